Context: an optimization exercise on an open-source flow, tuned for small area, a short achievable clock period and few clock cycles. The choices shown serve that exercise and are no tape-out recipe. RTL that was checked went through simulation tests only; none was proved equivalent to the original. Order is by start time. A run may have started before the one above it ended, and the first run may already hold edits. The series may have gaps, and a smaller design here may also do less where the tests do not look. The RTL of runs 8 to 11 and 14 was laid out without a check of its function. Power and IR drop assume default switching activity.

File: flow/design.v
module rsb_fieldmap (
    input  wire [7:0]  fid,
    output reg         fvalid,
    output reg  [3:0]  freg,
    output reg  [3:0]  flo,
    output reg  [15:0] fwmask
);
    always @* begin
        fvalid = 1'b1;
        freg   = 4'h0;
        flo    = 4'd0;
        fwmask = 16'h0000;
        case (fid)
            8'h00: begin freg = 4'h0; flo = 4'd12; fwmask = 16'h000F; end  
            8'h01: begin freg = 4'h0; flo = 4'd0;  fwmask = 16'h0FFF; end  
            8'h02: begin freg = 4'h1; flo = 4'd10; fwmask = 16'h003F; end  
            8'h03: begin freg = 4'h1; flo = 4'd6;  fwmask = 16'h000F; end  
            8'h04: begin freg = 4'h1; flo = 4'd0;  fwmask = 16'h003F; end  
            8'h05: begin freg = 4'h2; flo = 4'd15; fwmask = 16'h0001; end  
            8'h06: begin freg = 4'h2; flo = 4'd14; fwmask = 16'h0001; end  
            8'h07: begin freg = 4'h2; flo = 4'd13; fwmask = 16'h0001; end  
            8'h08: begin freg = 4'h2; flo = 4'd11; fwmask = 16'h0001; end  
            8'h09: begin freg = 4'h2; flo = 4'd10; fwmask = 16'h0001; end  
            8'h0A: begin freg = 4'h2; flo = 4'd9;  fwmask = 16'h0001; end  
            8'h0B: begin freg = 4'h2; flo = 4'd8;  fwmask = 16'h0001; end  
            8'h0C: begin freg = 4'h2; flo = 4'd6;  fwmask = 16'h0001; end  
            8'h0D: begin freg = 4'h2; flo = 4'd0;  fwmask = 16'h0001; end  
            8'h0E: begin freg = 4'h3; flo = 4'd15; fwmask = 16'h0001; end  
            8'h0F: begin freg = 4'h3; flo = 4'd0;  fwmask = 16'h03FF; end  
            8'h10: begin freg = 4'h4; flo = 4'd15; fwmask = 16'h0001; end  
            8'h11: begin freg = 4'h4; flo = 4'd14; fwmask = 16'h0001; end  
            8'h12: begin freg = 4'h4; flo = 4'd12; fwmask = 16'h0001; end  
            8'h13: begin freg = 4'h4; flo = 4'd11; fwmask = 16'h0001; end  
            8'h14: begin freg = 4'h4; flo = 4'd10; fwmask = 16'h0001; end  
            8'h15: begin freg = 4'h4; flo = 4'd6;  fwmask = 16'h0003; end  
            8'h16: begin freg = 4'h4; flo = 4'd4;  fwmask = 16'h0003; end  
            8'h17: begin freg = 4'h4; flo = 4'd2;  fwmask = 16'h0003; end  
            8'h18: begin freg = 4'h4; flo = 4'd0;  fwmask = 16'h0003; end  
            8'h19: begin freg = 4'h5; flo = 4'd8;  fwmask = 16'h00FF; end  
            8'h1A: begin freg = 4'h5; flo = 4'd6;  fwmask = 16'h0003; end  
            8'h1B: begin freg = 4'h5; flo = 4'd4;  fwmask = 16'h0003; end  
            8'h1C: begin freg = 4'h5; flo = 4'd0;  fwmask = 16'h000F; end  
            8'h1D: begin freg = 4'h6; flo = 4'd14; fwmask = 16'h0003; end  
            8'h1E: begin freg = 4'h6; flo = 4'd12; fwmask = 16'h0003; end  
            8'h1F: begin freg = 4'h6; flo = 4'd8;  fwmask = 16'h0001; end  
            8'h20: begin freg = 4'h6; flo = 4'd4;  fwmask = 16'h000F; end  
            8'h21: begin freg = 4'h6; flo = 4'd0;  fwmask = 16'h000F; end  
            8'h22: begin freg = 4'h7; flo = 4'd15; fwmask = 16'h0001; end  
            8'h23: begin freg = 4'h7; flo = 4'd14; fwmask = 16'h0001; end  
            8'h24: begin freg = 4'hA; flo = 4'd15; fwmask = 16'h0001; end  
            8'h25: begin freg = 4'hA; flo = 4'd14; fwmask = 16'h0001; end  
            8'h26: begin freg = 4'hA; flo = 4'd13; fwmask = 16'h0001; end  
            8'h27: begin freg = 4'hA; flo = 4'd12; fwmask = 16'h0001; end  
            8'h28: begin freg = 4'hA; flo = 4'd11; fwmask = 16'h0001; end  
            8'h29: begin freg = 4'hA; flo = 4'd9;  fwmask = 16'h0003; end  
            8'h2A: begin freg = 4'hA; flo = 4'd8;  fwmask = 16'h0001; end  
            8'h2B: begin freg = 4'hA; flo = 4'd0;  fwmask = 16'h00FF; end  
            8'h2C: begin freg = 4'hB; flo = 4'd14; fwmask = 16'h0003; end  
            8'h2D: begin freg = 4'hB; flo = 4'd12; fwmask = 16'h0003; end  
            8'h2E: begin freg = 4'hB; flo = 4'd10; fwmask = 16'h0003; end  
            8'h2F: begin freg = 4'hB; flo = 4'd0;  fwmask = 16'h03FF; end  
            8'h30: begin freg = 4'hC; flo = 4'd0;  fwmask = 16'hFFFF; end  
            8'h31: begin freg = 4'hD; flo = 4'd0;  fwmask = 16'hFFFF; end  
            8'h32: begin freg = 4'hE; flo = 4'd0;  fwmask = 16'hFFFF; end  
            8'h33: begin freg = 4'hF; flo = 4'd0;  fwmask = 16'hFFFF; end  
            default: fvalid = 1'b0;
        endcase
    end
endmodule
module rsb_busseq #(
    parameter [6:0] DEV_ADDR = 7'h10
) (
    input  wire        clk,
    input  wire        rst,
    input  wire        start_rd,
    input  wire        start_wr,
    output reg         done,         
    output reg  [1:0]  result,       
    output wire [3:0]  sh_ridx,      
    input  wire [15:0] sh_rword,
    output wire        sh_we,        
    output wire [3:0]  sh_widx,
    output wire [15:0] sh_wword,
    output reg         bus_req,
    output reg  [1:0]  bus_op,
    output reg  [7:0]  bus_wdata,
    output reg         bus_rnack,
    input  wire        bus_done,
    input  wire        bus_ack,
    input  wire [7:0]  bus_rdata
);
    localparam OP_BEGIN = 2'd0, OP_WRITE = 2'd1, OP_READ = 2'd2, OP_END = 2'd3;
    localparam B_IDLE = 2'd0, B_ISSUE = 2'd1, B_WAIT = 2'd2;
    localparam P_BEGIN = 3'd0, P_ADDR = 3'd1, P_HI = 3'd2, P_LO = 3'd3, P_END = 3'd4;
    reg [1:0] bstate;
    reg [2:0] step;
    reg       rd_mode;
    reg [3:0] ptr;
    reg [3:0] k;
    reg [7:0] hi;
    assign sh_ridx  = ptr;
    assign sh_we    = (bstate == B_WAIT) && bus_done && rd_mode && (step == P_LO);
    assign sh_widx  = ptr;
    assign sh_wword = {hi, bus_rdata};
    always @(posedge clk) begin
        if (rst) begin
            bstate  <= B_IDLE;
            step    <= P_BEGIN;
            rd_mode <= 1'b0;
            done    <= 1'b0;
            result  <= 2'd0;
            bus_req <= 1'b0;
            bus_op  <= OP_BEGIN;
            bus_wdata <= 8'h00;
            bus_rnack <= 1'b0;
        end else begin
            done <= 1'b0;
            case (bstate)
                B_IDLE: begin
                    if (start_rd || start_wr) begin
                        rd_mode <= start_rd;
                        result  <= 2'd0;
                        step    <= P_BEGIN;
                        bstate  <= B_ISSUE;
                    end
                end
                B_ISSUE: begin
                    bus_req   <= 1'b1;
                    bus_wdata <= 8'h00;
                    bus_rnack <= 1'b0;
                    case (step)
                        P_BEGIN: bus_op <= OP_BEGIN;
                        P_ADDR: begin
                            bus_op    <= OP_WRITE;
                            bus_wdata <= {DEV_ADDR, rd_mode};
                        end
                        P_HI: begin
                            if (rd_mode) begin
                                bus_op <= OP_READ;
                            end else begin
                                bus_op    <= OP_WRITE;
                                bus_wdata <= sh_rword[15:8];
                            end
                        end
                        P_LO: begin
                            if (rd_mode) begin
                                bus_op    <= OP_READ;
                                bus_rnack <= (k == 4'd15);
                            end else begin
                                bus_op    <= OP_WRITE;
                                bus_wdata <= sh_rword[7:0];
                            end
                        end
                        default: bus_op <= OP_END;
                    endcase
                    bstate <= B_WAIT;
                end
                B_WAIT: begin
                    if (bus_done) begin
                        bus_req <= 1'b0;
                        bstate  <= B_ISSUE;
                        case (step)
                            P_BEGIN: step <= P_ADDR;
                            P_ADDR: begin
                                if (!bus_ack) begin
                                    if (!rd_mode) result <= 2'd1;
                                    step <= P_END;
                                end else begin
                                    ptr  <= rd_mode ? 4'hA : 4'h2;
                                    k    <= 4'd0;
                                    step <= P_HI;
                                end
                            end
                            P_HI: begin
                                if (rd_mode) begin
                                    hi   <= bus_rdata;
                                    step <= P_LO;
                                end else if (!bus_ack) begin
                                    result <= 2'd2;
                                    step   <= P_END;
                                end else begin
                                    step <= P_LO;
                                end
                            end
                            P_LO: begin
                                if (!rd_mode && !bus_ack) begin
                                    result <= 2'd3;
                                    step   <= P_END;
                                end else if (k == (rd_mode ? 4'd15 : 4'd5)) begin
                                    step <= P_END;
                                end else begin
                                    ptr  <= ptr + 4'd1;    
                                    k    <= k + 4'd1;
                                    step <= P_HI;
                                end
                            end
                            default: begin
                                done   <= 1'b1;
                                bstate <= B_IDLE;
                            end
                        endcase
                    end
                end
                default: bstate <= B_IDLE;
            endcase
        end
    end
endmodule
module fm_rsb (
    input  wire        clk,
    input  wire        rst,
    input  wire        cmd_valid,
    output wire        cmd_ready,
    input  wire [31:0] cmd,
    output reg         rsp_valid,
    output reg  [31:0] rsp,
    output wire        bus_req,
    output wire [1:0]  bus_op,
    output wire [7:0]  bus_wdata,
    output wire        bus_rnack,
    input  wire        bus_done,
    input  wire        bus_ack,
    input  wire [7:0]  bus_rdata,
    output reg         dly_req,
    output reg  [9:0]  dly_ms,
    input  wire        dly_done
);
    localparam [9:0]  T_OSC_MS   = 10'd500;
    localparam [9:0]  T_PWRUP_MS = 10'd110;
    localparam [9:0]  T_PWRDN_MS = 10'd10;
    localparam [15:0] BAND0_START = 16'd8750, BAND0_END = 16'd10800;
    localparam [15:0] BAND1_START = 16'd7600, BAND1_END = 16'd10800;
    localparam [15:0] BAND2_START = 16'd7600, BAND2_END = 16'd9000;
    localparam [15:0] SPACE0 = 16'd20, SPACE1 = 16'd10, SPACE2 = 16'd5;
    localparam [7:0] OP_RDW = 8'h10, OP_WRW = 8'h11, OP_RDF = 8'h12, OP_WRF = 8'h13,
                     OP_RDALL = 8'h20, OP_WRCTL = 8'h21,
                     OP_PWRUP = 8'h30, OP_PWRDN = 8'h31, OP_RDPWR = 8'h32, OP_START = 8'h33,
                     OP_SETBAND = 8'h40, OP_SETSPACE = 8'h41,
                     OP_RDBSTART = 8'h42, OP_RDBEND = 8'h43, OP_RDSPACE = 8'h44;
    localparam [2:0] PWR_UNPOWERED = 3'd0, PWR_OSCEN = 3'd1, PWR_ENABLING = 3'd2,
                     PWR_OPERATING = 3'd3, PWR_DISABLING = 3'd4;
    localparam [2:0] PRG_RDALL = 3'd0, PRG_WRCTL = 3'd1, PRG_PWRUP = 3'd2,
                     PRG_PWRDN = 3'd3, PRG_START = 3'd4;
    localparam [2:0] U_END = 3'd0, U_RD = 3'd1, U_WR = 3'd2, U_MW = 3'd3,
                     U_DLY = 3'd4, U_PWR = 3'd5, U_BAND = 3'd6;
    localparam [2:0] S_IDLE = 3'd0, S_EXEC = 3'd1, S_RUN = 3'd2,
                     S_WAITSEQ = 3'd3, S_WAITDLY = 3'd4;
    reg [15:0] x [0:15];           
    reg [15:0] band_start, band_end, band_spacing;
    reg [2:0]  pwr;
    reg [2:0]  state;
    reg [31:0] cmd_q;
    reg [2:0]  prog;
    reg [4:0]  upc;
    reg [1:0]  wr_result;
    assign cmd_ready = (state == S_IDLE);
    wire [7:0]  op = cmd_q[31:24];
    wire [7:0]  a  = cmd_q[23:16];
    wire [15:0] d  = cmd_q[15:0];
    wire        fvalid;
    wire [3:0]  freg, flo;
    wire [15:0] fwmask;
    rsb_fieldmap u_fmap (.fid(a), .fvalid(fvalid), .freg(freg), .flo(flo), .fwmask(fwmask));
    wire [15:0] field_rd = (x[freg] >> flo) & fwmask;
    reg legal;
    always @* begin
        case (op)
            OP_RDW:      legal = (a[7:4] == 4'h0) && (d == 16'h0);
            OP_WRW:      legal = (a[7:4] == 4'h0);
            OP_RDF:      legal = fvalid && (d == 16'h0);
            OP_WRF:      legal = fvalid;
            OP_SETBAND, OP_SETSPACE:
                         legal = (d == 16'h0);
            OP_RDALL, OP_WRCTL, OP_PWRUP, OP_PWRDN, OP_RDPWR, OP_START,
            OP_RDBSTART, OP_RDBEND, OP_RDSPACE:
                         legal = (a == 8'h0) && (d == 16'h0);
            default:     legal = 1'b0;
        endcase
    end
    reg [2:0] u_kind;
    reg [2:0] u_arg;
    always @* begin
        u_kind = U_END;
        u_arg  = 3'd0;
        case (prog)
            PRG_RDALL: case (upc)
                5'd0: u_kind = U_RD;
                default: u_kind = U_END;
            endcase
            PRG_WRCTL: case (upc)
                5'd0: u_kind = U_WR;
                default: u_kind = U_END;
            endcase
            PRG_PWRUP: case (upc)
                5'd0:  begin u_kind = U_PWR; u_arg = PWR_OSCEN; end
                5'd1:  u_kind = U_RD;
                5'd2:  begin u_kind = U_MW;  u_arg = 3'd0; end
                5'd3:  u_kind = U_WR;
                5'd4:  begin u_kind = U_DLY; u_arg = 3'd0; end
                5'd5:  begin u_kind = U_PWR; u_arg = PWR_ENABLING; end
                5'd6:  u_kind = U_RD;
                5'd7:  begin u_kind = U_MW;  u_arg = 3'd1; end
                5'd8:  u_kind = U_WR;
                5'd9:  begin u_kind = U_DLY; u_arg = 3'd1; end
                5'd10: begin u_kind = U_PWR; u_arg = PWR_OPERATING; end
                default: u_kind = U_END;
            endcase
            PRG_PWRDN: case (upc)
                5'd0:  begin u_kind = U_PWR; u_arg = PWR_DISABLING; end
                5'd1:  u_kind = U_RD;
                5'd2:  begin u_kind = U_MW;  u_arg = 3'd2; end
                5'd3:  begin u_kind = U_MW;  u_arg = 3'd3; end
                5'd4:  begin u_kind = U_MW;  u_arg = 3'd4; end
                5'd5:  u_kind = U_WR;
                5'd6:  begin u_kind = U_DLY; u_arg = 3'd2; end
                5'd7:  begin u_kind = U_PWR; u_arg = PWR_UNPOWERED; end
                default: u_kind = U_END;
            endcase
            PRG_START: case (upc)
                5'd0:  u_kind = U_BAND;
                5'd1:  begin u_kind = U_PWR; u_arg = PWR_OSCEN; end
                5'd2:  u_kind = U_RD;
                5'd3:  begin u_kind = U_MW;  u_arg = 3'd0; end
                5'd4:  u_kind = U_WR;
                5'd5:  begin u_kind = U_DLY; u_arg = 3'd0; end
                5'd6:  begin u_kind = U_PWR; u_arg = PWR_ENABLING; end
                5'd7:  u_kind = U_RD;
                5'd8:  begin u_kind = U_MW;  u_arg = 3'd1; end
                5'd9:  u_kind = U_WR;
                5'd10: begin u_kind = U_DLY; u_arg = 3'd1; end
                5'd11: begin u_kind = U_PWR; u_arg = PWR_OPERATING; end
                5'd12: u_kind = U_RD;
                5'd13: begin u_kind = U_MW;  u_arg = 3'd5; end
                5'd14: begin u_kind = U_MW;  u_arg = 3'd6; end
                5'd15: begin u_kind = U_MW;  u_arg = 3'd7; end
                5'd16: u_kind = U_WR;
                default: u_kind = U_END;
            endcase
            default: u_kind = U_END;
        endcase
    end
    reg [3:0]  mw_idx;
    reg [15:0] mw_mask, mw_val;
    always @* begin
        case (u_arg)
            3'd0: begin mw_idx = 4'h7; mw_mask = 16'h8000; mw_val = 16'h8000; end  
            3'd1: begin mw_idx = 4'h2; mw_mask = 16'h4041; mw_val = 16'h0001; end  
            3'd2: begin mw_idx = 4'h7; mw_mask = 16'h4000; mw_val = 16'h4000; end  
            3'd3: begin mw_idx = 4'h4; mw_mask = 16'h003F; mw_val = 16'h0000; end  
            3'd4: begin mw_idx = 4'h2; mw_mask = 16'h4041; mw_val = 16'h4041; end  
            3'd5: begin mw_idx = 4'h5; mw_mask = 16'hFFF0; mw_val = 16'h1910; end  
            3'd6: begin mw_idx = 4'h6; mw_mask = 16'h00FF; mw_val = 16'h0048; end  
            default: begin mw_idx = 4'h2; mw_mask = 16'h0400; mw_val = 16'h0000; end  
        endcase
    end
    wire        seq_done;
    wire [1:0]  seq_result;
    wire [3:0]  seq_ridx, seq_widx;
    wire        seq_we;
    wire [15:0] seq_wword;
    reg         seq_start_rd, seq_start_wr;
    rsb_busseq u_seq (
        .clk(clk), .rst(rst),
        .start_rd(seq_start_rd), .start_wr(seq_start_wr),
        .done(seq_done), .result(seq_result),
        .sh_ridx(seq_ridx), .sh_rword(x[seq_ridx]),
        .sh_we(seq_we), .sh_widx(seq_widx), .sh_wword(seq_wword),
        .bus_req(bus_req), .bus_op(bus_op), .bus_wdata(bus_wdata), .bus_rnack(bus_rnack),
        .bus_done(bus_done), .bus_ack(bus_ack), .bus_rdata(bus_rdata)
    );
    reg        sh_we;
    reg [3:0]  sh_idx;
    reg [15:0] sh_mask, sh_val;
    always @* begin
        sh_we   = 1'b0;
        sh_idx  = 4'h0;
        sh_mask = 16'h0000;
        sh_val  = 16'h0000;
        if (seq_we) begin
            sh_we   = 1'b1;
            sh_idx  = seq_widx;
            sh_mask = 16'hFFFF;
            sh_val  = seq_wword;
        end else if (state == S_EXEC && legal && op == OP_WRW) begin
            sh_we   = 1'b1;
            sh_idx  = a[3:0];
            sh_mask = 16'hFFFF;
            sh_val  = d;
        end else if (state == S_EXEC && legal && op == OP_WRF) begin
            sh_we   = 1'b1;
            sh_idx  = freg;
            sh_mask = fwmask << flo;
            sh_val  = d << flo;
        end else if (state == S_RUN && u_kind == U_MW) begin
            sh_we   = 1'b1;
            sh_idx  = mw_idx;
            sh_mask = mw_mask;
            sh_val  = mw_val;
        end
    end
    always @(posedge clk) begin
        if (sh_we)
            x[sh_idx] <= (x[sh_idx] & ~sh_mask) | (sh_val & sh_mask);
    end
    always @(posedge clk) begin
        if (rst) begin
            state        <= S_IDLE;
            rsp_valid    <= 1'b0;
            rsp          <= 32'h0;
            pwr          <= PWR_UNPOWERED;
            band_start   <= BAND0_START;
            band_end     <= BAND0_END;
            band_spacing <= SPACE1;
            prog         <= PRG_RDALL;
            upc          <= 5'd0;
            wr_result    <= 2'd0;
            seq_start_rd <= 1'b0;
            seq_start_wr <= 1'b0;
            dly_req      <= 1'b0;
            dly_ms       <= 10'd0;
        end else begin
            rsp_valid    <= 1'b0;
            seq_start_rd <= 1'b0;
            seq_start_wr <= 1'b0;
            case (state)
                S_IDLE: begin
                    if (cmd_valid) begin
                        cmd_q <= cmd;
                        state <= S_EXEC;
                    end
                end
                S_EXEC: begin
                    state <= S_IDLE;
                    rsp   <= {1'b1, 31'h0};
                    rsp_valid <= 1'b1;
                    if (!legal) begin
                        rsp <= 32'h0;
                    end else begin
                        case (op)
                            OP_RDW:      rsp[15:0] <= x[a[3:0]];
                            OP_RDF:      rsp[15:0] <= field_rd;
                            OP_RDPWR:    rsp[15:0] <= {13'h0, pwr};
                            OP_RDBSTART: rsp[15:0] <= band_start;
                            OP_RDBEND:   rsp[15:0] <= band_end;
                            OP_RDSPACE:  rsp[15:0] <= band_spacing;
                            OP_SETBAND: begin
                                case (a)
                                    8'd0: begin band_start <= BAND0_START; band_end <= BAND0_END; end
                                    8'd1: begin band_start <= BAND1_START; band_end <= BAND1_END; end
                                    8'd2: begin band_start <= BAND2_START; band_end <= BAND2_END; end
                                    default: ;
                                endcase
                            end
                            OP_SETSPACE: begin
                                case (a)
                                    8'd0: band_spacing <= SPACE0;
                                    8'd1: band_spacing <= SPACE1;
                                    8'd2: band_spacing <= SPACE2;
                                    default: ;
                                endcase
                            end
                            OP_RDALL, OP_WRCTL, OP_PWRUP, OP_PWRDN, OP_START: begin
                                rsp_valid <= 1'b0;
                                state     <= S_RUN;
                                upc       <= 5'd0;
                                wr_result <= 2'd0;
                                case (op)
                                    OP_RDALL: prog <= PRG_RDALL;
                                    OP_WRCTL: prog <= PRG_WRCTL;
                                    OP_PWRUP: prog <= PRG_PWRUP;
                                    OP_PWRDN: prog <= PRG_PWRDN;
                                    default:  prog <= PRG_START;
                                endcase
                            end
                            default: ;  
                        endcase
                    end
                end
                S_RUN: begin
                    case (u_kind)
                        U_RD: begin
                            seq_start_rd <= 1'b1;
                            state <= S_WAITSEQ;
                        end
                        U_WR: begin
                            seq_start_wr <= 1'b1;
                            state <= S_WAITSEQ;
                        end
                        U_MW: upc <= upc + 5'd1;
                        U_DLY: begin
                            dly_req <= 1'b1;
                            case (u_arg)
                                3'd0:    dly_ms <= T_OSC_MS;
                                3'd1:    dly_ms <= T_PWRUP_MS;
                                default: dly_ms <= T_PWRDN_MS;
                            endcase
                            state <= S_WAITDLY;
                        end
                        U_PWR: begin
                            pwr <= u_arg;
                            upc <= upc + 5'd1;
                        end
                        U_BAND: begin
                            band_start   <= BAND0_START;    
                            band_end     <= BAND0_END;
                            band_spacing <= SPACE1;         
                            upc <= upc + 5'd1;
                        end
                        default: begin  
                            rsp       <= {1'b1, 15'h0, (prog == PRG_WRCTL) ? {14'h0, wr_result} : 16'h0};
                            rsp_valid <= 1'b1;
                            state     <= S_IDLE;
                        end
                    endcase
                end
                S_WAITSEQ: begin
                    if (seq_done) begin
                        wr_result <= seq_result;
                        upc   <= upc + 5'd1;
                        state <= S_RUN;
                    end
                end
                S_WAITDLY: begin
                    if (dly_done) begin
                        dly_req <= 1'b0;
                        upc   <= upc + 5'd1;
                        state <= S_RUN;
                    end
                end
                default: state <= S_IDLE;
            endcase
        end
    end
endmodule
File: flow/run.sh
#!/bin/bash
# synth_recipe.tcl (not shown) runs the flow's synth.tcl, then flattens the netlist and writes it again
# the make line also repeats each setting of config.mk as NAME=value (left out here)
make -C /OpenROAD-flow-scripts/flow DESIGN_CONFIG=/design/flow/config.mk WORK_HOME=/design/flow/orfs CLKGATE_MAP_FILE= SYNTH_SCRIPT=/design/flow/synth_recipe.tcl finish
File: flow/config.mk
export PLATFORM = sky130hd
export DESIGN_NAME = fm_rsb
export DESIGN_NICKNAME = fm_rsb
export VERILOG_FILES = /design/flow/design.v
export SDC_FILE = /design/flow/constraint.sdc
export NUM_CORES = 4
export LEC_CHECK = 0
export CAP_MARGIN = 20
export CORE_MARGIN = 2
export CORE_UTILIZATION = 40
export SLEW_MARGIN = 20
File: flow/constraint.sdc
create_clock -name core_clock -period 10.0 [get_ports {clk}]
set_input_delay 2.0000 -clock core_clock [delete_from_list [all_inputs] [get_ports {clk}]]
set_output_delay 2.0000 -clock core_clock [all_outputs]
set_load 0.01 [all_outputs]
==> summary.txt, run 1 <==
Worst Hold Depth -> 2
Post-synthesis adder-cell area fraction -> 1.13%
Largest family of logic cells by synthesized area -> multiplexers
#FFs+latches synth -> 414
CP Capture Type -> register
Clock Skew -> 0.0346 ns
Core box area -> 65900 um^2
Worst min-delay path class -> reg2reg
R2r endpoint -> x[8][13]$_DFFE_PP_
Top-Level Pins -> 103
Root buffer cell -> clkbuf_16
Commonest non-fill, non-tap cells in the layout -> edfxtp_1, nand2_1, mux4_2
Ys async rst share -> 0%
Worst Hold End -> dly_req$_SDFFE_PP0P_
Largest stage delay on the critical path -> 0.99 ns
Ordered cell list for the critical path -> nor2_1, buf_4, o2111ai_2, a211o_1, or4_1, o21ai_0, nor2_4, buf_4, nor2_1, o31ai_1, nor2_4
CTS H-tree depth -> 2
Mapped Cells -> 2430
Inserted Clock Buffers -> 48
Status -> complete, no violations
Comb pwr share -> 10.0%
Initial DRT Pass Iterations -> 7
CP required -> 10.23 ns
Final min period -> 6.71 ns
Clock power share -> 44.5%
Sequential-to-total area share from yosys stat -> 42.5%
Startpoint types -> register
DRC viols -> 0
NumNets Final -> 2508
Setup Buffers After CTS -> 0
Multiplexer area fraction after synthesis -> 23.2%
PostCTS Resize Cnt -> 0
R2R depth -> 11
Area of the mapped netlist -> 26600 um^2
Via/cell ratio -> 6.94
Area growth, synth to finish -> 12.8%
Sequential power share -> 45.4%
Die Ht -> 262 um
Hold wc startpoint -> dly_req$_SDFFE_PP0P_
Primary FF master, synth -> edfxtp_1
PD cells -> 139 nW/um^2
Vias in the first global route -> 22100
Layout cell share with drive strength beyond 1 -> 17.4%
Max Root-Sink Buffers -> 3
Synth Warn # -> 3
Initial antenna violation count -> 6
Drt total wl -> 107000 um
Worst slew margin -> 21.0%
FP Rows -> 94
Worst slew pin tran -> 1.18 ns
Placed cell area -> 28300 um^2
Clock-pin slew on the worst setup and hold paths -> 0.06 ns
Post-synthesis compound-gate area fraction -> 15.2%
Design area -> 30000 um^2
Via count -> 23200
Global-route wire length before repair -> 154000 um
Int Pwr -> 3100 uW
EDFF count, synth -> 304
Clock sinks -> 414
Sw Share -> 25.7%
Fraction of the mapped netlist area in simple logic gates -> 13.3%
Largest net degree at the start of global routing -> 59
Max IR drop VDD -> 129 uV
F_max -> 0.149 GHz
WL/cell -> 32.1 um
Unique masters post-synth -> 101
Syn_area_per_cell -> 11.0 um^2
Lkg Pwr -> 0.0102 uW
RSZ-0062 raised after global routing -> no
Die area -> 68700 um^2
Grt total ovfl -> 0
CP Class -> reg2reg
Setup_tns -> 0 ns
Synth top area cells -> edfxtp_1, mux4_2, dfxtp_1
XOR/XNOR Fraction of Synth Area -> 0.329%
Worst Path Arrival -> 6.94 ns
Synth top area share -> 34.3%
Post-route ant nets -> 0
Filler cell count -> 6018
CP max-delay cell -> nor2_1
Period utilization -> 67.1%
Final Max Tran Viols -> 0
Gr usage total -> 30.9%
Maximum fanout along the worst path -> 31
Max Cap Viol -> 0
Area leader, netlist -> edfxtp_1
Dpl hpwl -> 73900 um
Die width -> 262 um
Hold slack final -> 0.457 ns
Setup slack, reg-to-reg -> 3.29 ns
GPL Wtd Cong -> 1.00
Violation count after the first detailed-route iteration -> 3368
Final setup fails -> 0
Final core utilization -> 45.6%
Start of the worst register-to-register path -> cmd_q[23]$_DFFE_PP_
Clk latency of the worst-skew pair -> 0.63 ns
Switching power -> 1070 uW
Initial Util -> 40.4%
Port bufs -> 85
Final hold violation count -> 0
TritonCTS clock tree -> done
Hold_buf cts -> 0
Commonest non-fill, non-tap cell in the layout -> edfxtp_1
==> cells by family (layout without fill, tap and decap cells) <==
logic type,after synthesis,in the layout
XOR/XNOR,10,10
buffers and inverters,270,301
other,1,18
flip-flops,414,414
AO/OA/AOI/OAI,593,593
multiplexers,378,378
AND/OR/NAND/NOR,740,740
adder cells (fa/ha/maj),24,24
==> cell type report <==
| cell class | count | area [um^2] | share of cell area [%] |
|---|---|---|---|
| Antenna cell | 1 | 2.50 | 0.00833 |
| Multi-Input combinational cell | 1762 | 14400 | 47.9 |
| Sequential cell | 414 | 11300 | 37.8 |
| Clock buffer | 60 | 1280 | 4.25 |
| Clock inverter | 29 | 362 | 1.20 |
| Tap cell | 864 | 1080 | 3.60 |
| Inverter | 60 | 225 | 0.750 |
| Timing Repair Buffer | 152 | 1350 | 4.49 |
==> Yosys cell counts, types with 32 or more instances <==
cell	count
inv_1	57
nand3_1	97
clkbuf_1	126
mux4_2	189
a22oi_1	35
dfxtp_1	110
a21oi_1	159
nor3_1	45
o21ai_0	93
a211oi_1	36
edfxtp_1	304
mux2i_1	168
nand2_1	226
o22ai_1	32
nor2_1	202
buf_1	33
==> sequential cells by signal (all words and copies together) (netlist names), 3 cells and up, named ones only <==
register and cells:
u_seq.k 4, u_seq.hi 8, u_seq.step 3, pwr 3, cmd_q 32, rsp 17, u_seq.ptr 4, state 3
prog 3, dly_ms 3, upc 5, u_seq.bus_wdata 8, x 256, band_spacing 4
==> through the flow <==
stage | instances | power (uW) | setup slack, ns
after floorplan | 2446 | 2190 | 3.77
after global placement | 3248 | 2330 | 3.04
after detailed placement | 3249 | 2340 | 2.78
after CTS | 3338 | 4180 | 3.35
after global routing | 3341 | 4280 | 3.20
final | 3342 | 4180 | 3.29
==> worst max-delay path by stage <==
stage	start	end	slack [ns]	cells after the start
floorplan	bus_done	x[0][1]$_DFFE_PP_	3.77	10
global placement	bus_done	x[0][0]$_DFFE_PP_	3.04	12
detailed placement	bus_done	x[12][0]$_DFFE_PP_	2.78	12
CTS	cmd_q[22]$_DFFE_PP_	x[3][0]$_DFFE_PP_	3.35	11
global route	cmd_q[22]$_DFFE_PP_	x[10][5]$_DFFE_PP_	3.20	11
finish	cmd_q[23]$_DFFE_PP_	x[8][13]$_DFFE_PP_	3.29	11
==> per-layer routing <==
layer | vias to the layer above | track usage [%] | routed length [um]
li1 | 9566 | - | -
met1 | 11500 | 38.4 | 38700
met2 | 1664 | 47.9 | 48100
met4 | 10 | 17.1 | 6830
met3 | 413 | 9.61 | 13600
met5 | - | 0 | 63
==> worst max-delay path, delay by kind of cell (launching register included) <==
family / cells / cell delay [ns]
DFF: 1 / 0.75
and+or+nand+nor: 5 / 3.29
AOI/OAI and AO/OA: 4 / 1.47
buffers and inverters: 2 / 0.75
==> power by group through the flow <==
stage	combinational [uW]	clock, uW	sequential, uW
after floorplan	303	0	1890
after global placement	403	0	1930
after detailed placement	405	0	1930
after CTS	406	1880	1900
after global routing	439	1940	1900
final	420	1860	1900
Testbench counts, summed over its fixed seeds: cycles 207,683.
==> run 2, diff against run 1 <==
==> flow/design.v (replaced) <==
module rsb_fieldmap (
    input  wire [7:0] fid,
    output reg  [3:0] freg
);
    always @* begin
        case (fid)
            8'h00, 8'h01:                               freg = 4'h0;
            8'h02, 8'h03, 8'h04:                        freg = 4'h1;
            8'h05, 8'h06, 8'h07, 8'h08, 8'h09, 8'h0A,
            8'h0B, 8'h0C, 8'h0D:                        freg = 4'h2;
            8'h0E, 8'h0F:                               freg = 4'h3;
            8'h10, 8'h11, 8'h12, 8'h13, 8'h14, 8'h15,
            8'h16, 8'h17, 8'h18:                        freg = 4'h4;
            8'h19, 8'h1A, 8'h1B, 8'h1C:                 freg = 4'h5;
            8'h1D, 8'h1E, 8'h1F, 8'h20, 8'h21:          freg = 4'h6;
            8'h22, 8'h23:                               freg = 4'h7;
            8'h24, 8'h25, 8'h26, 8'h27, 8'h28, 8'h29,
            8'h2A, 8'h2B:                               freg = 4'hA;
            8'h2C, 8'h2D, 8'h2E, 8'h2F:                 freg = 4'hB;
            8'h30:                                      freg = 4'hC;
            8'h31:                                      freg = 4'hD;
            8'h32:                                      freg = 4'hE;
            default:                                    freg = 4'hF;
        endcase
    end
endmodule
module fm_rsb (
    input  wire        clk,
    input  wire        rst,
    input  wire        cmd_valid,
    output wire        cmd_ready,
    input  wire [31:0] cmd,
    output reg         rsp_valid,
    output wire [31:0] rsp,
    output reg         bus_req,
    output reg  [1:0]  bus_op,
    output reg  [7:0]  bus_wdata,
    output reg         bus_rnack,
    input  wire        bus_done,
    input  wire        bus_ack,
    input  wire [7:0]  bus_rdata,
    output reg         dly_req,
    output reg  [9:0]  dly_ms,
    input  wire        dly_done
);
    localparam [1:0] B_BEGIN = 2'd0, B_WRITE = 2'd1, B_READ = 2'd2, B_END = 2'd3;
    function [15:0] fread(input [7:0] a, input [15:0] w);
        begin
            case (a)
            8'h00: fread = {12'h0, w[15:12]};
            8'h01: fread = {4'h0, w[11:0]};
            8'h02: fread = {10'h0, w[15:10]};
            8'h03: fread = {12'h0, w[9:6]};
            8'h04: fread = {10'h0, w[5:0]};
            8'h05: fread = {15'h0, w[15:15]};
            8'h06: fread = {15'h0, w[14:14]};
            8'h07: fread = {15'h0, w[13:13]};
            8'h08: fread = {15'h0, w[11:11]};
            8'h09: fread = {15'h0, w[10:10]};
            8'h0A: fread = {15'h0, w[9:9]};
            8'h0B: fread = {15'h0, w[8:8]};
            8'h0C: fread = {15'h0, w[6:6]};
            8'h0D: fread = {15'h0, w[0:0]};
            8'h0E: fread = {15'h0, w[15:15]};
            8'h0F: fread = {6'h0, w[9:0]};
            8'h10: fread = {15'h0, w[15:15]};
            8'h11: fread = {15'h0, w[14:14]};
            8'h12: fread = {15'h0, w[12:12]};
            8'h13: fread = {15'h0, w[11:11]};
            8'h14: fread = {15'h0, w[10:10]};
            8'h15: fread = {14'h0, w[7:6]};
            8'h16: fread = {14'h0, w[5:4]};
            8'h17: fread = {14'h0, w[3:2]};
            8'h18: fread = {14'h0, w[1:0]};
            8'h19: fread = {8'h0, w[15:8]};
            8'h1A: fread = {14'h0, w[7:6]};
            8'h1B: fread = {14'h0, w[5:4]};
            8'h1C: fread = {12'h0, w[3:0]};
            8'h1D: fread = {14'h0, w[15:14]};
            8'h1E: fread = {14'h0, w[13:12]};
            8'h1F: fread = {15'h0, w[8:8]};
            8'h20: fread = {12'h0, w[7:4]};
            8'h21: fread = {12'h0, w[3:0]};
            8'h22: fread = {15'h0, w[15:15]};
            8'h23: fread = {15'h0, w[14:14]};
            8'h24: fread = {15'h0, w[15:15]};
            8'h25: fread = {15'h0, w[14:14]};
            8'h26: fread = {15'h0, w[13:13]};
            8'h27: fread = {15'h0, w[12:12]};
            8'h28: fread = {15'h0, w[11:11]};
            8'h29: fread = {14'h0, w[10:9]};
            8'h2A: fread = {15'h0, w[8:8]};
            8'h2B: fread = {8'h0, w[7:0]};
            8'h2C: fread = {14'h0, w[15:14]};
            8'h2D: fread = {14'h0, w[13:12]};
            8'h2E: fread = {14'h0, w[11:10]};
            8'h2F: fread = {6'h0, w[9:0]};
            8'h30: fread = w;
            8'h31: fread = w;
            8'h32: fread = w;
            8'h33: fread = w;
            default: fread = 16'h0;
            endcase
        end
    endfunction
    function [15:0] fmerge(input [7:0] a, input [15:0] w, input [15:0] d);
        begin
            fmerge = w;
            case (a)
            8'h00: fmerge[15:12] = d[3:0];
            8'h01: fmerge[11:0] = d[11:0];
            8'h02: fmerge[15:10] = d[5:0];
            8'h03: fmerge[9:6] = d[3:0];
            8'h04: fmerge[5:0] = d[5:0];
            8'h05: fmerge[15:15] = d[0:0];
            8'h06: fmerge[14:14] = d[0:0];
            8'h07: fmerge[13:13] = d[0:0];
            8'h08: fmerge[11:11] = d[0:0];
            8'h09: fmerge[10:10] = d[0:0];
            8'h0A: fmerge[9:9] = d[0:0];
            8'h0B: fmerge[8:8] = d[0:0];
            8'h0C: fmerge[6:6] = d[0:0];
            8'h0D: fmerge[0:0] = d[0:0];
            8'h0E: fmerge[15:15] = d[0:0];
            8'h0F: fmerge[9:0] = d[9:0];
            8'h10: fmerge[15:15] = d[0:0];
            8'h11: fmerge[14:14] = d[0:0];
            8'h12: fmerge[12:12] = d[0:0];
            8'h13: fmerge[11:11] = d[0:0];
            8'h14: fmerge[10:10] = d[0:0];
            8'h15: fmerge[7:6] = d[1:0];
            8'h16: fmerge[5:4] = d[1:0];
            8'h17: fmerge[3:2] = d[1:0];
            8'h18: fmerge[1:0] = d[1:0];
            8'h19: fmerge[15:8] = d[7:0];
            8'h1A: fmerge[7:6] = d[1:0];
            8'h1B: fmerge[5:4] = d[1:0];
            8'h1C: fmerge[3:0] = d[3:0];
            8'h1D: fmerge[15:14] = d[1:0];
            8'h1E: fmerge[13:12] = d[1:0];
            8'h1F: fmerge[8:8] = d[0:0];
            8'h20: fmerge[7:4] = d[3:0];
            8'h21: fmerge[3:0] = d[3:0];
            8'h22: fmerge[15:15] = d[0:0];
            8'h23: fmerge[14:14] = d[0:0];
            8'h24: fmerge[15:15] = d[0:0];
            8'h25: fmerge[14:14] = d[0:0];
            8'h26: fmerge[13:13] = d[0:0];
            8'h27: fmerge[12:12] = d[0:0];
            8'h28: fmerge[11:11] = d[0:0];
            8'h29: fmerge[10:9] = d[1:0];
            8'h2A: fmerge[8:8] = d[0:0];
            8'h2B: fmerge[7:0] = d[7:0];
            8'h2C: fmerge[15:14] = d[1:0];
            8'h2D: fmerge[13:12] = d[1:0];
            8'h2E: fmerge[11:10] = d[1:0];
            8'h2F: fmerge[9:0] = d[9:0];
            8'h30: fmerge[15:0] = d[15:0];
            8'h31: fmerge[15:0] = d[15:0];
            8'h32: fmerge[15:0] = d[15:0];
            8'h33: fmerge[15:0] = d[15:0];
            default: ;
            endcase
        end
    endfunction
    wire [15:0] xw [0:15];         
    reg        bs_lo;              
    reg        be_lo;              
    reg [1:0]  spc;                
    reg        pwr_on;             
    reg        rdy;                
    reg        ex;                 
    reg [31:0] cq;                 
    reg        rsp_ok;
    reg [15:0] rsp_d;
    assign cmd_ready = rdy;
    assign rsp = {rsp_ok, 15'h0, rsp_d};
    reg [3:0]  ptr;                
    reg        lo;                 
    reg [3:0]  st;                 
    reg        start_q;            
    reg        srd;                
    reg        aph;                
    reg [1:0]  code;               
    reg        wr_go;              
    reg [7:0]  rdq;
    reg        mw_go;              
    reg [1:0]  mwg;
    wire [7:0]  op = cq[31:24];
    wire [7:0]  a  = cq[23:16];
    wire [15:0] d  = cq[15:0];
    wire [15:0] rword = xw[ptr];
    wire a0  = (a == 8'h0);
    wire d0  = (d == 16'h0);
    wire ah0 = (a[7:4] == 4'h0);
    wire fv  = (a < 8'h34);
    wire c_rdw   = (op == 8'h10) && ah0 && d0;
    wire c_wrw   = (op == 8'h11) && ah0;
    wire c_rdf   = (op == 8'h12) && fv && d0;
    wire c_wrf   = (op == 8'h13) && fv;
    wire c_rdall = (op == 8'h20) && a0 && d0;
    wire c_wrctl = (op == 8'h21) && a0 && d0;
    wire c_pwrup = (op == 8'h30) && a0 && d0;
    wire c_pwrdn = (op == 8'h31) && a0 && d0;
    wire c_rdpwr = (op == 8'h32) && a0 && d0;
    wire c_start = (op == 8'h33) && a0 && d0;
    wire c_band  = (op == 8'h40) && d0;
    wire c_space = (op == 8'h41) && d0;
    wire c_rdbs  = (op == 8'h42) && a0 && d0;
    wire c_rdbe  = (op == 8'h43) && a0 && d0;
    wire c_rdsp  = (op == 8'h44) && a0 && d0;
    wire c_long  = c_rdall | c_wrctl | c_pwrup | c_pwrdn | c_start;
    wire c_legal = c_rdw | c_wrw | c_rdf | c_wrf | c_long | c_rdpwr | c_band | c_space |
                   c_rdbs | c_rdbe | c_rdsp;
    reg [15:0] sdata;
    always @* begin
        sdata = 16'h0;
        if (c_rdw)   sdata = rword;
        if (c_rdf)   sdata = fread(a, rword);
        if (c_rdpwr) sdata = {14'h0, pwr_on, pwr_on};
        if (c_rdbs)  sdata = bs_lo ? 16'd7600 : 16'd8750;
        if (c_rdbe)  sdata = be_lo ? 16'd9000 : 16'd10800;
        if (c_rdsp)  sdata = (spc == 2'd0) ? 16'd20 : (spc == 2'd1) ? 16'd10 : 16'd5;
    end
    wire [3:0] s0 = c_rdall ? 4'd0 : c_wrctl ? 4'd1 : c_pwrdn ? 4'd10 : 4'd2;
    function [1:0] skind(input [3:0] s);    
        case (s)
            4'd0, 4'd2, 4'd5, 4'd8, 4'd10: skind = 2'd0;
            4'd4, 4'd7, 4'd12:             skind = 2'd2;
            default:                       skind = 2'd1;
        endcase
    endfunction
    function [9:0] sms(input [3:0] s);
        case (s)
            4'd4:    sms = 10'd500;
            4'd7:    sms = 10'd110;
            default: sms = 10'd10;
        endcase
    endfunction
    function [2:0] smw(input [3:0] s);      
        case (s)
            4'd3:    smw = 3'b100;
            4'd6:    smw = 3'b101;
            4'd11:   smw = 3'b110;
            4'd9:    smw = 3'b111;
            default: smw = 3'b000;
        endcase
    endfunction
    wire       s_last = (st == 4'd0) || (st == 4'd1) || (st == 4'd9) || (st == 4'd12) ||
                        ((st == 4'd7) && !start_q);
    wire [3:0] s_nx   = st + 4'd1;
    wire [3:0] l_st   = ex ? s0 : s_nx;           
    wire [1:0] l_kind = skind(l_st);
    wire [2:0] l_mw   = smw(l_st);
    wire bd       = bus_done & bus_req;
    wire dd       = dly_done & dly_req;
    wire step_end = (bd && bus_op == B_END) || dd;
    wire launch   = (ex && c_long) || (step_end && !s_last);
    wire finish   = step_end && s_last;
    wire        sh_we = wr_go || (ex && (c_wrw || c_wrf));
    wire [15:0] wd    = wr_go ? (lo ? {rword[15:8], rdq} : {rdq, rword[7:0]}) :
                        c_wrw ? d : fmerge(a, rword, d);
    genvar gi;
    generate
        for (gi = 0; gi < 16; gi = gi + 1) begin : g_word
            reg [15:0] w;
            assign xw[gi] = w;
            always @(posedge clk) begin
                if (sh_we && ptr == gi)
                    w <= wd;
                if (mw_go) begin
                    case (mwg)
                        2'd0: if (gi == 7) w[15] <= 1'b1;                   
                        2'd1: if (gi == 2) begin                                     
                                  w[0]  <= 1'b1;
                                  w[6]  <= 1'b0;
                                  w[14] <= 1'b0;
                              end
                        2'd2: begin                                                  
                                  if (gi == 7) w[14] <= 1'b1;               
                                  if (gi == 4) w[5:0] <= 6'h0;               
                                  if (gi == 2) begin                                 
                                      w[0]  <= 1'b1;
                                      w[6]  <= 1'b1;
                                      w[14] <= 1'b1;
                                  end
                              end
                        default: begin                                               
                                  if (gi == 5) w[15:4] <= 12'h191;       
                                  if (gi == 6) w[7:0] <= 8'h48;              
                                  if (gi == 2) w[10] <= 1'b0;               
                              end
                    endcase
                end
            end
        end
    endgenerate
    wire [3:0] cmd_freg;
    rsb_fieldmap u_fmap (.fid(cmd[23:16]), .freg(cmd_freg));
    always @(posedge clk) begin
        cq  <= cmd;
        rdq <= bus_rdata;
        if (rst) begin
            rdy       <= 1'b1;
            ex        <= 1'b0;
            rsp_valid <= 1'b0;
            bus_req   <= 1'b0;
            dly_req   <= 1'b0;
            wr_go     <= 1'b0;
            mw_go     <= 1'b0;
            pwr_on    <= 1'b0;
            bs_lo     <= 1'b0;
            be_lo     <= 1'b0;
            spc       <= 2'd1;
        end else begin
            ex        <= rdy && cmd_valid;
            if (rdy && cmd_valid) rdy <= 1'b0;
            rsp_valid <= (ex && !c_long) || finish;
            wr_go     <= bd && (bus_op == B_READ);
            mw_go     <= 1'b0;
            if (ex) begin
                if (c_band) begin
                    if (a == 8'd0) begin bs_lo <= 1'b0; be_lo <= 1'b0; end
                    if (a == 8'd1) begin bs_lo <= 1'b1; be_lo <= 1'b0; end
                    if (a == 8'd2) begin bs_lo <= 1'b1; be_lo <= 1'b1; end
                end
                if (c_space && a < 8'd3) spc <= a[1:0];
                if (c_start) begin bs_lo <= 1'b0; be_lo <= 1'b0; spc <= 2'd1; end
                if (c_pwrup || c_start) pwr_on <= 1'b1;
                if (c_pwrdn) pwr_on <= 1'b0;
                if (!c_long) rdy <= 1'b1;
            end
            if (finish) rdy <= 1'b1;
            if (bd) begin
                case (bus_op)
                    B_BEGIN: begin
                        bus_op    <= B_WRITE;
                        bus_wdata <= {7'h10, srd};
                        aph       <= 1'b1;
                    end
                    B_WRITE: begin
                        aph <= 1'b0;
                        if (!bus_ack) begin
                            bus_op <= B_END;
                            if (st == 4'd1) code <= aph ? 2'd1 : (lo ? 2'd2 : 2'd3);
                        end else if (aph && srd) begin
                            bus_op    <= B_READ;
                            bus_rnack <= 1'b0;
                        end else if (!aph && ptr == 4'd8) begin
                            bus_op <= B_END;
                        end else begin
                            bus_wdata <= lo ? rword[7:0] : rword[15:8];
                            lo        <= !lo;
                            if (lo) ptr <= ptr + 4'd1;
                        end
                    end
                    B_READ: begin
                        if (ptr == 4'd9 && lo) bus_op <= B_END;
                        bus_rnack <= (ptr == 4'd9);
                    end
                    default: bus_req <= 1'b0;    
                endcase
            end
            if (dd) dly_req <= 1'b0;
            if (wr_go) begin
                lo <= !lo;
                if (lo) ptr <= ptr + 4'd1;
            end
            if (launch) begin
                st <= l_st;
                if (l_kind == 2'd2) begin
                    dly_req <= 1'b1;
                    dly_ms  <= sms(l_st);
                end else begin
                    bus_req <= 1'b1;
                    bus_op  <= B_BEGIN;
                    srd     <= (l_kind == 2'd0);
                    ptr     <= (l_kind == 2'd0) ? 4'hA : 4'h2;
                    lo      <= 1'b0;
                end
                mw_go <= l_mw[2];
                mwg   <= l_mw[1:0];
            end
            if (ex && c_long) begin
                start_q <= c_start;
                code    <= 2'd0;
            end
        end
        if (rdy) ptr <= cmd[25] ? cmd_freg : cmd[19:16];
    end
    always @(posedge clk) begin
        if (ex) begin
            rsp_ok <= c_legal;
            rsp_d  <= c_legal ? sdata : 16'h0;
        end else begin
            rsp_ok <= 1'b1;
            rsp_d  <= {14'h0, code};
        end
    end
endmodule
==> summary.txt, run 2 <==
Status -> complete, no violations
Synth top cells by count -> edfxtp_1, nand2_1, a21oi_1
Setup slack, reg-to-reg -> 5.29 ns
Met3 GRT Util -> 5.12%
Dpl hpwl -> 38900 um
Hold_buf cts -> 0
WL/cell -> 26.8 um
Inserted Clock Buffers -> 39
Clock-pin slew on the worst setup and hold paths -> 0.07 ns
Final core utilization -> 46.2%
Clk latency of the worst-skew pair -> 0.57 ns
Period utilization -> 47.1%
Syn_area_per_cell -> 11.0 um^2
Mapped Cells -> 1531
Post-synthesis compound-gate area fraction -> 18.3%
XOR/XNOR Fraction of Synth Area -> 0.522%
Commonest non-fill, non-tap cell in the layout -> edfxtp_1
Drt total wl -> 57800 um
Gr usage total -> 26.1%
Worst slew pin tran -> 1.13 ns
R2R depth -> 7
Clock sinks -> 355
Clock Skew -> 0.0193 ns
Final Max Tran Viols -> 0
Root buffer cell -> clkbuf_16
DRC viols -> 0
Top-Level Pins -> 103
Initial antenna violation count -> 0
Lkg Pwr -> 0.00659 uW
Setup_tns -> 0 ns
PostCTS Resize Cnt -> 0
Top reg by flops -> g_word.w
RSZ-0062 raised after global routing -> no
Antenna cells -> 0
Filler cell count -> 3843
Max reg flops -> 256
Core box area -> 41700 um^2
Start of the worst register-to-register path -> ptr[0]$_DFFE_PP_
Sequential-to-total area share from yosys stat -> 57.5%
Final hold violation count -> 0
Primary FF master, synth -> edfxtp_1
#FFs+latches synth -> 355
Max Cap Viol -> 0
Worst slew margin -> 24.2%
Grt total ovfl -> 0
Post-synthesis adder-cell area fraction -> 1.25%
Multiplexer area fraction after synthesis -> 1.99%
Startpoint types -> register
Worst Path Arrival -> 4.92 ns
Via/cell ratio -> 6.26
Largest registers -> g_word.w x256, cq x32, rsp_d x16
Area leader, netlist -> edfxtp_1
Synth top area share -> 45.5%
CP Capture Type -> register
F_max -> 0.212 GHz
Commonest non-fill, non-tap cells in the layout -> edfxtp_1, nand2_1, a21oi_1
Initial Util -> 40.3%
GPL Wtd Cong -> 0.966
Critical path endpoint -> g_word[10].w[13]$_DFFE_PP_
Top-count cell post-synth -> edfxtp_1
Crit path from -> ptr[0]$_DFFE_PP_
Synth Warn # -> 2
Top Usage Layer GRT -> met2
Setup Buffers After CTS -> 0
NumNets Final -> 1650
Unique masters post-synth -> 97
PD cells -> 190 nW/um^2
CP Class -> reg2reg
Ys async rst share -> 0%
R2r endpoint -> g_word[10].w[13]$_DFFE_PP_
Port bufs -> 85
Met1 global-route usage -> 35.5%
Worst min-delay path class -> reg2reg
Die area -> 43600 um^2
TritonCTS clock tree -> done
Final min period -> 4.71 ns
Die width -> 209 um
CP required -> 10.21 ns
Die Ht -> 209 um
Via count -> 13500
Layout cell share with drive strength beyond 1 -> 8.34%
Largest net degree at the start of global routing -> 59
Synth top area cells -> edfxtp_1, dfxtp_1, nand2_1
Final setup fails -> 0
Max IR drop VDD -> 104 uV
EDFF count, synth -> 254
Area growth, synth to finish -> 14.7%
CTS H-tree depth -> 2
M2 GR Usage -> 40.7%
FP Rows -> 75
Fraction of the mapped netlist area in simple logic gates -> 15.7%
Violation count after the first detailed-route iteration -> 1935
Initial DRT Pass Iterations -> 6
Maximum fanout along the worst path -> 46
Post-route ant nets -> 0
Largest family of logic cells by synthesized area -> compound AO/OA/AOI/OAI gates
Max Root-Sink Buffers -> 3
Vias in the first global route -> 12800
Global-route wire length before repair -> 85200 um
Area of the mapped netlist -> 16800 um^2
-- run 2: cell types whose count changed after synthesis, moves of 19 or more --
cell	change
o21ai_0	-38
a21oi_1	-46
mux2i_1	-138
inv_1	-19
mux2_2	-20
nand3_1	-35
mux4_2	-188
nor2_1	-105
nand2_1	-75
buf_1	-21
clkbuf_1	-78
edfxtp_1	-50
-- run 2: worst max-delay path: stages (launching register included) --
cell	delay, ns
edfxtp_1	0.43
inv_1	0.17
ha_2	0.55
buf_4	0.59
a2111o_1	0.85
o32a_1	0.63
a31oi_1	0.17
o31ai_2	0.90
-- run 2: through the flow --
step           instances  cell area (um^2)  setup WS (ns)  hold WS (ns)  total power [uW]
6_report            2158             19200           5.29         0.456              3650
5_1_grt             2158             19200           5.07         0.469              3760
4_1_cts             2156             19200           5.14         0.457              3640
3_5_place_dp        2084             18000           5.19         0.449              2280
3_3_place_gp        2084             18000           5.30         0.444              2270
2_1_floorplan       1547             16800           6.58         0.436              2060
-- run 2: final cells by class --
cell class                 instances  area, um^2  area share, %
clock inverter                    25         165          0.858
tap                              539         674           3.51
multi-input combinational       1028        6420           33.4
timing repair buffer             123        1140           5.91
inverter                          41         154          0.800
clock buffer                      47        1040           5.39
sequential                       355        9650           50.2
-- run 2: logic make-up after synthesis --
family                   Yosys count
AO/OA/AOI/OAI                    441
multiplexers                      32
buffers and inverters            164
XOR/XNOR                          10
adder cells (fa/ha/maj)           17
other                              1
flip-flops                       355
AND/OR/NAND/NOR                  511
-- run 2: power breakdown --
part | internal [uW] | switching, uW
registers | 1670 | 24.1
logic | 162 | 418
clock network | 769 | 602
total | 2600 | 1040
-- run 2: worst min path at each step --
stage / start / depth (start not counted) / endpoint
CTS: g_word[6].w[0]$_DFF_P_ / 2 / g_word[6].w[0]$_DFF_P_
global route: g_word[6].w[4]$_DFF_P_ / 2 / g_word[6].w[4]$_DFF_P_
floorplan: g_word[6].w[7]$_DFF_P_ / 2 / g_word[6].w[7]$_DFF_P_
finish: g_word[6].w[0]$_DFF_P_ / 2 / g_word[6].w[0]$_DFF_P_
global placement: g_word[6].w[0]$_DFF_P_ / 2 / g_word[6].w[0]$_DFF_P_
detailed placement: g_word[6].w[1]$_DFF_P_ / 2 / g_word[6].w[1]$_DFF_P_
-- run 2: per-layer routing --
layer,vias up,routed length (um)
met1,6647,23800
met4,0,2510
met5,-,0
met3,143,5260
li1,5944,-
met2,767,26300
Testbench counts for the RTL of run 2, summed over its fixed seeds: cycles 137,417.
==> run 3, diff against run 2 <==
==> flow/flow/run.sh (new file) <==
#!/bin/bash
# Standard layout, with timing repair aimed at a setup slack margin well above
# the one the clock period alone asks for, so the repair sizes the critical paths.
set -euo pipefail
bash standard.sh SETUP_SLACK_MARGIN=6.5 finish > standard.log 2>&1
==> flow/standard.sh (new file) <==
#!/bin/bash
# synth_recipe.tcl (not shown) runs the flow's synth.tcl, then flattens the netlist and writes it again
# the make line also repeats each setting of config.mk as NAME=value (left out here)
make -C /OpenROAD-flow-scripts/flow DESIGN_CONFIG=/design/flow/config.mk WORK_HOME=/design/flow/orfs CLKGATE_MAP_FILE= SYNTH_SCRIPT=/design/flow/synth_recipe.tcl "${@:-finish}"
removed: flow/run.sh
==> summary.txt, run 3 <==
Status -> complete, no violations
Root buffer cell -> clkbuf_16
Worst slew pin tran -> 1.10 ns
Syn_area_per_cell -> 11.0 um^2
Grt total ovfl -> 0
Multi-input logic area -> 6730 um^2
FP Rows -> 75
Top-count cell post-synth -> edfxtp_1
Switching power -> 1080 uW
Via/cell ratio -> 6.26
Core box area -> 41700 um^2
Hold_buf cts -> 0
Final Max Tran Viols -> 0
Clk latency of the worst-skew pair -> 0.57 ns
EDFF count, synth -> 254
RSZ-0062 raised after global routing -> yes
Area leader, netlist -> edfxtp_1
TritonCTS clock tree -> done
Die width -> 209 um
Post-place setup slack -> 5.19 ns
Die Ht -> 209 um
NumNets Final -> 1673
F_max -> 0.288 GHz
Fin cells -> 2181
Post-route ant nets -> 0
Placed instance count -> 2084
Sw Share -> 28.9%
Layout cell share with drive strength beyond 1 -> 13.1%
Die area -> 43600 um^2
Setup_tns -> 0 ns
Initial antenna violation count -> 0
Global-route wire length before repair -> 86200 um
Initial DRT Pass Iterations -> 6
Clock sinks -> 355
Vias in the first global route -> 12900
Sequential-to-total area share from yosys stat -> 57.5%
Lkg Pwr -> 0.00692 uW
Top-Level Pins -> 103
Commonest non-fill, non-tap cells in the layout -> edfxtp_1, nand2_1, a21oi_1
Period utilization -> 34.8%
Placed cell area -> 18000 um^2
Top reg by flops -> g_word.w
Design area -> 19800 um^2
Worst Path Arrival -> 3.79 ns
Initial Util -> 40.3%
#FFs+latches synth -> 355
CP Class -> in2reg
Area of the mapped netlist -> 16800 um^2
Startpoint types -> input pin
Comb pwr share -> 17.6%
Sequential power share -> 45.5%
Inserted Clock Buffers -> 39
Commonest non-fill, non-tap cell in the layout -> edfxtp_1
CP required -> 10.32 ns
Int Pwr -> 2650 uW
Synth top area share -> 45.5%
Largest net degree at the start of global routing -> 60
Synth Warn # -> 2
Unique masters post-synth -> 97
Synth top cells by count -> edfxtp_1, nand2_1, a21oi_1
DRC viols -> 0
Clock Skew -> 0.0174 ns
Port bufs -> 85
Max Root-Sink Buffers -> 3
Max IR drop VDD -> 104 uV
Mapped Cells -> 1531
Register area -> 9660 um^2
PD cells -> 188 nW/um^2
CTS H-tree depth -> 2
Final hold violation count -> 0
Final min period -> 3.48 ns
Primary FF master, synth -> edfxtp_1
Synth top area cells -> edfxtp_1, dfxtp_1, nand2_1
Clock-pin slew on the worst setup and hold paths -> 0.06 ns
Dpl hpwl -> 38900 um
CP Capture Type -> register
Clock power share -> 36.9%
WL/cell -> 27.0 um
Maximum fanout along the worst path -> 6
GPL Wtd Cong -> 0.966
Final setup fails -> 0
Ys async rst share -> 0%
Violation count after the first detailed-route iteration -> 2115
Max Cap Viol -> 0
Filler cell count -> 3782
Antenna cells -> 0
PnR worst setup slack -> 6.52 ns
Gr usage total -> 26.4%
Drt total wl -> 59000 um
Worst min-delay path class -> reg2reg
Worst slew margin -> 26.9%
Largest registers -> g_word.w x256, cq x32, rsp_d x16
Via count -> 13600
Area growth, synth to finish -> 18.3%
Max reg flops -> 256
==> run 3: changes by cell type in the layout (fill, tap and decap cells not counted), moves of 5 or more <==
cell / change
buf_12: +6
buf_4: +11
buf_6: +5
clkdlybuf4s50_1: -21
clkinvlp_4: +5
dlygate4sd2_1: +10
dlymetal6s2s_1: +11
inv_1: -6
==> run 3: kinds of logic (layout without fill, tap and decap cells) <==
kind of cell               count (synthesis)  after routing  share of synthesized area (%)
and+or+nand+nor                          511            511                           15.7
AOI/OAI and AO/OA                        441            442                           18.3
DFF                                      355            355                           57.5
buffers and inverters                    164            258                           4.71
muxes                                     32             32                           1.99
adders and majority gates                 17             17                           1.25
xor gates and xnor gates                  10             10                          0.522
other                                      1             17                         0.0224
==> run 3: power groups by stage <==
stage | Sequential (uW) | Clock (uW) | Combinational [uW]
floorplan | 1710 | 0 | 347
detailed placement | 1730 | 0 | 555
CTS | 1690 | 1390 | 608
global placement | 1730 | 0 | 547
finish | 1690 | 1370 | 657
global route | 1690 | 1450 | 688
==> run 3: area by class of cell <==
class                           count  area share (%)
Timing Repair inverter              1          0.0252
Clock buffer                       47            5.23
Sequential cell                   355            48.7
Tap cell                          539            3.40
Multi-Input combinational cell   1029            33.9
Clock inverter                     25           0.832
Timing Repair Buffer              144            7.07
Inverter                           41           0.883
==> run 3: repair_timing <==
item                                    in CTS  in global routing
gates cloned                                 1                  1
pin swaps                                    6                  7
endpoints found under the setup margin     336                219
setup buffers                                7                 16
gates resized for setup                     73                 38
==> run 3: path summary, 6_finish.rpt <==
path,slack [ns],cells after the start,start,end
setup reg to reg,6.53,11,ptr[0]$_DFFE_PP_,rsp_d[3]$_SDFF_PP0_
hold reg to reg,0.46,2,g_word[6].w[0]$_DFF_P_,g_word[6].w[0]$_DFF_P_
hold / removal,0.46,2,g_word[6].w[0]$_DFF_P_,g_word[6].w[0]$_DFF_P_
setup / recovery,6.52,7,bus_done,ptr[1]$_DFFE_PP_
==> run 3: through the flow <==
step / power [uW] / util, % / hold WS [ns]
2_1_floorplan: 2060 / - / 0.436
3_3_place_gp: 2270 / 43.2 / 0.444
3_5_place_dp: 2280 / 43.2 / 0.449
4_1_cts: 3690 / 46.9 / 0.457
5_1_grt: 3830 / 47.6 / 0.469
6_report: 3730 / 47.6 / 0.457
==> run 3: worst max-delay path, cell delays in order <==
cell	delay, ns
clkdlybuf4s50_1	0.45
and2_1	0.22
a32oi_1	0.26
nor2_1	0.12
nor2_2	0.21
and2b_4	0.25
o31a_1	0.28
==> run 3: layer usage <==
metal  track usage (%)  wire length [um]  part of all wire (%)  vias up
met5                 0                 0                     0        -
met4              11.1              2510                   4.2        0
met2              41.7             27000                    46      829
li1                  -                 -                     -     6008
met3              5.06              5340                   9.1      144
met1              35.8             24100                    41     6666
==> run 4, diff against run 3 <==
==> flow/run.sh (new file) <==
#!/bin/bash
# synth_recipe.tcl (not shown) runs the flow's synth.tcl, then flattens the netlist and writes it again
# the make line also repeats each setting of config.mk as NAME=value (left out here)
make -C /OpenROAD-flow-scripts/flow DESIGN_CONFIG=/design/flow/config.mk WORK_HOME=/design/flow/orfs CLKGATE_MAP_FILE= SYNTH_SCRIPT=/design/flow/synth_recipe.tcl finish
--- a/flow/config.mk
+++ b/flow/config.mk
@@ -7,2 +7,3 @@
 export LEC_CHECK = 0
+export ABC_CLOCK_PERIOD_IN_PS = 2500
 export CAP_MARGIN = 20
removed: flow/flow/run.sh
removed: flow/standard.sh
==> summary.txt, run 4 <==
Status -> complete, no violations
PostCTS Resize Cnt -> 0
Final core utilization -> 46.2%
Ys async rst share -> 0%
Clock Skew -> 0.0193 ns
Int Pwr -> 2600 uW
Gr usage total -> 26.1%
Clock power share -> 37.6%
#FFs+latches synth -> 355
Worst slew pin tran -> 1.13 ns
Final min period -> 4.71 ns
Global-route wire length before repair -> 85200 um
PnR worst setup slack -> 5.29 ns
Initial Util -> 40.3%
Root buffer cell -> clkbuf_16
Area growth, synth to finish -> 14.7%
Clk latency of the worst-skew pair -> 0.57 ns
Worst min-delay path class -> reg2reg
CP bufs+invs -> 2
Max Root-Sink Buffers -> 3
NumNets Final -> 1650
Via/cell ratio -> 6.26
Syn_area_per_cell -> 11.0 um^2
RSZ-0062 raised after global routing -> no
Synth top area cells -> edfxtp_1, dfxtp_1, nand2_1
Final hold violation count -> 0
Worst Hold Depth -> 2
Initial DRT Pass Iterations -> 6
Multi-input logic area -> 6420 um^2
Final setup fails -> 0
Worst slew margin -> 24.2%
Filler cell count -> 3843
Period utilization -> 47.1%
Area of the mapped netlist -> 16800 um^2
Inserted Clock Buffers -> 39
TritonCTS clock tree -> done
Top reg by flops -> g_word.w
Die area -> 43600 um^2
Delay-heaviest family, CP -> compound AO/OA/AOI/OAI gates
Post-route ant nets -> 0
Die width -> 209 um
Layout cell share with drive strength beyond 1 -> 8.34%
Core box area -> 41700 um^2
Synth top cells by count -> edfxtp_1, nand2_1, a21oi_1
Commonest non-fill, non-tap cells in the layout -> edfxtp_1, nand2_1, a21oi_1
DRC viols -> 0
Primary FF master, synth -> edfxtp_1
Switching power -> 1040 uW
Clock-pin slew on the worst setup and hold paths -> 0.07 ns
Final Max Tran Viols -> 0
PD cells -> 190 nW/um^2
Grt total ovfl -> 0
Antenna cells -> 0
Vias in the first global route -> 12800
GPL Wtd Cong -> 0.966
Violation count after the first detailed-route iteration -> 1935
EDFF count, synth -> 254
Sw Share -> 28.6%
Unique masters post-synth -> 97
Worst Path Arrival -> 4.92 ns
Critical path depth -> 7
Clock sinks -> 355
Largest net degree at the start of global routing -> 59
Lkg Pwr -> 0.00659 uW
Synth Warn # -> 2
F_max -> 0.212 GHz
Sequential power share -> 46.5%
Top-count cell post-synth -> edfxtp_1
Largest registers -> g_word.w x256, cq x32, rsp_d x16
Max IR drop VDD -> 104 uV
Comb pwr share -> 15.9%
Maximum fanout along the worst path -> 46
Dpl hpwl -> 38900 um
Post-place setup slack -> 5.19 ns
Max reg flops -> 256
Initial antenna violation count -> 0
Die Ht -> 209 um
Commonest non-fill, non-tap cell in the layout -> edfxtp_1
R2R depth -> 7
Port bufs -> 85
FP Rows -> 75
Sequential-to-total area share from yosys stat -> 57.5%
Via count -> 13500
WL/cell -> 26.8 um
Mapped Cells -> 1531
CP Capture Type -> register
CP Class -> reg2reg
Hold_buf cts -> 0
Startpoint types -> register
Area leader, netlist -> edfxtp_1
CTS H-tree depth -> 2
Setup_tns -> 0 ns
CP max-delay cell -> o31ai_2
Top-Level Pins -> 103
Drt total wl -> 57800 um
Largest stage delay on the critical path -> 0.90 ns
Setup Buffers After CTS -> 0
Fin cells -> 2158
CP required -> 10.21 ns
Register area -> 9650 um^2
Max Cap Viol -> 0
Synth top area share -> 45.5%
Placed instance count -> 2084
Ordered cell list for the critical path -> inv_1, ha_2, buf_4, a2111o_1, o32a_1, a31oi_1, o31ai_2
[run 4: changes by cell type in the layout (fill, tap and decap cells not counted), moves of 5 or more]
| cell | change |
|---|---|
| buf_6 | -5 |
| clkdlybuf4s50_1 | +21 |
| inv_1 | +6 |
| buf_12 | -6 |
| dlymetal6s2s_1 | -11 |
| clkinvlp_4 | -5 |
| dlygate4sd2_1 | -10 |
| buf_4 | -11 |
[run 4: final cells by class]
cell class,instances,area share (%)
Inverter,41,0.800
Sequential cell,355,50.2
Clock buffer,47,5.39
Clock inverter,25,0.858
Multi-Input combinational cell,1028,33.4
Tap cell,539,3.51
Timing Repair Buffer,123,5.91
[run 4: tightest hold or removal path: cells and delay by family (launching register included)]
family,cells,cell delay (ns)
and+or+nand+nor,1,0.05
DFF,1,0.31
AOI/OAI and AO/OA,1,0.05
[run 4: power groups by stage]
stage	Sequential (uW)	Clock (uW)	Combinational (uW)
final	1690	1370	581
after global routing	1700	1450	611
after CTS	1690	1390	558
after detailed placement	1730	0	555
after global placement	1730	0	547
after floorplan	1710	0	347
[run 4: worst paths after layout]
kind / from / slack, ns / end
max: ptr[0]$_DFFE_PP_ / 5.29 / g_word[10].w[13]$_DFFE_PP_
min: g_word[6].w[0]$_DFF_P_ / 0.46 / g_word[6].w[0]$_DFF_P_
max reg2reg: ptr[0]$_DFFE_PP_ / 5.29 / g_word[10].w[13]$_DFFE_PP_
min reg2reg: g_word[6].w[0]$_DFF_P_ / 0.46 / g_word[6].w[0]$_DFF_P_
[run 4: kinds of logic (layout without fill, tap and decap cells)]
family | count (synthesis) | in the layout | share of synthesized area, %
buf+inv | 164 | 236 | 4.71
other cells | 1 | 17 | 0.0224
simple gates | 511 | 511 | 15.7
fa+ha+maj | 17 | 17 | 1.25
xor+xnor | 10 | 10 | 0.522
compound gates | 441 | 441 | 18.3
flops | 355 | 355 | 57.5
mux | 32 | 32 | 1.99
[run 4: metrics by stage]
stage	total power (uW)	instance area [um^2]	hold WS, ns
4_1_cts	3640	19200	0.457
3_3_place_gp	2270	18000	0.444
2_1_floorplan	2060	16800	0.436
3_5_place_dp	2280	18000	0.449
5_1_grt	3760	19200	0.469
6_report	3650	19200	0.456
[run 4: per-layer routing]
layer | global-route usage, % | vias up | share of wire [%]
li1 | - | 5944 | -
met1 | 35.5 | 6647 | 41
met2 | 40.7 | 767 | 45
met3 | 5.12 | 143 | 9.1
met4 | 11.3 | 0 | 4.3
met5 | 0 | - | 0
==> run 5, diff against run 4 <==
--- a/flow/design.v
+++ b/flow/design.v
@@ -165,2 +165,26 @@
     endfunction
+    function [2:0] cclass(input [31:0] c);
+        reg [7:0] op, a;
+        reg a0, d0, ah0, fv;
+        begin
+            op  = c[31:24];
+            a   = c[23:16];
+            a0  = (a == 8'h0);
+            d0  = (c[15:0] == 16'h0);
+            ah0 = (a[7:4] == 4'h0);
+            fv  = (a < 8'h34);
+            case (op)
+                8'h10:                   cclass = {ah0 && d0, 1'b0, ah0 && d0};
+                8'h11:                   cclass = {ah0, 2'b00};
+                8'h12:                   cclass = {fv && d0, 1'b0, fv && d0};
+                8'h13:                   cclass = {fv, 2'b00};
+                8'h20, 8'h21, 8'h30, 8'h31, 8'h33:
+                                         cclass = {a0 && d0, a0 && d0, 1'b0};
+                8'h32, 8'h42, 8'h43, 8'h44:
+                                         cclass = {a0 && d0, 1'b0, a0 && d0};
+                8'h40, 8'h41:            cclass = {d0, 2'b00};
+                default:                 cclass = 3'b000;
+            endcase
+        end
+    endfunction
     wire [15:0] xw [0:15];         
@@ -192,24 +216,23 @@
     wire [15:0] rword = xw[ptr];
-    wire a0  = (a == 8'h0);
-    wire d0  = (d == 16'h0);
-    wire ah0 = (a[7:4] == 4'h0);
-    wire fv  = (a < 8'h34);
-    wire c_rdw   = (op == 8'h10) && ah0 && d0;
-    wire c_wrw   = (op == 8'h11) && ah0;
-    wire c_rdf   = (op == 8'h12) && fv && d0;
-    wire c_wrf   = (op == 8'h13) && fv;
-    wire c_rdall = (op == 8'h20) && a0 && d0;
-    wire c_wrctl = (op == 8'h21) && a0 && d0;
-    wire c_pwrup = (op == 8'h30) && a0 && d0;
-    wire c_pwrdn = (op == 8'h31) && a0 && d0;
-    wire c_rdpwr = (op == 8'h32) && a0 && d0;
-    wire c_start = (op == 8'h33) && a0 && d0;
-    wire c_band  = (op == 8'h40) && d0;
-    wire c_space = (op == 8'h41) && d0;
-    wire c_rdbs  = (op == 8'h42) && a0 && d0;
-    wire c_rdbe  = (op == 8'h43) && a0 && d0;
-    wire c_rdsp  = (op == 8'h44) && a0 && d0;
-    wire c_long  = c_rdall | c_wrctl | c_pwrup | c_pwrdn | c_start;
-    wire c_legal = c_rdw | c_wrw | c_rdf | c_wrf | c_long | c_rdpwr | c_band | c_space |
-                   c_rdbs | c_rdbe | c_rdsp;
+    wire       acc     = rdy && cmd_valid;
+    wire [2:0] icls    = cclass(cmd);
+    wire       i_legal = icls[2];
+    wire       i_long  = icls[1];
+    wire       i_fast  = !(icls[1] || icls[0]);    
+    wire [2:0] xcls    = cclass(cq);
+    wire x_legal = xcls[2];
+    wire x_read  = xcls[0];
+    wire c_rdw   = (op == 8'h10) && x_legal;
+    wire c_wrw   = (op == 8'h11) && x_legal;
+    wire c_rdf   = (op == 8'h12) && x_legal;
+    wire c_wrf   = (op == 8'h13) && x_legal;
+    wire c_pwrup = (op == 8'h30) && x_legal;
+    wire c_pwrdn = (op == 8'h31) && x_legal;
+    wire c_rdpwr = (op == 8'h32) && x_legal;
+    wire c_start = (op == 8'h33) && x_legal;
+    wire c_band  = (op == 8'h40) && x_legal;
+    wire c_space = (op == 8'h41) && x_legal;
+    wire c_rdbs  = (op == 8'h42) && x_legal;
+    wire c_rdbe  = (op == 8'h43) && x_legal;
+    wire c_rdsp  = (op == 8'h44) && x_legal;
     reg [15:0] sdata;
@@ -224,3 +247,2 @@
     end
-    wire [3:0] s0 = c_rdall ? 4'd0 : c_wrctl ? 4'd1 : c_pwrdn ? 4'd10 : 4'd2;
     function [1:0] skind(input [3:0] s);    
@@ -248,2 +270,3 @@
     endfunction
+    wire [3:0] i_s0 = !cmd[28] ? {3'b000, cmd[24]} : (cmd[25:24] == 2'b01) ? 4'd10 : 4'd2;
     wire       s_last = (st == 4'd0) || (st == 4'd1) || (st == 4'd9) || (st == 4'd12) ||
@@ -251,5 +274,4 @@
     wire [3:0] s_nx   = st + 4'd1;
-    wire [3:0] l_st   = ex ? s0 : s_nx;           
-    wire [1:0] l_kind = skind(l_st);
-    wire [2:0] l_mw   = smw(l_st);
+    wire [1:0] n_kind = skind(s_nx);
+    wire [2:0] n_mw   = smw(s_nx);
     wire bd       = bus_done & bus_req;
@@ -257,3 +279,3 @@
     wire step_end = (bd && bus_op == B_END) || dd;
-    wire launch   = (ex && c_long) || (step_end && !s_last);
+    wire launch   = step_end && !s_last;
     wire finish   = step_end && s_last;
@@ -272,4 +294,4 @@
                     case (mwg)
-                        2'd0: if (gi == 7) w[15] <= 1'b1;                   
-                        2'd1: if (gi == 2) begin                                     
+                        2'd0: if (gi == 7) w[15] <= 1'b1;            
+                        2'd1: if (gi == 2) begin                      
                                   w[0]  <= 1'b1;
@@ -278,6 +300,6 @@
                               end
-                        2'd2: begin                                                  
-                                  if (gi == 7) w[14] <= 1'b1;               
-                                  if (gi == 4) w[5:0] <= 6'h0;               
-                                  if (gi == 2) begin                                 
+                        2'd2: begin                                   
+                                  if (gi == 7) w[14] <= 1'b1;         
+                                  if (gi == 4) w[5:0] <= 6'h0;        
+                                  if (gi == 2) begin                  
                                       w[0]  <= 1'b1;
@@ -287,6 +309,6 @@
                               end
-                        default: begin                                               
-                                  if (gi == 5) w[15:4] <= 12'h191;       
-                                  if (gi == 6) w[7:0] <= 8'h48;              
-                                  if (gi == 2) w[10] <= 1'b0;               
+                        default: begin                                
+                                  if (gi == 5) w[15:4] <= 12'h191;    
+                                  if (gi == 6) w[7:0] <= 8'h48;       
+                                  if (gi == 2) w[10] <= 1'b0;         
                               end
@@ -315,7 +337,11 @@
         end else begin
-            ex        <= rdy && cmd_valid;
-            if (rdy && cmd_valid) rdy <= 1'b0;
-            rsp_valid <= (ex && !c_long) || finish;
+            ex        <= acc;
+            rsp_valid <= (ex && x_read) || finish || (acc && i_fast);
             wr_go     <= bd && (bus_op == B_READ);
             mw_go     <= 1'b0;
+            if (acc && !i_fast) rdy <= 1'b0;
+            if (acc && i_long) begin
+                bus_req <= 1'b1;
+                bus_op  <= B_BEGIN;
+            end
             if (ex) begin
@@ -330,3 +356,3 @@
                 if (c_pwrdn) pwr_on <= 1'b0;
-                if (!c_long) rdy <= 1'b1;
+                if (x_read) rdy <= 1'b1;
             end
@@ -339,2 +365,4 @@
                         aph       <= 1'b1;
+                        ptr       <= srd ? 4'hA : 4'h2;
+                        lo        <= 1'b0;
                     end
@@ -369,6 +397,6 @@
             if (launch) begin
-                st <= l_st;
-                if (l_kind == 2'd2) begin
+                st <= s_nx;
+                if (n_kind == 2'd2) begin
                     dly_req <= 1'b1;
-                    dly_ms  <= sms(l_st);
+                    dly_ms  <= sms(s_nx);
                 end else begin
@@ -376,10 +404,8 @@
                     bus_op  <= B_BEGIN;
-                    srd     <= (l_kind == 2'd0);
-                    ptr     <= (l_kind == 2'd0) ? 4'hA : 4'h2;
-                    lo      <= 1'b0;
+                    srd     <= (n_kind == 2'd0);
                 end
-                mw_go <= l_mw[2];
-                mwg   <= l_mw[1:0];
+                mw_go <= n_mw[2];
+                mwg   <= n_mw[1:0];
             end
-            if (ex && c_long) begin
+            if (ex && xcls[1]) begin
                 start_q <= c_start;
@@ -388,11 +414,18 @@
         end
-        if (rdy) ptr <= cmd[25] ? cmd_freg : cmd[19:16];
+        if (rdy) begin
+            st  <= i_s0;
+            srd <= (i_s0 != 4'd1);
+            ptr <= cmd[25] ? cmd_freg : cmd[19:16];
+        end
     end
     always @(posedge clk) begin
-        if (ex) begin
-            rsp_ok <= c_legal;
-            rsp_d  <= c_legal ? sdata : 16'h0;
-        end else begin
+        if (ex && x_read) begin
+            rsp_ok <= 1'b1;
+            rsp_d  <= sdata;
+        end else if (finish) begin
             rsp_ok <= 1'b1;
             rsp_d  <= {14'h0, code};
+        end else begin
+            rsp_ok <= i_legal;
+            rsp_d  <= 16'h0;
         end
==> flow/flow/run.sh (new file) <==
#!/bin/bash
# Standard layout, except: port buffers are plain buffers (buf_4) instead of the
# delay cells the default pick gives, resizing may change a cell's footprint,
# and timing repair aims at a setup slack margin well above the one the clock
# period alone asks for, so that it sizes the critical paths. make's output
# goes to standard.log.
set -euo pipefail
bash standard.sh "BUFFER_PORTS_ARGS=-buffer_cell sky130_fd_sc_hd__buf_4" \
    MATCH_CELL_FOOTPRINT=0 SETUP_SLACK_MARGIN=7 finish > standard.log 2>&1
==> flow/standard.sh (new file) <==
#!/bin/bash
# synth_recipe.tcl (not shown) runs the flow's synth.tcl, then flattens the netlist and writes it again
# the make line also repeats each setting of config.mk as NAME=value (left out here)
make -C /OpenROAD-flow-scripts/flow DESIGN_CONFIG=/design/flow/config.mk WORK_HOME=/design/flow/orfs CLKGATE_MAP_FILE= SYNTH_SCRIPT=/design/flow/synth_recipe.tcl "${@:-finish}"
--- a/flow/config.mk
+++ b/flow/config.mk
@@ -7,3 +7,2 @@
 export LEC_CHECK = 0
-export ABC_CLOCK_PERIOD_IN_PS = 2500
 export CAP_MARGIN = 20
removed: flow/run.sh
==> summary.txt, run 5 <==
Synth top area cells -> edfxtp_1, dfxtp_1, nand2_1
Commonest non-fill, non-tap cell in the layout -> edfxtp_1
Core box area -> 42000 um^2
Initial antenna violation count -> 1
Unique masters post-synth -> 102
Commonest non-fill, non-tap cells in the layout -> edfxtp_1, buf_4, nand2_1
CP max-delay cell -> a2111o_2
GPL Wtd Cong -> 0.952
Startpoint types -> register
Mapped Cells -> 1537
Area of the mapped netlist -> 17100 um^2
PD cells -> 166 nW/um^2
Hold slack final -> 0.471 ns
Ordered cell list for the critical path -> buf_6, ha_4, buf_6, buf_8, buf_4, buf_8, a221oi_1, nor3_1, a2111o_2, buf_6, mux2i_4, o22ai_4, mux2i_1, nand2_1
Max IR drop VDD -> 134 uV
Via/cell ratio -> 6.40
Root buffer cell -> clkbuf_16
Register area -> 9690 um^2
Initial Util -> 40.6%
Worst slew pin tran -> 1.12 ns
Drt total wl -> 64200 um
Top-count cell post-synth -> edfxtp_1
Synth top cells by count -> edfxtp_1, nand2_1, dfxtp_1
Clock Skew -> 0.0334 ns
WL/cell -> 27.6 um
Ys async rst share -> 0%
Most used cell along the critical path -> buf_6
Port bufs -> 85
CP required -> 10.46 ns
F_max -> 0.300 GHz
Placed cell area -> 18100 um^2
TritonCTS clock tree -> done
Multi-input logic area -> 7980 um^2
Filler cell count -> 3447
Final Max Tran Viols -> 0
PnR worst setup slack -> 6.67 ns
Top reg by flops -> g_word.w
Antenna cells -> 0
Dpl hpwl -> 37400 um
FP Rows -> 75
Max reg flops -> 256
Inserted Clock Buffers -> 38
Clock-pin slew on the worst setup and hold paths -> 0.06 ns
Period utilization -> 33.3%
Final setup fails -> 0
Synth top area share -> 44.7%
Final min period -> 3.33 ns
Design area -> 22900 um^2
Syn_area_per_cell -> 11.1 um^2
Sequential power share -> 43.5%
Status -> complete, no violations
Primary FF master, synth -> edfxtp_1
EDFF count, synth -> 254
Initial DRT Pass Iterations -> 8
RSZ-0062 raised after global routing -> yes
Worst slew margin -> 24.8%
Maximum fanout along the worst path -> 8
Largest stage delay on the critical path -> 0.58 ns
#FFs+latches synth -> 355
Hold_buf cts -> 0
Area leader, netlist -> edfxtp_1
Sw Share -> 27.1%
Largest net degree at the start of global routing -> 34
Worst min-delay path class -> reg2reg
Post-route ant nets -> 0
Largest registers -> g_word.w x256, cq x32, rsp_d x16
CTS H-tree depth -> 2
Vias in the first global route -> 13900
Die width -> 211 um
Max Cap Viol -> 0
CP Class -> reg2reg
Via count -> 14900
Clock sinks -> 355
Top-Level Pins -> 103
Final hold violation count -> 0
Switching power -> 1030 uW
DRC viols -> 0
Setup_tns -> 0 ns
Clock power share -> 37.0%
Comb pwr share -> 19.5%
Global-route wire length before repair -> 91500 um
Sequential-to-total area share from yosys stat -> 56.5%
Violation count after the first detailed-route iteration -> 2277
Area growth, synth to finish -> 34.0%
Gr usage total -> 27.8%
Lkg Pwr -> 0.00815 uW
Worst Path Arrival -> 3.79 ns
Die area -> 44300 um^2
Clk latency of the worst-skew pair -> 0.57 ns
Synth Warn # -> 2
Grt total ovfl -> 0
Layout cell share with drive strength beyond 1 -> 34.1%
Post-place setup slack -> 5.23 ns
Max Root-Sink Buffers -> 3
NumNets Final -> 1817
Die Ht -> 211 um
CP Capture Type -> register
Int Pwr -> 2770 uW
==> run 5: cell type report <==
class	count	share of cell area (%)
well taps	539	2.95
repair inverters	4	0.131
inverters	43	0.898
clock buffers	57	4.74
repair buffers	286	13.4
flip-flops and latches	355	42.4
multi-input cells	1029	34.9
clock inverters	13	0.586
==> run 5: worst max-delay path: cells and delay by family (launching register included) <==
kind / cells / cell delay (ns)
DFF: 1 / 0.45
muxes: 2 / 0.46
and+or+nand+nor: 2 / 0.18
adders and majority gates: 1 / 0.16
buffers and inverters: 6 / 0.86
AOI/OAI and AO/OA: 3 / 1.12
==> run 5: final timing paths <==
check	cells past startpoint	slack, ns	from	to
max	14	6.67	ptr[1]$_DFFE_PP_	g_word[7].w[15]$_DFF_P_
min	2	0.47	g_word[5].w[4]$_DFF_P_	g_word[5].w[4]$_DFF_P_
max reg2reg	14	6.67	ptr[1]$_DFFE_PP_	g_word[7].w[15]$_DFF_P_
min reg2reg	2	0.47	g_word[5].w[4]$_DFF_P_	g_word[5].w[4]$_DFF_P_
==> run 5: what timing repair did <==
action                                  4_1_cts  5_1_grt
setup buffers                               102       48
endpoints found under the setup margin      545      393
gates cloned                                 18        7
gates resized for setup                     235      174
pin swaps                                    77       64
==> run 5: power by group through the flow <==
stage                     Clock [uW]  Combinational [uW]  Sequential (uW)
final                           1400                 739             1650
after global routing            1470                 761             1650
after CTS                       1410                 572             1650
after detailed placement           0                 369             1680
after global placement             0                 363             1680
after floorplan                    0                 240             1670
==> run 5: routing by layer <==
layer  vias up  global-route usage [%]  wire (um)
li1       6357                       -          -
met1      7256                    36.3      24200
met2      1032                    44.3      29400
met3       241                    6.17       7130
met4         2                    12.5       3440
met5         -                       0         37
==> run 5: stage by stage <==
| stage | util (%) | cells | power, uW |
|---|---|---|---|
| finish | 54.4 | 2326 | 3800 |
| global route | 54.4 | 2326 | 3880 |
| CTS | 51.2 | 2271 | 3640 |
| detailed placement | 43.0 | 2081 | 2050 |
| global placement | 42.9 | 2081 | 2050 |
| floorplan | - | 1553 | 1910 |
==> run 5: logic make-up after synthesis <==
family / synth area share [%]
AND/OR/NAND/NOR: 15.5
AO/OA/AOI/OAI: 18.4
flip-flops: 56.5
buffers and inverters: 5.08
multiplexers: 3.01
adder cells (fa/ha/maj): 1.09
XOR/XNOR: 0.359
other: 0.0220
Testbench counts for the RTL of run 5, summed over its fixed seeds: cycles 134,294.
==> run 6, diff against run 5 <==
==> flow/flow/run.sh (replaced) <==
#!/bin/bash
# Standard layout, except: port buffers are plain buffers (buf_4) instead of the
# delay cells the default pick gives, and timing repair aims at a setup slack
# margin well above the one the clock period alone asks for, so that it sizes
# the critical paths. make's output goes to standard.log.
set -euo pipefail
bash standard.sh "BUFFER_PORTS_ARGS=-buffer_cell sky130_fd_sc_hd__buf_4" \
    SETUP_SLACK_MARGIN=6.5 finish > standard.log 2>&1
==> summary.txt, run 6 <==
Synth top cells by count -> edfxtp_1, nand2_1, dfxtp_1
Worst slew pin tran -> 0.898 ns
Worst Path Arrival -> 3.74 ns
Period utilization -> 34.3%
GPL Wtd Cong -> 0.927
Layout cell share with drive strength beyond 1 -> 20.0%
Worst Hold Depth -> 1
Setup_tns -> 0 ns
Max Root-Sink Buffers -> 3
Core box area -> 42000 um^2
Post-route ant nets -> 0
Die area -> 44300 um^2
Initial DRT Pass Iterations -> 6
Top-count cell post-synth -> edfxtp_1
Grt total ovfl -> 0
Port bufs -> 85
R2R depth -> 12
Top reg by flops -> g_word.w
PD cells -> 174 nW/um^2
Antenna cells -> 0
Drt total wl -> 57300 um
Tot Pwr -> 3500 uW
Root buffer cell -> clkbuf_16
Startpoint types -> register
Status -> complete, no violations
Worst min-delay path class -> reg2reg
WL/cell -> 26.1 um
Clock-pin slew on the worst setup and hold paths -> 0.06 ns
Largest net degree at the start of global routing -> 56
Inserted Clock Buffers -> 38
CP required -> 10.30 ns
NumNets Final -> 1687
CP Class -> reg2reg
Initial Util -> 40.6%
DRC viols -> 0
TritonCTS clock tree -> done
Die Ht -> 211 um
Via/cell ratio -> 6.21
Filler cell count -> 3839
Clk latency of the worst-skew pair -> 0.57 ns
Largest stage delay on the critical path -> 0.49 ns
Critical path depth -> 12
Max Cap Viol -> 0
Sequential-to-total area share from yosys stat -> 56.5%
Worst slew margin -> 39.8%
Die width -> 211 um
Synth Warn # -> 2
Ys async rst share -> 0%
Max reg flops -> 256
Final setup fails -> 0
Lkg Pwr -> 0.00707 uW
CP max-delay cell -> a2111oi_4
Ordered cell list for the critical path -> buf_4, ha_4, buf_16, a222oi_1, o22ai_1, a2111oi_4, buf_4, nor2_1, mux2i_2, o2bb2ai_4, clkinvlp_4, buf_4
F_max -> 0.291 GHz
Most used cell along the critical path -> buf_4
Final core utilization -> 47.7%
Area leader, netlist -> edfxtp_1
Maximum fanout along the worst path -> 14
Final Max Tran Viols -> 0
Synth top area cells -> edfxtp_1, dfxtp_1, nand2_1
Final hold violation count -> 0
CTS H-tree depth -> 2
Placed instance count -> 2082
Via count -> 13600
EDFF count, synth -> 254
Primary FF master, synth -> edfxtp_1
Area of the mapped netlist -> 17100 um^2
Synth top area share -> 44.7%
Clock sinks -> 355
Vias in the first global route -> 13100
Dpl hpwl -> 38000 um
Clock Skew -> 0.0303 ns
Commonest non-fill, non-tap cell in the layout -> edfxtp_1
Unique masters post-synth -> 102
#FFs+latches synth -> 355
Delay-heaviest family, CP -> compound AO/OA/AOI/OAI gates
Largest registers -> g_word.w x256, cq x32, rsp_d x16
Initial antenna violation count -> 0
Max IR drop VDD -> 115 uV
Top-Level Pins -> 103
FP Rows -> 75
Violation count after the first detailed-route iteration -> 1758
CP Capture Type -> register
Area growth, synth to finish -> 17.5%
Global-route wire length before repair -> 84700 um
Gr usage total -> 25.5%
Mapped Cells -> 1537
CP bufs+invs -> 5
Fin cells -> 2196
Hold_buf cts -> 0
RSZ-0062 raised after global routing -> yes
Final min period -> 3.43 ns
Commonest non-fill, non-tap cells in the layout -> edfxtp_1, buf_4, nand2_1
Syn_area_per_cell -> 11.1 um^2
run 6: cell types whose count changed in the layout (fill, tap and decap cells not counted), sizes merged, moves of 2 or more:
cell and change:
buf -114, clkinv +3, clkinvlp -2, bufinv -2
clkbuf -13
run 6: per-stage QoR:
step                      hold slack, ns  area [um^2]  worst slack, ns
after global placement             0.450        18000             5.35
after floorplan                    0.429        17100             6.51
after CTS                          0.468        19700             6.49
after detailed placement           0.458        18000             5.18
after global routing               0.493        20100             6.49
final                              0.478        20100             6.57
run 6: power by group:
| part | internal (uW) | switching (uW) |
|---|---|---|
| clock | 787 | 590 |
| sequential | 1630 | 22.0 |
| combinational | 159 | 308 |
| total | 2580 | 920 |
run 6: what timing repair did:
action | CTS | global route
setup endpoints to repair | 473 | 307
gates resized for setup | 60 | 25
pin swaps | 7 | 12
setup buffers | 17 | 23
cloned | 2 | 2
hold endpoints to repair | 0 | 0
run 6: layout make-up:
type / instances / area (um^2) / share of cell area [%]
clock buffer: 56 / 1130 / 5.63
clock inverter: 14 / 90.1 / 0.449
inverter: 43 / 193 / 0.961
multi-input combinational: 1027 / 6950 / 34.6
sequential: 355 / 9650 / 48.1
tap: 539 / 674 / 3.36
timing repair buffer: 160 / 1360 / 6.76
timing repair inverter: 2 / 15.0 / 0.0748
run 6: worst reg2reg max path, cell delays in order (launching register included):
cell and delay (ns):
edfxtp_1 0.43, buf_4 0.17, ha_4 0.24, buf_16 0.21, a222oi_1 0.42, o22ai_1 0.18
a2111oi_4 0.49, buf_4 0.20, nor2_1 0.09, mux2i_2 0.27, o2bb2ai_4 0.20, clkinvlp_4 0.13
buf_4 0.16
run 6: path summary, 6_finish.rpt:
check	slack [ns]	endpoint	start
max reg2reg	6.57	g_word[1].w[1]$_DFFE_PP_	ptr[0]$_DFFE_PP_
min reg2reg	0.48	g_word[2].w[0]$_DFF_P_	g_word[2].w[0]$_DFF_P_
max	6.57	g_word[1].w[1]$_DFFE_PP_	ptr[0]$_DFFE_PP_
min	0.48	g_word[2].w[0]$_DFF_P_	g_word[2].w[0]$_DFF_P_
run 6: per-layer routing:
metal	wire length [um]	share of wire [%]	vias to the layer above	track usage, %
met1	23200	40	6624	34.2
li1	-	-	6083	-
met3	4960	8.7	151	3.86
met2	26900	47	776	41.7
met5	0	0	-	0
met4	2260	3.9	0	9.98
run 6: kinds of logic after synthesis:
| logic type | Yosys count | synth area share, % |
|---|---|---|
| and+or+nand+nor | 496 | 15.5 |
| AOI/OAI and AO/OA | 443 | 18.4 |
| DFF | 355 | 56.5 |
| buffers and inverters | 171 | 5.08 |
| muxes | 49 | 3.01 |
| adders and majority gates | 15 | 1.09 |
| xor gates and xnor gates | 7 | 0.359 |
| other | 1 | 0.0220 |
==> run 7, diff against run 6 <==
==> flow/flow/run.sh (replaced) <==
#!/bin/bash
# Standard layout, except: port buffers are plain buffers (buf_2) instead of the
# delay cells the default pick gives, and timing repair aims at a setup slack
# margin well above the one the clock period alone asks for, so that it sizes
# the critical paths. make's output goes to standard.log.
set -euo pipefail
bash standard.sh "BUFFER_PORTS_ARGS=-buffer_cell sky130_fd_sc_hd__buf_2" \
    SETUP_SLACK_MARGIN=6.5 finish > standard.log 2>&1
--- a/flow/config.mk
+++ b/flow/config.mk
@@ -10,2 +10,4 @@
 export CORE_UTILIZATION = 40
+export CTS_CLUSTER_DIAMETER = 100
+export CTS_CLUSTER_SIZE = 30
 export SLEW_MARGIN = 20
==> summary.txt, run 7 <==
CP required -> 10.42 ns
Final min period -> 3.44 ns
EDFF count, synth -> 254
Vias in the first global route -> 12700
Synth top cells by count -> edfxtp_1, nand2_1, dfxtp_1
Max IR drop VDD -> 112 uV
Via/cell ratio -> 6.26
Met3 wire length -> 4710 um
Synth top area share -> 44.7%
WL/cell -> 26.1 um
Gr usage total -> 24.4%
Int Pwr -> 2110 uW
Initial Util -> 40.6%
Core box area -> 42000 um^2
GPL Wtd Cong -> 0.943
Top-Level Pins -> 103
CP max-delay cell -> edfxtp_1
Final Max Tran Viols -> 0
Most used cell along the critical path -> buf_4
Clock-pin slew on the worst setup and hold paths -> 0.12 ns
Worst slew pin tran -> 0.902 ns
Port bufs -> 85
Inserted Clock Buffers -> 16
Delay-heaviest family, CP -> compound AO/OA/AOI/OAI gates
Startpoint types -> register
Maximum fanout along the worst path -> 60
Comb pwr share -> 15.8%
Met2 routed WL -> 26300 um
Commonest non-fill, non-tap cell in the layout -> edfxtp_1
Ys async rst share -> 0%
CTS H-tree depth -> 1
Ordered cell list for the critical path -> buf_12, nor2b_1, buf_4, a311oi_1, a31oi_1, buf_4, a221oi_1, o22ai_4, mux2i_1, o21ai_0
RSZ-0062 raised after global routing -> yes
Root buffer cell -> clkbuf_16
Max Root-Sink Buffers -> 3
Primary FF master, synth -> edfxtp_1
Sw Share -> 27.7%
CP Capture Type -> register
Initial antenna violation count -> 0
Wire length on met1 -> 23100 um
Layout cell share with drive strength beyond 1 -> 18.1%
Largest registers -> g_word.w x256, cq x32, rsp_d x16
Top reg by flops -> g_word.w
Max layer used -> met4
CP bufs+invs -> 3
NumNets Final -> 1654
Hold_buf cts -> 0
Lkg Pwr -> 0.00658 uW
Dpl hpwl -> 37300 um
Violation count after the first detailed-route iteration -> 1598
Area of the mapped netlist -> 17100 um^2
Antenna cells -> 0
Max reg flops -> 256
Unique masters post-synth -> 102
FP Rows -> 75
Sequential-to-total area share from yosys stat -> 56.5%
Area growth, synth to finish -> 11.6%
Worst slew margin -> 39.5%
Clock Skew -> 0.0287 ns
Clock power share -> 27.7%
Top-count cell post-synth -> edfxtp_1
CP Class -> reg2reg
Syn_area_per_cell -> 11.1 um^2
Largest stage delay on the critical path -> 0.59 ns
Synth Warn # -> 2
Worst min-delay path class -> reg2reg
Commonest non-fill, non-tap cells in the layout -> edfxtp_1, nand2_1, dfxtp_1
Switching power -> 809 uW
Synth top area cells -> edfxtp_1, dfxtp_1, nand2_1
Period utilization -> 34.4%
Initial DRT Pass Iterations -> 6
Drt total wl -> 55900 um
Area leader, netlist -> edfxtp_1
Mapped Cells -> 1537
Status -> complete, no violations
TritonCTS clock tree -> done
Setup_tns -> 0 ns
Worst Path Arrival -> 3.86 ns
Final hold violation count -> 0
Die width -> 211 um
Largest net degree at the start of global routing -> 67
Post-route ant nets -> 0
DRC viols -> 0
Grt total ovfl -> 0
Max Cap Viol -> 0
Final setup fails -> 0
PD cells -> 153 nW/um^2
Die Ht -> 211 um
Die area -> 44300 um^2
Sequential power share -> 56.6%
Clk latency of the worst-skew pair -> 0.54 ns
#FFs+latches synth -> 355
Hold slack final -> 0.474 ns
Global-route wire length before repair -> 82200 um
F_max -> 0.291 GHz
Filler cell count -> 3921
Via count -> 13400
Clock sinks -> 355
run 7: what timing repair did:
action | in CTS | in global routing
endpoints found under the hold margin | 0 | 0
gates cloned | 0 | 4
setup buffers | 12 | 19
pin swaps | 7 | 18
endpoints found under the setup margin | 471 | 361
resized for setup | 59 | 35
run 7: area by class of cell:
| cell class | instances | area, um^2 | share of cell area, % |
|---|---|---|---|
| sequential | 355 | 9650 | 50.7 |
| multi-input combinational | 1028 | 6950 | 36.5 |
| timing repair buffer | 148 | 1080 | 5.65 |
| tap | 539 | 674 | 3.54 |
| clock buffer | 25 | 455 | 2.39 |
| inverter | 43 | 185 | 0.972 |
| clock inverter | 3 | 40.0 | 0.210 |
| timing repair inverter | 2 | 15.0 | 0.0788 |
run 7: kinds of logic (layout without fill, tap and decap cells):
group                    count (synthesis)  after routing  share of synthesized area [%]
AO/OA/AOI/OAI                          443            443                           18.4
buffers and inverters                  171            221                           5.08
AND/OR/NAND/NOR                        496            497                           15.5
XOR/XNOR                                 7              7                          0.359
adder cells (fa/ha/maj)                 15             15                           1.09
other                                    1             17                         0.0220
flip-flops                             355            355                           56.5
multiplexers                            49             49                           3.01
run 7: worst paths after layout:
| kind | from | endpoint | slack (ns) | cells past startpoint |
|---|---|---|---|---|
| max | ptr[3]$_DFFE_PP_ | g_word[2].w[14]$_DFF_P_ | 6.56 | 10 |
| min reg2reg | g_word[5].w[13]$_DFF_P_ | g_word[5].w[13]$_DFF_P_ | 0.47 | 2 |
| min | g_word[5].w[13]$_DFF_P_ | g_word[5].w[13]$_DFF_P_ | 0.47 | 2 |
| max reg2reg | ptr[3]$_DFFE_PP_ | g_word[2].w[14]$_DFF_P_ | 6.56 | 10 |
run 7: routing by layer:
layer,GRT usage [%],up-vias
li1,-,5976
met1,34.3,6637
met2,39.8,704
met3,2.92,102
met4,6.95,0
met5,0,-
run 7: per-stage QoR:
step | instance area [um^2] | cells | util [%] | power, uW | worst slack, ns
3_3_place_gp | 17800 | 2080 | 42.4 | 2050 | 5.74
2_1_floorplan | 17100 | 1553 | - | 1910 | 6.51
5_1_grt | 19100 | 2143 | 45.3 | 3000 | 6.46
6_report | 19100 | 2143 | 45.3 | 2920 | 6.56
3_5_place_dp | 17800 | 2080 | 42.4 | 2060 | 5.57
4_1_cts | 18700 | 2120 | 44.4 | 2870 | 6.50
run 7: tightest hold or removal path, delay by kind of cell, from the launching register on:
kind,cells,cell delay [ns]
AO/OA/AOI/OAI,1,0.05
AND/OR/NAND/NOR,1,0.05
flip-flops,1,0.33
run 7: power by group through the flow:
stage | Clock (uW) | Sequential (uW) | Combinational, uW
after global routing | 862 | 1650 | 482
after detailed placement | 0 | 1690 | 370
after global placement | 0 | 1680 | 365
after CTS | 816 | 1650 | 399
after floorplan | 0 | 1670 | 238
final | 808 | 1650 | 460
==> run 8, diff against run 7 <==
--- a/flow/design.v
+++ b/flow/design.v
@@ -105,59 +105,58 @@
     endfunction
-    function [15:0] fmerge(input [7:0] a, input [15:0] w, input [15:0] d);
+    function [15:0] fshift(input [7:0] a, input [15:0] d);
         begin
-            fmerge = w;
             case (a)
-            8'h00: fmerge[15:12] = d[3:0];
-            8'h01: fmerge[11:0] = d[11:0];
-            8'h02: fmerge[15:10] = d[5:0];
-            8'h03: fmerge[9:6] = d[3:0];
-            8'h04: fmerge[5:0] = d[5:0];
-            8'h05: fmerge[15:15] = d[0:0];
-            8'h06: fmerge[14:14] = d[0:0];
-            8'h07: fmerge[13:13] = d[0:0];
-            8'h08: fmerge[11:11] = d[0:0];
-            8'h09: fmerge[10:10] = d[0:0];
-            8'h0A: fmerge[9:9] = d[0:0];
-            8'h0B: fmerge[8:8] = d[0:0];
-            8'h0C: fmerge[6:6] = d[0:0];
-            8'h0D: fmerge[0:0] = d[0:0];
-            8'h0E: fmerge[15:15] = d[0:0];
-            8'h0F: fmerge[9:0] = d[9:0];
-            8'h10: fmerge[15:15] = d[0:0];
-            8'h11: fmerge[14:14] = d[0:0];
-            8'h12: fmerge[12:12] = d[0:0];
-            8'h13: fmerge[11:11] = d[0:0];
-            8'h14: fmerge[10:10] = d[0:0];
-            8'h15: fmerge[7:6] = d[1:0];
-            8'h16: fmerge[5:4] = d[1:0];
-            8'h17: fmerge[3:2] = d[1:0];
-            8'h18: fmerge[1:0] = d[1:0];
-            8'h19: fmerge[15:8] = d[7:0];
-            8'h1A: fmerge[7:6] = d[1:0];
-            8'h1B: fmerge[5:4] = d[1:0];
-            8'h1C: fmerge[3:0] = d[3:0];
-            8'h1D: fmerge[15:14] = d[1:0];
-            8'h1E: fmerge[13:12] = d[1:0];
-            8'h1F: fmerge[8:8] = d[0:0];
-            8'h20: fmerge[7:4] = d[3:0];
-            8'h21: fmerge[3:0] = d[3:0];
-            8'h22: fmerge[15:15] = d[0:0];
-            8'h23: fmerge[14:14] = d[0:0];
-            8'h24: fmerge[15:15] = d[0:0];
-            8'h25: fmerge[14:14] = d[0:0];
-            8'h26: fmerge[13:13] = d[0:0];
-            8'h27: fmerge[12:12] = d[0:0];
-            8'h28: fmerge[11:11] = d[0:0];
-            8'h29: fmerge[10:9] = d[1:0];
-            8'h2A: fmerge[8:8] = d[0:0];
-            8'h2B: fmerge[7:0] = d[7:0];
-            8'h2C: fmerge[15:14] = d[1:0];
-            8'h2D: fmerge[13:12] = d[1:0];
-            8'h2E: fmerge[11:10] = d[1:0];
-            8'h2F: fmerge[9:0] = d[9:0];
-            8'h30: fmerge[15:0] = d[15:0];
-            8'h31: fmerge[15:0] = d[15:0];
-            8'h32: fmerge[15:0] = d[15:0];
-            8'h33: fmerge[15:0] = d[15:0];
-            default: ;
+            8'h00: fshift = {d[3:0], 12'h0};
+            8'h01: fshift = d;
+            8'h02: fshift = {d[5:0], 10'h0};
+            8'h03: fshift = {d[9:0], 6'h0};
+            8'h04: fshift = d;
+            8'h05: fshift = {d[0:0], 15'h0};
+            8'h06: fshift = {d[1:0], 14'h0};
+            8'h07: fshift = {d[2:0], 13'h0};
+            8'h08: fshift = {d[4:0], 11'h0};
+            8'h09: fshift = {d[5:0], 10'h0};
+            8'h0A: fshift = {d[6:0], 9'h0};
+            8'h0B: fshift = {d[7:0], 8'h0};
+            8'h0C: fshift = {d[9:0], 6'h0};
+            8'h0D: fshift = d;
+            8'h0E: fshift = {d[0:0], 15'h0};
+            8'h0F: fshift = d;
+            8'h10: fshift = {d[0:0], 15'h0};
+            8'h11: fshift = {d[1:0], 14'h0};
+            8'h12: fshift = {d[3:0], 12'h0};
+            8'h13: fshift = {d[4:0], 11'h0};
+            8'h14: fshift = {d[5:0], 10'h0};
+            8'h15: fshift = {d[9:0], 6'h0};
+            8'h16: fshift = {d[11:0], 4'h0};
+            8'h17: fshift = {d[13:0], 2'h0};
+            8'h18: fshift = d;
+            8'h19: fshift = {d[7:0], 8'h0};
+            8'h1A: fshift = {d[9:0], 6'h0};
+            8'h1B: fshift = {d[11:0], 4'h0};
+            8'h1C: fshift = d;
+            8'h1D: fshift = {d[1:0], 14'h0};
+            8'h1E: fshift = {d[3:0], 12'h0};
+            8'h1F: fshift = {d[7:0], 8'h0};
+            8'h20: fshift = {d[11:0], 4'h0};
+            8'h21: fshift = d;
+            8'h22: fshift = {d[0:0], 15'h0};
+            8'h23: fshift = {d[1:0], 14'h0};
+            8'h24: fshift = {d[0:0], 15'h0};
+            8'h25: fshift = {d[1:0], 14'h0};
+            8'h26: fshift = {d[2:0], 13'h0};
+            8'h27: fshift = {d[3:0], 12'h0};
+            8'h28: fshift = {d[4:0], 11'h0};
+            8'h29: fshift = {d[6:0], 9'h0};
+            8'h2A: fshift = {d[7:0], 8'h0};
+            8'h2B: fshift = d;
+            8'h2C: fshift = {d[1:0], 14'h0};
+            8'h2D: fshift = {d[3:0], 12'h0};
+            8'h2E: fshift = {d[5:0], 10'h0};
+            8'h2F: fshift = d;
+            8'h30: fshift = d;
+            8'h31: fshift = d;
+            8'h32: fshift = d;
+            8'h33: fshift = d;
+            default: fshift = d;
             endcase
@@ -221,5 +220,3 @@
     wire       i_fast  = !(icls[1] || icls[0]);    
-    wire [2:0] xcls    = cclass(cq);
-    wire x_legal = xcls[2];
-    wire x_read  = xcls[0];
+    reg  x_legal, x_long, x_read;          
     wire c_rdw   = (op == 8'h10) && x_legal;
@@ -281,5 +278,27 @@
     wire finish   = step_end && s_last;
-    wire        sh_we = wr_go || (ex && (c_wrw || c_wrf));
-    wire [15:0] wd    = wr_go ? (lo ? {rword[15:8], rdq} : {rdq, rword[7:0]}) :
-                        c_wrw ? d : fmerge(a, rword, d);
+    wire [51:0] fsel;                          
+    genvar gf;
+    generate
+        for (gf = 0; gf < 52; gf = gf + 1) begin : g_fsel
+            assign fsel[gf] = ex && c_wrf && (a == gf);
+        end
+    endgenerate
+    wire [15:0] fen [0:15];
+    assign fen[0] = {fsel[0], fsel[0], fsel[0], fsel[0], fsel[1], fsel[1], fsel[1], fsel[1], fsel[1], fsel[1], fsel[1], fsel[1], fsel[1], fsel[1], fsel[1], fsel[1]};
+    assign fen[1] = {fsel[2], fsel[2], fsel[2], fsel[2], fsel[2], fsel[2], fsel[3], fsel[3], fsel[3], fsel[3], fsel[4], fsel[4], fsel[4], fsel[4], fsel[4], fsel[4]};
+    assign fen[2] = {fsel[5], fsel[6], fsel[7], 1'b0, fsel[8], fsel[9], fsel[10], fsel[11], 1'b0, fsel[12], 1'b0, 1'b0, 1'b0, 1'b0, 1'b0, fsel[13]};
+    assign fen[3] = {fsel[14], 1'b0, 1'b0, 1'b0, 1'b0, 1'b0, fsel[15], fsel[15], fsel[15], fsel[15], fsel[15], fsel[15], fsel[15], fsel[15], fsel[15], fsel[15]};
+    assign fen[4] = {fsel[16], fsel[17], 1'b0, fsel[18], fsel[19], fsel[20], 1'b0, 1'b0, fsel[21], fsel[21], fsel[22], fsel[22], fsel[23], fsel[23], fsel[24], fsel[24]};
+    assign fen[5] = {fsel[25], fsel[25], fsel[25], fsel[25], fsel[25], fsel[25], fsel[25], fsel[25], fsel[26], fsel[26], fsel[27], fsel[27], fsel[28], fsel[28], fsel[28], fsel[28]};
+    assign fen[6] = {fsel[29], fsel[29], fsel[30], fsel[30], 1'b0, 1'b0, 1'b0, fsel[31], fsel[32], fsel[32], fsel[32], fsel[32], fsel[33], fsel[33], fsel[33], fsel[33]};
+    assign fen[7] = {fsel[34], fsel[35], 1'b0, 1'b0, 1'b0, 1'b0, 1'b0, 1'b0, 1'b0, 1'b0, 1'b0, 1'b0, 1'b0, 1'b0, 1'b0, 1'b0};
+    assign fen[8] = {1'b0, 1'b0, 1'b0, 1'b0, 1'b0, 1'b0, 1'b0, 1'b0, 1'b0, 1'b0, 1'b0, 1'b0, 1'b0, 1'b0, 1'b0, 1'b0};
+    assign fen[9] = {1'b0, 1'b0, 1'b0, 1'b0, 1'b0, 1'b0, 1'b0, 1'b0, 1'b0, 1'b0, 1'b0, 1'b0, 1'b0, 1'b0, 1'b0, 1'b0};
+    assign fen[10] = {fsel[36], fsel[37], fsel[38], fsel[39], fsel[40], fsel[41], fsel[41], fsel[42], fsel[43], fsel[43], fsel[43], fsel[43], fsel[43], fsel[43], fsel[43], fsel[43]};
+    assign fen[11] = {fsel[44], fsel[44], fsel[45], fsel[45], fsel[46], fsel[46], fsel[47], fsel[47], fsel[47], fsel[47], fsel[47], fsel[47], fsel[47], fsel[47], fsel[47], fsel[47]};
+    assign fen[12] = {fsel[48], fsel[48], fsel[48], fsel[48], fsel[48], fsel[48], fsel[48], fsel[48], fsel[48], fsel[48], fsel[48], fsel[48], fsel[48], fsel[48], fsel[48], fsel[48]};
+    assign fen[13] = {fsel[49], fsel[49], fsel[49], fsel[49], fsel[49], fsel[49], fsel[49], fsel[49], fsel[49], fsel[49], fsel[49], fsel[49], fsel[49], fsel[49], fsel[49], fsel[49]};
+    assign fen[14] = {fsel[50], fsel[50], fsel[50], fsel[50], fsel[50], fsel[50], fsel[50], fsel[50], fsel[50], fsel[50], fsel[50], fsel[50], fsel[50], fsel[50], fsel[50], fsel[50]};
+    assign fen[15] = {fsel[51], fsel[51], fsel[51], fsel[51], fsel[51], fsel[51], fsel[51], fsel[51], fsel[51], fsel[51], fsel[51], fsel[51], fsel[51], fsel[51], fsel[51], fsel[51]};
+    wire [15:0] wd = wr_go ? {rdq, rdq} : c_wrw ? d : fshift(a, d);
     genvar gi;
@@ -289,5 +308,10 @@
             assign xw[gi] = w;
+            wire       wsel = (ptr == gi);
+            wire       b_hi = (wr_go && wsel && !lo) || (ex && c_wrw && a[3:0] == gi);
+            wire       b_lo = (wr_go && wsel &&  lo) || (ex && c_wrw && a[3:0] == gi);
+            wire [15:0] en  = {{8{b_hi}}, {8{b_lo}}} | fen[gi];
+            integer    b;
             always @(posedge clk) begin
-                if (sh_we && ptr == gi)
-                    w <= wd;
+                for (b = 0; b < 16; b = b + 1)
+                    if (en[b]) w[b] <= wd[b];
                 if (mw_go) begin
@@ -322,4 +346,7 @@
     always @(posedge clk) begin
-        cq  <= cmd;
-        rdq <= bus_rdata;
+        cq      <= cmd;
+        rdq     <= bus_rdata;
+        x_legal <= i_legal;
+        x_long  <= i_long;
+        x_read  <= icls[0];
         if (rst) begin
@@ -409,3 +436,3 @@
             end
-            if (ex && xcls[1]) begin
+            if (ex && x_long) begin
                 start_q <= c_start;
--- a/flow/config.mk
+++ b/flow/config.mk
@@ -11,3 +11,3 @@
 export CTS_CLUSTER_DIAMETER = 100
-export CTS_CLUSTER_SIZE = 30
+export CTS_CLUSTER_SIZE = 22
 export SLEW_MARGIN = 20
==> summary.txt, run 8 <==
Max IR drop VDD -> 107 uV
Clock sinks -> 358
Initial Util -> 40.6%
Layout cell share with drive strength beyond 1 -> 16.9%
Via count -> 14400
Via/cell ratio -> 6.53
Mapped Cells -> 1588
Syn_area_per_cell -> 10.8 um^2
Period utilization -> 34.6%
EDFF count, synth -> 254
Worst Path Arrival -> 3.71 ns
Inserted Clock Buffers -> 20
Die Ht -> 211 um
Commonest non-fill, non-tap cells in the layout -> edfxtp_1, nand2_1, o21ai_0
Core box area -> 42000 um^2
Largest net degree at the start of global routing -> 66
Filler cell count -> 3931
Max Cap Viol -> 0
Grt total ovfl -> 0
Commonest non-fill, non-tap cell in the layout -> edfxtp_1
Startpoint types -> register
Final hold violation count -> 0
Synth Warn # -> 2
Global-route wire length before repair -> 89800 um
Die area -> 44400 um^2
Antenna cells -> 0
Final setup fails -> 0
Maximum fanout along the worst path -> 17
Die width -> 211 um
Setup_tns -> 0 ns
Clk latency of the worst-skew pair -> 0.55 ns
Root buffer cell -> clkbuf_16
CP Class -> reg2reg
Worst slew margin -> 32.3%
Primary FF master, synth -> edfxtp_1
Hold_buf cts -> 0
CP Capture Type -> register
CP required -> 10.25 ns
Final Max Tran Viols -> 0
Clock Skew -> 0.0220 ns
Top reg by flops -> g_word.w
RSZ-0062 raised after global routing -> yes
DRC viols -> 0
Max reg flops -> 256
R2R depth -> 9
Lkg Pwr -> 0.00659 uW
F_max -> 0.289 GHz
Port bufs -> 85
Largest registers -> g_word.w x256, cq x32, rsp_d x16
#FFs+latches synth -> 358
Sequential-to-total area share from yosys stat -> 56.8%
Synth top area share -> 44.6%
TritonCTS clock tree -> done
Initial DRT Pass Iterations -> 7
PD cells -> 152 nW/um^2
Status -> complete, no violations
Area of the mapped netlist -> 17100 um^2
Worst slew pin tran -> 1.01 ns
Violation count after the first detailed-route iteration -> 2232
Synth top area cells -> edfxtp_1, dfxtp_1, o21ai_0
Clock-pin slew on the worst setup and hold paths -> 0.09 ns
Top-Level Pins -> 103
Vias in the first global route -> 13500
Hold slack final -> 0.474 ns
GPL Wtd Cong -> 0.986
Top-count cell post-synth -> edfxtp_1
NumNets Final -> 1705
WL/cell -> 28.1 um
Worst Hold Depth -> 2
Final min period -> 3.46 ns
Unique masters post-synth -> 88
Post-route ant nets -> 0
Initial antenna violation count -> 0
Max Root-Sink Buffers -> 3
FP Rows -> 75
Drt total wl -> 61900 um
Dpl hpwl -> 41500 um
Area growth, synth to finish -> 12.5%
Synth top cells by count -> edfxtp_1, nand2_1, o21ai_0
Ys async rst share -> 0%
Worst min-delay path class -> reg2reg
CTS H-tree depth -> 1
Gr usage total -> 27.1%
Area leader, netlist -> edfxtp_1
## run 8: metrics by stage
step / worst slack, ns / util (%) / area [um^2] / cells / total power [uW]
2_1_floorplan: 6.61 / - / 17200 / 1604 / 1850
3_3_place_gp: 5.43 / 42.6 / 17900 / 2128 / 1980
3_5_place_dp: 5.42 / 42.6 / 17900 / 2128 / 1980
4_1_cts: 6.50 / 45.0 / 18900 / 2181 / 2900
5_1_grt: 6.45 / 45.7 / 19200 / 2199 / 3000
6_report: 6.54 / 45.7 / 19200 / 2199 / 2930
## run 8: report_power, final
group	total (uW)	switching, uW	leakage, uW	internal, uW
Combinational	372	258	0.00313	114
Clock	916	492	0.000295	424
Sequential	1640	22.4	0.00316	1620
## run 8: cell type report
cell class	instances	area, um^2	share of cell area [%]
repair inverters	3	22.5	0.117
flip-flops and latches	358	9730	50.6
repair buffers	150	1010	5.26
inverters	42	173	0.898
clock inverters	2	46.3	0.241
well taps	539	674	3.51
clock buffers	34	574	2.99
multi-input cells	1071	6990	36.3
## run 8: cells by family (layout without fill, tap and decap cells)
kind of cell	count (synthesis)	after routing	share of synthesized area [%]
AO/OA/AOI/OAI	510	511	20.5
XOR/XNOR	6	6	0.308
adder cells (fa/ha/maj)	13	13	0.952
buffers and inverters	177	231	4.66
flip-flops	358	358	56.8
multiplexers	36	36	2.24
other	1	17	0.0219
AND/OR/NAND/NOR	487	488	14.5
## run 8: worst max-delay path, cell delays in order, from the launching register on
cell	delay, ns
dfxtp_4	0.42
buf_6	0.18
or3b_2	0.47
a2111oi_1	0.46
nor2_1	0.12
nand4_1	0.35
or3_4	0.28
nand2_2	0.12
a31oi_4	0.44
clkinvlp_4	0.29
## run 8: path summary, 6_finish.rpt
| check | start | to | slack (ns) |
|---|---|---|---|
| worst max-delay path | cq[16]$_DFF_P_ | g_word[2].w[3]$_DFFE_PN_ | 6.54 |
| worst min-delay path | g_word[6].w[2]$_DFF_P_ | g_word[6].w[2]$_DFF_P_ | 0.47 |
| worst max register to register | cq[16]$_DFF_P_ | g_word[2].w[3]$_DFFE_PN_ | 6.54 |
| worst min register to register | g_word[6].w[2]$_DFF_P_ | g_word[6].w[2]$_DFF_P_ | 0.47 |
## run 8: routing by layer
| layer | track usage, % | routed length (um) | vias to the layer above |
|---|---|---|---|
| li1 | - | - | 6213 |
| met1 | 37.2 | 24500 | 7097 |
| met5 | 0 | 0 | - |
| met4 | 11.1 | 2910 | 0 |
| met3 | 3.40 | 6210 | 161 |
| met2 | 43.6 | 28200 | 894 |
## run 8: what timing repair did
item | 4_1_cts | 5_1_grt
gates cloned | 1 | 5
gates resized for setup | 67 | 30
endpoints found under the setup margin | 297 | 233
setup buffers | 16 | 13
pin swaps | 6 | 1
endpoints found under the hold margin | 0 | 0
==> run 9, diff against run 8 <==
--- a/flow/design.v
+++ b/flow/design.v
@@ -194,2 +194,4 @@
     reg        rdy;                
+    reg        lr;                 
+    reg [3:0]  ph;                 
     reg        ex;                 
@@ -207,4 +209,2 @@
     reg [1:0]  code;               
-    reg        wr_go;              
-    reg [7:0]  rdq;
     reg        mw_go;              
@@ -215,3 +215,4 @@
     wire [15:0] rword = xw[ptr];
-    wire       acc     = rdy && cmd_valid;
+    wire       idle    = !(ex && x_read) && !lr;    
+    wire       acc     = idle && cmd_valid;
     wire [2:0] icls    = cclass(cmd);
@@ -273,5 +274,5 @@
     wire [2:0] n_mw   = smw(s_nx);
-    wire bd       = bus_done & bus_req;
-    wire dd       = dly_done & dly_req;
-    wire step_end = (bd && bus_op == B_END) || dd;
+    wire bd       = bus_done && (ph != 4'b0000);
+    wire dd       = dly_done && dly_req;
+    wire step_end = (bus_done && ph[3]) || dd;
     wire launch   = step_end && !s_last;
@@ -302,3 +303,4 @@
     assign fen[15] = {fsel[51], fsel[51], fsel[51], fsel[51], fsel[51], fsel[51], fsel[51], fsel[51], fsel[51], fsel[51], fsel[51], fsel[51], fsel[51], fsel[51], fsel[51], fsel[51]};
-    wire [15:0] wd = wr_go ? {rdq, rdq} : c_wrw ? d : fshift(a, d);
+    wire        rd_wr = bus_done && ph[2];         
+    wire [15:0] wd = rd_wr ? {bus_rdata, bus_rdata} : c_wrw ? d : fshift(a, d);
     genvar gi;
@@ -309,4 +311,4 @@
             wire       wsel = (ptr == gi);
-            wire       b_hi = (wr_go && wsel && !lo) || (ex && c_wrw && a[3:0] == gi);
-            wire       b_lo = (wr_go && wsel &&  lo) || (ex && c_wrw && a[3:0] == gi);
+            wire       b_hi = (rd_wr && wsel && !lo) || (ex && c_wrw && a[3:0] == gi);
+            wire       b_lo = (rd_wr && wsel &&  lo) || (ex && c_wrw && a[3:0] == gi);
             wire [15:0] en  = {{8{b_hi}}, {8{b_lo}}} | fen[gi];
@@ -347,3 +349,2 @@
         cq      <= cmd;
-        rdq     <= bus_rdata;
         x_legal <= i_legal;
@@ -353,2 +354,4 @@
             rdy       <= 1'b1;
+            lr        <= 1'b0;
+            ph        <= 4'b0000;
             ex        <= 1'b0;
@@ -357,3 +360,2 @@
             dly_req   <= 1'b0;
-            wr_go     <= 1'b0;
             mw_go     <= 1'b0;
@@ -366,3 +368,2 @@
             rsp_valid <= (ex && x_read) || finish || (acc && i_fast);
-            wr_go     <= bd && (bus_op == B_READ);
             mw_go     <= 1'b0;
@@ -370,4 +371,6 @@
             if (acc && i_long) begin
+                lr      <= 1'b1;
                 bus_req <= 1'b1;
                 bus_op  <= B_BEGIN;
+                ph      <= 4'b0001;
             end
@@ -385,40 +388,46 @@
             end
-            if (finish) rdy <= 1'b1;
+            if (finish) begin
+                rdy <= 1'b1;
+                lr  <= 1'b0;
+            end
             if (bd) begin
-                case (bus_op)
-                    B_BEGIN: begin
-                        bus_op    <= B_WRITE;
-                        bus_wdata <= {7'h10, srd};
-                        aph       <= 1'b1;
-                        ptr       <= srd ? 4'hA : 4'h2;
-                        lo        <= 1'b0;
-                    end
-                    B_WRITE: begin
-                        aph <= 1'b0;
-                        if (!bus_ack) begin
-                            bus_op <= B_END;
-                            if (st == 4'd1) code <= aph ? 2'd1 : (lo ? 2'd2 : 2'd3);
-                        end else if (aph && srd) begin
-                            bus_op    <= B_READ;
-                            bus_rnack <= 1'b0;
-                        end else if (!aph && ptr == 4'd8) begin
-                            bus_op <= B_END;
-                        end else begin
-                            bus_wdata <= lo ? rword[7:0] : rword[15:8];
-                            lo        <= !lo;
-                            if (lo) ptr <= ptr + 4'd1;
-                        end
-                    end
-                    B_READ: begin
-                        if (ptr == 4'd9 && lo) bus_op <= B_END;
-                        bus_rnack <= (ptr == 4'd9);
+                if (ph[0]) begin
+                    bus_op    <= B_WRITE;
+                    ph        <= 4'b0010;
+                    bus_wdata <= {7'h10, srd};
+                    aph       <= 1'b1;
+                    ptr       <= srd ? 4'hA : 4'h2;
+                    lo        <= 1'b0;
+                end
+                if (ph[1]) begin
+                    aph <= 1'b0;
+                    if (!bus_ack) begin
+                        bus_op <= B_END;
+                        ph     <= 4'b1000;
+                        if (st == 4'd1) code <= aph ? 2'd1 : (lo ? 2'd2 : 2'd3);
+                    end else if (aph && srd) begin
+                        bus_op    <= B_READ;
+                        ph        <= 4'b0100;
+                        bus_rnack <= 1'b0;
+                    end else if (!aph && ptr == 4'd8) begin
+                        bus_op <= B_END;
+                        ph     <= 4'b1000;
+                    end else begin
+                        bus_wdata <= lo ? rword[7:0] : rword[15:8];
+                        lo        <= !lo;
+                        if (lo) ptr <= ptr + 4'd1;
                     end
-                    default: bus_req <= 1'b0;    
-                endcase
+                end
+                if (ph[2]) begin
+                    if (ptr == 4'd9 && lo) begin bus_op <= B_END; ph <= 4'b1000; end
+                    bus_rnack <= (ptr == 4'd9);
+                    lo        <= !lo;
+                    if (lo) ptr <= ptr + 4'd1;
+                end
+                if (ph[3]) begin                 
+                    bus_req <= 1'b0;
+                    ph      <= 4'b0000;
+                end
             end
             if (dd) dly_req <= 1'b0;
-            if (wr_go) begin
-                lo <= !lo;
-                if (lo) ptr <= ptr + 4'd1;
-            end
             if (launch) begin
@@ -431,2 +440,3 @@
                     bus_op  <= B_BEGIN;
+                    ph      <= 4'b0001;
                     srd     <= (n_kind == 2'd0);
@@ -441,3 +451,3 @@
         end
-        if (rdy) begin
+        if (idle) begin
             st  <= i_s0;
==> summary.txt, run 9 <==
GPL Wtd Cong -> 1.01
Clk latency of the worst-skew pair -> 0.55 ns
WL/cell -> 27.6 um
FP Rows -> 75
RSZ-0062 raised after global routing -> yes
Max Cap Viol -> 0
CP Class -> in2reg
TritonCTS clock tree -> done
Largest registers -> g_word.w x256, cq x32, rsp_d x16
Initial Util -> 40.7%
Dpl hpwl -> 41600 um
Via/cell ratio -> 6.48
Area growth, synth to finish -> 11.9%
Layout cell share with drive strength beyond 1 -> 17.1%
Ys async rst share -> 0%
EDFF count, synth -> 254
Placed instance count -> 2113
Startpoint types -> input pin
Max reg flops -> 256
Primary FF master, synth -> edfxtp_1
Core box area -> 42000 um^2
Met1 global-route usage -> 37.8%
Final hold violation count -> 0
#FFs+latches synth -> 354
Worst Path Arrival -> 3.93 ns
Top reg by flops -> g_word.w
Drt total wl -> 60100 um
Sequential-to-total area share from yosys stat -> 56.3%
CTS H-tree depth -> 1
Root buffer cell -> clkbuf_16
Unique masters post-synth -> 91
Vias in the first global route -> 13200
Top-Level Pins -> 103
Syn_area_per_cell -> 10.8 um^2
Initial antenna violation count -> 1
Clock Skew -> 0.0186 ns
Clock sinks -> 354
Final setup fails -> 0
Gr usage total -> 26.6%
Synth top cells by count -> edfxtp_1, nand2_1, o21ai_0
Max IR drop VDD -> 118 uV
Grt total ovfl -> 0
Synth top area cells -> edfxtp_1, dfxtp_1, o21ai_0
Period utilization -> 36.2%
Die width -> 211 um
Final min period -> 3.62 ns
Port bufs -> 85
Met3 GRT Util -> 4.48%
Synth Warn # -> 2
F_max -> 0.276 GHz
Initial DRT Pass Iterations -> 6
Top Usage Layer GRT -> met2
M2 GR Usage -> 41.4%
Die Ht -> 211 um
Worst slew margin -> 26.6%
PD cells -> 152 nW/um^2
Largest net degree at the start of global routing -> 62
Fin cells -> 2175
Max Root-Sink Buffers -> 3
Clock-pin slew on the worst setup and hold paths -> 0.09 ns
Area leader, netlist -> edfxtp_1
Via count -> 14100
Area of the mapped netlist -> 17100 um^2
Design area -> 19100 um^2
Lkg Pwr -> 0.00655 uW
CP Capture Type -> register
Commonest non-fill, non-tap cells in the layout -> edfxtp_1, nand2_1, o21ai_0
Placed cell area -> 17900 um^2
Worst slew pin tran -> 1.09 ns
Final Max Tran Viols -> 0
Die area -> 44400 um^2
Synth top area share -> 44.6%
Status -> complete, no violations
Maximum fanout along the worst path -> 4
Commonest non-fill, non-tap cell in the layout -> edfxtp_1
Antenna cells -> 0
Violation count after the first detailed-route iteration -> 2056
Worst min-delay path class -> reg2reg
DRC viols -> 0
Post-route ant nets -> 0
Global-route wire length before repair -> 88100 um
CP required -> 10.31 ns
Setup_tns -> 0 ns
NumNets Final -> 1682
Top-count cell post-synth -> edfxtp_1
Inserted Clock Buffers -> 20
Mapped Cells -> 1577
[run 9: changes by cell type after synthesis, moves of 7 or more]
cell      delta
a22o_1       -9
a32o_1       -7
a21oi_1     -13
o22ai_1      -7
clkbuf_1    -10
nand3b_1    +12
mux2_2       -7
nor2b_1     -10
a222oi_1    +16
[run 9: layer usage]
metal	wire [um]	vias up
li1	-	6167
met1	24800	6976
met2	27200	819
met3	5750	130
met4	2330	0
met5	0	-
[run 9: per-stage QoR]
| stage | total power [uW] | hold WS (ns) | setup WS, ns | utilization (%) |
|---|---|---|---|---|
| global placement | 1980 | 0.448 | 5.52 | 42.5 |
| floorplan | 1840 | 0.436 | 5.87 | - |
| detailed placement | 1980 | 0.459 | 5.47 | 42.6 |
| finish | 2920 | 0.481 | 6.38 | 45.5 |
| CTS | 2900 | 0.479 | 6.33 | 44.9 |
| global route | 3000 | 0.508 | 6.35 | 45.5 |
[run 9: critical path, stage by stage]
cell and delay, ns:
buf_6 0.09, or3_4 0.38, or2_4 0.26, or4_4 0.44, a2111oi_4 0.19, buf_4 0.20
nand3_4 0.09, nand3_2 0.08, o21ai_2 0.05, and2_1 0.13
[run 9: area by class of cell]
cell class / instances / area [um^2]
Clock buffer: 33 / 571
Clock inverter: 3 / 63.8
Fill cell: 3902 / 22900
Inverter: 43 / 173
Multi-Input combinational cell: 1062 / 7090
Sequential cell: 354 / 9650
Tap cell: 539 / 674
Timing Repair Buffer: 141 / 921
[run 9: worst paths after layout]
path | slack, ns | cells after the start | start | endpoint
worst max-delay path | 6.38 | 10 | cmd[23] | bus_op[1]$_DFFE_PN_
worst min-delay path | 0.48 | 2 | g_word[6].w[6]$_DFF_P_ | g_word[6].w[6]$_DFF_P_
worst max register to register | 6.56 | 9 | cq[19]$_DFF_P_ | g_word[9].w[13]$_DFFE_PP_
worst min register to register | 0.48 | 2 | g_word[6].w[6]$_DFF_P_ | g_word[6].w[6]$_DFF_P_
[run 9: power by group]
part / switching, uW / internal, uW
sequential: 21.5 / 1600
clock: 487 / 438
combinational: 267 / 108
total: 775 / 2140
[run 9: logic make-up after synthesis]
family | after synthesis | share of synthesized area (%)
muxes | 34 | 2.10
xor gates and xnor gates | 5 | 0.256
other | 1 | 0.0219
and+or+nand+nor | 491 | 14.7
DFF | 354 | 56.3
buffers and inverters | 177 | 4.97
adders and majority gates | 15 | 1.08
AOI/OAI and AO/OA | 500 | 20.5
[run 9: timing repair]
item,4_1_cts,5_1_grt
gates resized for setup,73,49
gates cloned,0,0
pin swaps,13,11
hold buffers,0,0
setup endpoints to repair,342,221
setup buffers,13,12
==> run 10, diff against run 9 <==
--- a/flow/flow/run.sh
+++ b/flow/flow/run.sh
@@ -7,2 +7,2 @@
 bash standard.sh "BUFFER_PORTS_ARGS=-buffer_cell sky130_fd_sc_hd__buf_2" \
-    SETUP_SLACK_MARGIN=6.5 finish > standard.log 2>&1
+    SETUP_SLACK_MARGIN=7.0 finish > standard.log 2>&1
==> summary.txt, run 10 <==
Post-place setup slack -> 5.24 ns
Post-route ant nets -> 0
Area of the mapped netlist -> 17100 um^2
Final min period -> 3.71 ns
Port bufs -> 85
Top-count cell post-synth -> edfxtp_1
Layout cell share with drive strength beyond 1 -> 33.4%
Worst slew pin tran -> 0.879 ns
Largest net degree at the start of global routing -> 38
Worst Path Arrival -> 4.02 ns
Initial antenna violation count -> 0
F_max -> 0.269 GHz
WL/cell -> 29.9 um
TritonCTS clock tree -> done
Worst min-delay path class -> reg2reg
Root buffer cell -> clkbuf_16
Die area -> 44400 um^2
Synth top cells by count -> edfxtp_1, nand2_1, o21ai_0
Period utilization -> 37.1%
Max reg flops -> 256
Top reg by flops -> g_word.w
Inserted Clock Buffers -> 20
Maximum fanout along the worst path -> 3
CP required -> 10.31 ns
Filler cell count -> 3625
Register area -> 9680 um^2
CP max-delay cell -> or4_4
Dpl hpwl -> 43300 um
Lkg Pwr -> 0.00772 uW
PD cells -> 138 nW/um^2
Synth top area share -> 44.6%
Clock-pin slew on the worst setup and hold paths -> 0.09 ns
Synth Warn # -> 2
Vias in the first global route -> 14400
Gr usage total -> 29.6%
Unique masters post-synth -> 91
PnR worst setup slack -> 6.29 ns
Max IR drop VDD -> 120 uV
Commonest non-fill, non-tap cell in the layout -> edfxtp_1
Multi-input logic area -> 8390 um^2
Final hold violation count -> 0
Antenna cells -> 0
Clock sinks -> 354
Clk latency of the worst-skew pair -> 0.56 ns
CP Capture Type -> register
DRC viols -> 0
Startpoint types -> input pin
Commonest non-fill, non-tap cells in the layout -> edfxtp_1, buf_4, nand2_1
Ys async rst share -> 0%
#FFs+latches synth -> 354
Mapped Cells -> 1577
Drt total wl -> 69300 um
Synth top area cells -> edfxtp_1, dfxtp_1, o21ai_0
Max Cap Viol -> 0
FP Rows -> 75
Die Ht -> 211 um
Largest registers -> g_word.w x256, cq x32, rsp_d x16
Global-route wire length before repair -> 97000 um
Core box area -> 42000 um^2
Violation count after the first detailed-route iteration -> 2302
Status -> complete, no violations
Ordered cell list for the critical path -> buf_6, or3_4, or2_4, or4_4, a2111oi_4, nand3_2, nand2_2, o21ai_1, o311a_1
Initial DRT Pass Iterations -> 7
Initial Util -> 40.7%
Sequential-to-total area share from yosys stat -> 56.3%
Via count -> 15300
Setup_tns -> 0 ns
Final Max Tran Viols -> 0
Syn_area_per_cell -> 10.8 um^2
Area leader, netlist -> edfxtp_1
Largest stage delay on the critical path -> 0.43 ns
Final setup fails -> 0
Clock Skew -> 0.0363 ns
EDFF count, synth -> 254
Via/cell ratio -> 6.62
Max Root-Sink Buffers -> 3
Final core utilization -> 52.9%
NumNets Final -> 1825
Die width -> 211 um
Grt total ovfl -> 0
CTS H-tree depth -> 1
GPL Wtd Cong -> 0.974
Top-Level Pins -> 103
Worst slew margin -> 41.2%
Area growth, synth to finish -> 30.0%
Hold_buf cts -> 0
CP Class -> in2reg
RSZ-0062 raised after global routing -> yes
Primary FF master, synth -> edfxtp_1
## run 10: cell counts after synthesis
No cell type changed its count.
## run 10: critical path, delay by kind of cell
family | cells | cell delay (ns)
buffers and inverters | 1 | 0.09
AO/OA/AOI/OAI | 3 | 0.56
AND/OR/NAND/NOR | 5 | 1.36
## run 10: cells by family (layout without fill, tap and decap cells)
group           Yosys count  in the layout  synth area share [%]
compound gates          500            501                  20.5
simple gates            491            491                  14.7
flops                   354            354                  56.3
buf+inv                 177            361                  4.97
mux                      34             34                  2.10
fa+ha+maj                15             15                  1.08
xor+xnor                  5              5                 0.256
other cells               1             17                0.0219
## run 10: final cells by class
cell class              count  share of cell area (%)
inverters                  43                   0.884
repair buffers            281                    12.0
well taps                 539                    3.03
flip-flops and latches    354                    43.6
repair inverters            2                  0.0619
clock inverters             2                   0.163
multi-input cells        1063                    37.7
clock buffers              33                    2.52
## run 10: worst paths after layout
path | slack [ns] | endpoint | start | depth (start not counted)
setup / recovery | 6.29 | bus_op[0]$_DFFE_PN_ | cmd[23] | 9
hold / removal | 0.48 | g_word[6].w[6]$_DFF_P_ | g_word[6].w[6]$_DFF_P_ | 2
setup reg to reg | 6.70 | rsp_d[0]$_DFF_P_ | ptr[0]$_DFFE_PP_ | 11
hold reg to reg | 0.48 | g_word[6].w[6]$_DFF_P_ | g_word[6].w[6]$_DFF_P_ | 2
## run 10: layer usage
metal	vias up	global-route usage [%]	share of wire (%)
li1	6481	-	-
met1	7595	40.7	39
met2	1047	46.6	45
met3	225	5.23	10
met4	0	11.9	5.6
met5	-	0	0
## run 10: where the power goes
part           switching [uW]  internal, uW
sequential               18.5          1590
combinational             347           213
clock                     504           394
## run 10: stage by stage
step | hold slack (ns) | cells | total power (uW) | instance area (um^2)
after detailed placement | 0.451 | 2110 | 2000 | 18600
after global routing | 0.534 | 2317 | 3130 | 22200
final | 0.484 | 2317 | 3070 | 22200
after CTS | 0.475 | 2256 | 2990 | 21200
after global placement | 0.437 | 2110 | 2000 | 18600
after floorplan | 0.427 | 1593 | 1850 | 18000
## run 10: repair_timing
| item | CTS | global route |
|---|---|---|
| setup buffers | 103 | 54 |
| endpoints found under the setup margin | 549 | 214 |
| gates resized for setup | 238 | 109 |
| gates cloned | 8 | 7 |
| pin swaps | 63 | 52 |
==> run 11, diff against run 10 <==
--- a/flow/design.v
+++ b/flow/design.v
@@ -26,2 +26,27 @@
 endmodule
+module rsb_cmddec (
+    input  wire [31:0] cmd,
+    output reg  [2:0]  cls
+);
+    wire [7:0] op  = cmd[31:24];
+    wire [7:0] a   = cmd[23:16];
+    wire       a0  = (a == 8'h0);
+    wire       d0  = (cmd[15:0] == 16'h0);
+    wire       ah0 = (a[7:4] == 4'h0);
+    wire       fv  = (a < 8'h34);
+    always @* begin
+        case (op)
+            8'h10:                   cls = {ah0 && d0, 1'b0, ah0 && d0};
+            8'h11:                   cls = {ah0, 2'b00};
+            8'h12:                   cls = {fv && d0, 1'b0, fv && d0};
+            8'h13:                   cls = {fv, 2'b00};
+            8'h20, 8'h21, 8'h30, 8'h31, 8'h33:
+                                     cls = {a0 && d0, a0 && d0, 1'b0};
+            8'h32, 8'h42, 8'h43, 8'h44:
+                                     cls = {a0 && d0, 1'b0, a0 && d0};
+            8'h40, 8'h41:            cls = {d0, 2'b00};
+            default:                 cls = 3'b000;
+        endcase
+    end
+endmodule
 module fm_rsb (
@@ -164,26 +189,2 @@
     endfunction
-    function [2:0] cclass(input [31:0] c);
-        reg [7:0] op, a;
-        reg a0, d0, ah0, fv;
-        begin
-            op  = c[31:24];
-            a   = c[23:16];
-            a0  = (a == 8'h0);
-            d0  = (c[15:0] == 16'h0);
-            ah0 = (a[7:4] == 4'h0);
-            fv  = (a < 8'h34);
-            case (op)
-                8'h10:                   cclass = {ah0 && d0, 1'b0, ah0 && d0};
-                8'h11:                   cclass = {ah0, 2'b00};
-                8'h12:                   cclass = {fv && d0, 1'b0, fv && d0};
-                8'h13:                   cclass = {fv, 2'b00};
-                8'h20, 8'h21, 8'h30, 8'h31, 8'h33:
-                                         cclass = {a0 && d0, a0 && d0, 1'b0};
-                8'h32, 8'h42, 8'h43, 8'h44:
-                                         cclass = {a0 && d0, 1'b0, a0 && d0};
-                8'h40, 8'h41:            cclass = {d0, 2'b00};
-                default:                 cclass = 3'b000;
-            endcase
-        end
-    endfunction
     wire [15:0] xw [0:15];         
@@ -217,3 +218,4 @@
     wire       acc     = idle && cmd_valid;
-    wire [2:0] icls    = cclass(cmd);
+    wire [2:0] icls;
+    rsb_cmddec u_dec (.cmd(cmd), .cls(icls));
     wire       i_legal = icls[2];
--- a/flow/flow/run.sh
+++ b/flow/flow/run.sh
@@ -7,2 +7,2 @@
 bash standard.sh "BUFFER_PORTS_ARGS=-buffer_cell sky130_fd_sc_hd__buf_2" \
-    SETUP_SLACK_MARGIN=7.0 finish > standard.log 2>&1
+    SETUP_SLACK_MARGIN=6.5 finish > standard.log 2>&1
--- a/flow/config.mk
+++ b/flow/config.mk
@@ -13 +13,2 @@
 export SLEW_MARGIN = 20
+export SYNTH_HIERARCHICAL = 1
==> summary.txt, run 11 <==
TritonCTS clock tree -> done
CP required -> 10.28 ns
Via/cell ratio -> 6.32
Lkg Pwr -> 0.00670 uW
Inserted Clock Buffers -> 20
Commonest non-fill, non-tap cells in the layout -> edfxtp_1, nand2_1, nor2_1
PD cells -> 148 nW/um^2
Placed cell area -> 18100 um^2
Mapped Cells -> 1615
CP Capture Type -> register
Via count -> 14400
Worst min-delay path class -> reg2reg
Die Ht -> 212 um
Maximum fanout along the worst path -> 23
CP Class -> reg2reg
Ys async rst share -> 0%
Max Cap Viol -> 0
Placed instance count -> 2196
Top reg by flops -> g_word.w
CTS H-tree depth -> 1
Initial Util -> 40.3%
Clk latency of the worst-skew pair -> 0.56 ns
Fin cells -> 2276
Worst Path Arrival -> 3.76 ns
Final min period -> 3.48 ns
FP Rows -> 76
Largest registers -> g_word.w x256, cq x32, rsp_d x16
Max reg flops -> 256
F_max -> 0.287 GHz
Area of the mapped netlist -> 17300 um^2
Worst slew margin -> 32.7%
Status -> complete, no violations
Drt total wl -> 61600 um
Worst slew pin tran -> 1.01 ns
Final setup fails -> 0
WL/cell -> 27.1 um
GPL Wtd Cong -> 1.02
Largest net degree at the start of global routing -> 91
Commonest non-fill, non-tap cell in the layout -> edfxtp_1
Max Root-Sink Buffers -> 3
Gr usage total -> 26.8%
#FFs+latches synth -> 354
Grt total ovfl -> 0
NumNets Final -> 1738
Layout cell share with drive strength beyond 1 -> 18.6%
Initial antenna violation count -> 1
Root buffer cell -> clkbuf_16
Violation count after the first detailed-route iteration -> 1938
Die area -> 44900 um^2
Global-route wire length before repair -> 89100 um
Primary FF master, synth -> edfxtp_1
Startpoint types -> register
Synth Warn # -> 9
Syn_area_per_cell -> 10.7 um^2
Clock Skew -> 0.0447 ns
Initial DRT Pass Iterations -> 8
Die width -> 212 um
Port bufs -> 85
Vias in the first global route -> 13400
RSZ-0062 raised after global routing -> yes
Synth top area share -> 44.2%
Clock sinks -> 354
Area growth, synth to finish -> 13.8%
Setup_tns -> 0 ns
DRC viols -> 0
Max IR drop VDD -> 143 uV
Final hold violation count -> 0
Area leader, netlist -> edfxtp_1
Synth top cells by count -> edfxtp_1, nand2_1, nor2_1
Post-route ant nets -> 0
Top-Level Pins -> 103
Period utilization -> 34.8%
Final Max Tran Viols -> 0
Sequential-to-total area share from yosys stat -> 55.8%
Clock-pin slew on the worst setup and hold paths -> 0.09 ns
Hold_buf cts -> 0
Design area -> 19700 um^2
Core box area -> 42900 um^2
Synth top area cells -> edfxtp_1, dfxtp_1, o21ai_0
EDFF count, synth -> 254
Top-count cell post-synth -> edfxtp_1
Unique masters post-synth -> 97
Dpl hpwl -> 41400 um
-- run 11: changes by cell type in the layout (fill, tap and decap cells not counted), sizes merged, moves of 8 or more --
cell / change
a21oi: +8
mux2: +13
nor2: +37
nor3: -16
inv: -9
clkbuf: -8
buf: -115
a222oi: -12
-- run 11: power breakdown --
| part | internal [uW] | switching (uW) |
|---|---|---|
| logic | 129 | 276 |
| registers | 1600 | 19.9 |
| clock network | 395 | 489 |
| total | 2120 | 785 |
-- run 11: final cells by class --
cell class | count | area, um^2
Sequential cell | 354 | 9640
Clock buffer | 31 | 563
Tap cell | 585 | 732
Antenna cell | 1 | 2.50
Inverter | 35 | 139
Multi-Input combinational cell | 1110 | 7440
Timing Repair Buffer | 156 | 1110
Fill cell | 4077 | 23200
Timing Repair inverter | 1 | 7.51
Clock inverter | 3 | 23.8
-- run 11: cell families after synthesis --
kind of cell | share of synthesized area, %
simple gates | 15.4
compound gates | 19.6
xor+xnor | 0.348
other cells | 0.0217
buf+inv | 4.48
flops | 55.8
fa+ha+maj | 1.07
mux | 3.31
-- run 11: Yosys stat by module (local to each module, per instance) --
module | flip-flops and latches | cell area [um^2] | copies in the design
rsb_fieldmap | 0 | 160 | 1
rsb_cmddec | 0 | 209 | 1
fm_rsb | 354 | 16900 | 1
-- run 11: worst paths after layout --
| check | start | to | slack [ns] | cells after the start |
|---|---|---|---|---|
| max | cq[21]$_DFF_P_ | g_word[15].w[3]$_DFFE_PP_ | 6.52 | 9 |
| min | g_word[5].w[4]$_DFF_P_ | g_word[5].w[4]$_DFF_P_ | 0.48 | 2 |
| max reg2reg | cq[21]$_DFF_P_ | g_word[15].w[3]$_DFFE_PP_ | 6.52 | 9 |
| min reg2reg | g_word[5].w[4]$_DFF_P_ | g_word[5].w[4]$_DFF_P_ | 0.48 | 2 |
-- run 11: metrics by stage --
step	util, %	hold WS, ns	worst slack [ns]	total power [uW]
floorplan	-	0.437	6.35	1840
CTS	44.9	0.484	6.45	2880
finish	45.8	0.483	6.52	2910
detailed placement	42.2	0.459	5.05	1980
global route	45.8	0.496	6.46	2980
global placement	42.2	0.455	5.20	1980
-- run 11: worst max-delay path: stages, from the launching register on --
cell      delay (ns)
dfxtp_4         0.50
or4b_2          0.75
o22ai_1         0.23
or3_1           0.24
or4_4           0.17
or4_4           0.18
a21oi_4         0.09
a222oi_1        0.79
inv_2           0.05
buf_4           0.20
-- run 11: what timing repair did --
item,in CTS,in global routing
hold endpoints to repair,0,0
setup endpoints to repair,390,202
setup buffers,17,25
pin swaps,9,16
resized for setup,91,40
cloned,1,2
-- run 11: layer usage --
layer | global-route usage, % | part of all wire [%] | up-vias
li1 | - | - | 6294
met1 | 37.3 | 41 | 7102
met2 | 42.1 | 46 | 862
met3 | 4.58 | 9.8 | 124
met4 | 9.93 | 3.8 | 0
met5 | 0 | 0 | -
==> run 12, diff against run 11 <==
--- a/flow/design.v
+++ b/flow/design.v
@@ -26,27 +26,2 @@
 endmodule
-module rsb_cmddec (
-    input  wire [31:0] cmd,
-    output reg  [2:0]  cls
-);
-    wire [7:0] op  = cmd[31:24];
-    wire [7:0] a   = cmd[23:16];
-    wire       a0  = (a == 8'h0);
-    wire       d0  = (cmd[15:0] == 16'h0);
-    wire       ah0 = (a[7:4] == 4'h0);
-    wire       fv  = (a < 8'h34);
-    always @* begin
-        case (op)
-            8'h10:                   cls = {ah0 && d0, 1'b0, ah0 && d0};
-            8'h11:                   cls = {ah0, 2'b00};
-            8'h12:                   cls = {fv && d0, 1'b0, fv && d0};
-            8'h13:                   cls = {fv, 2'b00};
-            8'h20, 8'h21, 8'h30, 8'h31, 8'h33:
-                                     cls = {a0 && d0, a0 && d0, 1'b0};
-            8'h32, 8'h42, 8'h43, 8'h44:
-                                     cls = {a0 && d0, 1'b0, a0 && d0};
-            8'h40, 8'h41:            cls = {d0, 2'b00};
-            default:                 cls = 3'b000;
-        endcase
-    end
-endmodule
 module fm_rsb (
@@ -130,58 +105,83 @@
     endfunction
-    function [15:0] fshift(input [7:0] a, input [15:0] d);
+    function [15:0] fmerge(input [7:0] a, input [15:0] w, input [15:0] d);
         begin
+            fmerge = w;
             case (a)
-            8'h00: fshift = {d[3:0], 12'h0};
-            8'h01: fshift = d;
-            8'h02: fshift = {d[5:0], 10'h0};
-            8'h03: fshift = {d[9:0], 6'h0};
-            8'h04: fshift = d;
-            8'h05: fshift = {d[0:0], 15'h0};
-            8'h06: fshift = {d[1:0], 14'h0};
-            8'h07: fshift = {d[2:0], 13'h0};
-            8'h08: fshift = {d[4:0], 11'h0};
-            8'h09: fshift = {d[5:0], 10'h0};
-            8'h0A: fshift = {d[6:0], 9'h0};
-            8'h0B: fshift = {d[7:0], 8'h0};
-            8'h0C: fshift = {d[9:0], 6'h0};
-            8'h0D: fshift = d;
-            8'h0E: fshift = {d[0:0], 15'h0};
-            8'h0F: fshift = d;
-            8'h10: fshift = {d[0:0], 15'h0};
-            8'h11: fshift = {d[1:0], 14'h0};
-            8'h12: fshift = {d[3:0], 12'h0};
-            8'h13: fshift = {d[4:0], 11'h0};
-            8'h14: fshift = {d[5:0], 10'h0};
-            8'h15: fshift = {d[9:0], 6'h0};
-            8'h16: fshift = {d[11:0], 4'h0};
-            8'h17: fshift = {d[13:0], 2'h0};
-            8'h18: fshift = d;
-            8'h19: fshift = {d[7:0], 8'h0};
-            8'h1A: fshift = {d[9:0], 6'h0};
-            8'h1B: fshift = {d[11:0], 4'h0};
-            8'h1C: fshift = d;
-            8'h1D: fshift = {d[1:0], 14'h0};
-            8'h1E: fshift = {d[3:0], 12'h0};
-            8'h1F: fshift = {d[7:0], 8'h0};
-            8'h20: fshift = {d[11:0], 4'h0};
-            8'h21: fshift = d;
-            8'h22: fshift = {d[0:0], 15'h0};
-            8'h23: fshift = {d[1:0], 14'h0};
-            8'h24: fshift = {d[0:0], 15'h0};
-            8'h25: fshift = {d[1:0], 14'h0};
-            8'h26: fshift = {d[2:0], 13'h0};
-            8'h27: fshift = {d[3:0], 12'h0};
-            8'h28: fshift = {d[4:0], 11'h0};
-            8'h29: fshift = {d[6:0], 9'h0};
-            8'h2A: fshift = {d[7:0], 8'h0};
-            8'h2B: fshift = d;
-            8'h2C: fshift = {d[1:0], 14'h0};
-            8'h2D: fshift = {d[3:0], 12'h0};
-            8'h2E: fshift = {d[5:0], 10'h0};
-            8'h2F: fshift = d;
-            8'h30: fshift = d;
-            8'h31: fshift = d;
-            8'h32: fshift = d;
-            8'h33: fshift = d;
-            default: fshift = d;
+            8'h00: fmerge[15:12] = d[3:0];
+            8'h01: fmerge[11:0] = d[11:0];
+            8'h02: fmerge[15:10] = d[5:0];
+            8'h03: fmerge[9:6] = d[3:0];
+            8'h04: fmerge[5:0] = d[5:0];
+            8'h05: fmerge[15:15] = d[0:0];
+            8'h06: fmerge[14:14] = d[0:0];
+            8'h07: fmerge[13:13] = d[0:0];
+            8'h08: fmerge[11:11] = d[0:0];
+            8'h09: fmerge[10:10] = d[0:0];
+            8'h0A: fmerge[9:9] = d[0:0];
+            8'h0B: fmerge[8:8] = d[0:0];
+            8'h0C: fmerge[6:6] = d[0:0];
+            8'h0D: fmerge[0:0] = d[0:0];
+            8'h0E: fmerge[15:15] = d[0:0];
+            8'h0F: fmerge[9:0] = d[9:0];
+            8'h10: fmerge[15:15] = d[0:0];
+            8'h11: fmerge[14:14] = d[0:0];
+            8'h12: fmerge[12:12] = d[0:0];
+            8'h13: fmerge[11:11] = d[0:0];
+            8'h14: fmerge[10:10] = d[0:0];
+            8'h15: fmerge[7:6] = d[1:0];
+            8'h16: fmerge[5:4] = d[1:0];
+            8'h17: fmerge[3:2] = d[1:0];
+            8'h18: fmerge[1:0] = d[1:0];
+            8'h19: fmerge[15:8] = d[7:0];
+            8'h1A: fmerge[7:6] = d[1:0];
+            8'h1B: fmerge[5:4] = d[1:0];
+            8'h1C: fmerge[3:0] = d[3:0];
+            8'h1D: fmerge[15:14] = d[1:0];
+            8'h1E: fmerge[13:12] = d[1:0];
+            8'h1F: fmerge[8:8] = d[0:0];
+            8'h20: fmerge[7:4] = d[3:0];
+            8'h21: fmerge[3:0] = d[3:0];
+            8'h22: fmerge[15:15] = d[0:0];
+            8'h23: fmerge[14:14] = d[0:0];
+            8'h24: fmerge[15:15] = d[0:0];
+            8'h25: fmerge[14:14] = d[0:0];
+            8'h26: fmerge[13:13] = d[0:0];
+            8'h27: fmerge[12:12] = d[0:0];
+            8'h28: fmerge[11:11] = d[0:0];
+            8'h29: fmerge[10:9] = d[1:0];
+            8'h2A: fmerge[8:8] = d[0:0];
+            8'h2B: fmerge[7:0] = d[7:0];
+            8'h2C: fmerge[15:14] = d[1:0];
+            8'h2D: fmerge[13:12] = d[1:0];
+            8'h2E: fmerge[11:10] = d[1:0];
+            8'h2F: fmerge[9:0] = d[9:0];
+            8'h30: fmerge[15:0] = d[15:0];
+            8'h31: fmerge[15:0] = d[15:0];
+            8'h32: fmerge[15:0] = d[15:0];
+            8'h33: fmerge[15:0] = d[15:0];
+            default: ;
+            endcase
+        end
+    endfunction
+    function [2:0] cclass(input [31:0] c);
+        reg [7:0] op, a;
+        reg a0, d0, ah0, fv;
+        begin
+            op  = c[31:24];
+            a   = c[23:16];
+            a0  = (a == 8'h0);
+            d0  = (c[15:0] == 16'h0);
+            ah0 = (a[7:4] == 4'h0);
+            fv  = (a < 8'h34);
+            case (op)
+                8'h10:                   cclass = {ah0 && d0, 1'b0, ah0 && d0};
+                8'h11:                   cclass = {ah0, 2'b00};
+                8'h12:                   cclass = {fv && d0, 1'b0, fv && d0};
+                8'h13:                   cclass = {fv, 2'b00};
+                8'h20, 8'h21, 8'h30, 8'h31, 8'h33:
+                                         cclass = {a0 && d0, a0 && d0, 1'b0};
+                8'h32, 8'h42, 8'h43, 8'h44:
+                                         cclass = {a0 && d0, 1'b0, a0 && d0};
+                8'h40, 8'h41:            cclass = {d0, 2'b00};
+                default:                 cclass = 3'b000;
             endcase
@@ -195,4 +195,2 @@
     reg        rdy;                
-    reg        lr;                 
-    reg [3:0]  ph;                 
     reg        ex;                 
@@ -210,2 +208,4 @@
     reg [1:0]  code;               
+    reg        wr_go;              
+    reg [7:0]  rdq;
     reg        mw_go;              
@@ -216,6 +216,4 @@
     wire [15:0] rword = xw[ptr];
-    wire       idle    = !(ex && x_read) && !lr;    
-    wire       acc     = idle && cmd_valid;
-    wire [2:0] icls;
-    rsb_cmddec u_dec (.cmd(cmd), .cls(icls));
+    wire       acc     = rdy && cmd_valid;
+    wire [2:0] icls    = cclass(cmd);
     wire       i_legal = icls[2];
@@ -276,33 +274,10 @@
     wire [2:0] n_mw   = smw(s_nx);
-    wire bd       = bus_done && (ph != 4'b0000);
-    wire dd       = dly_done && dly_req;
-    wire step_end = (bus_done && ph[3]) || dd;
+    wire bd       = bus_done & bus_req;
+    wire dd       = dly_done & dly_req;
+    wire step_end = (bd && bus_op == B_END) || dd;
     wire launch   = step_end && !s_last;
     wire finish   = step_end && s_last;
-    wire [51:0] fsel;                          
-    genvar gf;
-    generate
-        for (gf = 0; gf < 52; gf = gf + 1) begin : g_fsel
-            assign fsel[gf] = ex && c_wrf && (a == gf);
-        end
-    endgenerate
-    wire [15:0] fen [0:15];
-    assign fen[0] = {fsel[0], fsel[0], fsel[0], fsel[0], fsel[1], fsel[1], fsel[1], fsel[1], fsel[1], fsel[1], fsel[1], fsel[1], fsel[1], fsel[1], fsel[1], fsel[1]};
-    assign fen[1] = {fsel[2], fsel[2], fsel[2], fsel[2], fsel[2], fsel[2], fsel[3], fsel[3], fsel[3], fsel[3], fsel[4], fsel[4], fsel[4], fsel[4], fsel[4], fsel[4]};
-    assign fen[2] = {fsel[5], fsel[6], fsel[7], 1'b0, fsel[8], fsel[9], fsel[10], fsel[11], 1'b0, fsel[12], 1'b0, 1'b0, 1'b0, 1'b0, 1'b0, fsel[13]};
-    assign fen[3] = {fsel[14], 1'b0, 1'b0, 1'b0, 1'b0, 1'b0, fsel[15], fsel[15], fsel[15], fsel[15], fsel[15], fsel[15], fsel[15], fsel[15], fsel[15], fsel[15]};
-    assign fen[4] = {fsel[16], fsel[17], 1'b0, fsel[18], fsel[19], fsel[20], 1'b0, 1'b0, fsel[21], fsel[21], fsel[22], fsel[22], fsel[23], fsel[23], fsel[24], fsel[24]};
-    assign fen[5] = {fsel[25], fsel[25], fsel[25], fsel[25], fsel[25], fsel[25], fsel[25], fsel[25], fsel[26], fsel[26], fsel[27], fsel[27], fsel[28], fsel[28], fsel[28], fsel[28]};
-    assign fen[6] = {fsel[29], fsel[29], fsel[30], fsel[30], 1'b0, 1'b0, 1'b0, fsel[31], fsel[32], fsel[32], fsel[32], fsel[32], fsel[33], fsel[33], fsel[33], fsel[33]};
-    assign fen[7] = {fsel[34], fsel[35], 1'b0, 1'b0, 1'b0, 1'b0, 1'b0, 1'b0, 1'b0, 1'b0, 1'b0, 1'b0, 1'b0, 1'b0, 1'b0, 1'b0};
-    assign fen[8] = {1'b0, 1'b0, 1'b0, 1'b0, 1'b0, 1'b0, 1'b0, 1'b0, 1'b0, 1'b0, 1'b0, 1'b0, 1'b0, 1'b0, 1'b0, 1'b0};
-    assign fen[9] = {1'b0, 1'b0, 1'b0, 1'b0, 1'b0, 1'b0, 1'b0, 1'b0, 1'b0, 1'b0, 1'b0, 1'b0, 1'b0, 1'b0, 1'b0, 1'b0};
-    assign fen[10] = {fsel[36], fsel[37], fsel[38], fsel[39], fsel[40], fsel[41], fsel[41], fsel[42], fsel[43], fsel[43], fsel[43], fsel[43], fsel[43], fsel[43], fsel[43], fsel[43]};
-    assign fen[11] = {fsel[44], fsel[44], fsel[45], fsel[45], fsel[46], fsel[46], fsel[47], fsel[47], fsel[47], fsel[47], fsel[47], fsel[47], fsel[47], fsel[47], fsel[47], fsel[47]};
-    assign fen[12] = {fsel[48], fsel[48], fsel[48], fsel[48], fsel[48], fsel[48], fsel[48], fsel[48], fsel[48], fsel[48], fsel[48], fsel[48], fsel[48], fsel[48], fsel[48], fsel[48]};
-    assign fen[13] = {fsel[49], fsel[49], fsel[49], fsel[49], fsel[49], fsel[49], fsel[49], fsel[49], fsel[49], fsel[49], fsel[49], fsel[49], fsel[49], fsel[49], fsel[49], fsel[49]};
-    assign fen[14] = {fsel[50], fsel[50], fsel[50], fsel[50], fsel[50], fsel[50], fsel[50], fsel[50], fsel[50], fsel[50], fsel[50], fsel[50], fsel[50], fsel[50], fsel[50], fsel[50]};
-    assign fen[15] = {fsel[51], fsel[51], fsel[51], fsel[51], fsel[51], fsel[51], fsel[51], fsel[51], fsel[51], fsel[51], fsel[51], fsel[51], fsel[51], fsel[51], fsel[51], fsel[51]};
-    wire        rd_wr = bus_done && ph[2];         
-    wire [15:0] wd = rd_wr ? {bus_rdata, bus_rdata} : c_wrw ? d : fshift(a, d);
+    wire        sh_we = wr_go || (ex && (c_wrw || c_wrf));
+    wire [15:0] wd    = wr_go ? (lo ? {rword[15:8], rdq} : {rdq, rword[7:0]}) :
+                        c_wrw ? d : fmerge(a, rword, d);
     genvar gi;
@@ -312,10 +287,5 @@
             assign xw[gi] = w;
-            wire       wsel = (ptr == gi);
-            wire       b_hi = (rd_wr && wsel && !lo) || (ex && c_wrw && a[3:0] == gi);
-            wire       b_lo = (rd_wr && wsel &&  lo) || (ex && c_wrw && a[3:0] == gi);
-            wire [15:0] en  = {{8{b_hi}}, {8{b_lo}}} | fen[gi];
-            integer    b;
             always @(posedge clk) begin
-                for (b = 0; b < 16; b = b + 1)
-                    if (en[b]) w[b] <= wd[b];
+                if (sh_we && ptr == gi)
+                    w <= wd;
                 if (mw_go) begin
@@ -351,2 +321,3 @@
         cq      <= cmd;
+        rdq     <= bus_rdata;
         x_legal <= i_legal;
@@ -356,4 +327,2 @@
             rdy       <= 1'b1;
-            lr        <= 1'b0;
-            ph        <= 4'b0000;
             ex        <= 1'b0;
@@ -362,2 +331,3 @@
             dly_req   <= 1'b0;
+            wr_go     <= 1'b0;
             mw_go     <= 1'b0;
@@ -370,2 +340,3 @@
             rsp_valid <= (ex && x_read) || finish || (acc && i_fast);
+            wr_go     <= bd && (bus_op == B_READ);
             mw_go     <= 1'b0;
@@ -373,6 +344,4 @@
             if (acc && i_long) begin
-                lr      <= 1'b1;
                 bus_req <= 1'b1;
                 bus_op  <= B_BEGIN;
-                ph      <= 4'b0001;
             end
@@ -390,46 +359,40 @@
             end
-            if (finish) begin
-                rdy <= 1'b1;
-                lr  <= 1'b0;
-            end
+            if (finish) rdy <= 1'b1;
             if (bd) begin
-                if (ph[0]) begin
-                    bus_op    <= B_WRITE;
-                    ph        <= 4'b0010;
-                    bus_wdata <= {7'h10, srd};
-                    aph       <= 1'b1;
-                    ptr       <= srd ? 4'hA : 4'h2;
-                    lo        <= 1'b0;
-                end
-                if (ph[1]) begin
-                    aph <= 1'b0;
-                    if (!bus_ack) begin
-                        bus_op <= B_END;
-                        ph     <= 4'b1000;
-                        if (st == 4'd1) code <= aph ? 2'd1 : (lo ? 2'd2 : 2'd3);
-                    end else if (aph && srd) begin
-                        bus_op    <= B_READ;
-                        ph        <= 4'b0100;
-                        bus_rnack <= 1'b0;
-                    end else if (!aph && ptr == 4'd8) begin
-                        bus_op <= B_END;
-                        ph     <= 4'b1000;
-                    end else begin
-                        bus_wdata <= lo ? rword[7:0] : rword[15:8];
-                        lo        <= !lo;
-                        if (lo) ptr <= ptr + 4'd1;
+                case (bus_op)
+                    B_BEGIN: begin
+                        bus_op    <= B_WRITE;
+                        bus_wdata <= {7'h10, srd};
+                        aph       <= 1'b1;
+                        ptr       <= srd ? 4'hA : 4'h2;
+                        lo        <= 1'b0;
                     end
-                end
-                if (ph[2]) begin
-                    if (ptr == 4'd9 && lo) begin bus_op <= B_END; ph <= 4'b1000; end
-                    bus_rnack <= (ptr == 4'd9);
-                    lo        <= !lo;
-                    if (lo) ptr <= ptr + 4'd1;
-                end
-                if (ph[3]) begin                 
-                    bus_req <= 1'b0;
-                    ph      <= 4'b0000;
-                end
+                    B_WRITE: begin
+                        aph <= 1'b0;
+                        if (!bus_ack) begin
+                            bus_op <= B_END;
+                            if (st == 4'd1) code <= aph ? 2'd1 : (lo ? 2'd2 : 2'd3);
+                        end else if (aph && srd) begin
+                            bus_op    <= B_READ;
+                            bus_rnack <= 1'b0;
+                        end else if (!aph && ptr == 4'd8) begin
+                            bus_op <= B_END;
+                        end else begin
+                            bus_wdata <= lo ? rword[7:0] : rword[15:8];
+                            lo        <= !lo;
+                            if (lo) ptr <= ptr + 4'd1;
+                        end
+                    end
+                    B_READ: begin
+                        if (ptr == 4'd9 && lo) bus_op <= B_END;
+                        bus_rnack <= (ptr == 4'd9);
+                    end
+                    default: bus_req <= 1'b0;    
+                endcase
             end
             if (dd) dly_req <= 1'b0;
+            if (wr_go) begin
+                lo <= !lo;
+                if (lo) ptr <= ptr + 4'd1;
+            end
             if (launch) begin
@@ -442,3 +405,2 @@
                     bus_op  <= B_BEGIN;
-                    ph      <= 4'b0001;
                     srd     <= (n_kind == 2'd0);
@@ -453,3 +415,3 @@
         end
-        if (idle) begin
+        if (rdy) begin
             st  <= i_s0;
--- a/flow/config.mk
+++ b/flow/config.mk
@@ -11,4 +11,3 @@
 export CTS_CLUSTER_DIAMETER = 100
-export CTS_CLUSTER_SIZE = 22
+export CTS_CLUSTER_SIZE = 26
 export SLEW_MARGIN = 20
-export SYNTH_HIERARCHICAL = 1
==> summary.txt, run 12 <==
Hold wc startpoint -> g_word[6].w[4]$_DFF_P_
Violation count after the first detailed-route iteration -> 1906
Delay-heaviest family, CP -> simple AND/OR/NAND/NOR gates
Area leader, netlist -> edfxtp_1
Commonest non-fill, non-tap cells in the layout -> edfxtp_1, nand2_1, dfxtp_1
#FFs+latches synth -> 358
TritonCTS clock tree -> done
Area of the mapped netlist -> 17100 um^2
Area growth, synth to finish -> 12.3%
Grt total ovfl -> 0
Via/cell ratio -> 6.37
Final hold violation count -> 0
NumNets Final -> 1633
Max IR drop VDD -> 98.7 uV
Clock Skew -> 0.0376 ns
Lkg Pwr -> 0.00671 uW
Setup_tns -> 0 ns
Top reg by flops -> g_word.w
CP Capture Type -> register
CP Class -> in2reg
R2r endpoint -> g_word[9].w[14]$_DFFE_PP_
Primary FF master, synth -> edfxtp_1
Drt total wl -> 56600 um
Final min period -> 3.44 ns
Initial antenna violation count -> 0
Worst Hold End -> g_word[6].w[4]$_DFF_P_
Root buffer cell -> clkbuf_16
Worst slew pin tran -> 0.977 ns
Unique masters post-synth -> 91
Largest stage delay on the critical path -> 0.55 ns
Die Ht -> 211 um
CP bufs+invs -> 1
Ordered cell list for the critical path -> buf_2, nor3_1, nand3_2, or4_4, a21bo_2, o21ai_1, a31o_2, a311oi_1
EDFF count, synth -> 254
Clk latency of the worst-skew pair -> 0.54 ns
Ys async rst share -> 0%
Start of the worst register-to-register path -> ptr[0]$_DFFE_PP_
RSZ-0062 raised after global routing -> yes
Commonest non-fill, non-tap cell in the layout -> edfxtp_1
Synth top cells by count -> edfxtp_1, nand2_1, dfxtp_1
Inserted Clock Buffers -> 19
Initial Util -> 40.6%
Syn_area_per_cell -> 11.2 um^2
Status -> complete, no violations
Max Root-Sink Buffers -> 3
Worst slew margin -> 34.8%
Global-route wire length before repair -> 82300 um
Crit path from -> cmd[16]
Final Max Tran Viols -> 0
Post-route ant nets -> 0
FP Rows -> 75
CP required -> 10.29 ns
Die area -> 44400 um^2
F_max -> 0.290 GHz
Synth top area cells -> edfxtp_1, dfxtp_1, nand2_1
Startpoint types -> input pin
GPL Wtd Cong -> 0.947
Mapped Cells -> 1519
Layout cell share with drive strength beyond 1 -> 17.5%
Hold slack final -> 0.471 ns
Via count -> 13500
Setup slack, reg-to-reg -> 6.56 ns
Synth Warn # -> 2
WL/cell -> 26.6 um
Filler cell count -> 3881
Final setup fails -> 0
Vias in the first global route -> 12700
Die width -> 211 um
Clock sinks -> 358
Period utilization -> 34.4%
Multi-input logic area -> 7040 um^2
Worst min-delay path class -> reg2reg
Sequential-to-total area share from yosys stat -> 56.8%
Initial DRT Pass Iterations -> 9
Clock-pin slew on the worst setup and hold paths -> 0.11 ns
Worst Path Arrival -> 3.74 ns
Core box area -> 42000 um^2
Dpl hpwl -> 37800 um
Max Cap Viol -> 0
Synth top area share -> 44.6%
R2R depth -> 11
Top-Level Pins -> 103
CTS H-tree depth -> 1
Largest registers -> g_word.w x256, cq x32, rsp_d x16
Register area -> 9710 um^2
Gr usage total -> 24.6%
DRC viols -> 0
Antenna cells -> 0
Worst Hold Depth -> 2
Port bufs -> 85
Maximum fanout along the worst path -> 5
Top-count cell post-synth -> edfxtp_1
Max reg flops -> 256
CP max-delay cell -> or4_4
Largest net degree at the start of global routing -> 59
PD cells -> 155 nW/um^2
[run 12: power by group]
group          switching (uW)  internal, uW  total [uW]
Sequential               19.6          1640        1660
Clock                     502           372         874
Combinational             296           137         433
Total                     818          2150        2970
[run 12: cell families (layout without fill, tap and decap cells)]
group / after synthesis / in the layout / synth area share, %
other: 1 / 17 / 0.0219
AND/OR/NAND/NOR: 487 / 487 / 15.1
buffers and inverters: 171 / 223 / 4.86
XOR/XNOR: 6 / 6 / 0.308
AO/OA/AOI/OAI: 437 / 437 / 18.9
adder cells (fa/ha/maj): 12 / 12 / 0.879
multiplexers: 47 / 47 / 3.18
flip-flops: 358 / 358 / 56.8
[run 12: per-stage QoR]
stage	setup WS, ns	power (uW)	cells	area (um^2)	util [%]
global placement	5.65	2060	2070	18000	42.8
global route	6.47	3060	2126	19200	45.7
floorplan	6.30	1920	1535	17200	-
detailed placement	5.62	2060	2071	18000	42.8
CTS	6.49	2940	2108	18800	44.7
finish	6.56	2970	2126	19200	45.7
[run 12: worst max-delay path by stage]
stage | endpoint | cells past startpoint
finish | bus_op[0]$_DFFE_PN_ | 8
floorplan | bus_op[0]$_DFFE_PN_ | 7
CTS | g_word[1].w[7]$_DFFE_PP_ | 9
global placement | bus_op[0]$_DFFE_PN_ | 8
global route | rsp_d[0]$_DFF_P_ | 11
detailed placement | bus_op[0]$_DFFE_PN_ | 8
[run 12: area by class of cell]
type,instances,area share [%]
inverter,46,0.978
sequential,358,50.6
tap,539,3.51
clock buffer,27,2.63
multi-input combinational,1006,36.7
clock inverter,6,0.385
timing repair buffer,144,5.23
[run 12: metal layers]
| layer | track usage, % | wire [um] | vias up |
|---|---|---|---|
| li1 | - | - | 5966 |
| met1 | 32.9 | 23000 | 6693 |
| met2 | 40.1 | 26500 | 736 |
| met3 | 3.79 | 4600 | 139 |
| met4 | 9.86 | 2470 | 0 |
| met5 | 0 | 0 | - |
[run 12: worst reg2reg max path, delay by kind of cell (launching register included)]
| kind | cells | cell delay, ns |
|---|---|---|
| buffers and inverters | 4 | 0.74 |
| multiplexers | 1 | 0.29 |
| flip-flops | 1 | 0.40 |
| adder cells (fa/ha/maj) | 1 | 0.21 |
| AO/OA/AOI/OAI | 5 | 1.52 |
[run 12: what timing repair did]
action | 4_1_cts | 5_1_grt
resized for setup | 47 | 40
cloned | 0 | 2
hold buffers | 0 | 0
pin swaps | 2 | 11
endpoints found under the hold margin | 0 | 0
setup endpoints to repair | 257 | 214
setup buffers | 4 | 15
Testbench counts for the RTL of run 12, summed over its fixed seeds: cycles 134,294.
==> run 13, diff against run 12 <==
--- a/flow/config.mk
+++ b/flow/config.mk
@@ -7,2 +7,3 @@
 export LEC_CHECK = 0
+export ABC_AREA = 1
 export CAP_MARGIN = 20
==> summary.txt, run 13 <==
Startpoint types -> register
Grt total ovfl -> 0
Area leader, netlist -> edfxtp_1
Commonest non-fill, non-tap cell in the layout -> nand2_1
Top-count cell post-synth -> nand2_1
NumNets Final -> 2173
Via count -> 14600
Largest registers -> g_word.w x256, cq x32, rsp_d x16
Register area -> 9710 um^2
Port bufs -> 85
Die area -> 44700 um^2
#FFs+latches synth -> 358
Multi-input logic area -> 6390 um^2
Commonest non-fill, non-tap cells in the layout -> nand2_1, edfxtp_1, nor2_1
Synth top area share -> 44.3%
Maximum fanout along the worst path -> 14
Clk latency of the worst-skew pair -> 0.56 ns
Post-place setup slack -> 5.81 ns
Worst min-delay path class -> reg2reg
CP Class -> reg2reg
Antenna cells -> 0
Final setup fails -> 0
Max Root-Sink Buffers -> 3
Worst Path Arrival -> 3.74 ns
Inserted Clock Buffers -> 18
Largest family of logic cells by synthesized area -> simple AND/OR/NAND/NOR gates
CP required -> 10.23 ns
Status -> complete, no violations
Sw Share -> 28.4%
Clock-pin slew on the worst setup and hold paths -> 0.11 ns
Vias in the first global route -> 13700
Period utilization -> 35.1%
Unique masters post-synth -> 58
Drt total wl -> 57200 um
Dpl hpwl -> 41400 um
Sequential-to-total area share from yosys stat -> 56.4%
Fraction of the mapped netlist area in simple logic gates -> 26.2%
Comb pwr share -> 15.0%
Sequential power share -> 56.3%
Post-route ant nets -> 0
Worst slew margin -> 38.0%
Top-Level Pins -> 103
Hold_buf cts -> 0
DRC viols -> 0
Final Max Tran Viols -> 0
XOR/XNOR Fraction of Synth Area -> 0.0509%
CTS H-tree depth -> 1
Area of the mapped netlist -> 17200 um^2
Tot Pwr -> 2960 uW
PD cells -> 154 nW/um^2
Post-synthesis adder-cell area fraction -> 0.872%
Clock Skew -> 0.0292 ns
Via/cell ratio -> 5.45
F_max -> 0.285 GHz
CP Capture Type -> register
Multiplexer area fraction after synthesis -> 0%
Syn_area_per_cell -> 8.61 um^2
PnR worst setup slack -> 6.49 ns
Setup_tns -> 0 ns
Mapped Cells -> 2000
GPL Wtd Cong -> 0.976
Largest net degree at the start of global routing -> 28
Lkg Pwr -> 0.00817 uW
Top reg by flops -> g_word.w
TritonCTS clock tree -> done
Int Pwr -> 2120 uW
Synth top area cells -> edfxtp_1, dfxtp_1, nand2_1
WL/cell -> 21.4 um
Max IR drop VDD -> 100 uV
Initial Util -> 40.2%
Layout cell share with drive strength beyond 1 -> 12.7%
Synth top cells by count -> nand2_1, nor2_1, edfxtp_1
Max Cap Viol -> 0
Initial antenna violation count -> 0
Worst slew pin tran -> 0.926 ns
Largest stage delay on the critical path -> 0.58 ns
FP Rows -> 76
R2R depth -> 12
Filler cell count -> 4185
Worst Hold Depth -> 2
Gr usage total -> 24.9%
Design area -> 19300 um^2
CP max-delay cell -> nor2_1
Ys async rst share -> 0%
EDFF count, synth -> 254
Most used cell along the critical path -> nand2_1
Global-route wire length before repair -> 83800 um
Synth Warn # -> 2
Area growth, synth to finish -> 11.9%
Max reg flops -> 256
Ordered cell list for the critical path -> nor2_2, nand3_1, nor2_1, inv_1, nand2_1, inv_1, nand2_1, nor3_1, o21ai_1, nand2_1, nand2_1, clkinv_2
Placed cell area -> 18100 um^2
Initial DRT Pass Iterations -> 5
Post-synthesis compound-gate area fraction -> 8.38%
Final min period -> 3.51 ns
Clock sinks -> 358
Violation count after the first detailed-route iteration -> 1497
Final hold violation count -> 0
Core box area -> 42800 um^2
Clock power share -> 28.7%
RSZ-0062 raised after global routing -> yes
Die width -> 211 um
Root buffer cell -> clkbuf_16
Primary FF master, synth -> edfxtp_1
Die Ht -> 211 um
Switching power -> 841 uW
## run 13: power by group through the flow
stage / clock (uW) / sequential, uW / combinational (uW)
after detailed placement: 0 / 1710 / 373
after CTS: 864 / 1670 / 402
after global routing: 920 / 1670 / 473
after global placement: 0 / 1710 / 367
final: 850 / 1670 / 444
after floorplan: 0 / 1690 / 230
## run 13: cells by family after synthesis
logic type               Yosys count
AO/OA/AOI/OAI                    246
XOR/XNOR                           1
adder cells (fa/ha/maj)           12
buffers and inverters            328
flip-flops                       358
other                              1
AND/OR/NAND/NOR                 1054
## run 13: path summary, 6_finish.rpt
check,startpoint,slack (ns),endpoint
worst max-delay path,cq[19]$_DFF_P_,6.49,g_word[11].w[6]$_DFFE_PP_
worst min-delay path,g_word[5].w[11]$_DFF_P_,0.49,g_word[5].w[11]$_DFF_P_
worst max register to register,cq[19]$_DFF_P_,6.49,g_word[11].w[6]$_DFFE_PP_
worst min register to register,g_word[5].w[11]$_DFF_P_,0.49,g_word[5].w[11]$_DFF_P_
## run 13: area by class of cell
| cell class | instances | share of cell area [%] |
|---|---|---|
| Multi-Input combinational cell | 1331 | 33.2 |
| Tap cell | 546 | 3.55 |
| Clock buffer | 29 | 2.55 |
| Timing Repair Buffer | 141 | 4.67 |
| Inverter | 262 | 5.28 |
| Timing Repair inverter | 3 | 0.104 |
| Clock inverter | 3 | 0.273 |
| Sequential cell | 358 | 50.4 |
## run 13: per-layer routing
| metal | wire length [um] | track usage [%] |
|---|---|---|
| met1 | 25600 | 36.3 |
| met2 | 25200 | 38.2 |
| met3 | 4710 | 3.50 |
| met4 | 1710 | 8.38 |
| met5 | 0 | 0 |
## run 13: worst max-delay path: cells and delay by family (launching register included)
kind,cells,cell delay [ns]
flip-flops,1,0.43
AO/OA/AOI/OAI,1,0.14
buffers and inverters,3,0.73
AND/OR/NAND/NOR,8,1.89
## run 13: timing repair
item	in CTS	in global routing
gates cloned	0	4
endpoints found under the setup margin	257	237
resized for setup	21	31
pin swaps	3	6
setup buffers	23	14
## run 13: metrics by stage
step | cells | hold WS [ns] | util, %
6_report | 2673 | 0.491 | 45.0
3_3_place_gp | 2599 | 0.458 | 42.4
5_1_grt | 2673 | 0.515 | 45.0
4_1_cts | 2655 | 0.493 | 44.4
2_1_floorplan | 2016 | 0.429 | -
3_5_place_dp | 2600 | 0.465 | 42.4
==> run 14, diff against run 13 <==
--- a/flow/design.v
+++ b/flow/design.v
@@ -2,3 +2,4 @@
     input  wire [7:0] fid,
-    output reg  [3:0] freg
+    output reg  [3:0] freg,
+    output reg  [3:0] flo
 );
@@ -24,2 +25,82 @@
         endcase
+        case (fid)
+            8'h00: flo = 4'd12;
+            8'h01: flo = 4'd0;
+            8'h02: flo = 4'd10;
+            8'h03: flo = 4'd6;
+            8'h04: flo = 4'd0;
+            8'h05: flo = 4'd15;
+            8'h06: flo = 4'd14;
+            8'h07: flo = 4'd13;
+            8'h08: flo = 4'd11;
+            8'h09: flo = 4'd10;
+            8'h0A: flo = 4'd9;
+            8'h0B: flo = 4'd8;
+            8'h0C: flo = 4'd6;
+            8'h0D: flo = 4'd0;
+            8'h0E: flo = 4'd15;
+            8'h0F: flo = 4'd0;
+            8'h10: flo = 4'd15;
+            8'h11: flo = 4'd14;
+            8'h12: flo = 4'd12;
+            8'h13: flo = 4'd11;
+            8'h14: flo = 4'd10;
+            8'h15: flo = 4'd6;
+            8'h16: flo = 4'd4;
+            8'h17: flo = 4'd2;
+            8'h18: flo = 4'd0;
+            8'h19: flo = 4'd8;
+            8'h1A: flo = 4'd6;
+            8'h1B: flo = 4'd4;
+            8'h1C: flo = 4'd0;
+            8'h1D: flo = 4'd14;
+            8'h1E: flo = 4'd12;
+            8'h1F: flo = 4'd8;
+            8'h20: flo = 4'd4;
+            8'h21: flo = 4'd0;
+            8'h22: flo = 4'd15;
+            8'h23: flo = 4'd14;
+            8'h24: flo = 4'd15;
+            8'h25: flo = 4'd14;
+            8'h26: flo = 4'd13;
+            8'h27: flo = 4'd12;
+            8'h28: flo = 4'd11;
+            8'h29: flo = 4'd9;
+            8'h2A: flo = 4'd8;
+            8'h2B: flo = 4'd0;
+            8'h2C: flo = 4'd14;
+            8'h2D: flo = 4'd12;
+            8'h2E: flo = 4'd10;
+            8'h2F: flo = 4'd0;
+            8'h30: flo = 4'd0;
+            8'h31: flo = 4'd0;
+            8'h32: flo = 4'd0;
+            8'h33: flo = 4'd0;
+            default: flo = 4'd0;
+        endcase
+    end
+endmodule
+module rsb_cmddec (
+    input  wire [31:0] cmd,
+    output reg  [2:0]  cls
+);
+    wire [7:0] op  = cmd[31:24];
+    wire [7:0] a   = cmd[23:16];
+    wire       a0  = (a == 8'h0);
+    wire       d0  = (cmd[15:0] == 16'h0);
+    wire       ah0 = (a[7:4] == 4'h0);
+    wire       fv  = (a < 8'h34);
+    always @* begin
+        case (op)
+            8'h10:                   cls = {ah0 && d0, 1'b0, ah0 && d0};
+            8'h11:                   cls = {ah0, 2'b00};
+            8'h12:                   cls = {fv && d0, 1'b0, fv && d0};
+            8'h13:                   cls = {fv, 2'b00};
+            8'h20, 8'h21, 8'h30, 8'h31, 8'h33:
+                                     cls = {a0 && d0, a0 && d0, 1'b0};
+            8'h32, 8'h42, 8'h43, 8'h44:
+                                     cls = {a0 && d0, 1'b0, a0 && d0};
+            8'h40, 8'h41:            cls = {d0, 2'b00};
+            default:                 cls = 3'b000;
+        endcase
     end
@@ -105,83 +186,18 @@
     endfunction
-    function [15:0] fmerge(input [7:0] a, input [15:0] w, input [15:0] d);
-        begin
-            fmerge = w;
-            case (a)
-            8'h00: fmerge[15:12] = d[3:0];
-            8'h01: fmerge[11:0] = d[11:0];
-            8'h02: fmerge[15:10] = d[5:0];
-            8'h03: fmerge[9:6] = d[3:0];
-            8'h04: fmerge[5:0] = d[5:0];
-            8'h05: fmerge[15:15] = d[0:0];
-            8'h06: fmerge[14:14] = d[0:0];
-            8'h07: fmerge[13:13] = d[0:0];
-            8'h08: fmerge[11:11] = d[0:0];
-            8'h09: fmerge[10:10] = d[0:0];
-            8'h0A: fmerge[9:9] = d[0:0];
-            8'h0B: fmerge[8:8] = d[0:0];
-            8'h0C: fmerge[6:6] = d[0:0];
-            8'h0D: fmerge[0:0] = d[0:0];
-            8'h0E: fmerge[15:15] = d[0:0];
-            8'h0F: fmerge[9:0] = d[9:0];
-            8'h10: fmerge[15:15] = d[0:0];
-            8'h11: fmerge[14:14] = d[0:0];
-            8'h12: fmerge[12:12] = d[0:0];
-            8'h13: fmerge[11:11] = d[0:0];
-            8'h14: fmerge[10:10] = d[0:0];
-            8'h15: fmerge[7:6] = d[1:0];
-            8'h16: fmerge[5:4] = d[1:0];
-            8'h17: fmerge[3:2] = d[1:0];
-            8'h18: fmerge[1:0] = d[1:0];
-            8'h19: fmerge[15:8] = d[7:0];
-            8'h1A: fmerge[7:6] = d[1:0];
-            8'h1B: fmerge[5:4] = d[1:0];
-            8'h1C: fmerge[3:0] = d[3:0];
-            8'h1D: fmerge[15:14] = d[1:0];
-            8'h1E: fmerge[13:12] = d[1:0];
-            8'h1F: fmerge[8:8] = d[0:0];
-            8'h20: fmerge[7:4] = d[3:0];
-            8'h21: fmerge[3:0] = d[3:0];
-            8'h22: fmerge[15:15] = d[0:0];
-            8'h23: fmerge[14:14] = d[0:0];
-            8'h24: fmerge[15:15] = d[0:0];
-            8'h25: fmerge[14:14] = d[0:0];
-            8'h26: fmerge[13:13] = d[0:0];
-            8'h27: fmerge[12:12] = d[0:0];
-            8'h28: fmerge[11:11] = d[0:0];
-            8'h29: fmerge[10:9] = d[1:0];
-            8'h2A: fmerge[8:8] = d[0:0];
-            8'h2B: fmerge[7:0] = d[7:0];
-            8'h2C: fmerge[15:14] = d[1:0];
-            8'h2D: fmerge[13:12] = d[1:0];
-            8'h2E: fmerge[11:10] = d[1:0];
-            8'h2F: fmerge[9:0] = d[9:0];
-            8'h30: fmerge[15:0] = d[15:0];
-            8'h31: fmerge[15:0] = d[15:0];
-            8'h32: fmerge[15:0] = d[15:0];
-            8'h33: fmerge[15:0] = d[15:0];
-            default: ;
-            endcase
-        end
-    endfunction
-    function [2:0] cclass(input [31:0] c);
-        reg [7:0] op, a;
-        reg a0, d0, ah0, fv;
+    function [15:0] fshl(input [3:0] lo, input [15:0] d);
         begin
-            op  = c[31:24];
-            a   = c[23:16];
-            a0  = (a == 8'h0);
-            d0  = (c[15:0] == 16'h0);
-            ah0 = (a[7:4] == 4'h0);
-            fv  = (a < 8'h34);
-            case (op)
-                8'h10:                   cclass = {ah0 && d0, 1'b0, ah0 && d0};
-                8'h11:                   cclass = {ah0, 2'b00};
-                8'h12:                   cclass = {fv && d0, 1'b0, fv && d0};
-                8'h13:                   cclass = {fv, 2'b00};
-                8'h20, 8'h21, 8'h30, 8'h31, 8'h33:
-                                         cclass = {a0 && d0, a0 && d0, 1'b0};
-                8'h32, 8'h42, 8'h43, 8'h44:
-                                         cclass = {a0 && d0, 1'b0, a0 && d0};
-                8'h40, 8'h41:            cclass = {d0, 2'b00};
-                default:                 cclass = 3'b000;
+            case (lo)
+            4'd0: fshl = (d << 0) & 16'hFFFF;
+            4'd2: fshl = (d << 2) & 16'h000C;
+            4'd4: fshl = (d << 4) & 16'h00F0;
+            4'd6: fshl = (d << 6) & 16'h03C0;
+            4'd8: fshl = (d << 8) & 16'hFF00;
+            4'd9: fshl = (d << 9) & 16'h0600;
+            4'd10: fshl = (d << 10) & 16'hFC00;
+            4'd11: fshl = (d << 11) & 16'h0800;
+            4'd12: fshl = (d << 12) & 16'hF000;
+            4'd13: fshl = (d << 13) & 16'h2000;
+            4'd14: fshl = (d << 14) & 16'hC000;
+            4'd15: fshl = (d << 15) & 16'h8000;
+            default: fshl = 16'h0;
             endcase
@@ -195,2 +211,4 @@
     reg        rdy;                
+    reg        lr;                 
+    reg [3:0]  ph;                 
     reg        ex;                 
@@ -202,2 +220,3 @@
     reg [3:0]  ptr;                
+    reg [3:0]  flo_q;              
     reg        lo;                 
@@ -208,4 +227,2 @@
     reg [1:0]  code;               
-    reg        wr_go;              
-    reg [7:0]  rdq;
     reg        mw_go;              
@@ -216,4 +233,6 @@
     wire [15:0] rword = xw[ptr];
-    wire       acc     = rdy && cmd_valid;
-    wire [2:0] icls    = cclass(cmd);
+    wire       idle    = !(ex && x_read) && !lr;    
+    wire       acc     = idle && cmd_valid;
+    wire [2:0] icls;
+    rsb_cmddec u_dec (.cmd(cmd), .cls(icls));
     wire       i_legal = icls[2];
@@ -274,10 +293,33 @@
     wire [2:0] n_mw   = smw(s_nx);
-    wire bd       = bus_done & bus_req;
-    wire dd       = dly_done & dly_req;
-    wire step_end = (bd && bus_op == B_END) || dd;
+    wire bd       = bus_done && (ph != 4'b0000);
+    wire dd       = dly_done && dly_req;
+    wire step_end = (bus_done && ph[3]) || dd;
     wire launch   = step_end && !s_last;
     wire finish   = step_end && s_last;
-    wire        sh_we = wr_go || (ex && (c_wrw || c_wrf));
-    wire [15:0] wd    = wr_go ? (lo ? {rword[15:8], rdq} : {rdq, rword[7:0]}) :
-                        c_wrw ? d : fmerge(a, rword, d);
+    wire [51:0] fsel;                          
+    genvar gf;
+    generate
+        for (gf = 0; gf < 52; gf = gf + 1) begin : g_fsel
+            assign fsel[gf] = ex && c_wrf && (a == gf);
+        end
+    endgenerate
+    wire [15:0] fen [0:15];
+    assign fen[0] = {fsel[0], fsel[0], fsel[0], fsel[0], fsel[1], fsel[1], fsel[1], fsel[1], fsel[1], fsel[1], fsel[1], fsel[1], fsel[1], fsel[1], fsel[1], fsel[1]};
+    assign fen[1] = {fsel[2], fsel[2], fsel[2], fsel[2], fsel[2], fsel[2], fsel[3], fsel[3], fsel[3], fsel[3], fsel[4], fsel[4], fsel[4], fsel[4], fsel[4], fsel[4]};
+    assign fen[2] = {fsel[5], fsel[6], fsel[7], 1'b0, fsel[8], fsel[9], fsel[10], fsel[11], 1'b0, fsel[12], 1'b0, 1'b0, 1'b0, 1'b0, 1'b0, fsel[13]};
+    assign fen[3] = {fsel[14], 1'b0, 1'b0, 1'b0, 1'b0, 1'b0, fsel[15], fsel[15], fsel[15], fsel[15], fsel[15], fsel[15], fsel[15], fsel[15], fsel[15], fsel[15]};
+    assign fen[4] = {fsel[16], fsel[17], 1'b0, fsel[18], fsel[19], fsel[20], 1'b0, 1'b0, fsel[21], fsel[21], fsel[22], fsel[22], fsel[23], fsel[23], fsel[24], fsel[24]};
+    assign fen[5] = {fsel[25], fsel[25], fsel[25], fsel[25], fsel[25], fsel[25], fsel[25], fsel[25], fsel[26], fsel[26], fsel[27], fsel[27], fsel[28], fsel[28], fsel[28], fsel[28]};
+    assign fen[6] = {fsel[29], fsel[29], fsel[30], fsel[30], 1'b0, 1'b0, 1'b0, fsel[31], fsel[32], fsel[32], fsel[32], fsel[32], fsel[33], fsel[33], fsel[33], fsel[33]};
+    assign fen[7] = {fsel[34], fsel[35], 1'b0, 1'b0, 1'b0, 1'b0, 1'b0, 1'b0, 1'b0, 1'b0, 1'b0, 1'b0, 1'b0, 1'b0, 1'b0, 1'b0};
+    assign fen[8] = {1'b0, 1'b0, 1'b0, 1'b0, 1'b0, 1'b0, 1'b0, 1'b0, 1'b0, 1'b0, 1'b0, 1'b0, 1'b0, 1'b0, 1'b0, 1'b0};
+    assign fen[9] = {1'b0, 1'b0, 1'b0, 1'b0, 1'b0, 1'b0, 1'b0, 1'b0, 1'b0, 1'b0, 1'b0, 1'b0, 1'b0, 1'b0, 1'b0, 1'b0};
+    assign fen[10] = {fsel[36], fsel[37], fsel[38], fsel[39], fsel[40], fsel[41], fsel[41], fsel[42], fsel[43], fsel[43], fsel[43], fsel[43], fsel[43], fsel[43], fsel[43], fsel[43]};
+    assign fen[11] = {fsel[44], fsel[44], fsel[45], fsel[45], fsel[46], fsel[46], fsel[47], fsel[47], fsel[47], fsel[47], fsel[47], fsel[47], fsel[47], fsel[47], fsel[47], fsel[47]};
+    assign fen[12] = {fsel[48], fsel[48], fsel[48], fsel[48], fsel[48], fsel[48], fsel[48], fsel[48], fsel[48], fsel[48], fsel[48], fsel[48], fsel[48], fsel[48], fsel[48], fsel[48]};
+    assign fen[13] = {fsel[49], fsel[49], fsel[49], fsel[49], fsel[49], fsel[49], fsel[49], fsel[49], fsel[49], fsel[49], fsel[49], fsel[49], fsel[49], fsel[49], fsel[49], fsel[49]};
+    assign fen[14] = {fsel[50], fsel[50], fsel[50], fsel[50], fsel[50], fsel[50], fsel[50], fsel[50], fsel[50], fsel[50], fsel[50], fsel[50], fsel[50], fsel[50], fsel[50], fsel[50]};
+    assign fen[15] = {fsel[51], fsel[51], fsel[51], fsel[51], fsel[51], fsel[51], fsel[51], fsel[51], fsel[51], fsel[51], fsel[51], fsel[51], fsel[51], fsel[51], fsel[51], fsel[51]};
+    wire        rd_wr = bus_done && ph[2];         
+    wire [15:0] wd = rd_wr ? {bus_rdata, bus_rdata} : fshl(flo_q, d);
     genvar gi;
@@ -287,5 +329,10 @@
             assign xw[gi] = w;
+            wire       wsel = (ptr == gi);
+            wire       b_hi = (rd_wr && wsel && !lo) || (ex && c_wrw && a[3:0] == gi);
+            wire       b_lo = (rd_wr && wsel &&  lo) || (ex && c_wrw && a[3:0] == gi);
+            wire [15:0] en  = {{8{b_hi}}, {8{b_lo}}} | fen[gi];
+            integer    b;
             always @(posedge clk) begin
-                if (sh_we && ptr == gi)
-                    w <= wd;
+                for (b = 0; b < 16; b = b + 1)
+                    if (en[b]) w[b] <= wd[b];
                 if (mw_go) begin
@@ -317,7 +364,6 @@
     endgenerate
-    wire [3:0] cmd_freg;
-    rsb_fieldmap u_fmap (.fid(cmd[23:16]), .freg(cmd_freg));
+    wire [3:0] cmd_freg, cmd_flo;
+    rsb_fieldmap u_fmap (.fid(cmd[23:16]), .freg(cmd_freg), .flo(cmd_flo));
     always @(posedge clk) begin
         cq      <= cmd;
-        rdq     <= bus_rdata;
         x_legal <= i_legal;
@@ -327,2 +373,4 @@
             rdy       <= 1'b1;
+            lr        <= 1'b0;
+            ph        <= 4'b0000;
             ex        <= 1'b0;
@@ -331,3 +379,2 @@
             dly_req   <= 1'b0;
-            wr_go     <= 1'b0;
             mw_go     <= 1'b0;
@@ -340,3 +387,2 @@
             rsp_valid <= (ex && x_read) || finish || (acc && i_fast);
-            wr_go     <= bd && (bus_op == B_READ);
             mw_go     <= 1'b0;
@@ -344,4 +390,6 @@
             if (acc && i_long) begin
+                lr      <= 1'b1;
                 bus_req <= 1'b1;
                 bus_op  <= B_BEGIN;
+                ph      <= 4'b0001;
             end
@@ -359,40 +407,46 @@
             end
-            if (finish) rdy <= 1'b1;
+            if (finish) begin
+                rdy <= 1'b1;
+                lr  <= 1'b0;
+            end
             if (bd) begin
-                case (bus_op)
-                    B_BEGIN: begin
-                        bus_op    <= B_WRITE;
-                        bus_wdata <= {7'h10, srd};
-                        aph       <= 1'b1;
-                        ptr       <= srd ? 4'hA : 4'h2;
-                        lo        <= 1'b0;
-                    end
-                    B_WRITE: begin
-                        aph <= 1'b0;
-                        if (!bus_ack) begin
-                            bus_op <= B_END;
-                            if (st == 4'd1) code <= aph ? 2'd1 : (lo ? 2'd2 : 2'd3);
-                        end else if (aph && srd) begin
-                            bus_op    <= B_READ;
-                            bus_rnack <= 1'b0;
-                        end else if (!aph && ptr == 4'd8) begin
-                            bus_op <= B_END;
-                        end else begin
-                            bus_wdata <= lo ? rword[7:0] : rword[15:8];
-                            lo        <= !lo;
-                            if (lo) ptr <= ptr + 4'd1;
-                        end
-                    end
-                    B_READ: begin
-                        if (ptr == 4'd9 && lo) bus_op <= B_END;
-                        bus_rnack <= (ptr == 4'd9);
+                if (ph[0]) begin
+                    bus_op    <= B_WRITE;
+                    ph        <= 4'b0010;
+                    bus_wdata <= {7'h10, srd};
+                    aph       <= 1'b1;
+                    ptr       <= srd ? 4'hA : 4'h2;
+                    lo        <= 1'b0;
+                end
+                if (ph[1]) begin
+                    aph <= 1'b0;
+                    if (!bus_ack) begin
+                        bus_op <= B_END;
+                        ph     <= 4'b1000;
+                        if (st == 4'd1) code <= aph ? 2'd1 : (lo ? 2'd2 : 2'd3);
+                    end else if (aph && srd) begin
+                        bus_op    <= B_READ;
+                        ph        <= 4'b0100;
+                        bus_rnack <= 1'b0;
+                    end else if (!aph && ptr == 4'd8) begin
+                        bus_op <= B_END;
+                        ph     <= 4'b1000;
+                    end else begin
+                        bus_wdata <= lo ? rword[7:0] : rword[15:8];
+                        lo        <= !lo;
+                        if (lo) ptr <= ptr + 4'd1;
                     end
-                    default: bus_req <= 1'b0;    
-                endcase
+                end
+                if (ph[2]) begin
+                    if (ptr == 4'd9 && lo) begin bus_op <= B_END; ph <= 4'b1000; end
+                    bus_rnack <= (ptr == 4'd9);
+                    lo        <= !lo;
+                    if (lo) ptr <= ptr + 4'd1;
+                end
+                if (ph[3]) begin                 
+                    bus_req <= 1'b0;
+                    ph      <= 4'b0000;
+                end
             end
             if (dd) dly_req <= 1'b0;
-            if (wr_go) begin
-                lo <= !lo;
-                if (lo) ptr <= ptr + 4'd1;
-            end
             if (launch) begin
@@ -405,2 +459,3 @@
                     bus_op  <= B_BEGIN;
+                    ph      <= 4'b0001;
                     srd     <= (n_kind == 2'd0);
@@ -415,6 +470,7 @@
         end
-        if (rdy) begin
-            st  <= i_s0;
-            srd <= (i_s0 != 4'd1);
-            ptr <= cmd[25] ? cmd_freg : cmd[19:16];
+        if (idle) begin
+            st    <= i_s0;
+            srd   <= (i_s0 != 4'd1);
+            ptr   <= cmd[25] ? cmd_freg : cmd[19:16];
+            flo_q <= cmd[25] ? cmd_flo : 4'd0;
         end
--- a/flow/flow/run.sh
+++ b/flow/flow/run.sh
@@ -7,2 +7,2 @@
 bash standard.sh "BUFFER_PORTS_ARGS=-buffer_cell sky130_fd_sc_hd__buf_2" \
-    SETUP_SLACK_MARGIN=6.5 finish > standard.log 2>&1
+    SETUP_SLACK_MARGIN=6.8 finish > standard.log 2>&1
--- a/flow/config.mk
+++ b/flow/config.mk
@@ -7,3 +7,2 @@
 export LEC_CHECK = 0
-export ABC_AREA = 1
 export CAP_MARGIN = 20
@@ -12,3 +11,4 @@
 export CTS_CLUSTER_DIAMETER = 100
-export CTS_CLUSTER_SIZE = 26
+export CTS_CLUSTER_SIZE = 22
 export SLEW_MARGIN = 20
+export SYNTH_HIERARCHICAL = 1
==> summary.txt, run 14 <==
Status -> complete, no violations
Worst slew pin tran -> 1.05 ns
Vias in the first global route -> 13600
Via/cell ratio -> 6.17
Initial Util -> 40.4%
Lkg Pwr -> 0.00725 uW
EDFF count, synth -> 258
Root buffer cell -> clkbuf_16
CP Class -> in2reg
Drt total wl -> 60700 um
Synth top cells by count -> edfxtp_1, nand2_1, nor2_1
Max Root-Sink Buffers -> 3
Synth top area cells -> edfxtp_1, dfxtp_1, mux2i_1
PD cells -> 145 nW/um^2
Worst Path Arrival -> 3.53 ns
Clock sinks -> 358
Die area -> 46100 um^2
DRC viols -> 0
Hold wc startpoint -> g_word[5].w[11]$_DFF_P_
Crit path from -> bus_ack
Maximum fanout along the worst path -> 5
Unique masters post-synth -> 96
Area of the mapped netlist -> 17800 um^2
F_max -> 0.308 GHz
GPL Wtd Cong -> 0.989
Die width -> 215 um
Initial antenna violation count -> 0
Synth Warn # -> 9
Max IR drop VDD -> 98.7 uV
Worst Hold Depth -> 2
Mapped Cells -> 1639
Worst slew margin -> 29.6%
Start of the worst register-to-register path -> ptr[1]$_DFFE_PP_
Initial DRT Pass Iterations -> 6
Commonest non-fill, non-tap cell in the layout -> edfxtp_1
Primary FF master, synth -> edfxtp_1
Dpl hpwl -> 41000 um
Period utilization -> 32.4%
Setup slack, reg-to-reg -> 6.83 ns
Final setup fails -> 0
Top-count cell post-synth -> edfxtp_1
Synth top area share -> 43.6%
Clock-pin slew on the worst setup and hold paths -> 0.09 ns
Startpoint types -> input pin
Worst min-delay path class -> reg2reg
CTS H-tree depth -> 1
Top reg by flops -> g_word.w
Area growth, synth to finish -> 13.7%
Final hold violation count -> 0
Commonest non-fill, non-tap cells in the layout -> edfxtp_1, nand2_1, nor2_1
CP required -> 10.28 ns
Global-route wire length before repair -> 88600 um
Ys async rst share -> 0%
Final min period -> 3.24 ns
Clock Skew -> 0.0169 ns
Delay-heaviest family, CP -> compound AO/OA/AOI/OAI gates
Ordered cell list for the critical path -> buf_2, o21ai_0, nor2_1, o21ai_2, buf_4, mux2i_1, a221oi_1, a21oi_1
Syn_area_per_cell -> 10.8 um^2
Top-Level Pins -> 103
PnR worst setup slack -> 6.76 ns
CP bufs+invs -> 2
Largest registers -> g_word.w x256, cq x32, rsp_d x16
#FFs+latches synth -> 358
Die Ht -> 215 um
Port bufs -> 85
Grt total ovfl -> 0
RSZ-0062 raised after global routing -> yes
Critical path depth -> 8
Violation count after the first detailed-route iteration -> 1559
FP Rows -> 77
Final Max Tran Viols -> 0
Sequential-to-total area share from yosys stat -> 54.9%
NumNets Final -> 1771
Max reg flops -> 256
Layout cell share with drive strength beyond 1 -> 19.6%
WL/cell -> 26.3 um
Max Cap Viol -> 0
Post-route ant nets -> 0
R2R depth -> 11
Area leader, netlist -> edfxtp_1
Antenna cells -> 0
Largest stage delay on the critical path -> 0.41 ns
Core box area -> 44000 um^2
CP max-delay cell -> nor2_1
Inserted Clock Buffers -> 20
Gr usage total -> 25.3%
Largest net degree at the start of global routing -> 50
TritonCTS clock tree -> done
Post-place setup slack -> 5.85 ns
CP Capture Type -> register
Via count -> 14200
Setup_tns -> 0 ns
Clk latency of the worst-skew pair -> 0.56 ns
## run 14: worst register-to-register path: stages (launching register included)
cell and delay [ns]:
edfxtp_1 0.46, buf_4 0.18, ha_2 0.23, bufbuf_16 0.34, a222oi_1 0.34, nor2_1 0.08
a311oi_1 0.29, a21oi_1 0.10, o22ai_1 0.52, nand2b_1 0.20, nand4_1 0.09, o211a_1 0.24
## run 14: worst paths after layout
check	endpoint
setup / recovery	ptr[2]$_DFFE_PP_
hold / removal	g_word[5].w[11]$_DFF_P_
setup reg to reg	rsp_d[1]$_DFF_P_
hold reg to reg	g_word[5].w[11]$_DFF_P_
## run 14: cell type report
| class | instances | area (um^2) |
|---|---|---|
| clock buffer | 32 | 556 |
| clock inverter | 4 | 35.0 |
| fill | 4102 | 23800 |
| inverter | 39 | 153 |
| multi-input combinational | 1138 | 7890 |
| sequential | 358 | 9750 |
| tap | 592 | 741 |
| timing repair buffer | 142 | 1080 |
## run 14: logic make-up (layout without fill, tap and decap cells)
logic type / after synthesis / count (layout) / share of synthesized area, %
buffers and inverters: 160 / 217 / 4.66
multiplexers: 88 / 88 / 5.20
AO/OA/AOI/OAI: 474 / 475 / 18.4
flip-flops: 358 / 358 / 54.9
adder cells (fa/ha/maj): 27 / 27 / 1.89
other: 1 / 17 / 0.0211
AND/OR/NAND/NOR: 526 / 526 / 14.7
XOR/XNOR: 5 / 5 / 0.246
## run 14: Yosys stat by module (local to each module, per instance)
| module | flip-flops and latches | cell area (um^2) | copies in the design | cells inside |
|---|---|---|---|---|
| rsb_fieldmap | 0 | 667 | 1 | 91 |
| fm_rsb | 358 | 16900 | 1 | 1517 |
| rsb_cmddec | 0 | 209 | 1 | 31 |
## run 14: per-stage QoR
stage	power [uW]	cells	instance area (um^2)	utilization, %	hold WS (ns)
global placement	2000	2232	18900	42.8	0.449
detailed placement	2000	2232	18900	42.8	0.466
finish	2920	2305	20200	45.9	0.489
floorplan	1880	1655	18300	-	0.436
CTS	2900	2287	19900	45.1	0.489
global route	3000	2305	20200	45.9	0.521
## run 14: metal layers
metal,vias to the layer above,routed length (um),track usage (%)
met5,-,0,0
met4,0,2580,9.33
met3,128,6130,5.17
met2,812,27300,39.8
met1,6957,24700,34.5
li1,6316,-,-
## run 14: report_power, final
part / switching (uW) / internal (uW)
Combinational: 273 / 136
Sequential: 19.3 / 1610
Clock: 493 / 390
Total: 786 / 2140
## run 14: repair_timing
action / CTS / global route
gates resized for setup: 52 / 30
gates cloned: 3 / 2
setup buffers: 16 / 16
pin swaps: 10 / 9
setup endpoints to repair: 70 / 48
endpoints found under the hold margin: 0 / 0
hold buffers: 0 / 0
==> run 15, diff against run 14 <==
--- a/flow/design.v
+++ b/flow/design.v
@@ -323,3 +323,3 @@
     wire        rd_wr = bus_done && ph[2];         
-    wire [15:0] wd = rd_wr ? {bus_rdata, bus_rdata} : fshl(flo_q, d);
+    wire [15:0] wd = ph[2] ? {bus_rdata, bus_rdata} : fshl(flo_q, d);
     genvar gi;
--- a/flow/config.mk
+++ b/flow/config.mk
@@ -10,4 +10,5 @@
 export CORE_UTILIZATION = 40
-export CTS_CLUSTER_DIAMETER = 100
-export CTS_CLUSTER_SIZE = 22
+export CTS_BUF_LIST = sky130_fd_sc_hd__clkbuf_8
+export CTS_CLUSTER_DIAMETER = 80
+export CTS_CLUSTER_SIZE = 16
 export SLEW_MARGIN = 20
==> summary.txt, run 15 <==
Initial Util -> 40.4%
Largest net degree at the start of global routing -> 56
Grt total ovfl -> 0
Top reg by flops -> g_word.w
Crit path from -> bus_rnack$_SDFFCE_PN0P_
Drt total wl -> 62600 um
Global-route wire length before repair -> 88900 um
Setup_tns -> 0 ns
Violation count after the first detailed-route iteration -> 2023
Max Root-Sink Buffers -> 3
DRC viols -> 0
Mapped Cells -> 1647
Final hold violation count -> 0
CP required -> 8.00 ns
Area of the mapped netlist -> 17800 um^2
Layout cell share with drive strength beyond 1 -> 16.9%
NumNets Final -> 1783
Worst min-delay path class -> reg2reg
Synth top cells by count -> edfxtp_1, nor2_1, nand2_1
Worst slew pin tran -> 1.11 ns
Sequential-to-total area share from yosys stat -> 54.8%
Via count -> 14400
Filler cell count -> 4232
Antenna cells -> 0
Top-count cell post-synth -> edfxtp_1
Register area -> 9750 um^2
Hold_buf cts -> 0
Clk latency of the worst-skew pair -> 0.66 ns
CP max-delay cell -> edfxtp_1
Final setup fails -> 0
F_max -> 0.305 GHz
Placed cell area -> 18800 um^2
Ordered cell list for the critical path -> buf_2
CP Capture Type -> output pin
TritonCTS clock tree -> done
Hold wc startpoint -> g_word[5].w[12]$_DFF_P_
Root buffer cell -> clkbuf_8
Final min period -> 3.28 ns
Dpl hpwl -> 42100 um
Die width -> 215 um
Largest stage delay on the critical path -> 0.47 ns
Die area -> 46200 um^2
Synth Warn # -> 9
PD cells -> 142 nW/um^2
Area leader, netlist -> edfxtp_1
Largest registers -> g_word.w x256, cq x32, rsp_d x16
Final Max Tran Viols -> 0
Design area -> 19800 um^2
Area growth, synth to finish -> 11.6%
Start of the worst register-to-register path -> ptr[0]$_DFFE_PP_
Initial antenna violation count -> 0
Gr usage total -> 25.5%
RSZ-0062 raised after global routing -> yes
Vias in the first global route -> 13300
Ys async rst share -> 0%
Commonest non-fill, non-tap cell in the layout -> edfxtp_1
CP Class -> reg2out
Clock-pin slew on the worst setup and hold paths -> 0.11 ns
Status -> complete, no violations
Multi-input logic area -> 7620 um^2
Port bufs -> 85
Period utilization -> 32.8%
Max IR drop VDD -> 91.4 uV
Unique masters post-synth -> 107
Via/cell ratio -> 6.22
Startpoint types -> register
GPL Wtd Cong -> 0.955
CTS H-tree depth -> 1
Post-route ant nets -> 0
Clock sinks -> 358
Syn_area_per_cell -> 10.8 um^2
CP bufs+invs -> 1
EDFF count, synth -> 258
WL/cell -> 27.0 um
Maximum fanout along the worst path -> 1
Max reg flops -> 256
#FFs+latches synth -> 358
Lkg Pwr -> 0.00705 uW
Worst slew margin -> 26.2%
Top-Level Pins -> 103
Inserted Clock Buffers -> 27
Initial DRT Pass Iterations -> 6
Synth top area cells -> edfxtp_1, dfxtp_1, mux2i_1
Delay-heaviest family, CP -> flip-flops
Max Cap Viol -> 0
Synth top area share -> 43.6%
Clock Skew -> 0.0419 ns
Commonest non-fill, non-tap cells in the layout -> edfxtp_1, nor2_1, nand2_1
Worst Path Arrival -> 1.28 ns
Die Ht -> 215 um
Core box area -> 44000 um^2
Primary FF master, synth -> edfxtp_1
FP Rows -> 77
==> run 15: cell count changes in the layout (fill, tap and decap cells not counted), sizes merged, moves of 7 or more <==
cell / previous run / this run
a221oi: 9 / 18
a21o: 10 / 3
mux2: 22 / 9
inv: 38 / 63
o22ai: 20 / 29
o32ai: 0 / 7
nor2: 142 / 154
==> run 15: final timing paths <==
check             cells past startpoint                      end  slack, ns
setup / recovery                      1                bus_rnack       6.72
hold / removal                        2  g_word[5].w[12]$_DFF_P_       0.50
setup reg to reg                     11         rsp_d[1]$_DFF_P_       6.75
hold reg to reg                       2  g_word[5].w[12]$_DFF_P_       0.50
==> run 15: area by class of cell <==
type	count	share of cell area, %
Sequential cell	358	49.1
Clock buffer	29	2.01
Tap cell	592	3.73
Timing Repair Buffer	142	5.31
Clock inverter	19	0.441
Inverter	47	0.921
Multi-Input combinational cell	1135	38.4
==> run 15: kinds of logic (layout without fill, tap and decap cells) <==
| group | Yosys count | count (layout) | share of synthesized area [%] |
|---|---|---|---|
| mux | 81 | 81 | 4.78 |
| xor+xnor | 3 | 3 | 0.148 |
| flops | 358 | 358 | 54.8 |
| other cells | 1 | 17 | 0.0211 |
| simple gates | 541 | 541 | 15.1 |
| compound gates | 466 | 466 | 18.3 |
| fa+ha+maj | 27 | 27 | 1.89 |
| buf+inv | 170 | 237 | 5.02 |
==> run 15: through the flow <==
| stage | util, % | hold slack [ns] | total power, uW | worst slack, ns | instances |
|---|---|---|---|---|---|
| finish | 45.1 | 0.500 | 2820 | 6.72 | 2322 |
| global placement | 42.6 | 0.457 | 2010 | 6.10 | 2242 |
| global route | 45.1 | 0.524 | 2890 | 6.63 | 2322 |
| CTS | 44.0 | 0.497 | 2770 | 6.70 | 2296 |
| floorplan | - | 0.444 | 1880 | 6.45 | 1663 |
| detailed placement | 42.6 | 0.470 | 2010 | 6.07 | 2242 |
==> run 15: power breakdown <==
part | internal (uW) | switching [uW] | total (uW)
combinational | 135 | 283 | 419
clock | 272 | 501 | 773
sequential | 1610 | 13.9 | 1630
==> run 15: tightest hold or removal path, stage by stage (launching register included) <==
cell and delay, ns:
dfxtp_1 0.35, mux2i_1 0.07, nand2_1 0.06
==> run 15: metal layers <==
metal | share of wire [%] | vias to the layer above | GRT usage (%)
li1 | - | 6344 | -
met1 | 42 | 7111 | 36.4
met2 | 44 | 836 | 39.0
met3 | 9.6 | 154 | 4.70
met4 | 3.9 | 0 | 8.61
met5 | 0 | - | 0
==> run 15: repair_timing <==
| action | CTS | global route |
|---|---|---|
| endpoints found under the hold margin | 0 | 0 |
| resized for setup | 25 | 34 |
| gates cloned | 0 | 5 |
| setup buffers | 6 | 21 |
| pin swaps | 5 | 11 |
| setup endpoints to repair | 47 | 75 |
==> run 15: Yosys stat by module, one instance, submodules excluded <==
module        cell area [um^2]  copies in the design
rsb_fieldmap               667                     1
fm_rsb                   16900                     1
rsb_cmddec                 209                     1
Testbench counts for the RTL of run 15, summed over its fixed seeds: cycles 134,294.
==> run 16, diff against run 15 <==
--- a/flow/flow/run.sh
+++ b/flow/flow/run.sh
@@ -7,2 +7,2 @@
 bash standard.sh "BUFFER_PORTS_ARGS=-buffer_cell sky130_fd_sc_hd__buf_2" \
-    SETUP_SLACK_MARGIN=6.8 finish > standard.log 2>&1
+    SETUP_SLACK_MARGIN=6.65 finish > standard.log 2>&1
--- a/flow/config.mk
+++ b/flow/config.mk
@@ -10,5 +10,4 @@
 export CORE_UTILIZATION = 40
-export CTS_BUF_LIST = sky130_fd_sc_hd__clkbuf_8
-export CTS_CLUSTER_DIAMETER = 80
-export CTS_CLUSTER_SIZE = 16
+export CTS_CLUSTER_DIAMETER = 100
+export CTS_CLUSTER_SIZE = 22
 export SLEW_MARGIN = 20
==> summary.txt, run 16 <==
Worst slew pin tran -> 1.17 ns
Gr usage total -> 25.3%
Top Usage Layer GRT -> met2
Root buffer cell -> clkbuf_16
Status -> complete, no violations
Largest net degree at the start of global routing -> 55
Final hold violation count -> 0
Start of the worst register-to-register path -> ptr[0]$_DFFE_PP_
Synth top area cells -> edfxtp_1, dfxtp_1, mux2i_1
Antenna cells -> 0
Setup_tns -> 0 ns
Period utilization -> 33.3%
Mapped Cells -> 1647
Final setup fails -> 0
GPL Wtd Cong -> 0.987
Post-route ant nets -> 0
Design area -> 19500 um^2
FP Rows -> 77
Area leader, netlist -> edfxtp_1
Worst Hold End -> g_word[6].w[3]$_DFF_P_
WL/cell -> 26.0 um
Placed cell area -> 18700 um^2
Core box area -> 44000 um^2
CP Class -> reg2reg
Top-Level Pins -> 103
R2r endpoint -> rsp_d[0]$_DFF_P_
CTS H-tree depth -> 1
Initial Util -> 40.4%
Clk latency of the worst-skew pair -> 0.56 ns
Synth Warn # -> 9
Ys async rst share -> 0%
Grt total ovfl -> 0
Clock-pin slew on the worst setup and hold paths -> 0.09 ns
Filler cell count -> 4149
Startpoint types -> register
CP Capture Type -> register
Unique masters post-synth -> 107
M2 GR Usage -> 40.0%
Layout cell share with drive strength beyond 1 -> 14.1%
Maximum fanout along the worst path -> 36
Worst Path Arrival -> 3.77 ns
CP required -> 10.43 ns
Initial DRT Pass Iterations -> 6
Synth top cells by count -> edfxtp_1, nor2_1, nand2_1
Vias in the first global route -> 13700
Max Cap Viol -> 0
Commonest non-fill, non-tap cells in the layout -> edfxtp_1, nor2_1, nand2_1
Max reg flops -> 256
Final min period -> 3.33 ns
Worst slew margin -> 22.0%
Lkg Pwr -> 0.00688 uW
Clock Skew -> 0.0286 ns
Worst Hold Depth -> 2
Hold wc startpoint -> g_word[6].w[3]$_DFF_P_
Setup slack, reg-to-reg -> 6.67 ns
Clock sinks -> 358
Via/cell ratio -> 6.22
Met3 GRT Util -> 4.01%
Die Ht -> 215 um
Worst min-delay path class -> reg2reg
Area growth, synth to finish -> 9.72%
Die area -> 46200 um^2
Final Max Tran Viols -> 0
Dpl hpwl -> 42200 um
DRC viols -> 0
Top reg by flops -> g_word.w
Global-route wire length before repair -> 89000 um
Initial antenna violation count -> 1
Primary FF master, synth -> edfxtp_1
Commonest non-fill, non-tap cell in the layout -> edfxtp_1
Violation count after the first detailed-route iteration -> 1983
Drt total wl -> 59700 um
Via count -> 14300
Largest registers -> g_word.w x256, cq x32, rsp_d x16
Max IR drop VDD -> 113 uV
Port bufs -> 85
Area of the mapped netlist -> 17800 um^2
Tot Pwr -> 2890 uW
Inserted Clock Buffers -> 20
Syn_area_per_cell -> 10.8 um^2
RSZ-0062 raised after global routing -> yes
Top-count cell post-synth -> edfxtp_1
Die width -> 215 um
NumNets Final -> 1763
PD cells -> 148 nW/um^2
TritonCTS clock tree -> done
Synth top area share -> 43.6%
Met1 global-route usage -> 35.0%
Max Root-Sink Buffers -> 3
#FFs+latches synth -> 358
F_max -> 0.300 GHz
R2R depth -> 11
EDFF count, synth -> 258
Sequential-to-total area share from yosys stat -> 54.8%
## run 16: cells by family after synthesis
| family | share of synthesized area (%) |
|---|---|
| xor gates and xnor gates | 0.148 |
| AOI/OAI and AO/OA | 18.3 |
| other | 0.0211 |
| muxes | 4.78 |
| buffers and inverters | 5.02 |
| and+or+nand+nor | 15.1 |
| DFF | 54.8 |
| adders and majority gates | 1.89 |
## run 16: worst max path at each step
stage,from,to,slack (ns),cells past startpoint
finish,ptr[0]$_DFFE_PP_,rsp_d[0]$_DFF_P_,6.67,11
global route,ptr[0]$_DFFE_PP_,rsp_d[0]$_DFF_P_,6.53,11
CTS,ptr[0]$_DFFE_PP_,rsp_d[0]$_DFF_P_,6.63,11
detailed placement,bus_done,g_word[7].w[15]$_DFF_P_,6.01,6
global placement,bus_done,g_word[7].w[15]$_DFF_P_,6.02,6
floorplan,cmd[29],rdy$_SDFF_PP1_,6.45,7
## run 16: per-module statistics from Yosys (local to each module, per instance)
module	area [um^2]	cells
fm_rsb	16900	1525
rsb_fieldmap	667	91
rsb_cmddec	209	31
## run 16: repair_timing
action	CTS	global route
endpoints found under the setup margin	25	53
setup buffers	6	4
pin swaps	0	3
gates resized for setup	17	27
hold buffers	0	0
## run 16: final cells by class
type / instances / area (um^2) / share of cell area, %
flip-flops and latches: 358 / 9750 / 50.0
inverters: 47 / 184 / 0.943
multi-input cells: 1135 / 7420 / 38.0
clock buffers: 34 / 574 / 2.94
repair buffers: 129 / 817 / 4.19
well taps: 592 / 741 / 3.80
clock inverters: 2 / 22.5 / 0.115
## run 16: per-stage QoR
stage	utilization, %	setup WS (ns)	hold WS, ns	std cells
2_1_floorplan	-	6.45	0.444	1663
3_3_place_gp	42.3	6.02	0.451	2250
3_5_place_dp	42.4	6.01	0.463	2251
4_1_cts	44.0	6.63	0.487	2293
5_1_grt	44.3	6.53	0.508	2297
6_report	44.3	6.67	0.489	2297
## run 16: metal layers
metal / vias up / share of wire (%)
li1: 6295 / -
met1: 6972 / 41
met2: 871 / 46
met3: 142 / 9.6
met4: 2 / 4.1
met5: - / 0.022
## run 16: where the power goes
group,internal (uW),switching [uW]
sequential,1610,13.8
combinational,112,259
clock,400,496
total,2120,770
## run 16: worst max-delay path, cell delays in order, from the launching register on
cell and delay [ns]:
edfxtp_1 0.46, inv_1 0.10, ha_1 0.23, buf_8 0.21, nand2_1 0.43, nor2_1 0.12
a32oi_1 0.27, o2111ai_1 0.23, o32ai_4 0.54, o221ai_1 0.21, nor4b_2 0.29, o21ai_1 0.11
==> run 17, diff against run 16 <==
--- a/flow/flow/run.sh
+++ b/flow/flow/run.sh
@@ -7,2 +7,2 @@
 bash standard.sh "BUFFER_PORTS_ARGS=-buffer_cell sky130_fd_sc_hd__buf_2" \
-    SETUP_SLACK_MARGIN=6.65 finish > standard.log 2>&1
+    SETUP_SLACK_MARGIN=6.8 finish > standard.log 2>&1
--- a/flow/config.mk
+++ b/flow/config.mk
@@ -9,5 +9,6 @@
 export CORE_MARGIN = 2
-export CORE_UTILIZATION = 40
-export CTS_CLUSTER_DIAMETER = 100
-export CTS_CLUSTER_SIZE = 22
+export CORE_UTILIZATION = 55
+export CTS_BUF_LIST = sky130_fd_sc_hd__clkbuf_8
+export CTS_CLUSTER_DIAMETER = 60
+export CTS_CLUSTER_SIZE = 12
 export SLEW_MARGIN = 20
==> summary.txt, run 17 <==
FP Rows -> 65
WL/cell -> 29.1 um
Port bufs -> 85
Final setup fails -> 0
CP Class -> reg2out
Area leader, netlist -> edfxtp_1
Via count -> 14800
CTS H-tree depth -> 2
Setup_tns -> 0 ns
Worst slew pin tran -> 1.10 ns
Synth top area cells -> edfxtp_1, dfxtp_1, mux2i_1
Root buffer cell -> clkbuf_8
Clock Skew -> 0.0574 ns
Grt total ovfl -> 0
Hold slack final -> 0.485 ns
Antenna cells -> 0
EDFF count, synth -> 258
Top Usage Layer GRT -> met2
GPL Wtd Cong -> 0.954
Tot Pwr -> 3010 uW
#FFs+latches synth -> 358
Post-route ant nets -> 0
Start of the worst register-to-register path -> ptr[1]$_DFFE_PP_
DRC viols -> 0
Worst Hold Depth -> 1
Initial Util -> 56.1%
CP Capture Type -> output pin
M2 GR Usage -> 56.5%
Worst slew margin -> 26.9%
Die Ht -> 184 um
Largest stage delay on the critical path -> 0.48 ns
Synth top cells by count -> edfxtp_1, nor2_1, nand2_1
Fin cells -> 2155
Syn_area_per_cell -> 10.8 um^2
TritonCTS clock tree -> done
Met3 GRT Util -> 5.25%
Vias in the first global route -> 13900
Final hold violation count -> 0
Via/cell ratio -> 6.89
Maximum fanout along the worst path -> 2
Hold wc startpoint -> dly_req$_SDFF_PP0_
Met1 global-route usage -> 48.4%
Top-count cell post-synth -> edfxtp_1
Final Max Tran Viols -> 0
Hold_buf cts -> 0
Status -> complete, no violations
Clock sinks -> 358
Delay-heaviest family, CP -> flip-flops
Violation count after the first detailed-route iteration -> 1853
Clk latency of the worst-skew pair -> 0.62 ns
Area growth, synth to finish -> 12.7%
Startpoint types -> register
Largest net degree at the start of global routing -> 56
Synth Warn # -> 9
Lkg Pwr -> 0.00723 uW
Largest registers -> g_word.w x256, cq x32, rsp_d x16
Ys async rst share -> 0%
Commonest non-fill, non-tap cells in the layout -> edfxtp_1, nor2_1, nand2_1
Worst Hold End -> dly_req$_SDFF_PP0_
Global-route wire length before repair -> 88700 um
Drt total wl -> 62700 um
Initial DRT Pass Iterations -> 6
Die area -> 33800 um^2
Commonest non-fill, non-tap cell in the layout -> edfxtp_1
Die width -> 184 um
Max IR drop VDD -> 83.0 uV
Max Cap Viol -> 0
Worst min-delay path class -> reg2reg
Ordered cell list for the critical path -> buf_6
F_max -> 0.311 GHz
Gr usage total -> 35.5%
Setup slack, reg-to-reg -> 6.78 ns
Area of the mapped netlist -> 17800 um^2
Final min period -> 3.22 ns
Max reg flops -> 256
Sequential-to-total area share from yosys stat -> 54.8%
Top-Level Pins -> 103
Final core utilization -> 63.2%
RSZ-0062 raised after global routing -> yes
Layout cell share with drive strength beyond 1 -> 19.2%
Worst Path Arrival -> 1.22 ns
CP bufs+invs -> 1
Max Root-Sink Buffers -> 3
Synth top area share -> 43.6%
Dpl hpwl -> 42100 um
NumNets Final -> 1798
Placed instance count -> 2048
R2r endpoint -> rsp_d[1]$_DFF_P_
Unique masters post-synth -> 107
Top reg by flops -> g_word.w
CP max-delay cell -> edfxtp_1
Clock-pin slew on the worst setup and hold paths -> 0.08 ns
Core box area -> 31700 um^2
Primary FF master, synth -> edfxtp_1
Initial antenna violation count -> 0
R2R depth -> 11
Mapped Cells -> 1647
Period utilization -> 32.2%
Inserted Clock Buffers -> 39
PD cells -> 150 nW/um^2
CP required -> 8.00 ns
## run 17: cell counts after synthesis
No cell type changed its count.
## run 17: logic make-up (layout without fill, tap and decap cells)
logic type / Yosys count / after routing / share of synthesized area (%)
buffers and inverters: 170 / 260 / 5.02
adders and majority gates: 27 / 27 / 1.89
and+or+nand+nor: 541 / 541 / 15.1
muxes: 81 / 81 / 4.78
other: 1 / 17 / 0.0211
xor gates and xnor gates: 3 / 3 / 0.148
AOI/OAI and AO/OA: 466 / 466 / 18.3
DFF: 358 / 358 / 54.8
## run 17: cell type report
| cell class | count | area (um^2) |
|---|---|---|
| fill | 2602 | 11700 |
| sequential | 358 | 9750 |
| multi-input combinational | 1135 | 7740 |
| timing repair buffer | 145 | 1140 |
| clock buffer | 40 | 551 |
| tap | 402 | 503 |
| inverter | 47 | 186 |
| clock inverter | 28 | 158 |
## run 17: power by group
| group | internal, uW | switching, uW | leakage, uW | total, uW |
|---|---|---|---|---|
| combinational | 146 | 297 | 0.00373 | 443 |
| clock | 386 | 554 | 0.000416 | 939 |
| sequential | 1610 | 15.6 | 0.00309 | 1630 |
## run 17: Yosys stat by module, one instance, submodules excluded
module        copies in the design  area, um^2
rsb_fieldmap                     1         667
fm_rsb                           1       16900
rsb_cmddec                       1         209
## run 17: how the worst max path moves through the flow
stage	from	end	slack, ns	cells past startpoint
6_report	bus_wdata[2]$_DFFE_PP_	bus_wdata[2]	6.78	1
5_1_grt	ptr[0]$_DFFE_PP_	rsp_d[1]$_DFF_P_	6.67	11
2_1_floorplan	cmd[29]	rdy$_SDFF_PP1_	6.45	7
4_1_cts	ptr[2]$_DFFE_PP_	rsp_d[1]$_DFF_P_	6.75	10
3_3_place_gp	ptr[2]$_DFFE_PP_	rsp_d[1]$_DFF_P_	5.93	10
3_5_place_dp	ptr[2]$_DFFE_PP_	rsp_d[1]$_DFF_P_	5.90	10
## run 17: through the flow
stage	instance area [um^2]	worst slack [ns]
2_1_floorplan	18100	6.45
3_3_place_gp	18500	5.93
3_5_place_dp	18500	5.90
4_1_cts	19500	6.75
5_1_grt	20000	6.67
6_report	20000	6.78
## run 17: repair_timing
| item | in CTS | in global routing |
|---|---|---|
| gates resized for setup | 47 | 58 |
| setup buffers | 10 | 23 |
| setup endpoints to repair | 43 | 82 |
| pin swaps | 10 | 18 |
| cloned | 0 | 6 |
## run 17: layer usage
layer,wire (um),part of all wire [%]
met1,24200,39
met3,6550,10
met5,0,0
met2,28800,46
met4,3180,5.1
==> run 18, diff against run 17 <==
--- a/flow/config.mk
+++ b/flow/config.mk
@@ -11,4 +11,4 @@
 export CTS_BUF_LIST = sky130_fd_sc_hd__clkbuf_8
-export CTS_CLUSTER_DIAMETER = 60
-export CTS_CLUSTER_SIZE = 12
+export CTS_CLUSTER_DIAMETER = 80
+export CTS_CLUSTER_SIZE = 16
 export SLEW_MARGIN = 20
==> summary.txt, run 18 <==
Status -> complete, no violations
Worst Path Arrival -> 1.29 ns
TritonCTS clock tree -> done
Clock-pin slew on the worst setup and hold paths -> 0.12 ns
Initial Util -> 56.1%
Max Root-Sink Buffers -> 3
Final core utilization -> 62.4%
Port bufs -> 85
Delay-heaviest family, CP -> flip-flops
Layout cell share with drive strength beyond 1 -> 18.0%
Die area -> 33800 um^2
Synth top cells by count -> edfxtp_1, nor2_1, nand2_1
Design area -> 19800 um^2
F_max -> 0.304 GHz
Multiplexer area fraction after synthesis -> 4.78%
GPL Wtd Cong -> 0.954
CP bufs+invs -> 1
Fraction of the mapped netlist area in simple logic gates -> 15.1%
Largest stage delay on the critical path -> 0.48 ns
Clock Skew -> 0.0239 ns
Final Max Tran Viols -> 0
Vias in the first global route -> 13600
Die Ht -> 184 um
Clk latency of the worst-skew pair -> 0.64 ns
CTS H-tree depth -> 1
#FFs+latches synth -> 358
Grt total ovfl -> 0
WL/cell -> 29.3 um
Area of the mapped netlist -> 17800 um^2
Largest registers -> g_word.w x256, cq x32, rsp_d x16
Post-synthesis compound-gate area fraction -> 18.3%
Top-Level Pins -> 103
DRC viols -> 0
Setup slack, reg-to-reg -> 6.73 ns
Mapped Cells -> 1647
Die width -> 184 um
Maximum fanout along the worst path -> 2
Max IR drop VDD -> 129 uV
Commonest non-fill, non-tap cells in the layout -> edfxtp_1, nor2_1, nand2_1
Placed instance count -> 2048
RSZ-0062 raised after global routing -> yes
CP Class -> reg2out
Startpoint types -> register
Final hold violation count -> 0
Area leader, netlist -> edfxtp_1
CP required -> 8.00 ns
CP max-delay cell -> edfxtp_1
XOR/XNOR Fraction of Synth Area -> 0.148%
Setup_tns -> 0 ns
Worst slew pin tran -> 1.11 ns
Lkg Pwr -> 0.00714 uW
Via/cell ratio -> 6.84
EDFF count, synth -> 258
Largest net degree at the start of global routing -> 56
Placed cell area -> 18500 um^2
Antenna cells -> 0
Max reg flops -> 256
Synth Warn # -> 9
Unique masters post-synth -> 107
Clock sinks -> 358
FP Rows -> 65
Initial DRT Pass Iterations -> 7
Initial antenna violation count -> 1
CP Capture Type -> output pin
NumNets Final -> 1792
Violation count after the first detailed-route iteration -> 1838
Synth top area cells -> edfxtp_1, dfxtp_1, mux2i_1
Period utilization -> 32.9%
Area growth, synth to finish -> 11.4%
Fin cells -> 2143
Filler cell count -> 2600
Worst min-delay path class -> reg2reg
Dpl hpwl -> 42100 um
PD cells -> 143 nW/um^2
Ordered cell list for the critical path -> buf_6
Post-route ant nets -> 0
Ys async rst share -> 0%
Top-count cell post-synth -> edfxtp_1
Sequential-to-total area share from yosys stat -> 54.8%
Inserted Clock Buffers -> 27
Top reg by flops -> g_word.w
Global-route wire length before repair -> 88600 um
Post-synthesis adder-cell area fraction -> 1.89%
Worst slew margin -> 25.8%
Primary FF master, synth -> edfxtp_1
Max Cap Viol -> 0
Largest family of logic cells by synthesized area -> compound AO/OA/AOI/OAI gates
Syn_area_per_cell -> 10.8 um^2
Via count -> 14700
Root buffer cell -> clkbuf_8
Tot Pwr -> 2840 uW
Drt total wl -> 62700 um
Final min period -> 3.29 ns
Final setup fails -> 0
Commonest non-fill, non-tap cell in the layout -> edfxtp_1
Synth top area share -> 43.6%
Core box area -> 31700 um^2
Gr usage total -> 35.4%
run 18: cell types whose count changed in the layout (fill, tap and decap cells not counted), moves of 2 or more:
cell        change
buf_4           +3
buf_6           +2
clkbuf_8       -12
clkinv_4        -2
clkinvlp_4      -3
inv_1           +2
nor2_1          +2
nor2_2          -2
o21ai_2         -2
o22ai_2         -2
run 18: layout make-up:
cell class / count / area (um^2) / share of cell area [%]
clock buffers: 28 / 385 / 1.95
repair buffers: 151 / 1190 / 5.99
well taps: 402 / 503 / 2.54
flip-flops and latches: 358 / 9750 / 49.2
multi-input cells: 1135 / 7690 / 38.8
clock inverters: 22 / 105 / 0.531
inverters: 47 / 186 / 0.941
run 18: path summary, 6_finish.rpt:
kind / to / startpoint / cells past startpoint
setup / recovery: bus_wdata[7] / bus_wdata[7]$_DFFE_PP_ / 1
hold / removal: g_word[2].w[0]$_DFF_P_ / g_word[2].w[0]$_DFF_P_ / 2
hold reg to reg: g_word[2].w[0]$_DFF_P_ / g_word[2].w[0]$_DFF_P_ / 2
setup reg to reg: rsp_d[0]$_DFF_P_ / ptr[1]$_DFFE_PP_ / 11
run 18: kinds of logic after synthesis:
kind of cell / Yosys count
AND/OR/NAND/NOR: 541
AO/OA/AOI/OAI: 466
flip-flops: 358
buffers and inverters: 170
multiplexers: 81
adder cells (fa/ha/maj): 27
XOR/XNOR: 3
other: 1
run 18: modules after synthesis (local to each module, per instance):
module | flip-flops and latches | cell area [um^2]
fm_rsb | 358 | 16900
rsb_fieldmap | 0 | 667
rsb_cmddec | 0 | 209
run 18: power breakdown:
part | total [uW] | leakage (uW) | internal [uW] | switching (uW)
clock network | 774 | 0.000317 | 268 | 505
registers | 1630 | 0.00309 | 1610 | 15.3
logic | 438 | 0.00373 | 143 | 295
run 18: per-stage QoR:
stage	worst slack, ns	hold WS, ns
after CTS	6.69	0.490
final	6.71	0.493
after global routing	6.67	0.509
after detailed placement	5.90	0.465
after floorplan	6.45	0.444
after global placement	5.93	0.457
run 18: repair_timing:
item | 4_1_cts | 5_1_grt
hold buffers | 0 | 0
pin swaps | 7 | 14
resized for setup | 39 | 46
endpoints found under the hold margin | 0 | 0
setup buffers | 9 | 29
gates cloned | 0 | 7
endpoints found under the setup margin | 59 | 67
run 18: layer usage:
metal	global-route usage (%)	wire length (um)	vias to the layer above
met1	48.9	24300	7187
met4	14.3	3000	2
met3	4.71	6620	181
met5	0	17	-
met2	56.9	28800	951
li1	-	-	6342
==> run 19, diff against run 18 <==
--- a/flow/config.mk
+++ b/flow/config.mk
@@ -9,6 +9,6 @@
 export CORE_MARGIN = 2
-export CORE_UTILIZATION = 55
+export CORE_UTILIZATION = 40
 export CTS_BUF_LIST = sky130_fd_sc_hd__clkbuf_8
-export CTS_CLUSTER_DIAMETER = 80
-export CTS_CLUSTER_SIZE = 16
+export CTS_CLUSTER_DIAMETER = 60
+export CTS_CLUSTER_SIZE = 12
 export SLEW_MARGIN = 20
==> summary.txt, run 19 <==
Status -> complete, no violations
Initial antenna violation count -> 1
Unique masters post-synth -> 107
Final min period -> 3.24 ns
Area of the mapped netlist -> 17800 um^2
Largest net degree at the start of global routing -> 56
Dpl hpwl -> 42100 um
Syn_area_per_cell -> 10.8 um^2
Die Ht -> 215 um
Clock sinks -> 358
Synth top area share -> 43.6%
Startpoint types -> register
Max IR drop VDD -> 91.6 uV
TritonCTS clock tree -> done
Initial Util -> 40.4%
Start of the worst register-to-register path -> ptr[0]$_DFFE_PP_
Max Root-Sink Buffers -> 3
Sequential-to-total area share from yosys stat -> 54.8%
Post-synthesis compound-gate area fraction -> 18.3%
Final Max Tran Viols -> 0
Commonest non-fill, non-tap cells in the layout -> edfxtp_1, nor2_1, nand2_1
XOR/XNOR Fraction of Synth Area -> 0.148%
Register area -> 9750 um^2
Post-place setup slack -> 6.07 ns
Vias in the first global route -> 13500
Max reg flops -> 256
Synth top area cells -> edfxtp_1, dfxtp_1, mux2i_1
CP bufs+invs -> 1
Clock-pin slew on the worst setup and hold paths -> 0.08 ns
EDFF count, synth -> 258
Synth top cells by count -> edfxtp_1, nor2_1, nand2_1
RSZ-0062 raised after global routing -> yes
Largest registers -> g_word.w x256, cq x32, rsp_d x16
Primary FF master, synth -> edfxtp_1
R2R depth -> 13
Critical path depth -> 1
Inserted Clock Buffers -> 40
WL/cell -> 26.7 um
Largest stage delay on the critical path -> 0.45 ns
Critical path endpoint -> bus_rnack
Final hold violation count -> 0
FP Rows -> 77
Area growth, synth to finish -> 13.0%
Top-Level Pins -> 103
DRC viols -> 0
Setup slack, reg-to-reg -> 6.79 ns
Worst min-delay path class -> reg2reg
Drt total wl -> 62600 um
Die width -> 215 um
CP required -> 8.00 ns
Gr usage total -> 25.7%
#FFs+latches synth -> 358
Antenna cells -> 0
Final setup fails -> 0
CP max-delay cell -> edfxtp_1
NumNets Final -> 1791
Ys async rst share -> 0%
Max Cap Viol -> 0
Die area -> 46200 um^2
PnR worst setup slack -> 6.76 ns
Worst Path Arrival -> 1.24 ns
Hold_buf cts -> 0
Via/cell ratio -> 6.22
Mapped Cells -> 1647
Crit path from -> bus_rnack$_SDFFCE_PN0P_
CTS H-tree depth -> 2
Clk latency of the worst-skew pair -> 0.62 ns
PD cells -> 150 nW/um^2
Core box area -> 44000 um^2
Top-count cell post-synth -> edfxtp_1
Grt total ovfl -> 0
Via count -> 14600
Maximum fanout along the worst path -> 1
Commonest non-fill, non-tap cell in the layout -> edfxtp_1
Post-route ant nets -> 0
Filler cell count -> 4202
Multi-input logic area -> 7640 um^2
CP Class -> reg2out
Post-synthesis adder-cell area fraction -> 1.89%
Global-route wire length before repair -> 89200 um
Delay-heaviest family, CP -> flip-flops
Multiplexer area fraction after synthesis -> 4.78%
Port bufs -> 85
CP Capture Type -> output pin
Hold slack final -> 0.491 ns
Top reg by flops -> g_word.w
Worst slew margin -> 27.7%
Area leader, netlist -> edfxtp_1
Root buffer cell -> clkbuf_8
Largest family of logic cells by synthesized area -> compound AO/OA/AOI/OAI gates
R2r endpoint -> bus_wdata[1]$_DFFE_PP_
Clock Skew -> 0.0311 ns
Violation count after the first detailed-route iteration -> 1884
Period utilization -> 32.4%
Layout cell share with drive strength beyond 1 -> 17.7%
Fraction of the mapped netlist area in simple logic gates -> 15.1%
Initial DRT Pass Iterations -> 5
Setup_tns -> 0 ns
GPL Wtd Cong -> 0.955
F_max -> 0.309 GHz
Synth Warn # -> 9
Ordered cell list for the critical path -> buf_2
Lkg Pwr -> 0.00717 uW
Worst slew pin tran -> 1.08 ns
[run 19: cell count changes in the layout (fill, tap and decap cells not counted), moves of 3 or more]
cell	before	now
nor2b_1	17	20
buf_6	6	2
clkbuf_8	28	42
buf_4	49	38
nor2b_2	7	4
clkinvlp_4	2	6
[run 19: worst register-to-register path, cell delays in order, from the launching register on]
cell and delay [ns]:
edfxtp_1 0.47, buf_6 0.17, ha_4 0.18, buf_12 0.14
buf_4 0.13, clkbuf_16 0.20, a22oi_1 0.21, o21ai_0 0.09
o21ai_0 0.26, nand3_1 0.26, o21ai_0 0.33, nor2_1 0.09
a21oi_1 0.31, o21ai_0 0.13
[run 19: how the worst min path moves through the flow]
stage                                  startpoint                 endpoint  slack (ns)  cells after the start
after floorplan           g_word[7].w[15]$_DFF_P_  g_word[7].w[15]$_DFF_P_        0.44                      2
after global placement    g_word[5].w[12]$_DFF_P_  g_word[5].w[12]$_DFF_P_        0.46                      2
after detailed placement   g_word[6].w[3]$_DFF_P_   g_word[6].w[3]$_DFF_P_        0.47                      2
after CTS                 g_word[5].w[12]$_DFF_P_  g_word[5].w[12]$_DFF_P_        0.49                      2
after global routing               rdy$_SDFF_PP1_           rdy$_SDFF_PP1_        0.52                      1
final                      g_word[6].w[3]$_DFF_P_   g_word[6].w[3]$_DFF_P_        0.49                      2
[run 19: cells by family (layout without fill, tap and decap cells)]
kind of cell	after synthesis	count (layout)
buf+inv	170	256
other cells	1	17
fa+ha+maj	27	27
compound gates	466	466
flops	358	358
mux	81	81
xor+xnor	3	3
simple gates	541	541
[run 19: area by class of cell]
cell class                 instances  share of cell area, %
tap                              592                   3.69
multi-input combinational       1135                   38.0
timing repair buffer             137                   5.11
sequential                       358                   48.5
clock buffer                      41                   2.81
clock inverter                    31                  0.928
inverter                          47                  0.909
[run 19: what timing repair did]
item	4_1_cts	5_1_grt
pin swaps	3	17
gates resized for setup	26	39
cloned	0	5
setup buffers	7	15
hold endpoints to repair	0	0
setup endpoints to repair	46	92
[run 19: metrics by stage]
stage,cells,instance area (um^2),total power [uW],util (%)
2_1_floorplan,1663,18100,1880,-
3_3_place_gp,2242,18800,2010,42.6
3_5_place_dp,2242,18800,2010,42.6
4_1_cts,2321,19700,2970,44.7
5_1_grt,2341,20100,3090,45.6
6_report,2341,20100,3010,45.6
[run 19: routing by layer]
metal	vias to the layer above	global-route usage, %	routed length [um]	share of wire (%)
met2	884	38.9	27500	44
met4	2	9.88	2570	4.1
met1	7113	36.1	26000	42
met3	180	5.46	6500	10
met5	-	0	13	0.021
li1	6373	-	-	-
[run 19: per-module statistics from Yosys, one instance, submodules excluded]
| module | flops+latches | cells | times used | cell area, um^2 |
|---|---|---|---|---|
| fm_rsb | 358 | 1525 | 1 | 16900 |
| rsb_cmddec | 0 | 31 | 1 | 209 |
| rsb_fieldmap | 0 | 91 | 1 | 667 |
[run 19: power by group]
part / switching, uW / internal, uW / total, uW
clock network: 547 / 418 / 965
registers: 13.5 / 1610 / 1630
logic: 282 / 134 / 416
total: 842 / 2160 / 3010
==> run 20, diff against run 19 <==
--- a/flow/config.mk
+++ b/flow/config.mk
@@ -10,3 +10,3 @@
 export CORE_UTILIZATION = 40
-export CTS_BUF_LIST = sky130_fd_sc_hd__clkbuf_8
+export CTS_BUF_LIST = sky130_fd_sc_hd__clkbuf_8 sky130_fd_sc_hd__clkbuf_16
 export CTS_CLUSTER_DIAMETER = 60
==> summary.txt, run 20 <==
#FFs+latches synth -> 358
Final Max Tran Viols -> 0
Top-Level Pins -> 103
Startpoint types -> input pin
Global-route wire length before repair -> 89700 um
Final hold violation count -> 0
Tot Pwr -> 3430 uW
Layout cell share with drive strength beyond 1 -> 18.2%
Mapped Cells -> 1647
CTS H-tree depth -> 2
Antenna cells -> 0
Most used cell along the critical path -> nand2_1
Largest registers -> g_word.w x256, cq x32, rsp_d x16
NumNets Final -> 1796
F_max -> 0.312 GHz
Synth top cells by count -> edfxtp_1, nor2_1, nand2_1
Multi-input logic area -> 7700 um^2
Status -> complete, no violations
Root buffer cell -> clkbuf_16
Area growth, synth to finish -> 16.3%
Synth top area share -> 43.6%
Gr usage total -> 25.8%
Largest net degree at the start of global routing -> 56
CP bufs+invs -> 1
Lkg Pwr -> 0.00744 uW
Ordered cell list for the critical path -> buf_2, nand2_1, or3_1, nand2_1
Grt total ovfl -> 0
DRC viols -> 0
Top-count cell post-synth -> edfxtp_1
Ys async rst share -> 0%
Final min period -> 3.21 ns
CP Class -> in2reg
Synth top area cells -> edfxtp_1, dfxtp_1, mux2i_1
RSZ-0062 raised after global routing -> yes
CP Capture Type -> register
CP required -> 10.19 ns
Initial Util -> 40.4%
Period utilization -> 32.1%
Top reg by flops -> g_word.w
Post-route ant nets -> 0
Dpl hpwl -> 42100 um
EDFF count, synth -> 258
Die Ht -> 215 um
Unique masters post-synth -> 107
CP max-delay cell -> nand2_1
Max IR drop VDD -> 120 uV
Vias in the first global route -> 13600
Hold_buf cts -> 0
Initial antenna violation count -> 2
Worst slew margin -> 24.0%
Port bufs -> 85
Core box area -> 44000 um^2
Area leader, netlist -> edfxtp_1
Max Cap Viol -> 0
Drt total wl -> 63600 um
Via/cell ratio -> 6.20
Violation count after the first detailed-route iteration -> 1888
Placed instance count -> 2242
Worst min-delay path class -> reg2reg
Max Root-Sink Buffers -> 3
Die width -> 215 um
Die area -> 46200 um^2
Final core utilization -> 47.0%
Commonest non-fill, non-tap cells in the layout -> edfxtp_1, nor2_1, nand2_1
Worst Path Arrival -> 3.40 ns
Inserted Clock Buffers -> 40
Setup_tns -> 0 ns
Delay-heaviest family, CP -> simple AND/OR/NAND/NOR gates
WL/cell -> 27.1 um
Register area -> 9750 um^2
Area of the mapped netlist -> 17800 um^2
GPL Wtd Cong -> 0.955
Worst slew pin tran -> 1.14 ns
Commonest non-fill, non-tap cell in the layout -> edfxtp_1
TritonCTS clock tree -> done
PD cells -> 166 nW/um^2
Final setup fails -> 0
Syn_area_per_cell -> 10.8 um^2
Setup slack, reg-to-reg -> 6.80 ns
Filler cell count -> 4132
Sequential-to-total area share from yosys stat -> 54.8%
Clock sinks -> 358
Primary FF master, synth -> edfxtp_1
Largest stage delay on the critical path -> 0.43 ns
Clock Skew -> 0.0257 ns
Synth Warn # -> 9
Initial DRT Pass Iterations -> 8
Clk latency of the worst-skew pair -> 0.57 ns
Fin cells -> 2346
FP Rows -> 77
Clock-pin slew on the worst setup and hold paths -> 0.06 ns
Via count -> 14500
Maximum fanout along the worst path -> 10
Max reg flops -> 256
run 20: cell counts after synthesis:
No cell type changed its count.
run 20: final cells by class:
| cell class | instances | area share [%] |
|---|---|---|
| flip-flops and latches | 358 | 47.1 |
| multi-input cells | 1135 | 37.2 |
| clock inverters | 31 | 0.913 |
| inverters | 47 | 0.883 |
| clock buffers | 41 | 4.96 |
| well taps | 592 | 3.58 |
| repair buffers | 142 | 5.30 |
run 20: report_power, final:
part           leakage [uW]  switching [uW]  total (uW)  internal [uW]
combinational       0.00370             287         425            138
clock              0.000649             606        1380            773
sequential          0.00309            13.5        1630           1610
total               0.00744             907        3430           2530
run 20: metrics by stage:
step / setup slack [ns] / hold WS (ns) / instance area [um^2]
floorplan: 6.45 / 0.444 / 18100
global placement: 6.10 / 0.457 / 18800
detailed placement: 6.07 / 0.470 / 18800
CTS: 6.70 / 0.486 / 20200
global route: 6.67 / 0.513 / 20700
finish: 6.79 / 0.493 / 20700
run 20: layer usage:
layer  wire, um  GRT usage (%)  vias to the layer above
met1      26400           35.9                     7097
met2      27900           39.2                      893
met4       2460           10.0                        2
met5         13              0                        -
met3       6850           5.70                      175
li1           -              -                     6382
run 20: what timing repair did:
item                       in CTS  in global routing
setup buffers                   8                 17
pin swaps                       5                 15
gates resized for setup        32                 45
gates cloned                    0                  7
setup endpoints to repair      68                123
run 20: cell families (layout without fill, tap and decap cells):
logic type	after synthesis	in the layout	share of synthesized area [%]
simple gates	541	541	15.1
compound gates	466	466	18.3
flops	358	358	54.8
buf+inv	170	261	5.02
mux	81	81	4.78
fa+ha+maj	27	27	1.89
xor+xnor	3	3	0.148
other cells	1	17	0.0211
run 20: path summary, 6_finish.rpt:
path              cells past startpoint                  endpoint                    start
hold / removal                        2   g_word[5].w[13]$_DFF_P_  g_word[5].w[13]$_DFF_P_
hold reg to reg                       2   g_word[5].w[13]$_DFF_P_  g_word[5].w[13]$_DFF_P_
setup / recovery                      4  g_word[0].w[4]$_DFFE_PP_                 bus_done
setup reg to reg                     11          rsp_d[0]$_DFF_P_         ptr[0]$_DFFE_PP_
run 20: Yosys stat by module, one instance, submodules excluded:
| module | cell area [um^2] | cells inside |
|---|---|---|
| fm_rsb | 16900 | 1525 |
| rsb_fieldmap | 667 | 91 |
| rsb_cmddec | 209 | 31 |
run 20: tightest hold or removal path: cells and delay by family, from the launching register on:
| kind | cells | cell delay [ns] |
|---|---|---|
| and+or+nand+nor | 1 | 0.07 |
| muxes | 1 | 0.07 |
| DFF | 1 | 0.32 |
==> run 21, diff against run 20 <==
--- a/flow/design.v
+++ b/flow/design.v
@@ -3,3 +3,4 @@
     output reg  [3:0] freg,
-    output reg  [3:0] flo
+    output reg  [3:0] flo,
+    output reg  [2:0] fwc
 );
@@ -80,2 +81,57 @@
         endcase
+        case (fid)
+            8'h00: fwc = 3'd2;
+            8'h01: fwc = 3'd6;
+            8'h02: fwc = 3'd3;
+            8'h03: fwc = 3'd2;
+            8'h04: fwc = 3'd3;
+            8'h05: fwc = 3'd0;
+            8'h06: fwc = 3'd0;
+            8'h07: fwc = 3'd0;
+            8'h08: fwc = 3'd0;
+            8'h09: fwc = 3'd0;
+            8'h0A: fwc = 3'd0;
+            8'h0B: fwc = 3'd0;
+            8'h0C: fwc = 3'd0;
+            8'h0D: fwc = 3'd0;
+            8'h0E: fwc = 3'd0;
+            8'h0F: fwc = 3'd5;
+            8'h10: fwc = 3'd0;
+            8'h11: fwc = 3'd0;
+            8'h12: fwc = 3'd0;
+            8'h13: fwc = 3'd0;
+            8'h14: fwc = 3'd0;
+            8'h15: fwc = 3'd1;
+            8'h16: fwc = 3'd1;
+            8'h17: fwc = 3'd1;
+            8'h18: fwc = 3'd1;
+            8'h19: fwc = 3'd4;
+            8'h1A: fwc = 3'd1;
+            8'h1B: fwc = 3'd1;
+            8'h1C: fwc = 3'd2;
+            8'h1D: fwc = 3'd1;
+            8'h1E: fwc = 3'd1;
+            8'h1F: fwc = 3'd0;
+            8'h20: fwc = 3'd2;
+            8'h21: fwc = 3'd2;
+            8'h22: fwc = 3'd0;
+            8'h23: fwc = 3'd0;
+            8'h24: fwc = 3'd0;
+            8'h25: fwc = 3'd0;
+            8'h26: fwc = 3'd0;
+            8'h27: fwc = 3'd0;
+            8'h28: fwc = 3'd0;
+            8'h29: fwc = 3'd1;
+            8'h2A: fwc = 3'd0;
+            8'h2B: fwc = 3'd4;
+            8'h2C: fwc = 3'd1;
+            8'h2D: fwc = 3'd1;
+            8'h2E: fwc = 3'd1;
+            8'h2F: fwc = 3'd5;
+            8'h30: fwc = 3'd7;
+            8'h31: fwc = 3'd7;
+            8'h32: fwc = 3'd7;
+            8'h33: fwc = 3'd7;
+            default: fwc = 3'd7;
+        endcase
     end
@@ -127,61 +183,2 @@
     localparam [1:0] B_BEGIN = 2'd0, B_WRITE = 2'd1, B_READ = 2'd2, B_END = 2'd3;
-    function [15:0] fread(input [7:0] a, input [15:0] w);
-        begin
-            case (a)
-            8'h00: fread = {12'h0, w[15:12]};
-            8'h01: fread = {4'h0, w[11:0]};
-            8'h02: fread = {10'h0, w[15:10]};
-            8'h03: fread = {12'h0, w[9:6]};
-            8'h04: fread = {10'h0, w[5:0]};
-            8'h05: fread = {15'h0, w[15:15]};
-            8'h06: fread = {15'h0, w[14:14]};
-            8'h07: fread = {15'h0, w[13:13]};
-            8'h08: fread = {15'h0, w[11:11]};
-            8'h09: fread = {15'h0, w[10:10]};
-            8'h0A: fread = {15'h0, w[9:9]};
-            8'h0B: fread = {15'h0, w[8:8]};
-            8'h0C: fread = {15'h0, w[6:6]};
-            8'h0D: fread = {15'h0, w[0:0]};
-            8'h0E: fread = {15'h0, w[15:15]};
-            8'h0F: fread = {6'h0, w[9:0]};
-            8'h10: fread = {15'h0, w[15:15]};
-            8'h11: fread = {15'h0, w[14:14]};
-            8'h12: fread = {15'h0, w[12:12]};
-            8'h13: fread = {15'h0, w[11:11]};
-            8'h14: fread = {15'h0, w[10:10]};
-            8'h15: fread = {14'h0, w[7:6]};
-            8'h16: fread = {14'h0, w[5:4]};
-            8'h17: fread = {14'h0, w[3:2]};
-            8'h18: fread = {14'h0, w[1:0]};
-            8'h19: fread = {8'h0, w[15:8]};
-            8'h1A: fread = {14'h0, w[7:6]};
-            8'h1B: fread = {14'h0, w[5:4]};
-            8'h1C: fread = {12'h0, w[3:0]};
-            8'h1D: fread = {14'h0, w[15:14]};
-            8'h1E: fread = {14'h0, w[13:12]};
-            8'h1F: fread = {15'h0, w[8:8]};
-            8'h20: fread = {12'h0, w[7:4]};
-            8'h21: fread = {12'h0, w[3:0]};
-            8'h22: fread = {15'h0, w[15:15]};
-            8'h23: fread = {15'h0, w[14:14]};
-            8'h24: fread = {15'h0, w[15:15]};
-            8'h25: fread = {15'h0, w[14:14]};
-            8'h26: fread = {15'h0, w[13:13]};
-            8'h27: fread = {15'h0, w[12:12]};
-            8'h28: fread = {15'h0, w[11:11]};
-            8'h29: fread = {14'h0, w[10:9]};
-            8'h2A: fread = {15'h0, w[8:8]};
-            8'h2B: fread = {8'h0, w[7:0]};
-            8'h2C: fread = {14'h0, w[15:14]};
-            8'h2D: fread = {14'h0, w[13:12]};
-            8'h2E: fread = {14'h0, w[11:10]};
-            8'h2F: fread = {6'h0, w[9:0]};
-            8'h30: fread = w;
-            8'h31: fread = w;
-            8'h32: fread = w;
-            8'h33: fread = w;
-            default: fread = 16'h0;
-            endcase
-        end
-    endfunction
     function [15:0] fshl(input [3:0] lo, input [15:0] d);
@@ -221,2 +218,3 @@
     reg [3:0]  flo_q;              
+    reg [2:0]  fwc_q;              
     reg        lo;                 
@@ -254,2 +252,39 @@
     wire c_rdsp  = (op == 8'h44) && x_legal;
+    wire [15:0] lo_is;
+    genvar gl;
+    generate
+        for (gl = 0; gl < 16; gl = gl + 1) begin : g_lo
+            assign lo_is[gl] = (flo_q == gl);
+        end
+    endgenerate
+    wire [15:0] fsr;
+    assign fsr[0] = (lo_is[0] & rword[0]) | (lo_is[2] & rword[2]) | (lo_is[4] & rword[4]) | (lo_is[6] & rword[6]) | (lo_is[8] & rword[8]) | (lo_is[9] & rword[9]) | (lo_is[10] & rword[10]) | (lo_is[11] & rword[11]) | (lo_is[12] & rword[12]) | (lo_is[13] & rword[13]) | (lo_is[14] & rword[14]) | (lo_is[15] & rword[15]);
+    assign fsr[1] = (lo_is[0] & rword[1]) | (lo_is[2] & rword[3]) | (lo_is[4] & rword[5]) | (lo_is[6] & rword[7]) | (lo_is[8] & rword[9]) | (lo_is[9] & rword[10]) | (lo_is[10] & rword[11]) | (lo_is[12] & rword[13]) | (lo_is[14] & rword[15]);
+    assign fsr[2] = (lo_is[0] & rword[2]) | (lo_is[4] & rword[6]) | (lo_is[6] & rword[8]) | (lo_is[8] & rword[10]) | (lo_is[10] & rword[12]) | (lo_is[12] & rword[14]);
+    assign fsr[3] = (lo_is[0] & rword[3]) | (lo_is[4] & rword[7]) | (lo_is[6] & rword[9]) | (lo_is[8] & rword[11]) | (lo_is[10] & rword[13]) | (lo_is[12] & rword[15]);
+    assign fsr[4] = (lo_is[0] & rword[4]) | (lo_is[8] & rword[12]) | (lo_is[10] & rword[14]);
+    assign fsr[5] = (lo_is[0] & rword[5]) | (lo_is[8] & rword[13]) | (lo_is[10] & rword[15]);
+    assign fsr[6] = (lo_is[0] & rword[6]) | (lo_is[8] & rword[14]);
+    assign fsr[7] = (lo_is[0] & rword[7]) | (lo_is[8] & rword[15]);
+    assign fsr[8] = (lo_is[0] & rword[8]);
+    assign fsr[9] = (lo_is[0] & rword[9]);
+    assign fsr[10] = (lo_is[0] & rword[10]);
+    assign fsr[11] = (lo_is[0] & rword[11]);
+    assign fsr[12] = (lo_is[0] & rword[12]);
+    assign fsr[13] = (lo_is[0] & rword[13]);
+    assign fsr[14] = (lo_is[0] & rword[14]);
+    assign fsr[15] = (lo_is[0] & rword[15]);
+    reg [15:0] wmask;
+    always @* begin
+        case (fwc_q)
+            3'd0:    wmask = 16'h0001;
+            3'd1:    wmask = 16'h0003;
+            3'd2:    wmask = 16'h000F;
+            3'd3:    wmask = 16'h003F;
+            3'd4:    wmask = 16'h00FF;
+            3'd5:    wmask = 16'h03FF;
+            3'd6:    wmask = 16'h0FFF;
+            default: wmask = 16'hFFFF;
+        endcase
+    end
     reg [15:0] sdata;
@@ -257,4 +292,3 @@
         sdata = 16'h0;
-        if (c_rdw)   sdata = rword;
-        if (c_rdf)   sdata = fread(a, rword);
+        if (c_rdw || c_rdf) sdata = fsr & wmask;
         if (c_rdpwr) sdata = {14'h0, pwr_on, pwr_on};
@@ -365,3 +399,4 @@
     wire [3:0] cmd_freg, cmd_flo;
-    rsb_fieldmap u_fmap (.fid(cmd[23:16]), .freg(cmd_freg), .flo(cmd_flo));
+    wire [2:0] cmd_fwc;
+    rsb_fieldmap u_fmap (.fid(cmd[23:16]), .freg(cmd_freg), .flo(cmd_flo), .fwc(cmd_fwc));
     always @(posedge clk) begin
@@ -475,2 +510,3 @@
             flo_q <= cmd[25] ? cmd_flo : 4'd0;
+            fwc_q <= cmd[25] ? cmd_fwc : 3'd7;
         end
--- a/flow/config.mk
+++ b/flow/config.mk
@@ -10,3 +10,3 @@
 export CORE_UTILIZATION = 40
-export CTS_BUF_LIST = sky130_fd_sc_hd__clkbuf_8 sky130_fd_sc_hd__clkbuf_16
+export CTS_BUF_LIST = sky130_fd_sc_hd__clkbuf_8
 export CTS_CLUSTER_DIAMETER = 60
==> summary.txt, run 21 <==
Port bufs -> 85
Top-count cell post-synth -> edfxtp_1
CP max-delay cell -> edfxtp_1
Hold wc startpoint -> rdy$_SDFF_PP1_
CP required -> 8.00 ns
NumNets Final -> 1729
Gr usage total -> 25.5%
Post-place setup slack -> 5.84 ns
Violation count after the first detailed-route iteration -> 1706
Sequential-to-total area share from yosys stat -> 57.1%
Initial antenna violation count -> 1
Startpoint types -> register
Clock Skew -> 0.0291 ns
Max Root-Sink Buffers -> 3
Worst slew pin tran -> 1.15 ns
Final Max Tran Viols -> 0
Ordered cell list for the critical path -> buf_2
PnR worst setup slack -> 6.77 ns
Syn_area_per_cell -> 11.0 um^2
Status -> complete, no violations
Unique masters post-synth -> 96
Period utilization -> 32.3%
RSZ-0062 raised after global routing -> yes
Area leader, netlist -> edfxtp_1
Final setup fails -> 0
R2R depth -> 9
Synth top area cells -> edfxtp_1, dfxtp_1, o21ai_0
Design area -> 19800 um^2
Top-Level Pins -> 103
GPL Wtd Cong -> 0.969
Critical path depth -> 1
Delay-heaviest family, CP -> flip-flops
Root buffer cell -> clkbuf_8
CTS H-tree depth -> 2
Clk latency of the worst-skew pair -> 0.62 ns
Start of the worst register-to-register path -> ptr[2]$_DFFE_PP_
Commonest non-fill, non-tap cells in the layout -> edfxtp_1, nand2_1, nor2_1
Synth Warn # -> 9
Die area -> 44700 um^2
Hold slack final -> 0.473 ns
Global-route wire length before repair -> 84800 um
PD cells -> 150 nW/um^2
Via count -> 13800
Mapped Cells -> 1568
Initial Util -> 40.3%
Grt total ovfl -> 0
Maximum fanout along the worst path -> 1
CP Capture Type -> output pin
Area growth, synth to finish -> 14.8%
Max Cap Viol -> 0
Placed cell area -> 18300 um^2
Clock sinks -> 361
Synth top cells by count -> edfxtp_1, nand2_1, nor2_1
CP bufs+invs -> 1
Post-route ant nets -> 0
Lkg Pwr -> 0.00692 uW
Commonest non-fill, non-tap cell in the layout -> edfxtp_1
Worst slew margin -> 22.8%
Top reg by flops -> g_word.w
Via/cell ratio -> 6.19
Primary FF master, synth -> edfxtp_1
CP Class -> reg2out
Max reg flops -> 256
Largest registers -> g_word.w x256, cq x32, rsp_d x16
DRC viols -> 0
Worst Path Arrival -> 1.23 ns
WL/cell -> 26.1 um
Clock-pin slew on the worst setup and hold paths -> 0.09 ns
Dpl hpwl -> 39200 um
Worst Hold Depth -> 2
Crit path from -> bus_rnack$_SDFFCE_PN0P_
Area of the mapped netlist -> 17200 um^2
Final hold violation count -> 0
Die width -> 212 um
Largest stage delay on the critical path -> 0.45 ns
Setup_tns -> 0 ns
Drt total wl -> 58100 um
#FFs+latches synth -> 361
Vias in the first global route -> 13100
Worst min-delay path class -> reg2reg
TritonCTS clock tree -> done
Inserted Clock Buffers -> 38
FP Rows -> 76
Max IR drop VDD -> 101 uV
EDFF count, synth -> 261
F_max -> 0.309 GHz
Layout cell share with drive strength beyond 1 -> 18.6%
Synth top area share -> 45.5%
Ys async rst share -> 0%
Largest net degree at the start of global routing -> 60
Final min period -> 3.23 ns
Initial DRT Pass Iterations -> 5
Die Ht -> 212 um
Final core utilization -> 46.2%
Core box area -> 42800 um^2
-- run 21: cell count changes after synthesis, moves of 7 or more --
cell	before	now
nand3_1	53	44
buf_6	15	3
clkbuf_1	48	56
a211oi_1	11	18
buf_1	5	14
a222oi_1	5	17
a22oi_1	37	51
o2111ai_1	8	1
inv_1	44	37
nor2_1	152	114
mux2i_1	70	54
a21oi_1	82	75
o22ai_1	27	18
-- run 21: area by class of cell --
class,count,area [um^2]
multi-input cells,1057,7220
flip-flops and latches,361,9840
well taps,546,683
repair buffers,155,1150
clock inverters,28,153
clock buffers,40,551
inverters,42,175
fillers,4009,23000
diodes,1,2.50
-- run 21: report_power, final --
group          leakage, uW  total (uW)  internal, uW  switching (uW)
sequential         0.00308        1640          1630            15.8
clock             0.000437         933           403             529
combinational      0.00340         383           126             258
-- run 21: cells by family (layout without fill, tap and decap cells) --
kind of cell	Yosys count	in the layout	share of synthesized area (%)
xor gates and xnor gates	4	4	0.203
muxes	65	65	3.92
adders and majority gates	29	29	2.09
and+or+nand+nor	478	479	13.6
other	1	18	0.0218
AOI/OAI and AO/OA	463	463	18.5
buffers and inverters	167	265	4.52
DFF	361	361	57.1
-- run 21: repair_timing --
action                                  4_1_cts  5_1_grt
hold buffers                                  0        0
setup buffers                                12       23
resized for setup                            31       61
endpoints found under the setup margin      103      166
pin swaps                                     0       12
cloned                                        0        3
-- run 21: path summary, 6_finish.rpt --
check                           slack (ns)                  end
worst min register to register        0.47       rdy$_SDFF_PP1_
worst min-delay path                  0.47       rdy$_SDFF_PP1_
worst max-delay path                  6.77            bus_rnack
worst max register to register        6.84  rsp_d[3]$_SDFF_PN0_
-- run 21: per-layer routing --
| metal | part of all wire [%] | vias to the layer above | GRT usage (%) |
|---|---|---|---|
| met5 | 0.10 | - | 0 |
| met4 | 3.7 | 2 | 10.2 |
| met3 | 9.8 | 136 | 4.90 |
| met2 | 46 | 819 | 40.5 |
| met1 | 41 | 6731 | 34.5 |
| li1 | - | 6124 | - |
-- run 21: per-stage QoR --
step,cells,power [uW]
floorplan,1584,1880
global placement,2123,2010
detailed placement,2123,2010
CTS,2203,2940
global route,2230,3050
finish,2230,2960
-- run 21: per-module statistics from Yosys, one instance, submodules excluded --
module / cells inside / times used / cell area, um^2
rsb_fieldmap: 116 / 1 / 782
rsb_cmddec: 31 / 1 / 209
fm_rsb: 1421 / 1 / 16200
Testbench counts for the RTL of run 21, summed over its fixed seeds: cycles 134,294.
==> run 22, diff against run 21 <==
--- a/flow/flow/run.sh
+++ b/flow/flow/run.sh
@@ -7,2 +7,2 @@
 bash standard.sh "BUFFER_PORTS_ARGS=-buffer_cell sky130_fd_sc_hd__buf_2" \
-    SETUP_SLACK_MARGIN=6.8 finish > standard.log 2>&1
+    SETUP_SLACK_MARGIN=6.72 finish > standard.log 2>&1
==> summary.txt, run 22 <==
Status -> complete, no violations
Worst slew pin tran -> 1.07 ns
Register area -> 9840 um^2
Die Ht -> 212 um
Core box area -> 42800 um^2
Period utilization -> 32.5%
Worst slew margin -> 28.4%
Initial antenna violation count -> 0
Start of the worst register-to-register path -> ptr[0]$_DFFE_PP_
Worst min-delay path class -> reg2reg
Top-Level Pins -> 103
Initial DRT Pass Iterations -> 9
Vias in the first global route -> 12800
NumNets Final -> 1707
Synth top area cells -> edfxtp_1, dfxtp_1, o21ai_0
Die width -> 212 um
Commonest non-fill, non-tap cell in the layout -> edfxtp_1
Clock sinks -> 361
Violation count after the first detailed-route iteration -> 1873
RSZ-0062 raised after global routing -> yes
Area growth, synth to finish -> 12.3%
Final hold violation count -> 0
CP required -> 10.47 ns
Dpl hpwl -> 39100 um
Post-synthesis adder-cell area fraction -> 2.09%
#FFs+latches synth -> 361
R2R depth -> 9
FP Rows -> 76
Grt total ovfl -> 0
Fraction of the mapped netlist area in simple logic gates -> 13.6%
CP Class -> reg2reg
Synth Warn # -> 9
XOR/XNOR Fraction of Synth Area -> 0.203%
Setup slack, reg-to-reg -> 6.75 ns
Initial Util -> 40.3%
Multiplexer area fraction after synthesis -> 3.92%
Synth top area share -> 45.5%
Drt total wl -> 56700 um
DRC viols -> 0
Startpoint types -> register
Root buffer cell -> clkbuf_8
Top reg by flops -> g_word.w
Final setup fails -> 0
Syn_area_per_cell -> 11.0 um^2
Clock-pin slew on the worst setup and hold paths -> 0.08 ns
Primary FF master, synth -> edfxtp_1
Post-route ant nets -> 0
Die area -> 44700 um^2
CTS H-tree depth -> 2
Worst Hold Depth -> 2
Antenna cells -> 0
Filler cell count -> 4013
Hold wc startpoint -> rdy$_SDFF_PP1_
Largest family of logic cells by synthesized area -> compound AO/OA/AOI/OAI gates
Max Root-Sink Buffers -> 3
Clk latency of the worst-skew pair -> 0.59 ns
Unique masters post-synth -> 96
Layout cell share with drive strength beyond 1 -> 16.6%
Commonest non-fill, non-tap cells in the layout -> edfxtp_1, nand2_1, nor2_1
WL/cell -> 25.7 um
Tot Pwr -> 2890 uW
Via/cell ratio -> 6.17
Worst Hold End -> rdy$_SDFF_PP1_
Area of the mapped netlist -> 17200 um^2
Via count -> 13600
Post-synthesis compound-gate area fraction -> 18.5%
Port bufs -> 85
Area leader, netlist -> edfxtp_1
Maximum fanout along the worst path -> 50
Largest net degree at the start of global routing -> 60
F_max -> 0.308 GHz
PD cells -> 149 nW/um^2
Mapped Cells -> 1568
Sequential-to-total area share from yosys stat -> 57.1%
TritonCTS clock tree -> done
CP bufs+invs -> 2
EDFF count, synth -> 261
Global-route wire length before repair -> 83900 um
Delay-heaviest family, CP -> compound AO/OA/AOI/OAI gates
Ordered cell list for the critical path -> ha_2, buf_6, a222oi_1, mux4_2, a31oi_1, buf_4, nand2_1, a211o_1, a2111oi_2
Largest registers -> g_word.w x256, cq x32, rsp_d x16
Max Cap Viol -> 0
Inserted Clock Buffers -> 37
CP Capture Type -> register
Lkg Pwr -> 0.00674 uW
GPL Wtd Cong -> 0.927
Clock Skew -> 0.0331 ns
Top-count cell post-synth -> edfxtp_1
Worst Path Arrival -> 3.72 ns
Gr usage total -> 25.1%
Synth top cells by count -> edfxtp_1, nand2_1, nor2_1
Ys async rst share -> 0%
R2r endpoint -> rsp_d[3]$_SDFF_PN0_
Max reg flops -> 256
Final Max Tran Viols -> 0
Hold_buf cts -> 0
CP max-delay cell -> mux4_2
Final min period -> 3.25 ns
Largest stage delay on the critical path -> 0.53 ns
Multi-input logic area -> 7070 um^2
Max IR drop VDD -> 77.5 uV
Setup_tns -> 0 ns
[run 22: cell counts after synthesis]
Identical to the previous run, type by type.
[run 22: routing by layer]
metal / global-route usage [%] / wire length, um / part of all wire (%) / up-vias
met4: 8.72 / 1820 / 3.2 / 0
met3: 3.95 / 5200 / 9.2 / 108
met1: 35.1 / 23200 / 41 / 6693
li1: - / - / - / 6081
met2: 39.7 / 26500 / 47 / 735
met5: 0 / 0 / 0 / -
[run 22: cell type report]
class,count,area share (%)
sequential,361,50.9
timing repair buffer,134,4.73
tap,546,3.53
clock inverter,28,0.615
clock buffer,39,2.78
inverter,42,0.906
multi-input combinational,1057,36.6
[run 22: per-stage QoR]
step                utilization [%]  cells  worst slack, ns  cell area (um^2)  hold WS (ns)
finish                         45.2   2207             6.75             19300         0.484
global route                   45.2   2207             6.59             19300         0.508
global placement               42.7   2124             5.74             18300         0.450
floorplan                         -   1584             6.52             17500         0.436
detailed placement             42.7   2124             5.75             18300         0.464
CTS                            44.6   2195             6.72             19100         0.488
[run 22: worst max path at each step]
stage	slack, ns	from	cells after the start	to
after global routing	6.59	ptr[0]$_DFFE_PP_	9	rsp_d[3]$_SDFF_PN0_
after CTS	6.72	cmd[20]	6	ptr[0]$_DFFE_PP_
after global placement	5.74	cmd[17]	9	ptr[0]$_DFFE_PP_
after floorplan	6.52	cmd[17]	7	flo_q[3]$_SDFFCE_PN0P_
after detailed placement	5.75	cmd[17]	9	ptr[0]$_DFFE_PP_
final	6.75	ptr[0]$_DFFE_PP_	9	rsp_d[3]$_SDFF_PN0_
[run 22: power by group]
| group | total [uW] | switching, uW | internal [uW] |
|---|---|---|---|
| logic | 369 | 254 | 115 |
| registers | 1640 | 16.2 | 1630 |
| clock network | 879 | 514 | 365 |
[run 22: kinds of logic after synthesis]
family                     Yosys count
and+or+nand+nor                    478
xor gates and xnor gates             4
other                                1
DFF                                361
buffers and inverters              167
AOI/OAI and AO/OA                  463
adders and majority gates           29
muxes                               65
[run 22: per-module statistics from Yosys (local to each module, per instance)]
module,times used,cells,area [um^2]
fm_rsb,1,1421,16200
rsb_fieldmap,1,116,782
rsb_cmddec,1,31,209
[run 22: timing repair]
item / in CTS / in global routing
setup buffers: 4 / 11
pin swaps: 0 / 8
cloned: 0 / 1
setup endpoints to repair: 51 / 74
endpoints found under the hold margin: 0 / 0
gates resized for setup: 29 / 35
[run 22: tightest hold or removal path: stages, from the launching register on]
cell and delay, ns:
dfxtp_1 0.35, a21oi_2 0.06, nand2_1 0.04
==> run 23, diff against run 22 <==
--- a/flow/flow/run.sh
+++ b/flow/flow/run.sh
@@ -7,2 +7,2 @@
 bash standard.sh "BUFFER_PORTS_ARGS=-buffer_cell sky130_fd_sc_hd__buf_2" \
-    SETUP_SLACK_MARGIN=6.72 finish > standard.log 2>&1
+    SETUP_SLACK_MARGIN=6.8 finish > standard.log 2>&1
--- a/flow/config.mk
+++ b/flow/config.mk
@@ -11,4 +11,4 @@
 export CTS_BUF_LIST = sky130_fd_sc_hd__clkbuf_8
-export CTS_CLUSTER_DIAMETER = 60
-export CTS_CLUSTER_SIZE = 12
+export CTS_CLUSTER_DIAMETER = 70
+export CTS_CLUSTER_SIZE = 14
 export SLEW_MARGIN = 20
==> summary.txt, run 23 <==
Max Root-Sink Buffers -> 3
Top reg by flops -> g_word.w
Final hold violation count -> 0
R2R depth -> 10
Period utilization -> 32.6%
Clock sinks -> 361
Final core utilization -> 45.3%
Final setup fails -> 0
EDFF count, synth -> 261
Max Cap Viol -> 0
Die Ht -> 212 um
Layout cell share with drive strength beyond 1 -> 17.4%
CP Capture Type -> output pin
Top-Level Pins -> 103
Die width -> 212 um
Multi-input logic area -> 7150 um^2
Setup_tns -> 0 ns
Ys async rst share -> 0%
Initial Util -> 40.3%
Clk latency of the worst-skew pair -> 0.64 ns
Max reg flops -> 256
Mapped Cells -> 1568
Sequential-to-total area share from yosys stat -> 57.1%
Commonest non-fill, non-tap cell in the layout -> edfxtp_1
Placed instance count -> 2123
Synth Warn # -> 9
Ordered cell list for the critical path -> buf_2
R2r endpoint -> rsp_d[3]$_SDFF_PN0_
Final Max Tran Viols -> 0
Synth top cells by count -> edfxtp_1, nand2_1, nor2_1
Port bufs -> 85
Fin cells -> 2213
CP required -> 8.00 ns
PnR worst setup slack -> 6.74 ns
Largest stage delay on the critical path -> 0.46 ns
Post-route ant nets -> 0
Maximum fanout along the worst path -> 1
Worst min-delay path class -> reg2reg
Largest net degree at the start of global routing -> 60
F_max -> 0.306 GHz
Via count -> 13600
Root buffer cell -> clkbuf_8
Critical path depth -> 1
Area of the mapped netlist -> 17200 um^2
Die area -> 44700 um^2
Status -> complete, no violations
Synth top area cells -> edfxtp_1, dfxtp_1, o21ai_0
Clock-pin slew on the worst setup and hold paths -> 0.10 ns
Via/cell ratio -> 6.16
#FFs+latches synth -> 361
Area leader, netlist -> edfxtp_1
Initial antenna violation count -> 1
Setup slack, reg-to-reg -> 6.83 ns
Worst slew pin tran -> 1.12 ns
Max IR drop VDD -> 86.2 uV
Crit path from -> bus_rnack$_SDFFCE_PN0P_
CP Class -> reg2out
Initial DRT Pass Iterations -> 7
CP bufs+invs -> 1
Clock Skew -> 0.0312 ns
Register area -> 9840 um^2
Area growth, synth to finish -> 12.6%
RSZ-0062 raised after global routing -> yes
Startpoint types -> register
GPL Wtd Cong -> 0.969
Delay-heaviest family, CP -> flip-flops
CP max-delay cell -> edfxtp_1
Synth top area share -> 45.5%
Dpl hpwl -> 39200 um
Grt total ovfl -> 0
Global-route wire length before repair -> 84400 um
Critical path endpoint -> bus_rnack
TritonCTS clock tree -> done
Start of the worst register-to-register path -> ptr[1]$_DFFE_PP_
Worst slew margin -> 24.5%
DRC viols -> 0
Lkg Pwr -> 0.00676 uW
PD cells -> 143 nW/um^2
Final min period -> 3.26 ns
Commonest non-fill, non-tap cells in the layout -> edfxtp_1, nand2_1, nor2_1
Drt total wl -> 57400 um
NumNets Final -> 1718
Hold slack final -> 0.474 ns
Filler cell count -> 4015
Violation count after the first detailed-route iteration -> 1700
FP Rows -> 76
Unique masters post-synth -> 96
Inserted Clock Buffers -> 29
CTS H-tree depth -> 1
Gr usage total -> 25.2%
Syn_area_per_cell -> 11.0 um^2
Largest registers -> g_word.w x256, cq x32, rsp_d x16
WL/cell -> 25.9 um
Core box area -> 42800 um^2
Worst Path Arrival -> 1.26 ns
Primary FF master, synth -> edfxtp_1
Post-place setup slack -> 5.84 ns
Vias in the first global route -> 13000
Top-count cell post-synth -> edfxtp_1
run 23: cell count changes in the layout (fill, tap and decap cells not counted), moves of 3 or more:
cell	previous run	this run
o21ai_1	10	17
o21ai_0	98	91
buf_4	44	61
clkinv_2	5	1
mux2i_2	3	0
clkbuf_8	39	29
run 23: layout make-up:
class | count | area share [%]
clock inverters | 24 | 0.464
flip-flops and latches | 361 | 50.7
repair buffers | 153 | 5.46
well taps | 546 | 3.52
diodes | 1 | 0.0129
multi-input cells | 1057 | 36.9
clock buffers | 29 | 2.06
inverters | 42 | 0.903
run 23: per-module statistics from Yosys, one instance, submodules excluded:
module | flops+latches | cell area (um^2) | cells
rsb_fieldmap | 0 | 782 | 116
rsb_cmddec | 0 | 209 | 31
fm_rsb | 361 | 16200 | 1421
run 23: logic make-up (layout without fill, tap and decap cells):
logic type               after synthesis  count (layout)  synth area share [%]
adder cells (fa/ha/maj)               29              29                  2.09
AND/OR/NAND/NOR                      478             479                  13.6
buffers and inverters                167             248                  4.52
other                                  1              18                0.0218
XOR/XNOR                               4               4                 0.203
multiplexers                          65              65                  3.92
AO/OA/AOI/OAI                        463             463                  18.5
flip-flops                           361             361                  57.1
run 23: metal layers:
metal / vias up / routed length, um / GRT usage [%]
li1: 6091 / - / -
met3: 134 / 4970 / 3.98
met5: - / 0 / 0
met2: 737 / 26500 / 40.7
met4: 0 / 2180 / 8.79
met1: 6674 / 23800 / 34.6
run 23: per-stage QoR:
step / total power (uW) / area (um^2)
2_1_floorplan: 1880 / 17600
3_3_place_gp: 2010 / 18300
3_5_place_dp: 2010 / 18300
4_1_cts: 2760 / 19100
5_1_grt: 2860 / 19400
6_report: 2770 / 19400
run 23: repair_timing:
item | 4_1_cts | 5_1_grt
hold buffers | 0 | 0
endpoints found under the setup margin | 104 | 147
gates cloned | 0 | 1
pin swaps | 0 | 6
resized for setup | 34 | 40
setup buffers | 12 | 22
endpoints found under the hold margin | 0 | 0
run 23: power breakdown:
part	internal, uW	switching (uW)	leakage, uW	total [uW]
Clock	271	488	0.000336	758
Combinational	119	254	0.00335	372
Sequential	1630	15.9	0.00308	1640
run 23: how the worst min path moves through the flow:
stage / startpoint / end / cells after the start
2_1_floorplan: code[0]$_SDFFCE_PP0P_ / rsp_d[0]$_DFF_P_ / 2
3_3_place_gp: rdy$_SDFF_PP1_ / rdy$_SDFF_PP1_ / 2
3_5_place_dp: rdy$_SDFF_PP1_ / rdy$_SDFF_PP1_ / 2
4_1_cts: rdy$_SDFF_PP1_ / rdy$_SDFF_PP1_ / 2
5_1_grt: rdy$_SDFF_PP1_ / rdy$_SDFF_PP1_ / 2
6_report: rdy$_SDFF_PP1_ / rdy$_SDFF_PP1_ / 2

==> afterwards: timing with drivers on the ports <==
Ports are ideal in the flow. The routed layouts listed here were re-timed in OpenROAD.
Step 1 assumes that a clkbuf_16 drives the clock port and a buf_2 every other input.
Step 2 also shifts input and output timing later by t, the mid clock arrival at the registers, as if the neighbouring blocks saw the same clock.
a / b / c = ideal / step 1 / step 2; a / b = the first two.
run | shift t [ns] | slack for setup (ns) | worst register clock-pin slew, ns
run 1 | 0.669 | 3.287 / 3.287 / 2.662 | 0.07 / 0.07
run 2 | 0.615 | 5.288 / 5.288 / 5.288 | 0.07 / 0.07
run 3 | 0.617 | 6.523 / 6.484 / 5.938 | 0.06 / 0.06
run 4 | 0.615 | 5.288 / 5.288 / 5.288 | 0.07 / 0.07
run 5 | 0.611 | 6.665 / 6.665 / 6.232 | 0.07 / 0.07
run 6 | 0.617 | 6.565 / 6.565 / 6.003 | 0.07 / 0.07
run 7 | 0.574 | 6.560 / 6.560 / 6.091 | 0.12 / 0.12
run 8 | 0.599 | 6.537 / 6.537 / 6.134 | 0.10 / 0.10
run 9 | 0.601 | 6.377 / 6.402 / 5.802 | 0.10 / 0.10
run 10 | 0.602 | 6.289 / 6.315 / 5.713 | 0.11 / 0.11
run 11 | 0.599 | 6.516 / 6.516 / 5.944 | 0.10 / 0.10
run 12 | 0.577 | 6.557 / 6.558 / 6.013 | 0.11 / 0.11
run 13 | 0.595 | 6.491 / 6.491 / 6.097 | 0.11 / 0.11
run 14 | 0.611 | 6.758 / 6.779 / 6.170 | 0.10 / 0.10
run 15 | 0.697 | 6.719 / 6.662 / 6.131 | 0.12 / 0.12
run 16 | 0.597 | 6.666 / 6.666 / 6.138 | 0.10 / 0.10
run 17 | 0.643 | 6.781 / 6.730 / 6.161 | 0.09 / 0.09
run 18 | 0.678 | 6.712 / 6.664 / 6.148 | 0.12 / 0.12
run 19 | 0.661 | 6.765 / 6.708 / 6.184 | 0.09 / 0.09
run 20 | 0.616 | 6.793 / 6.759 / 6.208 | 0.07 / 0.07
run 21 | 0.655 | 6.767 / 6.714 / 6.146 | 0.09 / 0.09
run 22 | 0.623 | 6.753 / 6.750 / 6.128 | 0.09 / 0.09
run 23 | 0.669 | 6.735 / 6.687 / 6.156 | 0.11 / 0.11
After both steps setup and hold are still met in every run listed.
